Source: an optimization exercise on an open RTL-to-GDS flow (aim: a short achievable clock period and few clock cycles). Production flows keep margins and buffers that such runs may drop. The RTL was checked by simulation tests, not by an equivalence proof against the original design. Runs are listed by start time; runs that overlapped did not see each other's results, and the first one shown may already differ from the original design. Some runs may be left out. An edit can pass the tests and still lose a function that they never use. No activity file was given, so power comes from the tool's default toggle rates.

==> design/flow/design.v <==
module rel16_core (
    input  wire         clk,
    input  wire         rst,
    output wire         imem_en,
    output wire [15:0]  imem_addr,
    input  wire [15:0]  imem_rdata,
    output wire         dmem_en,
    output wire [15:0]  dmem_addr,
    output wire [15:0]  dmem_wdata,
    input  wire [15:0]  dmem_rdata,
    output reg          retire,
    output reg  [15:0]  retire_pc,
    output reg  [15:0]  retire_insn,
    output wire [255:0] regs,
    output reg  [15:0]  pc,
    output reg  [15:0]  br,
    output reg          dir,           
    output reg          halted,
    output reg          faulted,
    output reg  [1:0]   fault_cause,   
    output reg  [15:0]  fault_pc,
    output reg  [15:0]  fault_word
);
    localparam S_FETCH = 2'd0;
    localparam S_EXEC  = 2'd1;
    localparam S_MEM   = 2'd2;
    localparam S_STOP  = 2'd3;
    localparam FC_ILLEGAL  = 2'd1;
    localparam FC_DISTINCT = 2'd2;
    reg [1:0]   state;
    reg [15:0]  fpc;         
    reg [15:0]  ir;          
    reg [255:0] x;           
    assign regs = x;
    wire [15:0] w   = (state == S_EXEC) ? imem_rdata : ir;
    wire [3:0]  op  = w[15:12];
    wire [3:0]  fn  = w[11:8];
    wire [3:0]  u   = w[7:4];
    wire [3:0]  fa  = w[11:8];
    wire [3:0]  fb  = w[7:4];
    wire [3:0]  fc  = w[3:0];
    wire [7:0]  i8  = w[7:0];
    wire [11:0] n12 = w[11:0];
    wire [15:0] xa  = x[16*fa +: 16];
    wire [15:0] xb  = x[16*fb +: 16];
    wire [15:0] xc  = x[16*fc +: 16];
    wire [15:0] x15 = x[16*15 +: 16];
    wire grp0    = (op == 4'h0);
    wire unary   = grp0 && (fn == 4'h0);
    wire i_halt  = unary && (u == 4'h0) && (fc == 4'h0);
    wire i_not   = unary && (u == 4'h1);
    wire i_rotl  = unary && (u == 4'h2);
    wire i_rotr  = unary && (u == 4'h3);
    wire i_inc   = unary && (u == 4'h4);
    wire i_dec   = unary && (u == 4'h5);
    wire i_push  = unary && (u == 4'h6);
    wire i_pop   = unary && (u == 4'h7);
    wire i_swbr  = unary && (u == 4'h8);
    wire i_rswb  = unary && (u == 4'h9);
    wire i_swp   = grp0 && (fn == 4'h1);
    wire i_exch  = grp0 && (fn == 4'h2);
    wire i_cnot  = grp0 && (fn == 4'h3);
    wire i_cadd  = grp0 && (fn == 4'h4);
    wire i_csub  = grp0 && (fn == 4'h5);
    wire i_bra   = grp0 && (fn == 4'h6);
    wire i_imm   = (op == 4'h1);
    wire i_bgez  = (op == 4'h2);
    wire i_blz   = (op == 4'h3);
    wire i_bevn  = (op == 4'h4);
    wire i_bodd  = (op == 4'h5);
    wire i_ccnot = (op == 4'h6);
    wire i_cswp  = (op == 4'h7);
    wire i_goto  = (op == 4'h8);
    wire i_cmfr  = (op == 4'h9);
    wire legal = i_halt | i_not | i_rotl | i_rotr | i_inc | i_dec | i_push |
                 i_pop | i_swbr | i_rswb | i_swp | i_exch | i_cnot | i_cadd |
                 i_csub | i_bra | i_imm | i_bgez | i_blz | i_bevn | i_bodd |
                 i_ccnot | i_cswp | i_goto | i_cmfr;
    wire distinct_bad = ((i_cnot | i_cadd | i_csub) && (fb == fc)) ||
                        (i_ccnot && (fc == fa || fc == fb)) ||
                        (i_cswp  && (fa == fb || fa == fc));
    wire is_mem = i_exch | i_push | i_pop;
    wire [15:0] step   = (br != 16'd0) ? br : 16'd1;
    wire [15:0] pc_adv = dir ? (pc - step) : (pc + step);
    wire        take   = i_bra |
                         (i_bgez && !xa[15]) | (i_blz  &&  xa[15]) |
                         (i_bevn && !xa[0])  | (i_bodd &&  xa[0]);
    wire [15:0] br_add = br + {8'd0, i8};
    wire [15:0] fred_s = (xb ^ xc) & xa;
    reg         we_a, we_b;
    reg  [3:0]  wa_a, wa_b;
    reg  [15:0] wd_a, wd_b;
    always @* begin
        we_a = 1'b0; wa_a = 4'd0; wd_a = 16'd0;
        we_b = 1'b0; wa_b = 4'd0; wd_b = 16'd0;
        if (state == S_EXEC && legal && !distinct_bad) begin
            if (i_imm)  begin we_a = 1'b1; wa_a = fa; wd_a = xa ^ {8'd0, i8}; end
            if (i_not)  begin we_a = 1'b1; wa_a = fc; wd_a = ~xc; end
            if (i_rotl) begin we_a = 1'b1; wa_a = fc; wd_a = {xc[14:0], xc[15]}; end
            if (i_rotr) begin we_a = 1'b1; wa_a = fc; wd_a = {xc[0], xc[15:1]}; end
            if (i_inc)  begin we_a = 1'b1; wa_a = fc; wd_a = xc + 16'd1; end
            if (i_dec)  begin we_a = 1'b1; wa_a = fc; wd_a = xc - 16'd1; end
            if (i_swbr | i_rswb) begin we_a = 1'b1; wa_a = fc; wd_a = br; end
            if (i_swp)  begin
                we_a = 1'b1; wa_a = fb; wd_a = xc;
                we_b = 1'b1; wa_b = fc; wd_b = xb;
            end
            if (i_cnot) begin we_a = 1'b1; wa_a = fc; wd_a = xc ^ xb; end
            if (i_cadd) begin we_a = 1'b1; wa_a = fc; wd_a = xc + xb; end
            if (i_csub) begin we_a = 1'b1; wa_a = fc; wd_a = xc - xb; end
            if (i_ccnot) begin we_a = 1'b1; wa_a = fc; wd_a = xc ^ (xa & xb); end
            if (i_cswp) begin
                we_a = 1'b1; wa_a = fb; wd_a = xb ^ fred_s;
                we_b = 1'b1; wa_b = fc; wd_b = xc ^ fred_s;
            end
        end
        if (state == S_MEM) begin
            if (i_exch) begin we_a = 1'b1; wa_a = fb; wd_a = dmem_rdata; end
            if (i_push) begin
                we_a = 1'b1; wa_a = 4'd15; wd_a = x15 - 16'd1;
                we_b = 1'b1; wa_b = fc;    wd_b = dmem_rdata;
            end
            if (i_pop) begin
                we_a = 1'b1; wa_a = fc;    wd_a = dmem_rdata;
                we_b = 1'b1; wa_b = 4'd15;
                wd_b = ((fc == 4'd15) ? dmem_rdata : x15) + 16'd1;
            end
        end
    end
    assign imem_en   = (state == S_FETCH);
    assign imem_addr = pc;
    wire [15:0] sp_dec = x15 - 16'd1;
    assign dmem_en    = (state == S_EXEC) && is_mem;
    assign dmem_addr  = i_exch ? xc : (i_push ? sp_dec : x15);
    assign dmem_wdata = i_exch ? xb :
                        (i_push ? ((fc == 4'd15) ? sp_dec : xc) : xc);
    integer i;
    always @(posedge clk) begin
        if (rst) begin
            state       <= S_FETCH;
            x           <= {16'hFFFF, 240'd0};
            pc          <= 16'd0;
            br          <= 16'd0;
            dir         <= 1'b0;
            fpc         <= 16'd0;
            ir          <= 16'd0;
            retire      <= 1'b0;
            retire_pc   <= 16'd0;
            retire_insn <= 16'd0;
            halted      <= 1'b0;
            faulted     <= 1'b0;
            fault_cause <= 2'd0;
            fault_pc    <= 16'd0;
            fault_word  <= 16'd0;
        end else begin
            retire <= 1'b0;
            for (i = 0; i < 16; i = i + 1) begin
                if (we_a && wa_a == i[3:0]) x[16*i +: 16] <= wd_a;
                if (we_b && wa_b == i[3:0]) x[16*i +: 16] <= wd_b;
            end
            case (state)
                S_FETCH: begin
                    fpc   <= pc;
                    state <= S_EXEC;
                end
                S_EXEC: begin
                    ir <= imem_rdata;
                    pc <= pc_adv;
                    if (!legal || distinct_bad) begin
                        faulted     <= 1'b1;
                        fault_cause <= legal ? FC_DISTINCT : FC_ILLEGAL;
                        fault_pc    <= fpc;
                        fault_word  <= w;
                        state       <= S_STOP;
                    end else begin
                        if (take)
                            br <= br_add;
                        if (i_swbr | i_rswb)
                            br <= xc;
                        if (i_rswb)
                            dir <= ~dir;
                        if (i_goto && !dir)
                            pc <= {4'd0, n12};
                        if (i_cmfr && dir)
                            pc <= {4'd0, n12};
                        if (is_mem) begin
                            state <= S_MEM;
                        end else begin
                            retire      <= 1'b1;
                            retire_pc   <= fpc;
                            retire_insn <= w;
                            if (i_halt) begin
                                halted <= 1'b1;
                                state  <= S_STOP;
                            end else begin
                                state  <= S_FETCH;
                            end
                        end
                    end
                end
                S_MEM: begin
                    retire      <= 1'b1;
                    retire_pc   <= fpc;
                    retire_insn <= ir;
                    state       <= S_FETCH;
                end
                default: ;
            endcase
        end
    end
endmodule
==> design/flow/run.sh <==
#!/bin/bash
# synth_recipe.tcl (not shown) runs the flow's synth.tcl, then flattens the netlist and writes it again
# the make line also repeats each setting of config.mk as NAME=value (left out here)
make -C /OpenROAD-flow-scripts/flow DESIGN_CONFIG=/design/flow/config.mk WORK_HOME=/design/flow/orfs CLKGATE_MAP_FILE= SYNTH_SCRIPT=/design/flow/synth_recipe.tcl finish
==> design/flow/config.mk <==
export PLATFORM = sky130hd
export DESIGN_NAME = rel16_core
export DESIGN_NICKNAME = rel16_core
export VERILOG_FILES = /design/flow/design.v
export SDC_FILE = /design/flow/constraint.sdc
export NUM_CORES = 4
export LEC_CHECK = 0
export CAP_MARGIN = 20
export CORE_MARGIN = 2
export CORE_UTILIZATION = 40
export SLEW_MARGIN = 20
==> design/flow/constraint.sdc <==
create_clock -name core_clock -period 10.0 [get_ports {clk}]
set_input_delay 2.0000 -clock core_clock [delete_from_list [all_inputs] [get_ports {clk}]]
set_output_delay 2.0000 -clock core_clock [all_outputs]
set_load 0.01 [all_outputs]
==> summary.txt, run 1 <==
Finish
  – Layout net count: 5009
  – Fill cell count: 8394
  – Final std cells w/o fill: roughly 6k
  – Cell area after layout: 40500 µm²
  – Final standard cell utilization of the core: 48.6%
  – Fraction of layout cells with a size suffix above 1: under 10%
  – Area growth from synthesis to layout: 21.1%

GRT
  – Wire length of the first global-routing pass: 284 mm
  – Number of global-route vias before repair: between 30k and 40k
  – Total Routing Usage GR: 45.1%
  – Overflow left after global routing: 0
  – Number of antenna violations at the first check in global routing: 7
  – Pin count of the biggest net entering global routing: 135

Setup path
  – Slack of the worst reg-to-reg path: ~2.1 ns
  – Worst R2R Path Depth: 16
  – Maximum single-stage delay on the critical path: between 0.9 and 1 ns
  – Slowest stage cell on the critical path: sky130_fd_sc_hd__clkdlybuf4s50_1
  – Data arrival time of the critical path: 6.61 ns
  – Buf/Inv on CP: 5
  – Path type of the worst setup path: in -> out
  – Crit path max-delay family: buffers and inverters
  – Worst Path Required: 8.00 ns
  – Stages on worst setup path: 10
  – CP endpoint: dmem_wdata[4]
  – Element type at the critical path end: output pin
  – Origin of the critical flop-to-flop path: state[0]
  – Crit start category: input pin
  – Source of the critical timing path: imem_rdata[7]
  – Maximum net fanout on the critical path: 18
  – Series of cell instances along the critical path: clkdlybuf4s50_1 -> mux2i_4 -> inv_2 -> buf_4 -> a21oi_1 -> o21ai_0 -> o21a_1 -> inv_1 -> o21ai_0 -> clkdlybuf4s50_1
  – Capture point of the worst reg-to-reg path: x[207]

Yosys
  – Yosys warning count: 1
  – Area of the mapped netlist: 33500 µm²
  – Cells after Synth: 4680
  – Share of the yosys chip area belonging to registers: 23.5%
  – Count of flip-flops with a built-in enable after synthesis: 0
  – Ys flop type: sky130_fd_sc_hd__dfxtp_1
  – Total nets after synthesis: roughly 4.8k
  – Fraction of registers with async set or reset after synthesis: 0%
  – Count of cell types in the netlist: 103
  – Register bit total from synthesis: 392
  – Syn avg cell area: 7.15 µm²

Power
  – Design Power: 12.9 mW
  – Power Dens Cells: ~320 nW/µm²
  – Worst vdd ir: ~0.18 mV
  – Static leakage: 14.2 nW

Min path
  – Worst min-delay path category: reg -> reg
  – HP Start: retire_pc[13]
  – Number of instances on the worst hold path: 2

STA
  – Total negative slack for setup checks: 0 ns
  – Share of the clock period used by the worst path: 86.1%
  – Worst slew margin: 13.0%
  – Shortest clock period the worst path allows after layout: roughly 8.6 ns
  – Worst Hold Margin: 0.450 ns
  – Least-Margin Pin Slew: 1.30 ns
  – Final-report max-slew violation count: 0
  – Count of endpoints failing hold in the final timing report: 0
  – Final worst clock skew: 0.0239 ns
  – Minimum setup slack in the final design: 1.39 ns
  – Unrepaired setup endpoints after global routing: false
  – Maximum clock frequency: around 120 MHz
  – Setup Viol. Count Final: 0

Floorplan
  – Placeable core region: 83300 µm²
  – Die area: 86000 µm²
  – Standard-cell rows: 106
  – Die boundary width: 293 µm
  – Io pins: 442
  – Die boundary height: 293 µm
  – Initial Utilization: 40.2%

Detailed routing
  – Overall routed net length: between 200 and 250 mm
  – Detailed-route wire length per cell: 33.8 µm
  – DRT iter0 DRCs: 7078
  – Length of the first detailed-routing pass in iterations: 8
  – Post-detailed-route count of antenna-violating nets: 0
  – Vias after detailed routing: roughly 42k
  – Via-to-Cell Ratio: ~7
  – Remaining DRCs: 0

Clocking
  – Clock-pin slew on the worst setup and hold paths: 0.06 ns
  – Post-CTS setup-driven buffer insertion count: 0
  – PostCTS Resize Cnt: 0
  – Total of hold buffers inserted after clock tree synthesis: 0
  – Total clock buffers created by CTS: 48
  – CTS tree: done
  – TritonCTS Sinks: 392
  – CTS HTree Levels: 2
  – Buffer type at the clock tree root: sky130_fd_sc_hd__clkbuf_16
  – Source-to-sink clock delay at the later pin of the worst-skew pair: 0.63 ns
  – Maximum count of clock buffers along a single path: 3

Place
  – Placed insts: 5936
  – Standard cell area after detailed placement: 38800 µm²
  – Number of I/O port buffers: 441
  – Final weighted congestion in routability-driven placement: between 1 and 1.5
  – Total half-perimeter wirelength after legalization and detailed placement: 149 mm
  – DP Worst Slack: 1.41 ns

Job
  – Number of maximum-capacitance violations: 0

Status
  – Run status: finished clean
how the worst min path moves through the flow:
stage	end	slack (ns)
2_1_floorplan	retire_pc[0]	0.45
3_3_place_gp	retire_pc[0]	0.44
3_5_place_dp	retire_pc[13]	0.44
4_1_cts	retire_pc[13]	0.45
5_1_grt	retire_insn[5]	0.47
6_report	retire_pc[13]	0.45
metal layers:
| metal | GRT usage (%) | up-vias | wire length [µm] |
|---|---|---|---|
| met3 | 13.2 | 906 | 25800 |
| li1 | - | 17900 | - |
| met4 | 33.4 | 4 | 18600 |
| met2 | 67.0 | 3544 | 84400 |
| met5 | 0 | - | 23 |
| met1 | 55.3 | 19900 | 74700 |
final cells by class:
class	count	area, µm²	area share, %
clock inverter	24	290	0.717
tap	1080	1350	3.34
antenna	4	10.0	0.0247
inverter	85	322	0.794
sequential	392	7850	19.4
timing repair buffer	635	5920	14.6
multi-input combinational	3746	23400	57.8
clock buffer	62	1350	3.32
cell families (layout without fill, tap and decap cells):
group                    after synthesis  count (layout)  share of synthesized area [%]
AND/OR/NAND/NOR                     1784            1784                           24.8
AO/OA/AOI/OAI                       1539            1539                           30.8
buffers and inverters                542             806                           7.19
flip-flops                           392             392                           23.5
multiplexers                         243             243                           8.27
XOR/XNOR                             113             113                           2.96
adder cells (fa/ha/maj)               67              67                           2.60
other                                  0               4                              0
worst reg2reg max path: stages, from the launching register on:
cell,delay (ns)
sky130_fd_sc_hd__dfxtp_1,0.46
sky130_fd_sc_hd__ha_4,0.76
sky130_fd_sc_hd__buf_4,0.57
sky130_fd_sc_hd__or3b_1,0.45
sky130_fd_sc_hd__a211o_1,0.54
sky130_fd_sc_hd__buf_4,0.30
sky130_fd_sc_hd__nor4_1,0.79
sky130_fd_sc_hd__nand4_1,0.63
sky130_fd_sc_hd__nand4_1,0.41
sky130_fd_sc_hd__nand2_1,0.35
sky130_fd_sc_hd__nor2_1,0.90
sky130_fd_sc_hd__o21ai_1,0.22
sky130_fd_sc_hd__or4_1,0.55
sky130_fd_sc_hd__a31oi_1,0.19
sky130_fd_sc_hd__a221oi_2,0.12
sky130_fd_sc_hd__buf_4,0.27
sky130_fd_sc_hd__o21ai_0,0.22
cells in the final DEF (no fill, tap or decap), drive strengths merged, types with 61 or more instances in the layout:
master,instances
nand2,808
clkdlybuf4s50,439
dfxtp,392
nor2,381
a21oi,370
o21ai,316
mux2i,208
buf,195
o221ai,121
o22ai,105
nand3,102
a211oi,92
nor3,92
a22oi,88
inv,82
xnor2,77
nand4,64
ha,63
clkbuf,63
and3,62
o211ai,61
power by group:
part / internal (mW) / switching [mW]
Clock: 1.06 / 0.812
Combinational: 2.97 / 6.13
Sequential: 1.71 / 0.227
synth_stat cells, types with 37 or more instances:
| library cell | instances | area, µm² |
|---|---|---|
| sky130_fd_sc_hd__a211oi_1 | 90 | 676 |
| sky130_fd_sc_hd__nor2_1 | 379 | 1420 |
| sky130_fd_sc_hd__o21ai_0 | 284 | 1420 |
| sky130_fd_sc_hd__clkbuf_1 | 267 | 1000 |
| sky130_fd_sc_hd__nor4_1 | 49 | 307 |
| sky130_fd_sc_hd__nand2_1 | 808 | 3030 |
| sky130_fd_sc_hd__o22ai_1 | 104 | 651 |
| sky130_fd_sc_hd__dfxtp_1 | 392 | 7850 |
| sky130_fd_sc_hd__and4_1 | 55 | 482 |
| sky130_fd_sc_hd__nor3_1 | 88 | 440 |
| sky130_fd_sc_hd__a311oi_1 | 46 | 403 |
| sky130_fd_sc_hd__buf_4 | 44 | 330 |
| sky130_fd_sc_hd__a31oi_1 | 38 | 238 |
| sky130_fd_sc_hd__nand3_1 | 102 | 510 |
| sky130_fd_sc_hd__o211ai_1 | 61 | 458 |
| sky130_fd_sc_hd__o31ai_1 | 37 | 278 |
| sky130_fd_sc_hd__inv_1 | 71 | 267 |
| sky130_fd_sc_hd__nand4_1 | 64 | 400 |
| sky130_fd_sc_hd__and3_1 | 62 | 388 |
| sky130_fd_sc_hd__a22oi_1 | 87 | 653 |
| sky130_fd_sc_hd__a21oi_1 | 366 | 1830 |
| sky130_fd_sc_hd__xnor2_1 | 77 | 674 |
| sky130_fd_sc_hd__mux2i_1 | 204 | 2040 |
| sky130_fd_sc_hd__ha_1 | 63 | 788 |
| sky130_fd_sc_hd__o221ai_1 | 119 | 1040 |
| sky130_fd_sc_hd__buf_2 | 110 | 551 |
state kept, by name, summed over array words and instances (netlist names), 2 cells and up:
name and flops:
retire_pc 16, fault_pc 16, pc 16, x 256
fpc 16, ir 16, br 16, retire_insn 16
fault_cause 2, fault_word 16, state 2
Testbench counts, summed over its fixed seeds: cycles 91,367.
==> inputs of run 2 (changes only) <==
==> design/flow/design.v (replaced) <==
module rel16_core (
    input  wire         clk,
    input  wire         rst,
    output wire         imem_en,
    output wire [15:0]  imem_addr,
    input  wire [15:0]  imem_rdata,
    output wire         dmem_en,
    output wire [15:0]  dmem_addr,
    output wire [15:0]  dmem_wdata,
    input  wire [15:0]  dmem_rdata,
    output reg          retire,
    output reg  [15:0]  retire_pc,
    output reg  [15:0]  retire_insn,
    output wire [255:0] regs,
    output reg  [15:0]  pc,
    output reg  [15:0]  br,
    output reg          dir,           
    output reg          halted,
    output reg          faulted,
    output reg  [1:0]   fault_cause,   
    output reg  [15:0]  fault_pc,
    output reg  [15:0]  fault_word
);
    localparam FC_ILLEGAL  = 2'd1;
    localparam FC_DISTINCT = 2'd2;
    localparam K_NONE = 3'd0;
    localparam K_GOTO = 3'd1;
    localparam K_CMFR = 3'd2;
    localparam K_RSWB = 3'd3;
    localparam K_SWBR = 3'd4;
    localparam K_BRA  = 3'd5;
    localparam K_COND = 3'd6;
    localparam NC = 8;               
    integer j;
    reg [NC-1:0]    c_v;
    reg [16*NC-1:0] c_tag;
    reg [3*NC-1:0]  c_kind;
    reg [16*NC-1:0] c_val;
    reg [NC-1:0]    c_tk;
    reg [2:0]       c_rr;
    reg  [15:0] fa;          
    reg         fen;         
    reg  [15:0] fbr;         
    reg         fdir;        
    reg  [NC-1:0] f_hit;
    reg  [2:0]    f_kind;
    reg  [15:0]   f_val;
    reg           f_tk;
    always @* begin
        f_kind = 3'd0; f_val = 16'd0; f_tk = 1'b0;
        for (j = 0; j < NC; j = j + 1) begin
            f_hit[j] = c_v[j] && (c_tag[16*j +: 16] == fa);
            if (f_hit[j]) begin
                f_kind = f_kind | c_kind[3*j +: 3];
                f_val  = f_val  | c_val[16*j +: 16];
                f_tk   = f_tk   | c_tk[j];
            end
        end
    end
    wire [15:0] f_s   = (fbr != 16'd0) ? fbr : 16'd1;
    wire [15:0] f_seq = fdir ? (fa - f_s) : (fa + f_s);
    wire        f_gt  = ((f_kind == K_GOTO) && !fdir) || ((f_kind == K_CMFR) && fdir);
    wire [15:0] p_npc = f_gt ? {4'd0, f_val[11:0]} : f_seq;
    wire [15:0] p_br  = ((f_kind == K_BRA) || ((f_kind == K_COND) && f_tk)) ?
                            (fbr + {8'd0, f_val[7:0]}) :
                        ((f_kind == K_RSWB) || (f_kind == K_SWBR)) ? f_val : fbr;
    wire        p_dir = fdir ^ (f_kind == K_RSWB);
    assign imem_en   = fen;
    assign imem_addr = fa;
    reg         dv;          
    reg  [15:0] d_pc, d_npc, d_br;
    reg         d_dir;
    reg  [1:0]  qn;
    reg  [15:0] q0_w, q0_pc, q0_npc, q0_br;
    reg         q0_dir;
    reg  [15:0] q1_w, q1_pc, q1_npc, q1_br;
    reg         q1_dir;
    reg         iv;
    reg  [15:0] ir, i_pc, i_npc, i_br;
    reg         i_dir;
    reg  [255:0] x;          
    reg  [15:0]  ebr;        
    reg          edir;       
    reg          stopped;    
    reg          bub;        
    reg          m1_en;
    reg  [15:0]  m1_addr, m1_wdata;
    reg  [3:0]   m1_dst;
    reg          m1_p15;
    reg          m2_ld;
    reg  [3:0]   m2_dst;
    reg          m2_p15;
    reg          fix15;      
    assign dmem_en    = m1_en;
    assign dmem_addr  = m1_addr;
    assign dmem_wdata = m1_wdata;
    wire [15:0] w   = ir;
    wire [3:0]  op  = w[15:12];
    wire [3:0]  fn  = w[11:8];
    wire [3:0]  u   = w[7:4];
    wire [3:0]  fa_ = w[11:8];
    wire [3:0]  fb  = w[7:4];
    wire [3:0]  fc  = w[3:0];
    wire [7:0]  i8  = w[7:0];
    wire [11:0] n12 = w[11:0];
    wire [15:0] xa  = x[16*fa_ +: 16];
    wire [15:0] xb  = x[16*fb +: 16];
    wire [15:0] xc  = x[16*fc +: 16];
    wire [15:0] x15 = x[16*15 +: 16];
    wire grp0    = (op == 4'h0);
    wire unary   = grp0 && (fn == 4'h0);
    wire i_halt  = unary && (u == 4'h0) && (fc == 4'h0);
    wire i_not   = unary && (u == 4'h1);
    wire i_rotl  = unary && (u == 4'h2);
    wire i_rotr  = unary && (u == 4'h3);
    wire i_inc   = unary && (u == 4'h4);
    wire i_dec   = unary && (u == 4'h5);
    wire i_push  = unary && (u == 4'h6);
    wire i_pop   = unary && (u == 4'h7);
    wire i_swbr  = unary && (u == 4'h8);
    wire i_rswb  = unary && (u == 4'h9);
    wire i_swp   = grp0 && (fn == 4'h1);
    wire i_exch  = grp0 && (fn == 4'h2);
    wire i_cnot  = grp0 && (fn == 4'h3);
    wire i_cadd  = grp0 && (fn == 4'h4);
    wire i_csub  = grp0 && (fn == 4'h5);
    wire i_bra   = grp0 && (fn == 4'h6);
    wire i_imm   = (op == 4'h1);
    wire i_bgez  = (op == 4'h2);
    wire i_blz   = (op == 4'h3);
    wire i_bevn  = (op == 4'h4);
    wire i_bodd  = (op == 4'h5);
    wire i_ccnot = (op == 4'h6);
    wire i_cswp  = (op == 4'h7);
    wire i_goto  = (op == 4'h8);
    wire i_cmfr  = (op == 4'h9);
    wire i_cond  = i_bgez | i_blz | i_bevn | i_bodd;
    wire legal = i_halt | i_not | i_rotl | i_rotr | i_inc | i_dec | i_push |
                 i_pop | i_swbr | i_rswb | i_swp | i_exch | i_cnot | i_cadd |
                 i_csub | i_bra | i_imm | i_cond | i_ccnot | i_cswp |
                 i_goto | i_cmfr;
    wire distinct_bad = ((i_cnot | i_cadd | i_csub) && (fb == fc)) ||
                        (i_ccnot && (fc == fa_ || fc == fb)) ||
                        (i_cswp  && (fa_ == fb || fa_ == fc));
    wire fault = !legal || distinct_bad;
    wire is_mem = i_exch | i_push | i_pop;
    wire use_c  = (unary && (u != 4'h0)) || (grp0 && (fn >= 4'h1) && (fn <= 4'h5)) ||
                  i_ccnot || i_cswp;
    wire use_b  = (grp0 && (fn >= 4'h1) && (fn <= 4'h5)) || i_ccnot || i_cswp;
    wire use_a  = (op >= 4'h1) && (op <= 4'h7);
    wire use_15 = i_push | i_pop;
    reg [15:0] pend;         
    always @* begin
        pend = 16'd0;
        if (m1_en)  pend[m1_dst] = 1'b1;
        if (m2_ld)  pend[m2_dst] = 1'b1;
        if (fix15 || m1_p15 || m2_p15) pend[15] = 1'b1;
    end
    wire hazard = (use_c && pend[fc]) || (use_b && pend[fb]) ||
                  (use_a && pend[fa_]) || (use_15 && pend[15]);
    wire ex   = iv && !stopped && !bub && !hazard;      
    wire exok = ex && !fault;                           
    wire [15:0] e_s    = (ebr != 16'd0) ? ebr : 16'd1;
    wire [15:0] e_advpc  = edir ? (i_pc - e_s) : (i_pc + e_s);
    wire        e_gt   = (i_goto && !edir) || (i_cmfr && edir);
    wire [15:0] e_npc  = e_gt ? {4'd0, n12} : e_advpc;
    wire        take   = i_bra |
                         (i_bgez && !xa[15]) | (i_blz  &&  xa[15]) |
                         (i_bevn && !xa[0])  | (i_bodd &&  xa[0]);
    wire [15:0] e_br   = (i_swbr | i_rswb) ? xc : (take ? (ebr + {8'd0, i8}) : ebr);
    wire        e_dir  = edir ^ i_rswb;
    wire redirect = exok && !i_halt &&
                    ((e_npc != i_npc) || (e_br != i_br) || (e_dir != i_dir));
    wire [15:0] fred_s = (xb ^ xc) & xa;
    wire [15:0] sp_dec = x15 - 16'd1;
    wire [15:0] sp_inc = x15 + 16'd1;
    reg         we_a, we_b;
    reg  [3:0]  wa_a, wa_b;
    reg  [15:0] wd_a, wd_b;
    always @* begin
        we_a = 1'b0; wa_a = 4'd0; wd_a = 16'd0;
        we_b = 1'b0; wa_b = 4'd0; wd_b = 16'd0;
        if (i_imm)  begin we_a = 1'b1; wa_a = fa_; wd_a = xa ^ {8'd0, i8}; end
        if (i_not)  begin we_a = 1'b1; wa_a = fc; wd_a = ~xc; end
        if (i_rotl) begin we_a = 1'b1; wa_a = fc; wd_a = {xc[14:0], xc[15]}; end
        if (i_rotr) begin we_a = 1'b1; wa_a = fc; wd_a = {xc[0], xc[15:1]}; end
        if (i_inc)  begin we_a = 1'b1; wa_a = fc; wd_a = xc + 16'd1; end
        if (i_dec)  begin we_a = 1'b1; wa_a = fc; wd_a = xc - 16'd1; end
        if (i_swbr | i_rswb) begin we_a = 1'b1; wa_a = fc; wd_a = ebr; end
        if (i_swp)  begin
            we_a = 1'b1; wa_a = fb; wd_a = xc;
            we_b = 1'b1; wa_b = fc; wd_b = xb;
        end
        if (i_cnot) begin we_a = 1'b1; wa_a = fc; wd_a = xc ^ xb; end
        if (i_cadd) begin we_a = 1'b1; wa_a = fc; wd_a = xc + xb; end
        if (i_csub) begin we_a = 1'b1; wa_a = fc; wd_a = xc - xb; end
        if (i_ccnot) begin we_a = 1'b1; wa_a = fc; wd_a = xc ^ (xa & xb); end
        if (i_cswp) begin
            we_a = 1'b1; wa_a = fb; wd_a = xb ^ fred_s;
            we_b = 1'b1; wa_b = fc; wd_b = xc ^ fred_s;
        end
        if (i_push) begin we_a = 1'b1; wa_a = 4'd15; wd_a = sp_dec; end
        if (i_pop && fc != 4'd15) begin we_a = 1'b1; wa_a = 4'd15; wd_a = sp_inc; end
        if (!exok) begin we_a = 1'b0; we_b = 1'b0; end
    end
    wire [15:0] e_maddr  = i_exch ? xc : (i_push ? sp_dec : x15);
    wire [15:0] e_mwdata = i_exch ? xb :
                           ((i_push && fc == 4'd15) ? sp_dec : xc);
    wire [3:0]  e_mdst   = i_exch ? fb : fc;
    reg         r1_v, r2_v;
    reg         r1_we_a, r1_we_b, r2_we_a, r2_we_b;
    reg  [3:0]  r1_wa_a, r1_wa_b, r2_wa_a, r2_wa_b;
    reg  [15:0] r1_wd_a, r1_wd_b, r2_wd_a, r2_wd_b;
    reg  [15:0] r1_pc, r1_w, r1_npc, r1_br;
    reg         r1_dir, r1_halt, r1_fault;
    reg  [1:0]  r1_cause;
    reg  [15:0] r2_pc, r2_w, r2_npc, r2_br;
    reg         r2_dir, r2_halt, r2_fault;
    reg  [1:0]  r2_cause;
    reg  [255:0] v;          
    assign regs = v;
    wire e_adv  = !iv || ex || stopped;      
    wire q_pop  = e_adv && (qn != 2'd0);
    wire q_push = dv && !(e_adv && (qn == 2'd0));
    reg  [1:0] qn_next;
    always @* begin
        qn_next = qn;
        if (q_push && !q_pop) qn_next = qn + 2'd1;
        if (!q_push && q_pop) qn_next = qn - 2'd1;
    end
    reg  [NC-1:0] e_hit;
    always @* begin
        for (j = 0; j < NC; j = j + 1)
            e_hit[j] = c_v[j] && (c_tag[16*j +: 16] == i_pc);
    end
    wire        e_ctl  = i_goto | i_cmfr | i_rswb | i_swbr | i_bra | i_cond;
    wire [2:0]  e_kind = (i_goto) ? K_GOTO : (i_cmfr) ? K_CMFR :
                         (i_rswb) ? K_RSWB : (i_swbr) ? K_SWBR :
                         (i_bra)  ? K_BRA  : K_COND;
    wire [15:0] e_cval = (i_goto | i_cmfr) ? {4'd0, n12} :
                         (i_rswb | i_swbr) ? xc : {8'd0, i8};
    always @(posedge clk) begin
        if (rst) begin
            c_v     <= {NC{1'b0}};
            c_rr    <= 3'd0;
            fa      <= 16'd0;
            fen     <= 1'b1;
            fbr     <= 16'd0;
            fdir    <= 1'b0;
            dv      <= 1'b0;
            qn      <= 2'd0;
            iv      <= 1'b0;
            x       <= {16'hFFFF, 240'd0};
            ebr     <= 16'd0;
            edir    <= 1'b0;
            stopped <= 1'b0;
            bub     <= 1'b0;
            m1_en   <= 1'b0;
            m1_p15  <= 1'b0;
            m2_ld   <= 1'b0;
            m2_p15  <= 1'b0;
            fix15   <= 1'b0;
            r1_v    <= 1'b0;
            r2_v    <= 1'b0;
            v       <= {16'hFFFF, 240'd0};
            pc      <= 16'd0;
            br      <= 16'd0;
            dir     <= 1'b0;
            retire      <= 1'b0;
            retire_pc   <= 16'd0;
            retire_insn <= 16'd0;
            halted      <= 1'b0;
            faulted     <= 1'b0;
            fault_cause <= 2'd0;
            fault_pc    <= 16'd0;
            fault_word  <= 16'd0;
        end else begin
            if (redirect) begin
                fa   <= e_npc;
                fbr  <= e_br;
                fdir <= e_dir;
                fen  <= 1'b1;
            end else begin
                if (fen) begin
                    fa   <= p_npc;
                    fbr  <= p_br;
                    fdir <= p_dir;
                end
                fen <= ({1'b0, qn_next} + {2'd0, fen}) <= 3'd1;
            end
            dv <= fen && !redirect;
            if (fen) begin
                d_pc  <= fa;
                d_npc <= p_npc;
                d_br  <= p_br;
                d_dir <= p_dir;
            end
            if (redirect) begin
                qn <= 2'd0;
            end else begin
                qn <= qn_next;
                if (q_pop) begin
                    q0_w <= q1_w; q0_pc <= q1_pc; q0_npc <= q1_npc;
                    q0_br <= q1_br; q0_dir <= q1_dir;
                end
                if (q_push) begin
                    if ((q_pop ? qn - 2'd1 : qn) == 2'd0) begin
                        q0_w <= imem_rdata; q0_pc <= d_pc; q0_npc <= d_npc;
                        q0_br <= d_br; q0_dir <= d_dir;
                    end else begin
                        q1_w <= imem_rdata; q1_pc <= d_pc; q1_npc <= d_npc;
                        q1_br <= d_br; q1_dir <= d_dir;
                    end
                end
            end
            if (redirect) begin
                iv <= 1'b0;
            end else if (e_adv) begin
                if (qn != 2'd0) begin
                    iv <= 1'b1;
                    ir <= q0_w; i_pc <= q0_pc; i_npc <= q0_npc;
                    i_br <= q0_br; i_dir <= q0_dir;
                end else if (dv) begin
                    iv <= 1'b1;
                    ir <= imem_rdata; i_pc <= d_pc; i_npc <= d_npc;
                    i_br <= d_br; i_dir <= d_dir;
                end else begin
                    iv <= 1'b0;
                end
            end
            bub <= ex && !fault && i_pop && (fc == 4'd15);
            if (ex && (fault || i_halt))
                stopped <= 1'b1;
            if (exok) begin
                ebr  <= e_br;
                edir <= e_dir;
            end
            for (j = 0; j < 16; j = j + 1) begin
                if (m2_ld && m2_dst == j[3:0]) x[16*j +: 16] <= dmem_rdata;
                if (j == 15 && fix15)          x[16*j +: 16] <= x15 + 16'd1;
                if (we_a && wa_a == j[3:0])    x[16*j +: 16] <= wd_a;
                if (we_b && wa_b == j[3:0])    x[16*j +: 16] <= wd_b;
            end
            if (exok && e_ctl) begin
                for (j = 0; j < NC; j = j + 1) begin
                    if ((e_hit != {NC{1'b0}}) ? e_hit[j] : (c_rr == j[2:0])) begin
                        c_v[j]            <= 1'b1;
                        c_tag[16*j +: 16] <= i_pc;
                        c_kind[3*j +: 3]  <= e_kind;
                        c_val[16*j +: 16] <= e_cval;
                        c_tk[j]           <= take;
                    end
                end
                if (e_hit == {NC{1'b0}})
                    c_rr <= c_rr + 3'd1;
            end
            m1_en    <= exok && is_mem;
            m1_addr  <= e_maddr;
            m1_wdata <= e_mwdata;
            m1_dst   <= e_mdst;
            m1_p15   <= exok && i_pop && (fc == 4'd15);
            m2_ld    <= m1_en;
            m2_dst   <= m1_dst;
            m2_p15   <= m1_p15;
            fix15    <= m2_p15;
            r1_v     <= ex;
            r1_we_a  <= we_a;  r1_wa_a <= wa_a;  r1_wd_a <= wd_a;
            r1_we_b  <= we_b;  r1_wa_b <= wa_b;  r1_wd_b <= wd_b;
            r1_pc    <= i_pc;
            r1_w     <= ir;
            r1_npc   <= fault ? e_advpc : e_npc;
            r1_br    <= e_br;
            r1_dir   <= e_dir;
            r1_halt  <= i_halt;
            r1_fault <= fault;
            r1_cause <= legal ? FC_DISTINCT : FC_ILLEGAL;
            r2_v     <= r1_v;
            r2_we_a  <= r1_we_a;  r2_wa_a <= r1_wa_a;  r2_wd_a <= r1_wd_a;
            r2_we_b  <= r1_we_b;  r2_wa_b <= r1_wa_b;  r2_wd_b <= r1_wd_b;
            r2_pc    <= r1_pc;
            r2_w     <= r1_w;
            r2_npc   <= r1_npc;
            r2_br    <= r1_br;
            r2_dir   <= r1_dir;
            r2_halt  <= r1_halt;
            r2_fault <= r1_fault;
            r2_cause <= r1_cause;
            retire <= 1'b0;
            if (fix15) begin
                v[16*15 +: 16] <= v[16*15 +: 16] + 16'd1;
                retire <= 1'b1;
            end
            if (r2_v) begin
                if (r2_fault) begin
                    faulted     <= 1'b1;
                    fault_cause <= r2_cause;
                    fault_pc    <= r2_pc;
                    fault_word  <= r2_w;
                    pc          <= r2_npc;
                end else begin
                    for (j = 0; j < 16; j = j + 1) begin
                        if (r2_we_a && r2_wa_a == j[3:0]) v[16*j +: 16] <= r2_wd_a;
                        if (r2_we_b && r2_wa_b == j[3:0]) v[16*j +: 16] <= r2_wd_b;
                        if (m2_ld && m2_dst == j[3:0])    v[16*j +: 16] <= dmem_rdata;
                    end
                    pc          <= r2_npc;
                    br          <= r2_br;
                    dir         <= r2_dir;
                    retire_pc   <= r2_pc;
                    retire_insn <= r2_w;
                    retire      <= !m2_p15;
                    if (r2_halt)
                        halted <= 1'b1;
                end
            end
        end
    end
endmodule
==> summary.txt, run 2 <==
Setup path
  – Slowest stage cell on the critical path: sky130_fd_sc_hd__buf_4 (was sky130_fd_sc_hd__clkdlybuf4s50_1)
  – Worst R2R Path Depth: 25 (was 16)
  – Slack of the worst reg-to-reg path: 2.07 ns (was 2.14 ns)
  – Top cell by count, worst path: sky130_fd_sc_hd__buf_4
  – CP endpoint: q1_br[9] (was dmem_wdata[4])
  – Crit path max-delay family: simple AND/OR/NAND/NOR gates (was buffers and inverters)
  – Element type at the critical path end: flip-flop (was output pin)
  – Maximum single-stage delay on the critical path: 0.80 ns (was 0.93 ns)
  – Maximum net fanout on the critical path: 65 (was 18)
  – Path type of the worst setup path: reg -> reg (was in -> out)
  – Worst Path Required: 10.49 ns (was 8.00 ns)
  – Buf/Inv on CP: 4 (was 5)
  – Crit start category: flip-flop (was input pin)
  – Data arrival time of the critical path: 8.42 ns (was 6.61 ns)
  – Stages on worst setup path: 25 (was 10)
  – Capture point of the worst reg-to-reg path: q1_br[9] (was x[207])
  – Origin of the critical flop-to-flop path: ebr[4] (was state[0])
  – Source of the critical timing path: ebr[4] (was imem_rdata[7])

Min path
  – Worst min-delay path category: reg -> reg (unchanged)

Place
  – Total half-perimeter wirelength after legalization and detailed placement: 274 mm (was 149 mm)
  – Placed insts: 11.5k (was 5936)
  – Number of I/O port buffers: 441 (unchanged)
  – Final weighted congestion in routability-driven placement: 1.07 (was 1.04)
  – DP Worst Slack: 2.14 ns (was 1.41 ns)

STA
  – Unrepaired setup endpoints after global routing: false (unchanged)
  – Shortest clock period the worst path allows after layout: 7.93 ns (was 8.61 ns)
  – Count of endpoints failing hold in the final timing report: 0 (unchanged)
  – Worst slew margin: 13.0% (about the same)
  – Minimum setup slack in the final design: 2.07 ns (was 1.39 ns)
  – Least-Margin Pin Slew: 1.31 ns (was 1.30 ns)
  – Worst Hold Margin: 0.402 ns (was 0.450 ns)
  – Maximum clock frequency: 126 MHz (was 116 MHz)
  – Share of the clock period used by the worst path: 79.3% (was 86.1%)
  – Setup Viol. Count Final: 0 (unchanged)
  – Final worst clock skew: 0.0764 ns (was 0.0239 ns)
  – Final-report max-slew violation count: 0 (unchanged)

Status
  – Run status: finished clean (unchanged)

Detailed routing
  – Detailed-route wire length per cell: 32.9 µm (was 33.8 µm)
  – Remaining DRCs: 0 (unchanged)
  – Overall routed net length: 391 mm (was 204 mm)
  – Length of the first detailed-routing pass in iterations: 7 (was 8)
  – DRT iter0 DRCs: 11.1k (was 7078)
  – Via-to-Cell Ratio: 6.51 (was 7.01)
  – Vias after detailed routing: 77.3k (was 42.2k)
  – Post-detailed-route count of antenna-violating nets: 0 (unchanged)

Floorplan
  – Die boundary height: 463 µm (was 293 µm)
  – Die area: 214000 µm² (was 86000 µm²)
  – Initial Utilization: 40.2% (about the same)
  – Placeable core region: 209000 µm² (was 83300 µm²)
  – Standard-cell rows: 168 (was 106)
  – Die boundary width: 463 µm (was 293 µm)
  – Io pins: 442 (unchanged)

Clocking
  – CTS tree: done (unchanged)
  – TritonCTS Sinks: 1482 (was 392)
  – Maximum count of clock buffers along a single path: 3 (unchanged)
  – Source-to-sink clock delay at the later pin of the worst-skew pair: 0.92 ns (was 0.63 ns)
  – Post-CTS setup-driven buffer insertion count: 0 (unchanged)
  – Clock-pin slew on the worst setup and hold paths: 0.06 ns (about the same)
  – Total clock buffers created by CTS: 170 (was 48)
  – Buffer type at the clock tree root: sky130_fd_sc_hd__clkbuf_16 (unchanged)
  – CTS HTree Levels: 4 (was 2)
  – Total of hold buffers inserted after clock tree synthesis: 0 (unchanged)
  – PostCTS Resize Cnt: 0 (unchanged)

Yosys
  – Total nets after synthesis: 8883 (was 4781)
  – Register bit total from synthesis: 1482 (was 392)
  – Ranking of synthesized cells by area: sky130_fd_sc_hd__edfxtp_1, sky130_fd_sc_hd__dfxtp_1, sky130_fd_sc_hd__mux4_2 (was sky130_fd_sc_hd__dfxtp_1, sky130_fd_sc_hd__nand2_1, sky130_fd_sc_hd__mux2i_1)
  – Share of the yosys chip area belonging to registers: 44.7% (was 23.5%)
  – Top-area cell type share of the netlist area: 28.3% (was 23.5%)
  – Leading post-synthesis cells by instance count: sky130_fd_sc_hd__nand2_1, sky130_fd_sc_hd__nor2_1, sky130_fd_sc_hd__a21oi_1 (was sky130_fd_sc_hd__nand2_1, sky130_fd_sc_hd__dfxtp_1, sky130_fd_sc_hd__nor2_1)
  – Count of cell types in the netlist: 107 (was 103)
  – Yosys warning count: 1 (unchanged)
  – Count of flip-flops with a built-in enable after synthesis: 794 (was 0)
  – Area of the mapped netlist: 84100 µm² (was 33500 µm²)
  – Syn avg cell area: 9.62 µm² (was 7.15 µm²)
  – Cells after Synth: 8745 (was 4680)
  – Most common cell in the netlist: sky130_fd_sc_hd__nand2_1 (unchanged)
  – Ys flop type: sky130_fd_sc_hd__edfxtp_1 (was sky130_fd_sc_hd__dfxtp_1)
  – Fraction of registers with async set or reset after synthesis: 0% (unchanged)
  – Cell type with the highest aggregate area in the netlist: sky130_fd_sc_hd__edfxtp_1 (was sky130_fd_sc_hd__dfxtp_1)

Finish
  – Fraction of layout cells with a size suffix above 1: 12.4% (was 8.45%)
  – Area growth from synthesis to layout: 16.0% (was 21.1%)
  – Most used cells in the layout excluding fill and tap cells: sky130_fd_sc_hd__nand2_1, sky130_fd_sc_hd__nor2_1, sky130_fd_sc_hd__a21oi_1 (was sky130_fd_sc_hd__nand2_1, sky130_fd_sc_hd__clkdlybuf4s50_1, sky130_fd_sc_hd__dfxtp_1)
  – FF/Latch Area: 37600 µm² (was 7850 µm²)
  – Top flop regs: v x256, x x256
  – Final std cells w/o fill: 11.9k (was 6028)
  – Most common cell after layout, fill and taps aside: sky130_fd_sc_hd__nand2_1 (unchanged)
  – Multi-input combinational cell area: 43500 µm² (was 23400 µm²)
  – Fill cell count: 19.7k (was 8394)
  – Layout net count: 9037 (was 5009)

Power
  – Static leakage: 33.9 nW (was 14.2 nW)
  – Power Dens Cells: 267 nW/µm² (was 319 nW/µm²)
  – Design Power: 26.1 mW (was 12.9 mW)
  – Worst vdd ir: 0.296 mV (was 0.182 mV)

GRT
  – Total Routing Usage GR: 35.0% (was 45.1%)
  – Pin count of the biggest net entering global routing: 140 (was 135)
  – Number of global-route vias before repair: 71.9k (was 38.3k)
  – Overflow left after global routing: 0 (unchanged)
  – Number of antenna violations at the first check in global routing: 30 (was 7)
  – Wire length of the first global-routing pass: 544 mm (was 284 mm)

Job
  – Number of maximum-capacitance violations: 0 (unchanged)
==> run 2: how the worst min path moves through the flow <==
stage                from    endpoint  cells after the start
2_1_floorplan    r1_br[0]    r2_br[0]                      0
3_3_place_gp   r1_wd_a[3]  r2_wd_a[3]                      0
3_5_place_dp    r1_br[15]   r2_br[15]                      0
4_1_cts         r1_npc[6]   r2_npc[6]                      0
5_1_grt         r1_br[10]   r2_br[10]                      0
6_report        r1_npc[1]   r2_npc[1]                      0
==> run 2: area by class of cell <==
type / count / share of cell area, %
inverter: 157 / 0.611
clock buffer: 223 / 4.82
timing repair buffer: 701 / 6.60
tap: 2805 / 3.60
clock inverter: 95 / 1.23
multi-input combinational: 6387 / 44.6
antenna: 13 / 0.0333
sequential: 1482 / 38.5
==> run 2: cell families (layout without fill, tap and decap cells) <==
logic type	Yosys count	in the layout	synth area share, %
XOR/XNOR	470	470	4.91
AND/OR/NAND/NOR	2835	2835	15.1
other	0	13	0
adder cells (fa/ha/maj)	104	104	1.60
flip-flops	1482	1482	44.7
multiplexers	764	764	12.8
buffers and inverters	876	1176	4.10
AO/OA/AOI/OAI	2214	2214	16.7
==> run 2: power by group <==
part           switching [mW]  internal [mW]
combinational            7.30           3.85
sequential              0.708           7.63
clock                    2.87           3.72
==> run 2: layer usage <==
layer  global-route usage [%]  share of wire [%]  vias up
li1                         -                  -    32700
met1                     43.0                 37    37200
met2                     52.7                 43     5718
met3                     9.56                 12     1658
met4                     25.3                8.9       26
met5                    0.401              0.070        -
==> run 2: metrics by stage <==
| stage | instance area [µm²] | setup TNS, ns | util (%) |
|---|---|---|---|
| 6_report | 97600 | 0 | 46.6 |
| 3_5_place_dp | 91700 | 0 | 43.8 |
| 2_1_floorplan | 84100 | -228.20 | - |
| 3_3_place_gp | 91600 | 0 | 43.8 |
| 4_1_cts | 97600 | 0 | 46.6 |
| 5_1_grt | 97600 | 0 | 46.6 |
Testbench counts for the RTL of run 2, summed over its fixed seeds: cycles 45,461.
==> inputs of run 3 (changes only) <==
==> design/flow/design.v (replaced) <==
module rel16_core (
    input  wire         clk,
    input  wire         rst,
    output wire         imem_en,
    output wire [15:0]  imem_addr,
    input  wire [15:0]  imem_rdata,
    output wire         dmem_en,
    output wire [15:0]  dmem_addr,
    output wire [15:0]  dmem_wdata,
    input  wire [15:0]  dmem_rdata,
    output reg          retire,
    output reg  [15:0]  retire_pc,
    output reg  [15:0]  retire_insn,
    output wire [255:0] regs,
    output reg  [15:0]  pc,
    output reg  [15:0]  br,
    output reg          dir,           
    output reg          halted,
    output reg          faulted,
    output reg  [1:0]   fault_cause,   
    output reg  [15:0]  fault_pc,
    output reg  [15:0]  fault_word
);
    localparam FC_ILLEGAL  = 2'd1;
    localparam FC_DISTINCT = 2'd2;
    localparam K_NONE = 3'd0;
    localparam K_GOTO = 3'd1;
    localparam K_CMFR = 3'd2;
    localparam K_RSWB = 3'd3;
    localparam K_SWBR = 3'd4;
    localparam K_BRA  = 3'd5;
    localparam K_COND = 3'd6;
    localparam NC = 8;               
    integer j;
    reg [NC-1:0]    c_v;
    reg [16*NC-1:0] c_tag;
    reg [3*NC-1:0]  c_kind;
    reg [16*NC-1:0] c_val;
    reg [NC-1:0]    c_tk;
    reg [2:0]       c_rr;
    reg  [15:0] fa;          
    reg         fen;         
    reg  [15:0] fbr;         
    reg         fdir;        
    reg  [NC-1:0] f_hit;
    reg  [2:0]    f_kind;
    reg  [15:0]   f_val;
    reg           f_tk;
    always @* begin
        f_kind = 3'd0; f_val = 16'd0; f_tk = 1'b0;
        for (j = 0; j < NC; j = j + 1) begin
            f_hit[j] = c_v[j] && (c_tag[16*j +: 16] == fa);
            if (f_hit[j]) begin
                f_kind = f_kind | c_kind[3*j +: 3];
                f_val  = f_val  | c_val[16*j +: 16];
                f_tk   = f_tk   | c_tk[j];
            end
        end
    end
    wire [15:0] f_s   = (fbr != 16'd0) ? fbr : 16'd1;
    wire [15:0] f_seq = fdir ? (fa - f_s) : (fa + f_s);
    wire        f_gt  = ((f_kind == K_GOTO) && !fdir) || ((f_kind == K_CMFR) && fdir);
    wire [15:0] p_npc = f_gt ? {4'd0, f_val[11:0]} : f_seq;
    wire [15:0] p_br  = ((f_kind == K_BRA) || ((f_kind == K_COND) && f_tk)) ?
                            (fbr + {8'd0, f_val[7:0]}) :
                        ((f_kind == K_RSWB) || (f_kind == K_SWBR)) ? f_val : fbr;
    wire        p_dir = fdir ^ (f_kind == K_RSWB);
    assign imem_en   = fen;
    assign imem_addr = fa;
    reg         dv;          
    reg  [15:0] d_pc, d_val;
    reg         d_h, d_tk;   
    reg  [1:0]  qn;
    reg  [15:0] q0_w, q0_pc, q0_val;
    reg         q0_h, q0_tk;
    reg  [15:0] q1_w, q1_pc, q1_val;
    reg         q1_h, q1_tk;
    reg         iv;
    reg  [15:0] ir, i_pc, i_val;
    reg         i_h, i_tk;
    reg  [255:0] x;          
    wire [3:0]  op  = ir[15:12];
    wire [3:0]  fn  = ir[11:8];
    wire [3:0]  u   = ir[7:4];
    wire [3:0]  ra  = ir[11:8];
    wire [3:0]  rb  = ir[7:4];
    wire [3:0]  rc  = ir[3:0];
    wire grp0    = (op == 4'h0);
    wire unary   = grp0 && (fn == 4'h0);
    wire d_halt  = unary && (u == 4'h0) && (rc == 4'h0);
    wire d_not   = unary && (u == 4'h1);
    wire d_rotl  = unary && (u == 4'h2);
    wire d_rotr  = unary && (u == 4'h3);
    wire d_inc   = unary && (u == 4'h4);
    wire d_dec   = unary && (u == 4'h5);
    wire d_push  = unary && (u == 4'h6);
    wire d_pop   = unary && (u == 4'h7);
    wire d_swbr  = unary && (u == 4'h8);
    wire d_rswb  = unary && (u == 4'h9);
    wire d_swp   = grp0 && (fn == 4'h1);
    wire d_exch  = grp0 && (fn == 4'h2);
    wire d_cnot  = grp0 && (fn == 4'h3);
    wire d_cadd  = grp0 && (fn == 4'h4);
    wire d_csub  = grp0 && (fn == 4'h5);
    wire d_bra   = grp0 && (fn == 4'h6);
    wire d_imm   = (op == 4'h1);
    wire d_bgez  = (op == 4'h2);
    wire d_blz   = (op == 4'h3);
    wire d_bevn  = (op == 4'h4);
    wire d_bodd  = (op == 4'h5);
    wire d_ccnot = (op == 4'h6);
    wire d_cswp  = (op == 4'h7);
    wire d_goto  = (op == 4'h8);
    wire d_cmfr  = (op == 4'h9);
    wire d_cond  = d_bgez | d_blz | d_bevn | d_bodd;
    wire d_legal = d_halt | d_not | d_rotl | d_rotr | d_inc | d_dec | d_push |
                   d_pop | d_swbr | d_rswb | d_swp | d_exch | d_cnot | d_cadd |
                   d_csub | d_bra | d_imm | d_cond | d_ccnot | d_cswp |
                   d_goto | d_cmfr;
    wire d_distinct_bad = ((d_cnot | d_cadd | d_csub) && (rb == rc)) ||
                          (d_ccnot && (rc == ra || rc == rb)) ||
                          (d_cswp  && (ra == rb || ra == rc));
    wire d_fault = !d_legal || d_distinct_bad;
    wire d_ok    = !d_fault;
    wire d_mem   = d_exch | d_push | d_pop;
    wire d_pop15 = d_pop && (rc == 4'd15);
    wire [3:0] ia = (d_push | d_pop) ? 4'd15 : ra;
    wire use_a = ((op >= 4'h1) && (op <= 4'h7)) || d_push || d_pop;
    wire use_b = (grp0 && (fn >= 4'h1) && (fn <= 4'h5)) || d_ccnot || d_cswp;
    wire use_c = (unary && (u != 4'h0)) || use_b;
    reg        d_we_a, d_we_b;
    reg [3:0]  d_wa_a;
    always @* begin
        d_we_a = 1'b0; d_wa_a = rc;
        if (d_imm) begin d_we_a = 1'b1; d_wa_a = ra; end
        if (d_not | d_rotl | d_rotr | d_inc | d_dec | d_swbr | d_rswb |
            d_cnot | d_cadd | d_csub | d_ccnot) begin
            d_we_a = 1'b1; d_wa_a = rc;
        end
        if (d_swp | d_cswp) begin d_we_a = 1'b1; d_wa_a = rb; end
        if (d_push | (d_pop && rc != 4'd15)) begin d_we_a = 1'b1; d_wa_a = 4'd15; end
        d_we_a = d_we_a && d_ok;
        d_we_b = (d_swp | d_cswp) && d_ok;
    end
    reg         ev;
    reg  [15:0] e_w, e_pc, e_val;
    reg         e_h, e_tk;
    reg  [15:0] e_a, e_b, e_c;           
    reg  [15:0] e_p, e_q;                
    reg         e_cin;
    reg         e_fault, e_legal, e_halt;
    reg         e_we_a, e_we_b;
    reg  [15:0] e_wa_a, e_wa_b;          
    reg  [3:0]  e_ia, e_ib;              
    reg         e_sel_imm, e_sel_not, e_sel_rotl, e_sel_rotr, e_sel_sum,
                e_sel_xor, e_sel_ccnot, e_sel_br, e_sel_swp, e_sel_cswp;
    reg         e_swp;
    reg         e_mem, e_exch, e_push, e_pop15, e_push15;
    reg  [3:0]  e_ldst;
    reg         e_goto, e_cmfr, e_rswb, e_swbr, e_bra, e_cond;
    reg         e_bgez, e_blz, e_bevn, e_bodd;
    reg  [15:0]  ebr;        
    reg          edir;       
    reg          stopped;    
    reg          m1_en;
    reg  [15:0]  m1_addr, m1_wdata;
    reg  [3:0]   m1_dst;
    reg          m1_p15;
    reg          m2_ld;
    reg  [3:0]   m2_dst;
    reg          m2_p15;
    reg          fix15;      
    assign dmem_en    = m1_en;
    assign dmem_addr  = m1_addr;
    assign dmem_wdata = m1_wdata;
    wire ex   = ev && !stopped;                  
    wire exok = ex && !e_fault;                  
    wire [7:0]  e_i8  = e_w[7:0];
    wire [11:0] e_n12 = e_w[11:0];
    wire [15:0] e_sum  = e_p + e_q + {15'd0, e_cin};
    wire [15:0] e_fred = (e_b ^ e_c) & e_a;
    wire [15:0] wd_a = ({16{e_sel_imm}}   & (e_a ^ {8'd0, e_i8}))     |
                       ({16{e_sel_not}}   & ~e_c)                     |
                       ({16{e_sel_rotl}}  & {e_c[14:0], e_c[15]})     |
                       ({16{e_sel_rotr}}  & {e_c[0], e_c[15:1]})      |
                       ({16{e_sel_sum}}   & e_sum)                    |
                       ({16{e_sel_xor}}   & (e_c ^ e_b))              |
                       ({16{e_sel_ccnot}} & (e_c ^ (e_a & e_b)))      |
                       ({16{e_sel_br}}    & ebr)                      |
                       ({16{e_sel_swp}}   & e_c)                      |
                       ({16{e_sel_cswp}}  & (e_b ^ e_fred));
    wire [15:0] wd_b = e_swp ? e_b : (e_c ^ e_fred);
    wire        we_a = exok && e_we_a;
    wire        we_b = exok && e_we_b;
    wire [15:0] e_s    = (ebr != 16'd0) ? ebr : 16'd1;
    wire [15:0] e_adv  = edir ? (e_pc - e_s) : (e_pc + e_s);
    wire        e_gt   = (e_goto && !edir) || (e_cmfr && edir);
    wire [15:0] e_npc  = e_gt ? {4'd0, e_n12} : e_adv;
    wire        take   = e_bra |
                         (e_bgez && !e_a[15]) | (e_blz  &&  e_a[15]) |
                         (e_bevn && !e_a[0])  | (e_bodd &&  e_a[0]);
    wire [15:0] e_br   = (e_swbr | e_rswb) ? e_c : (take ? (ebr + {8'd0, e_i8}) : ebr);
    wire        e_dir  = edir ^ e_rswb;
    wire redirect = exok && !e_halt &&
                    ((!e_h && (e_gt || e_rswb || (e_swbr && (e_c != ebr)) ||
                               (take && (e_i8 != 8'd0)))) ||
                     (e_h && (e_swbr | e_rswb) && (e_c != e_val)) ||
                     (e_h && e_cond && (take != e_tk)));
    wire [15:0] e_maddr  = e_exch ? e_c : (e_push ? e_sum : e_a);
    wire [15:0] e_mwdata = e_exch ? e_b : (e_push15 ? e_sum : e_c);
    reg [15:0] pend;         
    always @* begin
        pend = 16'd0;
        if (exok && e_mem) pend[e_ldst] = 1'b1;
        if (m1_en)         pend[m1_dst] = 1'b1;
        if ((ev && e_pop15) || m1_p15 || m2_p15 || fix15) pend[15] = 1'b1;
    end
    wire hazard = (use_a && pend[ia]) || (use_b && pend[rb]) || (use_c && pend[rc]);
    wire bub    = ev && e_pop15;
    wire [15:0] x_ia = x[16*ia +: 16];
    wire [15:0] x_rb = x[16*rb +: 16];
    wire [15:0] x_rc = x[16*rc +: 16];
    wire fa_eb = we_b && (e_ib == ia);
    wire fa_ea = we_a && (e_ia == ia);
    wire fa_m  = m2_ld && (m2_dst == ia);
    wire fb_eb = we_b && (e_ib == rb);
    wire fb_ea = we_a && (e_ia == rb);
    wire fb_m  = m2_ld && (m2_dst == rb);
    wire fc_eb = we_b && (e_ib == rc);
    wire fc_ea = we_a && (e_ia == rc);
    wire fc_m  = m2_ld && (m2_dst == rc);
    wire [15:0] o_a = fa_eb ? wd_b : fa_ea ? wd_a : fa_m ? dmem_rdata : x_ia;
    wire [15:0] o_b = fb_eb ? wd_b : fb_ea ? wd_a : fb_m ? dmem_rdata : x_rb;
    wire [15:0] o_c = fc_eb ? wd_b : fc_ea ? wd_a : fc_m ? dmem_rdata : x_rc;
    wire [15:0] o_p = (d_push | d_pop) ? o_a : o_c;
    wire [15:0] o_q = d_cadd ? o_b :
                      d_csub ? ~o_b :
                      (d_inc | d_pop) ? 16'd1 :
                      (d_dec | d_push) ? 16'hFFFF : 16'd0;
    reg         r1_v, r2_v;
    reg         r1_we_a, r1_we_b, r2_we_a, r2_we_b;
    reg  [3:0]  r1_wa_a, r1_wa_b, r2_wa_a, r2_wa_b;
    reg  [15:0] r1_wd_a, r1_wd_b, r2_wd_a, r2_wd_b;
    reg  [15:0] r1_pc, r1_w, r1_npc, r1_br;
    reg         r1_dir, r1_halt, r1_fault;
    reg  [1:0]  r1_cause;
    reg  [15:0] r2_pc, r2_w, r2_npc, r2_br;
    reg         r2_dir, r2_halt, r2_fault;
    reg  [1:0]  r2_cause;
    reg  [255:0] v;          
    assign regs = v;
    wire id_go   = iv && !hazard && !bub;            
    wire id_free = !iv || id_go || stopped;          
    wire q_pop   = id_free && (qn != 2'd0);
    wire q_push  = dv && !(id_free && (qn == 2'd0));
    reg  [1:0] qn_next;
    always @* begin
        qn_next = qn;
        if (q_push && !q_pop) qn_next = qn + 2'd1;
        if (!q_push && q_pop) qn_next = qn - 2'd1;
    end
    reg  [NC-1:0] e_hit;
    always @* begin
        for (j = 0; j < NC; j = j + 1)
            e_hit[j] = c_v[j] && (c_tag[16*j +: 16] == e_pc);
    end
    wire        e_ctl  = e_goto | e_cmfr | e_rswb | e_swbr | e_bra | e_cond;
    wire [2:0]  e_kind = (e_goto) ? K_GOTO : (e_cmfr) ? K_CMFR :
                         (e_rswb) ? K_RSWB : (e_swbr) ? K_SWBR :
                         (e_bra)  ? K_BRA  : K_COND;
    wire [15:0] e_cval = (e_goto | e_cmfr) ? {4'd0, e_n12} :
                         (e_rswb | e_swbr) ? e_c : {8'd0, e_i8};
    always @(posedge clk) begin
        if (rst) begin
            c_v     <= {NC{1'b0}};
            c_rr    <= 3'd0;
            fa      <= 16'd0;
            fen     <= 1'b1;
            fbr     <= 16'd0;
            fdir    <= 1'b0;
            dv      <= 1'b0;
            qn      <= 2'd0;
            iv      <= 1'b0;
            ev      <= 1'b0;
            x       <= {16'hFFFF, 240'd0};
            ebr     <= 16'd0;
            edir    <= 1'b0;
            stopped <= 1'b0;
            m1_en   <= 1'b0;
            m1_p15  <= 1'b0;
            m2_ld   <= 1'b0;
            m2_p15  <= 1'b0;
            fix15   <= 1'b0;
            r1_v    <= 1'b0;
            r2_v    <= 1'b0;
            v       <= {16'hFFFF, 240'd0};
            pc      <= 16'd0;
            br      <= 16'd0;
            dir     <= 1'b0;
            retire      <= 1'b0;
            retire_pc   <= 16'd0;
            retire_insn <= 16'd0;
            halted      <= 1'b0;
            faulted     <= 1'b0;
            fault_cause <= 2'd0;
            fault_pc    <= 16'd0;
            fault_word  <= 16'd0;
        end else begin
            if (redirect) begin
                fa   <= e_npc;
                fbr  <= e_br;
                fdir <= e_dir;
                fen  <= 1'b1;
            end else begin
                if (fen) begin
                    fa   <= p_npc;
                    fbr  <= p_br;
                    fdir <= p_dir;
                end
                fen <= ({1'b0, qn_next} + {2'd0, fen}) <= 3'd1;
            end
            dv <= fen && !redirect;
            if (fen) begin
                d_pc  <= fa;
                d_h   <= f_hit != {NC{1'b0}};
                d_val <= f_val;
                d_tk  <= f_tk;
            end
            if (redirect) begin
                qn <= 2'd0;
            end else begin
                qn <= qn_next;
                if (q_pop) begin
                    q0_w <= q1_w; q0_pc <= q1_pc; q0_val <= q1_val;
                    q0_h <= q1_h; q0_tk <= q1_tk;
                end
                if (q_push) begin
                    if ((q_pop ? qn - 2'd1 : qn) == 2'd0) begin
                        q0_w <= imem_rdata; q0_pc <= d_pc; q0_val <= d_val;
                        q0_h <= d_h; q0_tk <= d_tk;
                    end else begin
                        q1_w <= imem_rdata; q1_pc <= d_pc; q1_val <= d_val;
                        q1_h <= d_h; q1_tk <= d_tk;
                    end
                end
            end
            if (redirect) begin
                iv <= 1'b0;
            end else if (id_free) begin
                if (qn != 2'd0) begin
                    iv <= 1'b1;
                    ir <= q0_w; i_pc <= q0_pc; i_val <= q0_val;
                    i_h <= q0_h; i_tk <= q0_tk;
                end else if (dv) begin
                    iv <= 1'b1;
                    ir <= imem_rdata; i_pc <= d_pc; i_val <= d_val;
                    i_h <= d_h; i_tk <= d_tk;
                end else begin
                    iv <= 1'b0;
                end
            end
            ev <= id_go && !redirect;
            e_w   <= ir;  e_pc <= i_pc;  e_val <= i_val;
            e_h   <= i_h; e_tk <= i_tk;
            e_a   <= o_a; e_b <= o_b; e_c <= o_c;
            e_p   <= o_p; e_q <= o_q; e_cin <= d_csub;
            e_fault <= d_fault;
            e_legal <= d_legal;
            e_halt  <= d_halt;
            e_we_a  <= d_we_a;
            e_we_b  <= d_we_b;
            e_ia    <= d_wa_a;
            e_ib    <= rc;
            for (j = 0; j < 16; j = j + 1) begin
                e_wa_a[j] <= d_we_a && (d_wa_a == j[3:0]);
                e_wa_b[j] <= d_we_b && (rc == j[3:0]);
            end
            e_sel_imm   <= d_imm;
            e_sel_not   <= d_not;
            e_sel_rotl  <= d_rotl;
            e_sel_rotr  <= d_rotr;
            e_sel_sum   <= d_inc | d_dec | d_cadd | d_csub | d_push | d_pop;
            e_sel_xor   <= d_cnot;
            e_sel_ccnot <= d_ccnot;
            e_sel_br    <= d_swbr | d_rswb;
            e_sel_swp   <= d_swp;
            e_sel_cswp  <= d_cswp;
            e_swp    <= d_swp;
            e_mem    <= d_mem;
            e_exch   <= d_exch;
            e_push   <= d_push;
            e_pop15  <= d_pop15 && d_ok;
            e_push15 <= d_push && (rc == 4'd15);
            e_ldst   <= d_exch ? rb : rc;
            e_goto <= d_goto; e_cmfr <= d_cmfr; e_rswb <= d_rswb;
            e_swbr <= d_swbr; e_bra  <= d_bra;  e_cond <= d_cond;
            e_bgez <= d_bgez; e_blz  <= d_blz;  e_bevn <= d_bevn; e_bodd <= d_bodd;
            if (ex && (e_fault || e_halt))
                stopped <= 1'b1;
            if (exok) begin
                ebr  <= e_br;
                edir <= e_dir;
            end
            for (j = 0; j < 16; j = j + 1) begin
                if (m2_ld && m2_dst == j[3:0])    x[16*j +: 16] <= dmem_rdata;
                if (j == 15 && fix15)             x[16*j +: 16] <= x[16*15 +: 16] + 16'd1;
                if (we_a && e_wa_a[j])            x[16*j +: 16] <= wd_a;
                if (we_b && e_wa_b[j])            x[16*j +: 16] <= wd_b;
            end
            if (exok && e_ctl) begin
                for (j = 0; j < NC; j = j + 1) begin
                    if ((e_hit != {NC{1'b0}}) ? e_hit[j] : (c_rr == j[2:0])) begin
                        c_v[j]            <= 1'b1;
                        c_tag[16*j +: 16] <= e_pc;
                        c_kind[3*j +: 3]  <= e_kind;
                        c_val[16*j +: 16] <= e_cval;
                        c_tk[j]           <= take;
                    end
                end
                if (e_hit == {NC{1'b0}})
                    c_rr <= c_rr + 3'd1;
            end
            m1_en    <= exok && e_mem;
            m1_addr  <= e_maddr;
            m1_wdata <= e_mwdata;
            m1_dst   <= e_ldst;
            m1_p15   <= exok && e_pop15;
            m2_ld    <= m1_en;
            m2_dst   <= m1_dst;
            m2_p15   <= m1_p15;
            fix15    <= m2_p15;
            r1_v     <= ex;
            r1_we_a  <= we_a;  r1_wa_a <= e_ia;  r1_wd_a <= wd_a;
            r1_we_b  <= we_b;  r1_wa_b <= e_ib;  r1_wd_b <= wd_b;
            r1_pc    <= e_pc;
            r1_w     <= e_w;
            r1_npc   <= e_fault ? e_adv : e_npc;
            r1_br    <= e_br;
            r1_dir   <= e_dir;
            r1_halt  <= e_halt;
            r1_fault <= e_fault;
            r1_cause <= e_legal ? FC_DISTINCT : FC_ILLEGAL;
            r2_v     <= r1_v;
            r2_we_a  <= r1_we_a;  r2_wa_a <= r1_wa_a;  r2_wd_a <= r1_wd_a;
            r2_we_b  <= r1_we_b;  r2_wa_b <= r1_wa_b;  r2_wd_b <= r1_wd_b;
            r2_pc    <= r1_pc;
            r2_w     <= r1_w;
            r2_npc   <= r1_npc;
            r2_br    <= r1_br;
            r2_dir   <= r1_dir;
            r2_halt  <= r1_halt;
            r2_fault <= r1_fault;
            r2_cause <= r1_cause;
            retire <= 1'b0;
            if (fix15) begin
                v[16*15 +: 16] <= v[16*15 +: 16] + 16'd1;
                retire <= 1'b1;
            end
            if (r2_v) begin
                if (r2_fault) begin
                    faulted     <= 1'b1;
                    fault_cause <= r2_cause;
                    fault_pc    <= r2_pc;
                    fault_word  <= r2_w;
                    pc          <= r2_npc;
                end else begin
                    for (j = 0; j < 16; j = j + 1) begin
                        if (r2_we_a && r2_wa_a == j[3:0]) v[16*j +: 16] <= r2_wd_a;
                        if (r2_we_b && r2_wa_b == j[3:0]) v[16*j +: 16] <= r2_wd_b;
                        if (m2_ld && m2_dst == j[3:0])    v[16*j +: 16] <= dmem_rdata;
                    end
                    pc          <= r2_npc;
                    br          <= r2_br;
                    dir         <= r2_dir;
                    retire_pc   <= r2_pc;
                    retire_insn <= r2_w;
                    retire      <= !m2_p15;
                    if (r2_halt)
                        halted <= 1'b1;
                end
            end
        end
    end
endmodule
==> design/flow/flow/run.sh (new file) <==
#!/bin/bash
export SETUP_SLACK_MARGIN=6.5
bash standard.sh > standard.log 2>&1
==> design/flow/standard.sh (new file) <==
#!/bin/bash
# synth_recipe.tcl (not shown) runs the flow's synth.tcl, then flattens the netlist and writes it again
# the make line also repeats each setting of config.mk as NAME=value (left out here)
make -C /OpenROAD-flow-scripts/flow DESIGN_CONFIG=/design/flow/config.mk WORK_HOME=/design/flow/orfs CLKGATE_MAP_FILE= SYNTH_SCRIPT=/design/flow/synth_recipe.tcl "${@:-finish}"
removed: design/flow/run.sh
==> summary.txt, run 3 <==
Status
  – Run status: finished clean (unchanged)

Setup path
  – Worst Path Required: 10.60 ns (was 10.49 ns)
  – Buf/Inv on CP: 5 (was 4)
  – Maximum single-stage delay on the critical path: 0.46 ns (was 0.80 ns)
  – Slowest stage cell on the critical path: sky130_fd_sc_hd__edfxtp_1 (was sky130_fd_sc_hd__buf_4)
  – Data arrival time of the critical path: 4.96 ns (was 8.42 ns)
  – Path type of the worst setup path: reg -> reg (unchanged)
  – Series of cell instances along the critical path: inv_2 -> ha_4 -> buf_6 -> nor2b_1 -> nand2_1 -> o22ai_1 -> o21ai_0 -> a2111o_1 -> nand4b_1 -> o311a_1 -> o311a_4 -> buf_12 -> mux2i_4 -> buf_12 -> nand2b_4 -> buf_12 -> mux2_4
  – Maximum net fanout on the critical path: 10 (was 65)
  – Element type at the critical path end: flip-flop (unchanged)
  – Crit start category: flip-flop (unchanged)
  – Top cell by count, worst path: sky130_fd_sc_hd__buf_12 (was sky130_fd_sc_hd__buf_4)
  – Crit path max-delay family: compound AO/OA/AOI/OAI gates (was simple AND/OR/NAND/NOR gates)

Clocking
  – Clock-pin slew on the worst setup and hold paths: 0.07 ns (was 0.06 ns)
  – Buffer type at the clock tree root: sky130_fd_sc_hd__clkbuf_16 (unchanged)
  – Maximum count of clock buffers along a single path: 3 (unchanged)
  – TritonCTS Sinks: 1616 (was 1482)
  – CTS tree: done (unchanged)
  – Total clock buffers created by CTS: 180 (was 170)
  – Source-to-sink clock delay at the later pin of the worst-skew pair: 0.88 ns (was 0.92 ns)
  – CTS HTree Levels: 4 (unchanged)

GRT
  – Total Routing Usage GR: 36.2% (was 35.0%)
  – Pin count of the biggest net entering global routing: 139 (was 140)
  – Wire length of the first global-routing pass: 575 mm (was 544 mm)
  – Number of global-route vias before repair: 74.3k (was 71.9k)
  – Number of antenna violations at the first check in global routing: 40 (was 30)
  – Overflow left after global routing: 0 (unchanged)

Yosys
  – Leading post-synthesis cells by instance count: sky130_fd_sc_hd__nand2_1, sky130_fd_sc_hd__edfxtp_1, sky130_fd_sc_hd__a21oi_1 (was sky130_fd_sc_hd__nand2_1, sky130_fd_sc_hd__nor2_1, sky130_fd_sc_hd__a21oi_1)
  – Share of the yosys chip area belonging to registers: 47.9% (was 44.7%)
  – Ys flop type: sky130_fd_sc_hd__edfxtp_1 (unchanged)
  – Cells after Synth: 8851 (was 8745)
  – Cell type with the highest aggregate area in the netlist: sky130_fd_sc_hd__edfxtp_1 (unchanged)
  – Total nets after synthesis: 8970 (was 8883)
  – Area of the mapped netlist: 86900 µm² (was 84100 µm²)
  – Fraction of registers with async set or reset after synthesis: 0% (unchanged)
  – Top-area cell type share of the netlist area: 32.0% (was 28.3%)
  – Count of cell types in the netlist: 90 (was 107)
  – Most common cell in the netlist: sky130_fd_sc_hd__nand2_1 (unchanged)
  – Register bit total from synthesis: 1616 (was 1482)
  – Yosys warning count: 1 (unchanged)
  – Ranking of synthesized cells by area: sky130_fd_sc_hd__edfxtp_1, sky130_fd_sc_hd__dfxtp_1, sky130_fd_sc_hd__nand2_1 (was sky130_fd_sc_hd__edfxtp_1, sky130_fd_sc_hd__dfxtp_1, sky130_fd_sc_hd__mux4_2)
  – Syn avg cell area: 9.82 µm² (was 9.62 µm²)
  – Count of flip-flops with a built-in enable after synthesis: 927 (was 794)

Detailed routing
  – Detailed-route wire length per cell: 33.8 µm (was 32.9 µm)
  – Vias after detailed routing: 80.4k (was 77.3k)
  – Remaining DRCs: 0 (unchanged)
  – Via-to-Cell Ratio: 6.48 (was 6.51)
  – Detailed-routed wire length on met2: 180 mm (was 167 mm)
  – Length of the first detailed-routing pass in iterations: 7 (unchanged)
  – DRT iter0 DRCs: 12.1k (was 11.1k)
  – Met3 wire len: 47.9 mm (was 45.0 mm)
  – Overall routed net length: 419 mm (was 391 mm)
  – Top sig layer: met5 (unchanged)
  – Post-detailed-route count of antenna-violating nets: 0 (unchanged)
  – Met1 Routed Length: 153 mm (was 143 mm)

Power
  – Static leakage: 40.0 nW (was 33.9 nW)
  – Worst vdd ir: 0.200 mV (was 0.296 mV)
  – Power Dens Cells: 233 nW/µm² (was 267 nW/µm²)

Finish
  – Top flop regs: v x256, x x256 (unchanged)
  – Area growth from synthesis to layout: 25.1% (was 16.0%)
  – Fraction of layout cells with a size suffix above 1: 24.9% (was 12.4%)
  – Most common cell after layout, fill and taps aside: sky130_fd_sc_hd__nand2_1 (unchanged)
  – Layout net count: 9498 (was 9037)
  – Most used cells in the layout excluding fill and tap cells: sky130_fd_sc_hd__nand2_1, sky130_fd_sc_hd__edfxtp_1, sky130_fd_sc_hd__a21oi_1 (was sky130_fd_sc_hd__nand2_1, sky130_fd_sc_hd__nor2_1, sky130_fd_sc_hd__a21oi_1)

STA
  – Final-report max-slew violation count: 0 (unchanged)
  – Final worst clock skew: 0.0390 ns (was 0.0764 ns)
  – Maximum clock frequency: 230 MHz (was 126 MHz)
  – Worst slew margin: 11.4% (was 13.0%)
  – Shortest clock period the worst path allows after layout: 4.36 ns (was 7.93 ns)
  – Setup Viol. Count Final: 0 (unchanged)
  – Share of the clock period used by the worst path: 43.6% (was 79.3%)
  – Minimum setup slack in the final design: 5.64 ns (was 2.07 ns)
  – Count of endpoints failing hold in the final timing report: 0 (unchanged)
  – Unrepaired setup endpoints after global routing: true (was false)
  – Least-Margin Pin Slew: 1.33 ns (was 1.31 ns)
  – Total negative slack for setup checks: 0 ns (unchanged)

Place
  – Number of I/O port buffers: 441 (unchanged)
  – DP Worst Slack: 4.48 ns (was 2.14 ns)
  – Total half-perimeter wirelength after legalization and detailed placement: 268 mm (was 274 mm)
  – Final weighted congestion in routability-driven placement: 1.02 (was 1.07)

Floorplan
  – Standard-cell rows: 171 (was 168)
  – Die boundary height: 470 µm (was 463 µm)
  – Die boundary width: 470 µm (was 463 µm)
  – Initial Utilization: 40.1% (was 40.2%)
  – Placeable core region: 217000 µm² (was 209000 µm²)
  – Die area: 221000 µm² (was 214000 µm²)
  – Io pins: 442 (unchanged)

Min path
  – Worst min-delay path category: reg -> reg (unchanged)

Job
  – Number of maximum-capacitance violations: 0 (unchanged)
[run 3: worst register-to-register path, stage by stage (launching register included)]
cell	delay, ns
sky130_fd_sc_hd__edfxtp_1	0.46
sky130_fd_sc_hd__inv_2	0.13
sky130_fd_sc_hd__ha_4	0.15
sky130_fd_sc_hd__buf_6	0.13
sky130_fd_sc_hd__nor2b_1	0.29
sky130_fd_sc_hd__nand2_1	0.11
sky130_fd_sc_hd__o22ai_1	0.37
sky130_fd_sc_hd__o21ai_0	0.19
sky130_fd_sc_hd__a2111o_1	0.42
sky130_fd_sc_hd__nand4b_1	0.11
sky130_fd_sc_hd__o311a_1	0.24
sky130_fd_sc_hd__o311a_4	0.30
sky130_fd_sc_hd__buf_12	0.14
sky130_fd_sc_hd__mux2i_4	0.27
sky130_fd_sc_hd__buf_12	0.15
sky130_fd_sc_hd__nand2b_4	0.18
sky130_fd_sc_hd__buf_12	0.16
sky130_fd_sc_hd__mux2_4	0.31
[run 3: what timing repair did]
item	4_1_cts	5_1_grt
cloned	52	6
pin swaps	140	181
hold buffers	0	0
endpoints found under the setup margin	1427	1034
setup buffers	299	96
resized for setup	1863	345
[run 3: layout make-up]
| type | instances | area (µm²) |
|---|---|---|
| antenna | 18 | 45.0 |
| clock buffer | 230 | 4940 |
| clock inverter | 106 | 1270 |
| fill | 19300 | 108000 |
| inverter | 121 | 512 |
| multi-input combinational | 6311 | 44500 |
| sequential | 1616 | 41800 |
| tap | 2854 | 3570 |
| timing repair buffer | 1148 | 12000 |
| timing repair inverter | 1 | 11.3 |
[run 3: kinds of logic after synthesis]
| family | after synthesis | synth area share, % |
|---|---|---|
| AO/OA/AOI/OAI | 2262 | 16.1 |
| AND/OR/NAND/NOR | 2696 | 13.5 |
| flip-flops | 1616 | 47.9 |
| multiplexers | 796 | 12.2 |
| XOR/XNOR | 464 | 4.68 |
| adder cells (fa/ha/maj) | 85 | 1.28 |
| buffers and inverters | 932 | 4.26 |
[run 3: worst paths after layout]
kind                  start  slack, ns        end  depth (start not counted)
setup / recovery  e_ldst[0]       5.64  q0_val[1]                         17
hold reg to reg    r1_w[13]       0.40   r2_w[13]                          0
hold / removal     r1_w[13]       0.40   r2_w[13]                          0
setup reg to reg  e_ldst[0]       5.64  q0_val[1]                         17
[run 3: routing by layer]
| metal | GRT usage, % | up-vias |
|---|---|---|
| li1 | - | 33500 |
| met1 | 45.2 | 39300 |
| met2 | 54.3 | 6070 |
| met3 | 9.00 | 1548 |
| met4 | 26.4 | 22 |
| met5 | 0 | - |
[run 3: through the flow]
stage	util, %	hold slack (ns)	cells	cell area (µm²)	total power [mW]
2_1_floorplan	-	0.400	8851	87500	12.9
5_1_grt	50.2	0.405	12400	109000	25.9
6_report	50.2	0.398	12400	109000	25.3
3_5_place_dp	43.6	0.405	11600	94300	15.5
3_3_place_gp	43.5	0.400	11600	94200	15.4
4_1_cts	49.3	0.396	12300	107000	24.4
[run 3: where the power goes]
group	switching (mW)	leakage, nW	total, mW	internal (mW)
Sequential	0.756	14.5	8.75	7.99
Clock	3.02	3.00	7.08	4.06
Combinational	5.45	22.5	9.48	4.03
Total	9.22	40.0	25.3	16.1
Testbench counts for the RTL of run 3, summed over its fixed seeds: cycles 46,138.
==> inputs of run 4 (changes only) <==
==> design/flow/design.v (replaced) <==
module rel16_core (
    input  wire         clk,
    input  wire         rst,
    output wire         imem_en,
    output wire [15:0]  imem_addr,
    input  wire [15:0]  imem_rdata,
    output wire         dmem_en,
    output wire [15:0]  dmem_addr,
    output wire [15:0]  dmem_wdata,
    input  wire [15:0]  dmem_rdata,
    output reg          retire,
    output reg  [15:0]  retire_pc,
    output reg  [15:0]  retire_insn,
    output wire [255:0] regs,
    output reg  [15:0]  pc,
    output reg  [15:0]  br,
    output reg          dir,           
    output reg          halted,
    output reg          faulted,
    output reg  [1:0]   fault_cause,   
    output reg  [15:0]  fault_pc,
    output reg  [15:0]  fault_word
);
    localparam FC_ILLEGAL  = 2'd1;
    localparam FC_DISTINCT = 2'd2;
    localparam NC = 8;               
    integer j;
    reg [NC-1:0]    c_v;
    reg [16*NC-1:0] c_tag;
    reg [16*NC-1:0] c_val;
    reg [NC-1:0]    c_tk;        
    reg [NC-1:0]    c_gt0;       
    reg [NC-1:0]    c_gt1;       
    reg [NC-1:0]    c_inc;       
    reg [NC-1:0]    c_set;       
    reg [NC-1:0]    c_rswb;      
    reg [2:0]       c_rr;
    reg  [15:0] fa;          
    reg         fen;         
    reg  [15:0] fbr;         
    reg         fdir;        
    wire [16*NC-1:0] c_brinc;
    genvar g;
    generate
        for (g = 0; g < NC; g = g + 1) begin : g_brinc
            rel16_add16 u_add (.a(fbr), .b({8'd0, c_val[16*g +: 8]}), .cin(1'b0),
                               .s(c_brinc[16*g +: 16]));
        end
    endgenerate
    reg  [NC-1:0] f_hit;
    reg  [15:0]   f_val, f_tgt, f_brinc, f_brset;
    reg           f_tk, f_gt, f_inc, f_set, f_rswb;
    reg           f_gtj;
    always @* begin
        f_val = 16'd0; f_tgt = 16'd0; f_brinc = 16'd0; f_brset = 16'd0;
        f_tk = 1'b0; f_gt = 1'b0; f_inc = 1'b0; f_set = 1'b0; f_rswb = 1'b0;
        for (j = 0; j < NC; j = j + 1) begin
            f_hit[j] = c_v[j] && (c_tag[16*j +: 16] == fa);
            f_gtj    = fdir ? c_gt1[j] : c_gt0[j];
            f_val    = f_val   | ({16{f_hit[j]}} & c_val[16*j +: 16]);
            f_tgt    = f_tgt   | ({16{f_hit[j] & f_gtj}} & c_val[16*j +: 16]);
            f_brinc  = f_brinc | ({16{f_hit[j] & c_inc[j]}} & c_brinc[16*j +: 16]);
            f_brset  = f_brset | ({16{f_hit[j] & c_set[j]}} & c_val[16*j +: 16]);
            f_tk     = f_tk    | (f_hit[j] & c_tk[j]);
            f_gt     = f_gt    | (f_hit[j] & f_gtj);
            f_inc    = f_inc   | (f_hit[j] & c_inc[j]);
            f_set    = f_set   | (f_hit[j] & c_set[j]);
            f_rswb   = f_rswb  | (f_hit[j] & c_rswb[j]);
        end
    end
    wire [15:0] f_pb, f_mb, f_p1, f_m1;
    rel16_add16 u_fpb (.a(fa), .b(fbr),      .cin(1'b0), .s(f_pb));
    rel16_add16 u_fmb (.a(fa), .b(~fbr),     .cin(1'b1), .s(f_mb));
    rel16_add16 u_fp1 (.a(fa), .b(16'd1),    .cin(1'b0), .s(f_p1));
    rel16_add16 u_fm1 (.a(fa), .b(16'hFFFF), .cin(1'b0), .s(f_m1));
    wire        f_bz  = (fbr == 16'd0);
    wire [15:0] f_seq = fdir ? (f_bz ? f_m1 : f_mb) : (f_bz ? f_p1 : f_pb);
    wire [15:0] p_npc = f_gt ? {4'd0, f_tgt[11:0]} : f_seq;
    wire [15:0] p_br  = f_brinc | f_brset | ({16{!(f_inc | f_set)}} & fbr);
    wire        p_dir = fdir ^ f_rswb;
    assign imem_en   = fen;
    assign imem_addr = fa;
    reg         dv;          
    reg  [15:0] d_pc, d_val, d_seq, d_fbr;
    reg         d_h, d_tk, d_fdir;
    wire [15:0] w_in   = imem_rdata;
    wire [3:0]  wi_op  = w_in[15:12];
    wire [3:0]  wi_fn  = w_in[11:8];
    wire [3:0]  wi_u   = w_in[7:4];
    wire        wi_g0  = (wi_op == 4'h0);
    wire        wi_un  = wi_g0 && (wi_fn == 4'h0);
    wire        wi_pp  = wi_un && (wi_u == 4'h6 || wi_u == 4'h7);
    wire        wi_ua  = ((wi_op >= 4'h1) && (wi_op <= 4'h7)) || wi_pp;
    wire        wi_ub  = (wi_g0 && (wi_fn >= 4'h1) && (wi_fn <= 4'h5)) ||
                         (wi_op == 4'h6) || (wi_op == 4'h7);
    wire        wi_uc  = (wi_un && (wi_u != 4'h0)) || wi_ub;
    reg  [15:0] wi_aoh, wi_boh, wi_coh;
    always @* begin
        for (j = 0; j < 16; j = j + 1) begin
            wi_aoh[j] = wi_pp ? (j == 15) : (w_in[11:8] == j[3:0]);
            wi_boh[j] = (w_in[7:4] == j[3:0]);
            wi_coh[j] = (w_in[3:0] == j[3:0]);
        end
    end
    wire [15:0] wi_smask = ({16{wi_ua}} & wi_aoh) | ({16{wi_ub}} & wi_boh) |
                           ({16{wi_uc}} & wi_coh);
    wire        dgoto = dv && !d_h &&
                        (((w_in[15:12] == 4'h8) && !d_fdir) ||
                         ((w_in[15:12] == 4'h9) &&  d_fdir));
    reg  [1:0]  qn;
    reg  [15:0] q0_w, q0_pc, q0_val, q0_seq, q0_fbr;
    reg         q0_h, q0_tk, q0_fdir;
    reg  [15:0] q0_aoh, q0_boh, q0_coh, q0_smask;
    reg  [15:0] q1_w, q1_pc, q1_val, q1_seq, q1_fbr;
    reg         q1_h, q1_tk, q1_fdir;
    reg  [15:0] q1_aoh, q1_boh, q1_coh, q1_smask;
    reg         iv;
    reg  [15:0] ir, i_pc, i_val, i_seq, i_fbr;
    reg         i_h, i_tk, i_fdir;
    reg  [15:0] i_aoh, i_boh, i_coh, i_smask;
    reg  [255:0] x;          
    wire [3:0]  op  = ir[15:12];
    wire [3:0]  fn  = ir[11:8];
    wire [3:0]  u   = ir[7:4];
    wire [3:0]  ra  = ir[11:8];
    wire [3:0]  rb  = ir[7:4];
    wire [3:0]  rc  = ir[3:0];
    wire grp0    = (op == 4'h0);
    wire unary   = grp0 && (fn == 4'h0);
    wire d_halt  = unary && (u == 4'h0) && (rc == 4'h0);
    wire d_not   = unary && (u == 4'h1);
    wire d_rotl  = unary && (u == 4'h2);
    wire d_rotr  = unary && (u == 4'h3);
    wire d_inc   = unary && (u == 4'h4);
    wire d_dec   = unary && (u == 4'h5);
    wire d_push  = unary && (u == 4'h6);
    wire d_pop   = unary && (u == 4'h7);
    wire d_swbr  = unary && (u == 4'h8);
    wire d_rswb  = unary && (u == 4'h9);
    wire d_swp   = grp0 && (fn == 4'h1);
    wire d_exch  = grp0 && (fn == 4'h2);
    wire d_cnot  = grp0 && (fn == 4'h3);
    wire d_cadd  = grp0 && (fn == 4'h4);
    wire d_csub  = grp0 && (fn == 4'h5);
    wire d_bra   = grp0 && (fn == 4'h6);
    wire d_imm   = (op == 4'h1);
    wire d_bgez  = (op == 4'h2);
    wire d_blz   = (op == 4'h3);
    wire d_bevn  = (op == 4'h4);
    wire d_bodd  = (op == 4'h5);
    wire d_ccnot = (op == 4'h6);
    wire d_cswp  = (op == 4'h7);
    wire d_goto  = (op == 4'h8);
    wire d_cmfr  = (op == 4'h9);
    wire d_cond  = d_bgez | d_blz | d_bevn | d_bodd;
    wire d_legal = d_halt | d_not | d_rotl | d_rotr | d_inc | d_dec | d_push |
                   d_pop | d_swbr | d_rswb | d_swp | d_exch | d_cnot | d_cadd |
                   d_csub | d_bra | d_imm | d_cond | d_ccnot | d_cswp |
                   d_goto | d_cmfr;
    wire d_distinct_bad = ((d_cnot | d_cadd | d_csub) && (rb == rc)) ||
                          (d_ccnot && (rc == ra || rc == rb)) ||
                          (d_cswp  && (ra == rb || ra == rc));
    wire d_fault = !d_legal || d_distinct_bad;
    wire d_ok    = !d_fault;
    wire d_mem   = d_exch | d_push | d_pop;
    wire d_pop15 = d_pop && (rc == 4'd15);
    wire        d_wa_imm = d_imm;
    wire        d_wa_c   = d_not | d_rotl | d_rotr | d_inc | d_dec | d_swbr |
                           d_rswb | d_cnot | d_cadd | d_csub | d_ccnot;
    wire        d_wa_b   = d_swp | d_cswp;
    wire        d_wa_15  = d_push | (d_pop && rc != 4'd15);
    reg  [15:0] d_wa_oh;
    always @* begin
        for (j = 0; j < 16; j = j + 1)
            d_wa_oh[j] = (d_wa_imm && ra == j[3:0]) || (d_wa_c && rc == j[3:0]) ||
                         (d_wa_b && rb == j[3:0]) || (d_wa_15 && j == 15);
    end
    wire [15:0] d_wb_oh = (d_swp | d_cswp) ? i_coh : 16'd0;
    wire [15:0] d_ld_oh = d_mem ? (d_exch ? i_boh : i_coh) : 16'd0;
    reg         ev;
    reg  [15:0] e_w, e_pc, e_val, e_seq, e_fbr, e_brinc;
    reg         e_h, e_tk, e_fdir;
    reg  [15:0] e_a, e_b, e_c;           
    reg  [15:0] e_p, e_q;                
    reg         e_inv;                   
    reg         e_fault, e_legal, e_halt;
    reg  [15:0] e_wa, e_wb;              
    reg  [15:0] e_ld;                    
    reg         e_sel_imm, e_sel_not, e_sel_rotl, e_sel_rotr, e_sel_sum,
                e_sel_xor, e_sel_ccnot, e_sel_br, e_sel_swp, e_sel_cswp;
    reg         e_swp;
    reg         e_exch, e_push, e_pop15, e_push15;
    reg         e_goto, e_cmfr, e_rswb, e_swbr, e_bra, e_cond;
    reg         e_bgez, e_blz, e_bevn, e_bodd;
    reg          stopped;    
    reg          e_men;
    reg  [15:0]  e_maddr, e_mwdata;
    reg  [15:0]  e_q2;                   
    reg          e_pp;                   
    reg  [15:0]  m1_ld;                  
    reg          m1_p15;
    reg          fix15;      
    assign dmem_en    = e_men;
    assign dmem_addr  = e_maddr;
    assign dmem_wdata = e_mwdata;
    wire [7:0]  e_i8  = e_w[7:0];
    wire [11:0] e_n12 = e_w[11:0];
    wire [15:0] e_sum, e_sum2;
    rel16_add16 u_esum  (.a(e_p), .b(e_q),  .cin(1'b0), .s(e_sum));
    rel16_add16 u_esum2 (.a(e_p), .b(e_q2), .cin(1'b0), .s(e_sum2));
    wire [15:0] e_fred = (e_b ^ e_c) & e_a;
    wire [15:0] wd_a = ({16{e_sel_imm}}   & (e_a ^ {8'd0, e_i8}))     |
                       ({16{e_sel_not}}   & ~e_c)                     |
                       ({16{e_sel_rotl}}  & {e_c[14:0], e_c[15]})     |
                       ({16{e_sel_rotr}}  & {e_c[0], e_c[15:1]})      |
                       ({16{e_sel_sum}}   & (e_sum ^ {16{e_inv}}))    |
                       ({16{e_sel_xor}}   & (e_c ^ e_b))              |
                       ({16{e_sel_ccnot}} & (e_c ^ (e_a & e_b)))      |
                       ({16{e_sel_br}}    & e_fbr)                    |
                       ({16{e_sel_swp}}   & e_c)                      |
                       ({16{e_sel_cswp}}  & (e_b ^ e_fred));
    wire [15:0] wd_b = e_swp ? e_b : (e_c ^ e_fred);
    wire        e_gt   = (e_goto && !e_fdir) || (e_cmfr && e_fdir);
    wire [15:0] e_npc  = e_gt ? {4'd0, e_n12} : e_seq;
    wire        take   = e_bra |
                         (e_bgez && !e_a[15]) | (e_blz  &&  e_a[15]) |
                         (e_bevn && !e_a[0])  | (e_bodd &&  e_a[0]);
    wire [15:0] e_br   = (e_swbr | e_rswb) ? e_c : (take ? e_brinc : e_fbr);
    wire        e_dir  = e_fdir ^ e_rswb;
    wire redirect = ev && !e_fault && !e_halt &&
                    ((!e_h && (e_gt || e_rswb || (e_swbr && (e_c != e_fbr)) ||
                               (take && (e_i8 != 8'd0)))) ||
                     (e_h && (e_swbr | e_rswb) && (e_c != e_val)) ||
                     (e_h && e_cond && (take != e_tk)));
    wire [15:0] pend = e_ld | {((ev && e_pop15) || m1_p15 || fix15), 15'd0};
    wire hold   = ev && (e_pop15 || e_halt || e_fault);
    reg  [15:0] x_a, x_b, x_c;
    always @* begin
        x_a = 16'd0; x_b = 16'd0; x_c = 16'd0;
        for (j = 0; j < 16; j = j + 1) begin
            x_a = x_a | ({16{i_aoh[j]}} & x[16*j +: 16]);
            x_b = x_b | ({16{i_boh[j]}} & x[16*j +: 16]);
            x_c = x_c | ({16{i_coh[j]}} & x[16*j +: 16]);
        end
    end
    wire fa_eb = (i_aoh & e_wb) != 16'd0;
    wire fa_ea = (i_aoh & e_wa) != 16'd0;
    wire fa_m  = (i_aoh & m1_ld) != 16'd0;
    wire fb_eb = (i_boh & e_wb) != 16'd0;
    wire fb_ea = (i_boh & e_wa) != 16'd0;
    wire fb_m  = (i_boh & m1_ld) != 16'd0;
    wire fc_eb = (i_coh & e_wb) != 16'd0;
    wire fc_ea = (i_coh & e_wa) != 16'd0;
    wire fc_m  = (i_coh & m1_ld) != 16'd0;
    wire [15:0] o_a = fa_eb ? wd_b : fa_ea ? wd_a : fa_m ? dmem_rdata : x_a;
    wire [15:0] o_b = fb_eb ? wd_b : fb_ea ? wd_a : fb_m ? dmem_rdata : x_b;
    wire [15:0] o_c = fc_eb ? wd_b : fc_ea ? wd_a : fc_m ? dmem_rdata : x_c;
    wire        push_wait = d_push && (fa_eb || fa_m || (fa_ea && !e_pp));
    wire hazard = ((i_smask & pend) != 16'd0) || push_wait;
    wire [15:0] x_am1;
    rel16_add16 u_xam1 (.a(x_a), .b(16'hFFFF), .cin(1'b0), .s(x_am1));
    wire [15:0] o_am1 = fa_ea ? e_sum2 : x_am1;
    wire [15:0] o_maddr  = d_exch ? o_c : (d_push ? o_am1 : o_a);
    wire [15:0] o_mwdata = d_exch ? o_b : ((d_push && rc == 4'd15) ? o_am1 : o_c);
    wire [15:0] o_p = (d_push | d_pop) ? o_a : (d_csub ? ~o_c : o_c);
    wire [15:0] o_q = (d_cadd | d_csub) ? o_b :
                      (d_inc | d_pop) ? 16'd1 :
                      (d_dec | d_push) ? 16'hFFFF : 16'd0;
    reg         r1_v;
    reg  [15:0] r1_wa, r1_wb;
    reg  [15:0] r1_wd_a, r1_wd_b;
    reg  [15:0] r1_pc, r1_w, r1_npc, r1_br;
    reg         r1_dir, r1_halt, r1_fault;
    reg  [1:0]  r1_cause;
    reg  [255:0] v;          
    assign regs = v;
    wire id_go   = iv && !hazard && !hold && !stopped;   
    wire id_free = !iv || id_go || stopped;              
    wire e_go    = id_go && !redirect;
    wire q_pop   = id_free && (qn != 2'd0);
    wire q_push  = dv && !(id_free && (qn == 2'd0));
    reg  [1:0] qn_next;
    always @* begin
        qn_next = qn;
        if (q_push && !q_pop) qn_next = qn + 2'd1;
        if (!q_push && q_pop) qn_next = qn - 2'd1;
    end
    reg  [NC-1:0] e_hit;
    always @* begin
        for (j = 0; j < NC; j = j + 1)
            e_hit[j] = c_v[j] && (c_tag[16*j +: 16] == e_pc);
    end
    wire        e_ctl  = e_goto | e_cmfr | e_rswb | e_swbr | e_bra | e_cond;
    wire [15:0] e_cval = (e_goto | e_cmfr) ? {4'd0, e_n12} :
                         (e_rswb | e_swbr) ? e_c : {8'd0, e_i8};
    always @(posedge clk) begin
        if (rst) begin
            c_v     <= {NC{1'b0}};
            c_rr    <= 3'd0;
            fa      <= 16'd0;
            fen     <= 1'b1;
            fbr     <= 16'd0;
            fdir    <= 1'b0;
            dv      <= 1'b0;
            qn      <= 2'd0;
            iv      <= 1'b0;
            ev      <= 1'b0;
            e_wa    <= 16'd0;
            e_wb    <= 16'd0;
            e_ld    <= 16'd0;
            x       <= {16'hFFFF, 240'd0};
            stopped <= 1'b0;
            e_men   <= 1'b0;
            m1_ld   <= 16'd0;
            m1_p15  <= 1'b0;
            fix15   <= 1'b0;
            r1_v    <= 1'b0;
            r1_wa   <= 16'd0;
            r1_wb   <= 16'd0;
            v       <= {16'hFFFF, 240'd0};
            pc      <= 16'd0;
            br      <= 16'd0;
            dir     <= 1'b0;
            retire      <= 1'b0;
            retire_pc   <= 16'd0;
            retire_insn <= 16'd0;
            halted      <= 1'b0;
            faulted     <= 1'b0;
            fault_cause <= 2'd0;
            fault_pc    <= 16'd0;
            fault_word  <= 16'd0;
        end else begin
            if (redirect) begin
                fa   <= e_npc;
                fbr  <= e_br;
                fdir <= e_dir;
                fen  <= 1'b1;
            end else if (dgoto) begin
                fa   <= {4'd0, w_in[11:0]};
                fen  <= qn_next <= 2'd1;
            end else begin
                if (fen) begin
                    fa   <= p_npc;
                    fbr  <= p_br;
                    fdir <= p_dir;
                end
                fen <= ({1'b0, qn_next} + {2'd0, fen}) <= 3'd1;
            end
            dv <= fen && !redirect && !dgoto;
            if (fen) begin
                d_pc   <= fa;
                d_h    <= f_hit != {NC{1'b0}};
                d_val  <= f_val;
                d_tk   <= f_tk;
                d_seq  <= f_seq;
                d_fbr  <= fbr;
                d_fdir <= fdir;
            end
            if (redirect) begin
                qn <= 2'd0;
            end else begin
                qn <= qn_next;
                if (q_pop) begin
                    q0_w <= q1_w; q0_pc <= q1_pc; q0_val <= q1_val;
                    q0_h <= q1_h; q0_tk <= q1_tk;
                    q0_seq <= q1_seq; q0_fbr <= q1_fbr; q0_fdir <= q1_fdir;
                    q0_aoh <= q1_aoh; q0_boh <= q1_boh; q0_coh <= q1_coh;
                    q0_smask <= q1_smask;
                end
                if (q_push) begin
                    if ((q_pop ? qn - 2'd1 : qn) == 2'd0) begin
                        q0_w <= imem_rdata; q0_pc <= d_pc; q0_val <= d_val;
                        q0_h <= d_h | dgoto; q0_tk <= d_tk;
                        q0_seq <= d_seq; q0_fbr <= d_fbr; q0_fdir <= d_fdir;
                        q0_aoh <= wi_aoh; q0_boh <= wi_boh; q0_coh <= wi_coh;
                        q0_smask <= wi_smask;
                    end else begin
                        q1_w <= imem_rdata; q1_pc <= d_pc; q1_val <= d_val;
                        q1_h <= d_h | dgoto; q1_tk <= d_tk;
                        q1_seq <= d_seq; q1_fbr <= d_fbr; q1_fdir <= d_fdir;
                        q1_aoh <= wi_aoh; q1_boh <= wi_boh; q1_coh <= wi_coh;
                        q1_smask <= wi_smask;
                    end
                end
            end
            if (redirect) begin
                iv <= 1'b0;
            end else if (id_free) begin
                if (qn != 2'd0) begin
                    iv <= 1'b1;
                    ir <= q0_w; i_pc <= q0_pc; i_val <= q0_val;
                    i_h <= q0_h; i_tk <= q0_tk;
                    i_seq <= q0_seq; i_fbr <= q0_fbr; i_fdir <= q0_fdir;
                    i_aoh <= q0_aoh; i_boh <= q0_boh; i_coh <= q0_coh;
                    i_smask <= q0_smask;
                end else if (dv) begin
                    iv <= 1'b1;
                    ir <= imem_rdata; i_pc <= d_pc; i_val <= d_val;
                    i_h <= d_h | dgoto; i_tk <= d_tk;
                    i_seq <= d_seq; i_fbr <= d_fbr; i_fdir <= d_fdir;
                    i_aoh <= wi_aoh; i_boh <= wi_boh; i_coh <= wi_coh;
                    i_smask <= wi_smask;
                end else begin
                    iv <= 1'b0;
                end
            end
            ev   <= e_go;
            e_wa <= e_go ? (d_wa_oh & {16{d_ok}}) : 16'd0;
            e_wb <= e_go ? (d_wb_oh & {16{d_ok}}) : 16'd0;
            e_ld <= e_go ? (d_ld_oh & {16{d_ok}}) : 16'd0;
            e_men <= e_go && d_mem && d_ok;
            if (ev && (e_fault || e_halt))
                stopped <= 1'b1;
            for (j = 0; j < 16; j = j + 1) begin
                if (m1_ld[j])           x[16*j +: 16] <= dmem_rdata;
                if (j == 15 && fix15)   x[16*j +: 16] <= x[16*15 +: 16] + 16'd1;
                if (e_wa[j])            x[16*j +: 16] <= wd_a;
                if (e_wb[j])            x[16*j +: 16] <= wd_b;
            end
            if (ev && !e_fault && e_ctl) begin
                for (j = 0; j < NC; j = j + 1) begin
                    if ((e_hit != {NC{1'b0}}) ? e_hit[j] : (c_rr == j[2:0])) begin
                        c_v[j]            <= 1'b1;
                        c_tag[16*j +: 16] <= e_pc;
                        c_val[16*j +: 16] <= e_cval;
                        c_tk[j]           <= take;
                        c_gt0[j]          <= e_goto;
                        c_gt1[j]          <= e_cmfr;
                        c_inc[j]          <= e_bra | (e_cond & take);
                        c_set[j]          <= e_swbr | e_rswb;
                        c_rswb[j]         <= e_rswb;
                    end
                end
                if (e_hit == {NC{1'b0}})
                    c_rr <= c_rr + 3'd1;
            end
            m1_ld    <= e_ld;
            m1_p15   <= ev && e_pop15;
            fix15    <= m1_p15;
            r1_v     <= ev;
            r1_wa    <= e_wa;
            r1_wb    <= e_wb;
            retire <= 1'b0;
            if (fix15) begin
                v[16*15 +: 16] <= v[16*15 +: 16] + 16'd1;
                retire <= 1'b1;
            end
            for (j = 0; j < 16; j = j + 1) begin
                if (r1_wa[j])  v[16*j +: 16] <= r1_wd_a;
                if (r1_wb[j])  v[16*j +: 16] <= r1_wd_b;
                if (m1_ld[j])  v[16*j +: 16] <= dmem_rdata;
            end
            if (r1_v) begin
                if (r1_fault) begin
                    faulted     <= 1'b1;
                    fault_cause <= r1_cause;
                    fault_pc    <= r1_pc;
                    fault_word  <= r1_w;
                    pc          <= r1_npc;
                end else begin
                    pc          <= r1_npc;
                    br          <= r1_br;
                    dir         <= r1_dir;
                    retire_pc   <= r1_pc;
                    retire_insn <= r1_w;
                    retire      <= !m1_p15;
                    if (r1_halt)
                        halted <= 1'b1;
                end
            end
        end
    end
    always @(posedge clk) begin
        e_w   <= ir;  e_pc <= i_pc;  e_val <= i_val;
        e_h   <= i_h; e_tk <= i_tk;
        e_seq <= i_seq; e_fbr <= i_fbr; e_fdir <= i_fdir;
        e_brinc <= i_fbr + {8'd0, ir[7:0]};
        e_a   <= o_a; e_b <= o_b; e_c <= o_c;
        e_p   <= o_p; e_q <= o_q; e_inv <= d_csub;
        e_q2  <= d_push ? 16'hFFFE : 16'd0;
        e_pp  <= d_push | d_pop;
        e_maddr  <= o_maddr;
        e_mwdata <= o_mwdata;
        e_fault <= d_fault;
        e_legal <= d_legal;
        e_halt  <= d_halt;
        e_sel_imm   <= d_imm;
        e_sel_not   <= d_not;
        e_sel_rotl  <= d_rotl;
        e_sel_rotr  <= d_rotr;
        e_sel_sum   <= d_inc | d_dec | d_cadd | d_csub | d_push | d_pop;
        e_sel_xor   <= d_cnot;
        e_sel_ccnot <= d_ccnot;
        e_sel_br    <= d_swbr | d_rswb;
        e_sel_swp   <= d_swp;
        e_sel_cswp  <= d_cswp;
        e_swp    <= d_swp;
        e_exch   <= d_exch;
        e_push   <= d_push;
        e_pop15  <= d_pop15 && d_ok;
        e_push15 <= d_push && (rc == 4'd15);
        e_goto <= d_goto; e_cmfr <= d_cmfr; e_rswb <= d_rswb;
        e_swbr <= d_swbr; e_bra  <= d_bra;  e_cond <= d_cond;
        e_bgez <= d_bgez; e_blz  <= d_blz;  e_bevn <= d_bevn; e_bodd <= d_bodd;
        r1_wd_a  <= wd_a;
        r1_wd_b  <= wd_b;
        r1_pc    <= e_pc;
        r1_w     <= e_w;
        r1_npc   <= e_fault ? e_seq : e_npc;
        r1_br    <= e_br;
        r1_dir   <= e_dir;
        r1_halt  <= e_halt;
        r1_fault <= e_fault;
        r1_cause <= e_legal ? FC_DISTINCT : FC_ILLEGAL;
    end
endmodule
module rel16_add16 (
    input  wire [15:0] a,
    input  wire [15:0] b,
    input  wire        cin,
    output wire [15:0] s
);
    wire [15:0] p = a ^ b;
    wire [15:0] g0 = a & b;
    wire [15:0] p0 = p;
    wire [15:0] g1, p1, g2, p2, g3, p3, g4;
    genvar i;
    generate
        for (i = 0; i < 16; i = i + 1) begin : kg
            if (i == 0) begin : b0
                assign g1[i] = g0[i] | (p0[i] & cin);
                assign p1[i] = 1'b0;
            end else begin : bn
                assign g1[i] = g0[i] | (p0[i] & g0[i-1]);
                assign p1[i] = p0[i] & p0[i-1];
            end
        end
    endgenerate
    wire [15:0] g1c, p1c;
    generate
        for (i = 0; i < 16; i = i + 1) begin : kc
            if (i == 1) begin : b1
                assign g1c[i] = g0[1] | (p0[1] & (g0[0] | (p0[0] & cin)));
                assign p1c[i] = 1'b0;
            end else begin : bo
                assign g1c[i] = g1[i];
                assign p1c[i] = p1[i];
            end
        end
        for (i = 0; i < 16; i = i + 1) begin : l2
            if (i >= 2) begin : a
                assign g2[i] = g1c[i] | (p1c[i] & g1c[i-2]);
                assign p2[i] = p1c[i] & p1c[i-2];
            end else begin : b
                assign g2[i] = g1c[i];
                assign p2[i] = p1c[i];
            end
        end
        for (i = 0; i < 16; i = i + 1) begin : l3
            if (i >= 4) begin : a
                assign g3[i] = g2[i] | (p2[i] & g2[i-4]);
                assign p3[i] = p2[i] & p2[i-4];
            end else begin : b
                assign g3[i] = g2[i];
                assign p3[i] = p2[i];
            end
        end
        for (i = 0; i < 16; i = i + 1) begin : l4
            if (i >= 8) begin : a
                assign g4[i] = g3[i] | (p3[i] & g3[i-8]);
            end else begin : b
                assign g4[i] = g3[i];
            end
        end
    endgenerate
    assign s = p ^ {g4[14:0], cin};
endmodule
==> summary.txt, run 4 <==
Status
  – Run status: finished clean (unchanged)

Clocking
  – Source-to-sink clock delay at the later pin of the worst-skew pair: 0.94 ns (was 0.88 ns)
  – Total clock buffers created by CTS: 211 (was 180)
  – Maximum count of clock buffers along a single path: 3 (unchanged)
  – Clock-pin slew on the worst setup and hold paths: 0.06 ns (was 0.07 ns)
  – CTS HTree Levels: 4 (unchanged)
  – TritonCTS Sinks: 1916 (was 1616)
  – Buffer type at the clock tree root: sky130_fd_sc_hd__clkbuf_16 (unchanged)
  – CTS tree: done (unchanged)

GRT
  – Number of global-route vias before repair: 88.1k (was 74.3k)
  – Wire length of the first global-routing pass: 724 mm (was 575 mm)
  – Pin count of the biggest net entering global routing: 175 (was 139)
  – Overflow left after global routing: 0 (unchanged)
  – Number of antenna violations at the first check in global routing: 50 (was 40)
  – Total Routing Usage GR: 40.8% (was 36.2%)

Min path
  – Number of instances on the worst hold path: 0 (unchanged)
  – Worst min-delay path category: reg -> reg (unchanged)

Setup path
  – Series of cell instances along the critical path: buf_6 -> a22o_1 -> a221oi_1 -> and4_4 -> buf_12 -> o211a_4 -> o2111a_2 -> nor4_4 -> buf_4 -> nor4_4 -> buf_4 -> buf_12 -> buf_16 (was inv_2 -> ha_4 -> buf_6 -> nor2b_1 -> nand2_1 -> o22ai_1 -> o21ai_0 -> a2111o_1 -> nand4b_1 -> o311a_1 -> o311a_4 -> buf_12 -> mux2i_4 -> buf_12 -> nand2b_4 -> buf_12 -> mux2_4)
  – Maximum net fanout on the critical path: 19 (was 10)
  – Crit start category: flip-flop (unchanged)
  – Maximum single-stage delay on the critical path: 0.40 ns (was 0.46 ns)
  – Worst R2R Path Depth: 13 (was 17)
  – Capture point of the worst reg-to-reg path: q1_pc[10] (was q0_val[1])
  – CP endpoint: q1_pc[10] (was q0_val[1])
  – Slowest stage cell on the critical path: sky130_fd_sc_hd__edfxtp_1 (unchanged)
  – Worst Path Required: 10.61 ns (was 10.60 ns)
  – Slack of the worst reg-to-reg path: 6.37 ns (was 5.64 ns)
  – Element type at the critical path end: flip-flop (unchanged)
  – Path type of the worst setup path: reg -> reg (unchanged)
  – Data arrival time of the critical path: 4.24 ns (was 4.96 ns)
  – Source of the critical timing path: i_aoh[6] (was e_ldst[0])
  – Origin of the critical flop-to-flop path: i_aoh[6] (was e_ldst[0])

Detailed routing
  – Met3 wire len: 77.4 mm (was 47.9 mm)
  – Post-detailed-route count of antenna-violating nets: 0 (unchanged)
  – DRT iter0 DRCs: 16.2k (was 12.1k)
  – Top sig layer: met5 (unchanged)
  – Detailed-route wire length per cell: 37.6 µm (was 33.8 µm)
  – Via-to-Cell Ratio: 6.77 (was 6.48)
  – Detailed-routed wire length on met2: 214 mm (was 180 mm)
  – Remaining DRCs: 0 (unchanged)
  – Overall routed net length: 542 mm (was 419 mm)
  – Vias after detailed routing: 97.6k (was 80.4k)
  – Length of the first detailed-routing pass in iterations: 10 (was 7)
  – Met1 Routed Length: 208 mm (was 153 mm)

Power
  – Static leakage: 44.3 nW (was 40.0 nW)
  – Worst vdd ir: 0.248 mV (was 0.200 mV)
  – Power Dens Cells: 289 nW/µm² (was 233 nW/µm²)

Finish
  – Fraction of layout cells with a size suffix above 1: 20.2% (was 24.9%)
  – Fill cell count: 22.6k (was 19.3k)
  – Area growth from synthesis to layout: 20.3% (was 25.1%)
  – Top flop regs: v x256, x x256 (unchanged)
  – Most common cell after layout, fill and taps aside: sky130_fd_sc_hd__nor2_1 (was sky130_fd_sc_hd__nand2_1)
  – Layout net count: 11.2k (was 9498)
  – Most used cells in the layout excluding fill and tap cells: sky130_fd_sc_hd__nor2_1, sky130_fd_sc_hd__nand2_1, sky130_fd_sc_hd__dfxtp_1 (was sky130_fd_sc_hd__nand2_1, sky130_fd_sc_hd__edfxtp_1, sky130_fd_sc_hd__a21oi_1)

Job
  – Number of maximum-capacitance violations: 0 (unchanged)

STA
  – Unrepaired setup endpoints after global routing: true (unchanged)
  – Shortest clock period the worst path allows after layout: 3.63 ns (was 4.36 ns)
  – Total negative slack for setup checks: 0 ns (unchanged)
  – Least-Margin Pin Slew: 1.33 ns (about the same)
  – Maximum clock frequency: 275 MHz (was 230 MHz)
  – Count of endpoints failing hold in the final timing report: 0 (unchanged)
  – Worst slew margin: 11.2% (was 11.4%)
  – Setup Viol. Count Final: 0 (unchanged)
  – Final-report max-slew violation count: 0 (unchanged)
  – Share of the clock period used by the worst path: 36.3% (was 43.6%)
  – Final worst clock skew: 0.111 ns (was 0.0390 ns)
  – Worst Hold Margin: 0.324 ns (was 0.398 ns)

Yosys
  – Share of the yosys chip area belonging to registers: 47.1% (was 47.9%)
  – Count of cell types in the netlist: 105 (was 90)
  – Area of the mapped netlist: 98800 µm² (was 86900 µm²)
  – Ys flop type: sky130_fd_sc_hd__dfxtp_1 (was sky130_fd_sc_hd__edfxtp_1)
  – Total nets after synthesis: 10.9k (was 8970)
  – Syn avg cell area: 9.24 µm² (was 9.82 µm²)
  – Cells after Synth: 10.7k (was 8851)
  – Leading post-synthesis cells by instance count: sky130_fd_sc_hd__nor2_1, sky130_fd_sc_hd__nand2_1, sky130_fd_sc_hd__dfxtp_1 (was sky130_fd_sc_hd__nand2_1, sky130_fd_sc_hd__edfxtp_1, sky130_fd_sc_hd__a21oi_1)
  – Count of flip-flops with a built-in enable after synthesis: 812 (was 927)
  – Ranking of synthesized cells by area: sky130_fd_sc_hd__edfxtp_1, sky130_fd_sc_hd__dfxtp_1, sky130_fd_sc_hd__nor2_1 (was sky130_fd_sc_hd__edfxtp_1, sky130_fd_sc_hd__dfxtp_1, sky130_fd_sc_hd__nand2_1)
  – Top-area cell type share of the netlist area: 24.7% (was 32.0%)
  – Register bit total from synthesis: 1916 (was 1616)
  – Fraction of registers with async set or reset after synthesis: 0% (unchanged)
  – Cell type with the highest aggregate area in the netlist: sky130_fd_sc_hd__edfxtp_1 (unchanged)
  – Yosys warning count: 1 (unchanged)
  – Most common cell in the netlist: sky130_fd_sc_hd__nor2_1 (was sky130_fd_sc_hd__nand2_1)

Floorplan
  – Io pins: 442 (unchanged)
  – Die boundary height: 501 µm (was 470 µm)
  – Die area: 251000 µm² (was 221000 µm²)
  – Standard-cell rows: 182 (was 171)
  – Placeable core region: 246000 µm² (was 217000 µm²)
  – Die boundary width: 501 µm (was 470 µm)
  – Initial Utilization: 40.2% (was 40.1%)

Place
  – Total half-perimeter wirelength after legalization and detailed placement: 358 mm (was 268 mm)
  – Number of I/O port buffers: 441 (unchanged)
  – Final weighted congestion in routability-driven placement: 1.05 (was 1.02)
[run 4: layout make-up]
class	count	area, µm²	area share, %
Sequential cell	1916	47000	39.5
Timing Repair inverter	2	22.5	0.0190
Timing Repair Buffer	1080	9560	8.05
Clock inverter	120	1740	1.46
Inverter	179	757	0.637
Tap cell	3220	4030	3.39
Clock buffer	278	5920	4.98
Multi-Input combinational cell	7599	49700	41.9
Antenna cell	28	70.1	0.0590
[run 4: per-layer routing]
layer | GRT usage [%] | vias to the layer above
li1 | - | 39900
met1 | 53.3 | 47700
met2 | 56.8 | 8063
met3 | 15.4 | 1990
met4 | 24.2 | 40
met5 | 0.502 | -
[run 4: worst min path at each step]
| stage | slack [ns] | startpoint | endpoint |
|---|---|---|---|
| finish | 0.32 | i_seq[12] | e_seq[12] |
| detailed placement | 0.33 | i_seq[15] | e_seq[15] |
| global route | 0.34 | i_pc[14] | e_pc[14] |
| global placement | 0.32 | i_h | e_h |
| CTS | 0.33 | i_seq[12] | e_seq[12] |
| floorplan | 0.31 | e_w[12] | r1_w[12] |
[run 4: stage by stage]
stage	power (mW)	setup slack, ns	cell area [µm²]	utilization (%)	cells
floorplan	17.6	2.63	98900	-	10700
global placement	23.4	4.84	107000	43.4	13700
detailed placement	23.4	4.77	107000	43.4	13700
CTS	32.8	6.38	116000	47.2	14300
global route	34.9	6.33	119000	48.3	14400
finish	34.3	6.37	119000	48.3	14400
[run 4: critical path: cells and delay by family (launching register included)]
family                 cells  cell delay [ns]
flip-flops                 1             0.40
AO/OA/AOI/OAI              4             1.06
AND/OR/NAND/NOR            3             0.66
buffers and inverters      6             1.15
[run 4: logic make-up (layout without fill, tap and decap cells)]
logic type	count (synthesis)	after routing	synth area share, %
and+or+nand+nor	3373	3373	15.1
AOI/OAI and AO/OA	3043	3045	21.0
DFF	1916	1916	47.1
buffers and inverters	1174	1659	4.70
muxes	528	528	5.62
xor gates and xnor gates	497	497	4.41
adders and majority gates	156	156	2.08
other	0	28	0
[run 4: power breakdown]
part	switching, mW	internal [mW]	total [mW]
logic	9.08	4.46	13.5
clock network	3.62	4.98	8.61
registers	2.00	10.2	12.2
total	14.7	19.6	34.3
[run 4: what timing repair did]
action / 4_1_cts / 5_1_grt
hold buffers: 0 / 0
setup buffers: 114 / 88
gates resized for setup: 2193 / 329
endpoints found under the setup margin: 1472 / 831
gates cloned: 20 / 39
pin swaps: 33 / 66
Testbench counts for the RTL of run 4, summed over its fixed seeds: cycles 44,888.
==> inputs of run 5 (changes only) <==
--- a/design/flow/design.v
+++ b/design/flow/design.v
@@ -274,6 +274,8 @@
     reg  [1:0]  r1_cause;
     reg  [255:0] v;          
     assign regs = v;
+    wire c_hold = ev && (r1_v || e_men || fix15);    
+    wire c_now  = ev && !c_hold;                     
     wire id_go   = iv && !hazard && !hold && !stopped;   
     wire id_free = !iv || id_go || stopped;              
     wire e_go    = id_go && !redirect;
@@ -292,7 +294,7 @@
     end
     wire        e_ctl  = e_goto | e_cmfr | e_rswb | e_swbr | e_bra | e_cond;
     wire [15:0] e_cval = (e_goto | e_cmfr) ? {4'd0, e_n12} :
-                         (e_rswb | e_swbr) ? e_c : {8'd0, e_i8};
+                         (e_rswb | e_swbr) ? e_fbr : {8'd0, e_i8};
     always @(posedge clk) begin
         if (rst) begin
             c_v     <= {NC{1'b0}};
@@ -437,9 +439,9 @@
             m1_ld    <= e_ld;
             m1_p15   <= ev && e_pop15;
             fix15    <= m1_p15;
-            r1_v     <= ev;
-            r1_wa    <= e_wa;
-            r1_wb    <= e_wb;
+            r1_v     <= c_hold;
+            r1_wa    <= c_hold ? e_wa : 16'd0;
+            r1_wb    <= c_hold ? e_wb : 16'd0;
             retire <= 1'b0;
             if (fix15) begin
                 v[16*15 +: 16] <= v[16*15 +: 16] + 16'd1;
@@ -468,6 +470,28 @@
                         halted <= 1'b1;
                 end
             end
+            if (c_now) begin
+                for (j = 0; j < 16; j = j + 1) begin
+                    if (e_wa[j])  v[16*j +: 16] <= wd_a;
+                    if (e_wb[j])  v[16*j +: 16] <= wd_b;
+                end
+                if (e_fault) begin
+                    faulted     <= 1'b1;
+                    fault_cause <= e_legal ? FC_DISTINCT : FC_ILLEGAL;
+                    fault_pc    <= e_pc;
+                    fault_word  <= e_w;
+                    pc          <= e_seq;
+                end else begin
+                    pc          <= e_npc;
+                    br          <= e_br;
+                    dir         <= e_dir;
+                    retire_pc   <= e_pc;
+                    retire_insn <= e_w;
+                    retire      <= 1'b1;
+                    if (e_halt)
+                        halted <= 1'b1;
+                end
+            end
         end
     end
     always @(posedge clk) begin
--- a/design/flow/config.mk
+++ b/design/flow/config.mk
@@ -6,6 +6,7 @@
 export NUM_CORES = 4
 export LEC_CHECK = 0
 export CAP_MARGIN = 20
+export CELL_PAD_IN_SITES_DETAIL_PLACEMENT = 1
 export CORE_MARGIN = 2
 export CORE_UTILIZATION = 40
 export SLEW_MARGIN = 20
==> summary.txt, run 5 <==
Yosys
  – Ys flop type: sky130_fd_sc_hd__dfxtp_1 (unchanged)
  – Register bit total from synthesis: 1916 (unchanged)
  – Syn avg cell area: 9.20 µm² (was 9.24 µm²)
  – Ranking of synthesized cells by area: sky130_fd_sc_hd__edfxtp_1, sky130_fd_sc_hd__dfxtp_1, sky130_fd_sc_hd__nor2_1 (unchanged)
  – Fraction of registers with async set or reset after synthesis: 0% (unchanged)
  – Leading post-synthesis cells by instance count: sky130_fd_sc_hd__nor2_1, sky130_fd_sc_hd__dfxtp_1, sky130_fd_sc_hd__clkbuf_1 (was sky130_fd_sc_hd__nor2_1, sky130_fd_sc_hd__nand2_1, sky130_fd_sc_hd__dfxtp_1)
  – Yosys warning count: 1 (unchanged)
  – Most common cell in the netlist: sky130_fd_sc_hd__nor2_1 (unchanged)
  – Area of the mapped netlist: 102000 µm² (was 98800 µm²)
  – Total nets after synthesis: 11.3k (was 10.9k)
  – Count of cell types in the netlist: 103 (was 105)
  – Top-area cell type share of the netlist area: 23.9% (was 24.7%)
  – Count of flip-flops with a built-in enable after synthesis: 812 (unchanged)
  – Cells after Synth: 11.1k (was 10.7k)
  – Share of the yosys chip area belonging to registers: 45.6% (was 47.1%)
  – Cell type with the highest aggregate area in the netlist: sky130_fd_sc_hd__edfxtp_1 (unchanged)

STA
  – Shortest clock period the worst path allows after layout: 3.69 ns (was 3.63 ns)
  – Total negative slack for setup checks: 0 ns (unchanged)
  – Worst slew margin: 15.2% (was 11.2%)
  – Final worst clock skew: 0.0683 ns (was 0.111 ns)
  – Setup Viol. Count Final: 0 (unchanged)
  – Final-report max-slew violation count: 0 (unchanged)
  – Unrepaired setup endpoints after global routing: true (unchanged)
  – Count of endpoints failing hold in the final timing report: 0 (unchanged)
  – Maximum clock frequency: 271 MHz (was 275 MHz)
  – Least-Margin Pin Slew: 1.27 ns (was 1.33 ns)
  – Share of the clock period used by the worst path: 36.9% (was 36.3%)

Clocking
  – Buffer type at the clock tree root: sky130_fd_sc_hd__clkbuf_16 (unchanged)
  – Source-to-sink clock delay at the later pin of the worst-skew pair: 0.97 ns (was 0.94 ns)
  – CTS HTree Levels: 4 (unchanged)
  – Clock-pin slew on the worst setup and hold paths: 0.07 ns (was 0.06 ns)
  – Total of hold buffers inserted after clock tree synthesis: 0 (unchanged)
  – TritonCTS Sinks: 1916 (unchanged)
  – Maximum count of clock buffers along a single path: 3 (unchanged)
  – CTS tree: done (unchanged)
  – Total clock buffers created by CTS: 212 (was 211)

Floorplan
  – Die area: 259000 µm² (was 251000 µm²)
  – Die boundary height: 509 µm (was 501 µm)
  – Die boundary width: 509 µm (was 501 µm)
  – Standard-cell rows: 185 (was 182)
  – Placeable core region: 254000 µm² (was 246000 µm²)
  – Initial Utilization: 40.2% (about the same)
  – Io pins: 442 (unchanged)

GRT
  – Pin count of the biggest net entering global routing: 161 (was 175)
  – GRT met2 Usage: 67.6% (was 56.8%)
  – Met3 layer usage reported by global route: 14.4% (was 15.4%)
  – Number of global-route vias before repair: 101k (was 88.1k)
  – Number of antenna violations at the first check in global routing: 70 (was 50)
  – Global Route met1 Usage: 54.7% (was 53.3%)
  – Wire length of the first global-routing pass: 833 mm (was 724 mm)
  – Most used routing layer in global routing: met2 (unchanged)
  – Total Routing Usage GR: 45.8% (was 40.8%)
  – Overflow left after global routing: 0 (unchanged)

Detailed routing
  – Via-to-Cell Ratio: 6.96 (was 6.77)
  – Vias after detailed routing: 104k (was 97.6k)
  – Remaining DRCs: 0 (unchanged)
  – Post-detailed-route count of antenna-violating nets: 0 (unchanged)
  – Detailed-route wire length per cell: 41.3 µm (was 37.6 µm)
  – DRT iter0 DRCs: 15.9k (was 16.2k)
  – Length of the first detailed-routing pass in iterations: 10 (unchanged)
  – Overall routed net length: 617 mm (was 542 mm)

Power
  – Power Dens Cells: 277 nW/µm² (was 289 nW/µm²)
  – Sw power: 14.6 mW (was 14.7 mW)
  – Part of the total power dissipated in combinational logic: 40.5% (was 39.4%)
  – Worst vdd ir: 0.265 mV (was 0.248 mV)
  – Cell-internal power: 18.9 mW (was 19.6 mW)
  – Sequential cell fraction of total power: 35.0% (was 35.5%)
  – Static leakage: 45.3 nW (was 44.3 nW)
  – Clk network pwr share: 24.6% (was 25.1%)
  – Net switching share of the total power: 43.6% (was 42.9%)

Min path
  – Worst min-delay path category: reg -> reg (unchanged)

Finish
  – Fill cell count: 28.3k (was 22.6k)
  – Fraction of layout cells with a size suffix above 1: 19.1% (was 20.2%)
  – Top flop regs: v x256, x x256 (unchanged)
  – Layout net count: 11.5k (was 11.2k)
  – Cell area after layout: 121000 µm² (was 119000 µm²)
  – Area growth from synthesis to layout: 19.0% (was 20.3%)
  – Most used cells in the layout excluding fill and tap cells: sky130_fd_sc_hd__nor2_1, sky130_fd_sc_hd__dfxtp_1, sky130_fd_sc_hd__edfxtp_1 (was sky130_fd_sc_hd__nor2_1, sky130_fd_sc_hd__nand2_1, sky130_fd_sc_hd__dfxtp_1)
  – Most common cell after layout, fill and taps aside: sky130_fd_sc_hd__nor2_1 (unchanged)

Place
  – Total half-perimeter wirelength after legalization and detailed placement: 416 mm (was 358 mm)
  – Number of I/O port buffers: 441 (unchanged)
  – Standard cell area after detailed placement: 110000 µm² (was 107000 µm²)
  – Final weighted congestion in routability-driven placement: 1.08 (was 1.05)

Status
  – Run status: finished clean (unchanged)

Job
  – Number of maximum-capacitance violations: 0 (unchanged)

Setup path
  – Maximum net fanout on the critical path: 22 (was 19)
  – Series of cell instances along the critical path: ha_1 -> fa_2 -> a21o_1 -> a21oi_1 -> xnor2_1 -> o2111ai_2 -> buf_4 -> nand2_1 -> a31oi_1 -> nand2_1 -> o21ai_1 (was buf_6 -> a22o_1 -> a221oi_1 -> and4_4 -> buf_12 -> o211a_4 -> o2111a_2 -> nor4_4 -> buf_4 -> nor4_4 -> buf_4 -> buf_12 -> buf_16)
  – Data arrival time of the critical path: 4.44 ns (was 4.24 ns)
  – Crit start category: flip-flop (unchanged)
  – Slowest stage cell on the critical path: sky130_fd_sc_hd__buf_4 (was sky130_fd_sc_hd__edfxtp_1)
  – Worst Path Required: 10.75 ns (was 10.61 ns)
  – Maximum single-stage delay on the critical path: 0.61 ns (was 0.40 ns)
  – Element type at the critical path end: flip-flop (unchanged)
  – Path type of the worst setup path: reg -> reg (unchanged)
  – Top cell by count, worst path: sky130_fd_sc_hd__nand2_1
run 5: cell type report:
type	instances	area [µm²]	share of cell area (%)
timing repair buffer	1065	9520	7.85
multi-input combinational	7972	52600	43.4
inverter	168	669	0.552
sequential	1916	46900	38.7
clock buffer	314	6190	5.10
tap	3366	4210	3.47
antenna	36	90.1	0.0743
clock inverter	82	977	0.806
run 5: worst paths after layout:
kind	start	end	slack [ns]	cells past startpoint
max reg2reg	e_p[0]	e_maddr[4]	6.31	11
max	e_p[0]	e_maddr[4]	6.31	11
min	i_fdir	e_fdir	0.34	0
min reg2reg	i_fdir	e_fdir	0.34	0
run 5: cells by family after synthesis:
kind of cell	count (synthesis)	share of synthesized area [%]
muxes	687	7.02
AOI/OAI and AO/OA	3361	22.0
adders and majority gates	156	2.01
DFF	1916	45.6
xor gates and xnor gates	494	4.25
and+or+nand+nor	3266	14.5
buffers and inverters	1195	4.65
run 5: timing repair:
item / 4_1_cts / 5_1_grt
endpoints found under the setup margin: 1731 / 794
cloned: 27 / 5
setup buffers: 133 / 74
gates resized for setup: 2226 / 248
pin swaps: 47 / 82
run 5: metal layers:
layer,share of wire (%),vias up
met2,42,8195
li1,-,41400
met5,0.036,-
met3,12,2542
met1,36,51600
met4,10,32
run 5: power groups by stage:
| stage | sequential, mW | combinational, mW | clock (mW) |
|---|---|---|---|
| after floorplan | 10.9 | 6.27 | 0 |
| after global placement | 11.7 | 11.1 | 0 |
| after detailed placement | 11.8 | 11.3 | 0 |
| after CTS | 11.6 | 12.5 | 8.23 |
| after global routing | 11.8 | 13.6 | 8.54 |
| final | 11.7 | 13.6 | 8.25 |
run 5: through the flow:
step	hold WS [ns]	instances	power [mW]	setup WS [ns]	util, %
after floorplan	0.323	11100	17.2	2.36	-
after global placement	0.324	14200	22.8	4.66	43.3
after detailed placement	0.330	14200	23.1	4.56	43.3
after CTS	0.343	14800	32.3	6.33	47.2
after global routing	0.343	14900	33.9	6.31	47.8
final	0.338	14900	33.5	6.31	47.8
run 5: worst max-delay path: cells and delay by family, from the launching register on:
kind | cells | cell delay (ns)
XOR/XNOR | 1 | 0.11
adder cells (fa/ha/maj) | 2 | 0.70
flip-flops | 1 | 0.32
AND/OR/NAND/NOR | 2 | 0.25
buffers and inverters | 1 | 0.61
AO/OA/AOI/OAI | 5 | 1.49
Testbench counts for the RTL of run 5, summed over its fixed seeds: cycles 44,686.
==> inputs of run 6 (changes only) <==
--- a/design/flow/design.v
+++ b/design/flow/design.v
@@ -78,8 +78,10 @@
     wire [15:0] p_npc = f_gt ? {4'd0, f_tgt[11:0]} : f_seq;
     wire [15:0] p_br  = f_brinc | f_brset | ({16{!(f_inc | f_set)}} & fbr);
     wire        p_dir = fdir ^ f_rswb;
-    assign imem_en   = fen;
-    assign imem_addr = fa;
+    reg  [15:0] fa_n;        
+    reg         fen_n;       
+    assign imem_en   = ~fen_n;
+    assign imem_addr = ~fa_n;
     reg         dv;          
     reg  [15:0] d_pc, d_val, d_seq, d_fbr;
     reg         d_h, d_tk, d_fdir;
@@ -300,7 +302,9 @@
             c_v     <= {NC{1'b0}};
             c_rr    <= 3'd0;
             fa      <= 16'd0;
+            fa_n    <= 16'hFFFF;
             fen     <= 1'b1;
+            fen_n   <= 1'b0;
             fbr     <= 16'd0;
             fdir    <= 1'b0;
             dv      <= 1'b0;
@@ -333,20 +337,26 @@
             fault_word  <= 16'd0;
         end else begin
             if (redirect) begin
-                fa   <= e_npc;
-                fbr  <= e_br;
-                fdir <= e_dir;
-                fen  <= 1'b1;
+                fa    <= e_npc;
+                fa_n  <= ~e_npc;
+                fbr   <= e_br;
+                fdir  <= e_dir;
+                fen   <= 1'b1;
+                fen_n <= 1'b0;
             end else if (dgoto) begin
-                fa   <= {4'd0, w_in[11:0]};
-                fen  <= qn_next <= 2'd1;
+                fa    <= {4'd0, w_in[11:0]};
+                fa_n  <= ~{4'd0, w_in[11:0]};
+                fen   <= qn_next <= 2'd1;
+                fen_n <= !(qn_next <= 2'd1);
             end else begin
                 if (fen) begin
                     fa   <= p_npc;
+                    fa_n <= ~p_npc;
                     fbr  <= p_br;
                     fdir <= p_dir;
                 end
-                fen <= ({1'b0, qn_next} + {2'd0, fen}) <= 3'd1;
+                fen   <= ({1'b0, qn_next} + {2'd0, fen}) <= 3'd1;
+                fen_n <= !(({1'b0, qn_next} + {2'd0, fen}) <= 3'd1);
             end
             dv <= fen && !redirect && !dgoto;
             if (fen) begin
==> design/flow/flow/run.sh (replaced) <==
#!/bin/bash
# Standard ORFS layout with the standard flow's synthesis. Timing repair aims for 6.5 ns
# of setup slack at the design's clock, so the design is pushed well past
# the 10 ns constraint, and the resizer may swap cells across footprints.
bash standard.sh SETUP_SLACK_MARGIN=6.5 MATCH_CELL_FOOTPRINT=0 finish > standard.log 2>&1
--- a/design/flow/config.mk
+++ b/design/flow/config.mk
@@ -6,7 +6,6 @@
 export NUM_CORES = 4
 export LEC_CHECK = 0
 export CAP_MARGIN = 20
-export CELL_PAD_IN_SITES_DETAIL_PLACEMENT = 1
 export CORE_MARGIN = 2
 export CORE_UTILIZATION = 40
 export SLEW_MARGIN = 20
==> summary.txt, run 6 <==
Floorplan
  – Die boundary height: 512 µm (was 509 µm)
  – Io pins: 442 (unchanged)
  – Standard-cell rows: 186 (was 185)
  – Die area: 262000 µm² (was 259000 µm²)
  – Die boundary width: 512 µm (was 509 µm)
  – Placeable core region: 257000 µm² (was 254000 µm²)
  – Initial Utilization: 40.2% (about the same)

Yosys
  – Area of the mapped netlist: 103000 µm² (was 102000 µm²)
  – Count of cell types in the netlist: 97 (was 103)
  – Fraction of registers with async set or reset after synthesis: 0% (unchanged)
  – Syn avg cell area: 9.02 µm² (was 9.20 µm²)
  – Top-area cell type share of the netlist area: 23.6% (was 23.9%)
  – Register bit total from synthesis: 1933 (was 1916)
  – Cell type with the highest aggregate area in the netlist: sky130_fd_sc_hd__edfxtp_1 (unchanged)
  – Ys flop type: sky130_fd_sc_hd__dfxtp_1 (unchanged)
  – Yosys warning count: 1 (unchanged)
  – Count of flip-flops with a built-in enable after synthesis: 812 (unchanged)
  – Most common cell in the netlist: sky130_fd_sc_hd__nor2_1 (unchanged)
  – Total nets after synthesis: 11.6k (was 11.3k)
  – Ranking of synthesized cells by area: sky130_fd_sc_hd__edfxtp_1, sky130_fd_sc_hd__dfxtp_1, sky130_fd_sc_hd__nor2_1 (unchanged)
  – Cells after Synth: 11.4k (was 11.1k)
  – Share of the yosys chip area belonging to registers: 45.4% (was 45.6%)
  – Leading post-synthesis cells by instance count: sky130_fd_sc_hd__nor2_1, sky130_fd_sc_hd__dfxtp_1, sky130_fd_sc_hd__nand2_1 (was sky130_fd_sc_hd__nor2_1, sky130_fd_sc_hd__dfxtp_1, sky130_fd_sc_hd__clkbuf_1)

STA
  – Maximum clock frequency: 279 MHz (was 271 MHz)
  – Unrepaired setup endpoints after global routing: true (unchanged)
  – Worst slew margin: 18.9% (was 15.2%)
  – Setup Viol. Count Final: 0 (unchanged)
  – Least-Margin Pin Slew: 1.22 ns (was 1.27 ns)
  – Shortest clock period the worst path allows after layout: 3.59 ns (was 3.69 ns)
  – Final-report max-slew violation count: 0 (unchanged)
  – Share of the clock period used by the worst path: 35.9% (was 36.9%)
  – Total negative slack for setup checks: 0 ns (unchanged)
  – Final worst clock skew: 0.112 ns (was 0.0683 ns)
  – Count of endpoints failing hold in the final timing report: 0 (unchanged)

GRT
  – Number of global-route vias before repair: 95.4k (was 101k)
  – Pin count of the biggest net entering global routing: 189 (was 161)
  – Overflow left after global routing: 0 (unchanged)
  – Total Routing Usage GR: 46.7% (was 45.8%)
  – Wire length of the first global-routing pass: 847 mm (was 833 mm)
  – Number of antenna violations at the first check in global routing: 59 (was 70)

Detailed routing
  – Post-detailed-route count of antenna-violating nets: 0 (unchanged)
  – DRT iter0 DRCs: 17.4k (was 15.9k)
  – Vias after detailed routing: 104k (about the same)
  – Detailed-route wire length per cell: 42.1 µm (was 41.3 µm)
  – Remaining DRCs: 0 (unchanged)
  – Length of the first detailed-routing pass in iterations: 9 (was 10)
  – Overall routed net length: 641 mm (was 617 mm)
  – Via-to-Cell Ratio: 6.85 (was 6.96)

Finish
  – Area growth from synthesis to layout: 19.9% (was 19.0%)
  – Fraction of layout cells with a size suffix above 1: 15.6% (was 19.1%)
  – Most common cell after layout, fill and taps aside: sky130_fd_sc_hd__nor2_1 (unchanged)
  – Layout net count: 11.8k (was 11.5k)
  – Most used cells in the layout excluding fill and tap cells: sky130_fd_sc_hd__nor2_1, sky130_fd_sc_hd__nand2_1, sky130_fd_sc_hd__dfxtp_1 (was sky130_fd_sc_hd__nor2_1, sky130_fd_sc_hd__dfxtp_1, sky130_fd_sc_hd__edfxtp_1)
  – Final standard cell utilization of the core: 48.2% (was 47.8%)
  – Top flop regs: v x256, x x256 (unchanged)

Power
  – Static leakage: 49.6 nW (was 45.3 nW)
  – Design Power: 34.0 mW (was 33.5 mW)
  – Power Dens Cells: 275 nW/µm² (was 277 nW/µm²)
  – Worst vdd ir: 0.279 mV (was 0.265 mV)

Setup path
  – Crit path max-delay family: compound AO/OA/AOI/OAI gates (unchanged)
  – Series of cell instances along the critical path: ha_1 -> xnor2_1 -> nand3_1 -> nand4b_1 -> a221oi_1 -> o311a_2 -> buf_8 -> o21ai_0 -> nor2b_1 -> nor3_1 (was ha_1 -> fa_2 -> a21o_1 -> a21oi_1 -> xnor2_1 -> o2111ai_2 -> buf_4 -> nand2_1 -> a31oi_1 -> nand2_1 -> o21ai_1)
  – Worst R2R Path Depth: 10 (was 11)
  – Path type of the worst setup path: reg -> reg (unchanged)
  – Origin of the critical flop-to-flop path: e_p[6] (was e_p[0])
  – Maximum net fanout on the critical path: 21 (was 22)
  – Buf/Inv on CP: 1 (unchanged)
  – Capture point of the worst reg-to-reg path: x[118] (was e_maddr[4])
  – Slack of the worst reg-to-reg path: 6.41 ns (was 6.31 ns)
  – Data arrival time of the critical path: 4.34 ns (was 4.44 ns)
  – Maximum single-stage delay on the critical path: 0.53 ns (was 0.61 ns)
  – Slowest stage cell on the critical path: sky130_fd_sc_hd__a221oi_1 (was sky130_fd_sc_hd__buf_4)
  – Element type at the critical path end: flip-flop (unchanged)
  – Crit start category: flip-flop (unchanged)
  – Worst Path Required: 10.76 ns (was 10.75 ns)

Min path
  – Hold-critical path endpoint: e_pc[1] (was e_fdir)
  – HP Start: i_pc[1] (was i_fdir)
  – Number of instances on the worst hold path: 0 (unchanged)
  – Worst min-delay path category: reg -> reg (unchanged)

Clocking
  – CTS tree: done (unchanged)
  – TritonCTS Sinks: 1933 (was 1916)
  – Source-to-sink clock delay at the later pin of the worst-skew pair: 0.97 ns (about the same)
  – Maximum count of clock buffers along a single path: 3 (unchanged)
  – Total clock buffers created by CTS: 215 (was 212)
  – Buffer type at the clock tree root: sky130_fd_sc_hd__clkbuf_16 (unchanged)
  – Clock-pin slew on the worst setup and hold paths: 0.07 ns (about the same)
  – CTS HTree Levels: 4 (unchanged)

Place
  – Total half-perimeter wirelength after legalization and detailed placement: 438 mm (was 416 mm)
  – Final weighted congestion in routability-driven placement: 1.08 (about the same)
  – Number of I/O port buffers: 441 (unchanged)

Job
  – Number of maximum-capacitance violations: 0 (unchanged)

Status
  – Run status: finished clean (unchanged)
run 6: cell types whose count changed after synthesis, moves of 36 or more:
cell / previous run / this run
sky130_fd_sc_hd__nand2_1: 747 / 1053
sky130_fd_sc_hd__a21oi_1: 837 / 675
sky130_fd_sc_hd__a31oi_1: 51 / 170
sky130_fd_sc_hd__clkbuf_1: 874 / 980
sky130_fd_sc_hd__o21ai_0: 680 / 781
sky130_fd_sc_hd__mux2i_1: 489 / 394
sky130_fd_sc_hd__xnor2_1: 295 / 203
sky130_fd_sc_hd__o22ai_1: 113 / 36
sky130_fd_sc_hd__xor2_1: 199 / 275
sky130_fd_sc_hd__nor3_1: 283 / 236
sky130_fd_sc_hd__a22oi_1: 452 / 414
sky130_fd_sc_hd__a221oi_1: 237 / 274
sky130_fd_sc_hd__a32oi_1: 3 / 39
run 6: cell type report:
class                   instances  area, µm²
diodes                         31       77.6
clock buffers                 284       5990
clock inverters               108       1470
fillers                     24000     133000
inverters                     194        801
multi-input cells            8244      53600
flip-flops and latches       1933      47100
well taps                    3384       4230
repair buffers               1069      10500
repair inverters                1       5.00
run 6: layer usage:
layer	global-route usage [%]	part of all wire [%]
met2	69.0	42
met5	0.0183	0.013
met3	13.2	11
met4	44.7	12
met1	54.0	35
run 6: per-stage QoR:
stage | hold WS, ns | cells | area (µm²) | worst slack [ns]
6_report | 0.333 | 15200 | 124000 | 6.41
5_1_grt | 0.329 | 15200 | 124000 | 6.45
4_1_cts | 0.327 | 15100 | 122000 | 6.45
3_5_place_dp | 0.328 | 14600 | 112000 | 4.58
3_3_place_gp | 0.325 | 14600 | 112000 | 4.65
2_1_floorplan | 0.323 | 11400 | 103000 | 3.79
run 6: where the power goes:
group / internal, mW / switching (mW)
logic: 3.93 / 9.27
clock network: 4.77 / 3.69
registers: 10.2 / 2.11
run 6: cells by family after synthesis:
group,Yosys count,share of synthesized area (%)
and+or+nand+nor,3586,15.5
DFF,1933,45.4
buffers and inverters,1273,4.69
muxes,580,5.87
xor gates and xnor gates,479,4.08
adders and majority gates,156,1.99
AOI/OAI and AO/OA,3432,22.4
run 6: what timing repair did:
item,CTS,global route
setup endpoints to repair,1835,837
gates resized for setup,1220,266
pin swaps,39,44
hold buffers,0,0
endpoints found under the hold margin,0,0
cloned,21,20
setup buffers,80,72
run 6: worst max-delay path by stage:
stage / endpoint / cells after the start / startpoint
after floorplan: i_aoh[0] / 4 / rst
after global placement: v[78] / 7 / e_men
after detailed placement: q0_coh[9] / 9 / ir[13]
after CTS: br[15] / 1 / br[15]
after global routing: v[44] / 5 / rst
final: x[118] / 10 / e_p[6]
Testbench counts for the RTL of run 6, summed over its fixed seeds: cycles 44,686.
==> inputs of run 7 (changes only) <==
--- a/design/flow/config.mk
+++ b/design/flow/config.mk
@@ -8,4 +8,6 @@
 export CAP_MARGIN = 20
 export CORE_MARGIN = 2
 export CORE_UTILIZATION = 40
+export CTS_CLUSTER_DIAMETER = 60
+export CTS_CLUSTER_SIZE = 30
 export SLEW_MARGIN = 20
==> summary.txt, run 7 <==
Power
  – Clk network pwr share: 22.9% (was 24.9%)
  – Cell-internal power: 18.0 mW (was 18.9 mW)
  – Worst vdd ir: 0.282 mV (was 0.279 mV)
  – Static leakage: 50.2 nW (was 49.6 nW)
  – Part of the total power dissipated in combinational logic: 40.4% (was 38.9%)
  – Net switching share of the total power: 46.4% (was 44.3%)
  – Sequential cell fraction of total power: 36.7% (was 36.3%)
  – Sw power: 15.6 mW (was 15.1 mW)
  – Power Dens Cells: 270 nW/µm² (was 275 nW/µm²)
  – Design Power: 33.6 mW (was 34.0 mW)

Setup path
  – Worst Path Required: 10.61 ns (was 10.76 ns)
  – Element type at the critical path end: flip-flop (unchanged)
  – Path type of the worst setup path: in -> reg (was reg -> reg)
  – Crit start category: input pin (was flip-flop)
  – Maximum net fanout on the critical path: 13 (was 21)
  – Data arrival time of the critical path: 4.28 ns (was 4.34 ns)
  – Capture point of the worst reg-to-reg path: e_mwdata[15] (was x[118])
  – Origin of the critical flop-to-flop path: i_aoh[5] (was e_p[6])
  – Slack of the worst reg-to-reg path: 6.40 ns (was 6.41 ns)
  – Worst R2R Path Depth: 11 (was 10)

Yosys
  – Register bit total from synthesis: 1933 (unchanged)
  – Cell type with the highest aggregate area in the netlist: sky130_fd_sc_hd__edfxtp_1 (unchanged)
  – Area of the mapped netlist: 103000 µm² (unchanged)
  – Top-area cell type share of the netlist area: 23.6% (unchanged)
  – Ranking of synthesized cells by area: sky130_fd_sc_hd__edfxtp_1, sky130_fd_sc_hd__dfxtp_1, sky130_fd_sc_hd__nor2_1 (unchanged)
  – Share of the yosys chip area belonging to registers: 45.4% (unchanged)
  – Count of flip-flops with a built-in enable after synthesis: 812 (unchanged)
  – Total nets after synthesis: 11.6k (unchanged)
  – Leading post-synthesis cells by instance count: sky130_fd_sc_hd__nor2_1, sky130_fd_sc_hd__dfxtp_1, sky130_fd_sc_hd__nand2_1 (unchanged)
  – Count of cell types in the netlist: 97 (unchanged)
  – Fraction of registers with async set or reset after synthesis: 0% (unchanged)
  – Syn avg cell area: 9.02 µm² (unchanged)
  – Cells after Synth: 11.4k (unchanged)
  – Most common cell in the netlist: sky130_fd_sc_hd__nor2_1 (unchanged)
  – Yosys warning count: 1 (unchanged)
  – Ys flop type: sky130_fd_sc_hd__dfxtp_1 (unchanged)

Detailed routing
  – Detailed-route wire length per cell: 42.5 µm (was 42.1 µm)
  – Length of the first detailed-routing pass in iterations: 8 (was 9)
  – Remaining DRCs: 0 (unchanged)
  – Via-to-Cell Ratio: 6.90 (was 6.85)
  – Overall routed net length: 646 mm (was 641 mm)
  – Vias after detailed routing: 105k (was 104k)
  – Post-detailed-route count of antenna-violating nets: 0 (unchanged)
  – DRT iter0 DRCs: 18.3k (was 17.4k)

GRT
  – Number of antenna violations at the first check in global routing: 56 (was 59)
  – Overflow left after global routing: 0 (unchanged)
  – GRT met2 Usage: 69.0% (about the same)
  – Met3 layer usage reported by global route: 13.3% (was 13.2%)
  – Number of global-route vias before repair: 94.8k (was 95.4k)
  – Global Route met1 Usage: 54.1% (was 54.0%)
  – Wire length of the first global-routing pass: 846 mm (was 847 mm)
  – Total Routing Usage GR: 46.6% (was 46.7%)
  – Pin count of the biggest net entering global routing: 189 (unchanged)
  – Most used routing layer in global routing: met2 (unchanged)

Finish
  – Fraction of layout cells with a size suffix above 1: 16.0% (was 15.6%)
  – Area growth from synthesis to layout: 20.5% (was 19.9%)
  – Most common cell after layout, fill and taps aside: sky130_fd_sc_hd__nor2_1 (unchanged)
  – Final standard cell utilization of the core: 48.4% (was 48.2%)
  – Top flop regs: v x256, x x256 (unchanged)
  – Most used cells in the layout excluding fill and tap cells: sky130_fd_sc_hd__nor2_1, sky130_fd_sc_hd__nand2_1, sky130_fd_sc_hd__dfxtp_1 (unchanged)
  – Cell area after layout: 124000 µm² (about the same)
  – Layout net count: 11.8k (about the same)

Min path
  – HP Start: i_val[3] (was i_pc[1])
  – Hold-critical path endpoint: e_val[3] (was e_pc[1])
  – Number of instances on the worst hold path: 0 (unchanged)
  – Worst min-delay path category: reg -> reg (unchanged)

Place
  – Final weighted congestion in routability-driven placement: 1.08 (unchanged)
  – Number of I/O port buffers: 441 (unchanged)
  – Standard cell area after detailed placement: 112000 µm² (unchanged)
  – Total half-perimeter wirelength after legalization and detailed placement: 438 mm (unchanged)

STA
  – Share of the clock period used by the worst path: 36.7% (was 35.9%)
  – Unrepaired setup endpoints after global routing: true (unchanged)
  – Worst Hold Margin: 0.317 ns (was 0.333 ns)
  – Setup Viol. Count Final: 0 (unchanged)
  – Final worst clock skew: 0.0984 ns (was 0.112 ns)
  – Shortest clock period the worst path allows after layout: 3.67 ns (was 3.59 ns)
  – Worst slew margin: 17.3% (was 18.9%)
  – Maximum clock frequency: 273 MHz (was 279 MHz)
  – Count of endpoints failing hold in the final timing report: 0 (unchanged)
  – Total negative slack for setup checks: 0 ns (unchanged)
  – Final-report max-slew violation count: 0 (unchanged)
  – Least-Margin Pin Slew: 1.24 ns (was 1.22 ns)

Floorplan
  – Standard-cell rows: 186 (unchanged)
  – Io pins: 442 (unchanged)
  – Die boundary height: 512 µm (unchanged)
  – Placeable core region: 257000 µm² (unchanged)
  – Initial Utilization: 40.2% (unchanged)
  – Die area: 262000 µm² (unchanged)
  – Die boundary width: 512 µm (unchanged)

Clocking
  – Total clock buffers created by CTS: 171 (was 215)
  – CTS HTree Levels: 4 (unchanged)
  – Source-to-sink clock delay at the later pin of the worst-skew pair: 0.93 ns (was 0.97 ns)
  – TritonCTS Sinks: 1933 (unchanged)
  – Buffer type at the clock tree root: sky130_fd_sc_hd__clkbuf_16 (unchanged)
  – Clock-pin slew on the worst setup and hold paths: 0.11 ns (was 0.07 ns)
  – Maximum count of clock buffers along a single path: 3 (unchanged)
  – CTS tree: done (unchanged)

Job
  – Number of maximum-capacitance violations: 0 (unchanged)

Status
  – Run status: finished clean (unchanged)
==> run 7: cell counts after synthesis <==
No cell type changed its count.
==> run 7: what timing repair did <==
item / 4_1_cts / 5_1_grt
setup endpoints to repair: 1827 / 863
pin swaps: 30 / 66
gates cloned: 22 / 51
hold buffers: 0 / 0
hold endpoints to repair: 0 / 0
setup buffers: 73 / 81
resized for setup: 1074 / 486
==> run 7: layer usage <==
metal	wire length, µm	vias to the layer above
met4	76800	22
met5	169	-
met3	73400	2608
met2	272000	8637
li1	-	42500
met1	224000	51100
==> run 7: kinds of logic (layout without fill, tap and decap cells) <==
logic type	count (synthesis)	in the layout	synth area share, %
compound gates	3432	3433	22.4
xor+xnor	479	479	4.08
fa+ha+maj	156	156	1.99
buf+inv	1273	1622	4.69
flops	1933	1933	45.4
mux	580	580	5.87
other cells	0	33	0
simple gates	3586	3595	15.5
==> run 7: per-stage QoR <==
stage / setup slack, ns / cells
final: 6.33 / 15200
after floorplan: 3.79 / 11400
after CTS: 6.44 / 15100
after global placement: 4.65 / 14600
after global routing: 6.26 / 15200
after detailed placement: 4.58 / 14600
==> run 7: worst max-delay path: stages <==
cell                             delay, ns
sky130_fd_sc_hd__dlymetal6s2s_1       0.44
sky130_fd_sc_hd__nand2b_1             0.20
sky130_fd_sc_hd__nor3_1               0.88
sky130_fd_sc_hd__mux2_2               0.70
==> run 7: worst max path at each step <==
stage | startpoint | end | slack, ns | depth (start not counted)
3_3_place_gp | e_men | v[78] | 4.65 | 7
2_1_floorplan | rst | i_aoh[0] | 3.79 | 4
6_report | imem_rdata[10] | i_aoh[4] | 6.33 | 4
3_5_place_dp | ir[13] | q0_coh[9] | 4.58 | 9
4_1_cts | i_aoh[12] | q0_smask[9] | 6.44 | 14
5_1_grt | i_aoh[5] | q0_smask[1] | 6.26 | 15
==> run 7: layout make-up <==
cell class                      count  area [µm²]
Clock buffer                      177        4370
Tap cell                         3384        4230
Timing Repair inverter              1        5.00
Antenna cell                       33        82.6
Multi-Input combinational cell   8243       54300
Fill cell                       23900      132000
Inverter                          194         802
Sequential cell                  1933       47100
Timing Repair Buffer             1104       11400
Clock inverter                    146        2100
==> run 7: power groups by stage <==
stage          clock network (mW)  logic (mW)  registers, mW
6_report                     7.67        13.6           12.3
3_3_place_gp                    0        11.1           12.3
2_1_floorplan                   0        5.95           11.0
3_5_place_dp                    0        11.1           12.3
5_1_grt                      7.97        13.6           12.3
4_1_cts                      7.67        11.8           12.1

[static timing again, ports no longer ideal]
The results above use ideal ports. As a check the final layouts listed here were re-extracted and re-timed, cells and wires unchanged. Step 1 assumes that a clkbuf_16 drives the clock port and a buf_2 every other input. Step 2 times the ports against the registers' clock, not the clock port: input delays grow and output delays shrink by t, the midpoint of the rising clock arrivals with the driver on. Slacks: ideal / step 1 / step 2; pairs: ideal / step 1.
run | t (ns) | setup WS [ns] | slew at the worst register clock pin (ns) | worst data-port slew with drivers (ns)
run 1 | 0.695 | 1.389 / 1.363 / 1.011 | 0.07 / 0.07 | 0.13
run 2 | 0.964 | 2.069 / 2.069 / 2.069 | 0.07 / 0.07 | 0.06
run 3 | 0.950 | 5.643 / 5.643 / 5.616 | 0.07 / 0.07 | 0.10
run 4 | 0.992 | 6.370 / 6.329 / 5.454 | 0.07 / 0.07 | 0.09
run 5 | 1.023 | 6.313 / 6.251 / 5.441 | 0.07 / 0.07 | 0.05
run 6 | 1.021 | 6.414 / 6.352 / 5.501 | 0.07 / 0.07 | 0.06
run 7 | 0.998 | 6.331 / 6.377 / 5.422 | 0.11 / 0.11 | 0.06
After both steps setup and hold are still met in every run listed. For run 4, which loses most, drivers alone change the setup slack by -0.041 ns; drivers and shift together by -0.916 ns.
